Source: an optimization exercise on an open RTL-to-GDS flow (aim: a short achievable clock period and few clock cycles). Production flows keep margins and buffers that such runs may drop. In this exercise RTL edits were held to simulation tests only and were not proved equivalent to the original. Order is by start time. A run may have started before the one above it ended, and the first run may already hold edits. The series may have gaps, and a smaller design here may also do less where the tests do not look. Power figures rest on the tool's default switching activity, not on a simulated workload.

==> flow/run.sh <==
#!/bin/bash
# synth_recipe.tcl (not shown) runs the flow's synth.tcl, then flattens the netlist and writes it again
# the make line also repeats each setting of config.mk as NAME=value (left out here)
make -C /OpenROAD-flow-scripts/flow DESIGN_CONFIG=/design/flow/config.mk WORK_HOME=/design/flow/orfs CLKGATE_MAP_FILE= SYNTH_SCRIPT=/design/flow/synth_recipe.tcl finish
==> flow/config.mk <==
export PLATFORM = sky130hd
export DESIGN_NAME = dcpu16_core
export DESIGN_NICKNAME = dcpu16_core
export VERILOG_FILES = /design/flow/design.v
export SDC_FILE = /design/flow/constraint.sdc
export NUM_CORES = 4
export LEC_CHECK = 0
export CAP_MARGIN = 20
export CORE_MARGIN = 2
export CORE_UTILIZATION = 40
export SETUP_SLACK_MARGIN = 4.0
export SLEW_MARGIN = 20
==> flow/constraint.sdc <==
create_clock -name core_clock -period 10.0 [get_ports {clk}]
set_input_delay 2.0000 -clock core_clock [delete_from_list [all_inputs] [get_ports {clk}]]
set_output_delay 2.0000 -clock core_clock [all_outputs]
set_load 0.01 [all_outputs]
==> flow/design.v <==
module dcpu16_div (
    input  wire        clk,
    input  wire        rst,
    input  wire        start,
    input  wire [15:0] num,
    input  wire [15:0] den,
    output reg         busy,
    output reg  [31:0] quot,
    output reg  [15:0] rem16
);
    reg [15:0] r;
    reg [15:0] n;
    reg [15:0] d;
    reg [3:0]  cnt;
    wire [16:0] s1  = {r, n[15]};
    wire [16:0] t1  = s1 - {1'b0, d};
    wire        g1  = !t1[16];
    wire [15:0] r1  = g1 ? t1[15:0] : s1[15:0];
    wire [16:0] s2  = {r1, n[14]};
    wire [16:0] t2  = s2 - {1'b0, d};
    wire        g2  = !t2[16];
    wire [15:0] r2  = g2 ? t2[15:0] : s2[15:0];
    always @(posedge clk) begin
        if (rst) begin
            busy  <= 1'b0;
            cnt   <= 4'd0;
            r     <= 16'd0;
            n     <= 16'd0;
            d     <= 16'd0;
            quot  <= 32'd0;
            rem16 <= 16'd0;
        end else if (start) begin
            busy <= 1'b1;
            cnt  <= 4'd0;
            r    <= 16'd0;
            n    <= num;
            d    <= den;
            quot <= 32'd0;
        end else if (busy) begin
            r    <= r2;
            n    <= {n[13:0], 2'b00};
            quot <= {quot[29:0], g1, g2};
            if (cnt == 4'd7)
                rem16 <= r2;
            cnt <= cnt + 4'd1;
            if (cnt == 4'd15)
                busy <= 1'b0;
        end
    end
endmodule
module dcpu16_core (
    input  wire        clk,
    input  wire        rst,
    output reg         mem_req,
    output reg         mem_we,
    output reg  [15:0] mem_addr,
    output reg  [15:0] mem_wdata,
    input  wire        mem_ready,
    input  wire [15:0] mem_rdata,
    output wire        halted,
    output wire        fault,
    input  wire [3:0]  dbg_sel,
    output reg  [15:0] dbg_data
);
    localparam OP_SET = 5'h01, OP_ADD = 5'h02, OP_SUB = 5'h03, OP_MUL = 5'h04,
               OP_MLI = 5'h05, OP_DIV = 5'h06, OP_DVI = 5'h07, OP_MOD = 5'h08,
               OP_MDI = 5'h09, OP_AND = 5'h0A, OP_BOR = 5'h0B, OP_XOR = 5'h0C,
               OP_SHR = 5'h0D, OP_ASR = 5'h0E, OP_SHL = 5'h0F, OP_IFB = 5'h10,
               OP_IFC = 5'h11, OP_IFE = 5'h12, OP_IFN = 5'h13, OP_IFG = 5'h14,
               OP_IFA = 5'h15, OP_IFL = 5'h16, OP_IFU = 5'h17, OP_ADX = 5'h1A,
               OP_SBX = 5'h1B, OP_STI = 5'h1E, OP_STD = 5'h1F;
    localparam B_IDLE = 3'd0,   
               B_RA   = 3'd1,   
               B_RB   = 3'd2,   
               B_WT   = 3'd3,   
               B_MUL  = 3'd4,   
               B_DST  = 3'd5,   
               B_DIV  = 3'd6,   
               B_EX   = 3'd7;   
    localparam R_SP = 4'd8, R_PC = 4'd9, R_EX = 4'd10;
    reg [15:0] gpr [0:7];
    reg [15:0] pc, sp, ex;
    reg        skip;
    reg [31:0] cycles;
    reg        halt_r, fault_r;
    reg [15:0] q0, q1, q2, q3;   
    reg [2:0]  qn;               
    reg [15:0] fa;               
    reg        fpend;            
    reg        wb_v;
    reg [15:0] wb_addr, wb_data;
    reg [2:0]  bs;
    reg [4:0]  b_op;         
    reg        b_jsr;        
    reg        b_amem;       
    reg        b_bread;      
    reg        b_bmem;       
    reg        b_breg_v;     
    reg [3:0]  b_breg;
    reg [15:0] aaddr, baddr, va, vb, b_pcn;
    reg        capa, capb;   
    reg [7:0]  b_wmask;
    reg        b_wex;
    reg        b_block;      
    reg [31:0] pp0, pp1;
    integer i;
    function needs_nw(input [5:0] c);
        needs_nw = (c >= 6'h10 && c <= 6'h17) || c == 6'h1A || c == 6'h1E || c == 6'h1F;
    endfunction
    function [3:0] cost(input basic, input [4:0] o);
        if (!basic) cost = 4'd3;                         
        else case (o)
            OP_SET: cost = 4'd1;
            OP_ADD, OP_SUB, OP_MUL, OP_MLI: cost = 4'd2;
            OP_DIV, OP_DVI, OP_MOD, OP_MDI: cost = 4'd3;
            OP_AND, OP_BOR, OP_XOR, OP_SHR, OP_ASR, OP_SHL: cost = 4'd1;
            OP_ADX, OP_SBX: cost = 4'd3;
            OP_STI, OP_STD: cost = 4'd2;
            default: cost = 4'd2;                        
        endcase
    endfunction
    wire [4:0] d_o     = q0[4:0];
    wire [4:0] d_bc    = q0[9:5];
    wire [5:0] d_ac    = q0[15:10];
    wire       d_basic = d_o != 5'd0;
    wire       d_halt  = !d_basic && d_bc == 5'd0;
    wire       d_jsr   = !d_basic && d_bc == 5'd1;
    wire       d_legal = d_basic ? !(d_o == 5'h18 || d_o == 5'h19 || d_o == 5'h1C || d_o == 5'h1D)
                                 : d_jsr;
    wire       d_cond  = d_basic && d_o >= OP_IFB && d_o <= OP_IFU;
    wire       d_move  = d_basic && (d_o == OP_SET || d_o == OP_STI || d_o == OP_STD);
    wire       d_na    = needs_nw(d_ac);
    wire       d_nb    = d_basic && needs_nw({1'b0, d_bc});
    wire [1:0] d_nt    = {1'b0, d_na} + {1'b0, d_nb};
    wire [2:0] d_len   = {1'b0, d_nt} + 3'd1;
    wire       d_avail = qn >= d_len;
    wire [15:0] d_nwa  = q1;
    wire [15:0] d_nwb  = d_na ? q2 : q1;
    wire [15:0] d_pcn  = pc + {13'd0, d_len};
    wire       d_pop   = d_ac == 6'h18;
    wire       d_push  = d_basic && d_bc == 5'h18;
    wire [15:0] sp_p1  = sp + 16'd1;
    wire [15:0] sp_m1  = sp - 16'd1;
    wire [15:0] d_spadj = (d_pop && !d_push) ? sp_p1 : (d_push && !d_pop) ? sp_m1 : sp;
    reg        da_mem;
    reg [15:0] da_addr, da_val;
    wire [15:0] da_base = d_ac == 6'h1A ? sp : gpr[d_ac[2:0]];
    wire [15:0] da_sum  = da_base + d_nwa;
    always @(*) begin
        da_mem  = 1'b1;
        da_addr = gpr[d_ac[2:0]];
        da_val  = gpr[d_ac[2:0]];
        if (d_ac <= 6'h07)      da_mem = 1'b0;
        else if (d_ac <= 6'h0F) da_addr = gpr[d_ac[2:0]];
        else if (d_ac <= 6'h17) da_addr = da_sum;
        else if (d_ac == 6'h18) da_addr = sp;
        else if (d_ac == 6'h19) da_addr = sp;
        else if (d_ac == 6'h1A) da_addr = da_sum;
        else if (d_ac == 6'h1B) begin da_mem = 1'b0; da_val = d_spadj; end
        else if (d_ac == 6'h1C) begin da_mem = 1'b0; da_val = d_pcn; end
        else if (d_ac == 6'h1D) begin da_mem = 1'b0; da_val = ex; end
        else if (d_ac == 6'h1E) da_addr = d_nwa;
        else if (d_ac == 6'h1F) begin da_mem = 1'b0; da_val = d_nwa; end
        else begin da_mem = 1'b0; da_val = {10'd0, d_ac} - 16'h0021; end
    end
    reg        db_mem, db_reg;
    reg [3:0]  db_regn;
    reg [15:0] db_addr, db_val;
    wire [15:0] db_base = d_bc == 5'h1A ? sp : gpr[d_bc[2:0]];
    wire [15:0] db_sum  = db_base + d_nwb;
    always @(*) begin
        db_mem  = 1'b1;
        db_reg  = 1'b0;
        db_regn = {1'b0, d_bc[2:0]};
        db_addr = gpr[d_bc[2:0]];
        db_val  = gpr[d_bc[2:0]];
        if (d_bc <= 5'h07)      begin db_mem = 1'b0; db_reg = 1'b1; end
        else if (d_bc <= 5'h0F) db_addr = gpr[d_bc[2:0]];
        else if (d_bc <= 5'h17) db_addr = db_sum;
        else if (d_bc == 5'h18) db_addr = sp_m1;
        else if (d_bc == 5'h19) db_addr = sp;
        else if (d_bc == 5'h1A) db_addr = db_sum;
        else if (d_bc == 5'h1B) begin db_mem = 1'b0; db_reg = 1'b1; db_regn = R_SP; db_val = d_spadj; end
        else if (d_bc == 5'h1C) begin db_mem = 1'b0; db_reg = 1'b1; db_regn = R_PC; db_val = d_pcn; end
        else if (d_bc == 5'h1D) begin db_mem = 1'b0; db_reg = 1'b1; db_regn = R_EX; db_val = ex; end
        else if (d_bc == 5'h1E) db_addr = d_nwb;
        else begin db_mem = 1'b0; db_val = d_nwb; end    
    end
    wire [7:0] d_rmask = ((d_ac <= 6'h17) ? (8'd1 << d_ac[2:0]) : 8'd0)
                       | ((d_basic && d_bc <= 5'h17) ? (8'd1 << d_bc[2:0]) : 8'd0);
    wire       d_rex   = d_ac == 6'h1D || (d_basic && d_bc == 5'h1D);
    wire       d_wb_bmem = d_basic && !d_cond && db_mem;
    wire       d_wb_reg  = d_basic && !d_cond && db_reg;
    wire       d_ex_op   = d_o == OP_ADD || d_o == OP_SUB || d_o == OP_MUL || d_o == OP_MLI ||
                           d_o == OP_DIV || d_o == OP_DVI || d_o == OP_SHR || d_o == OP_ASR ||
                           d_o == OP_SHL || d_o == OP_ADX || d_o == OP_SBX;
    wire [7:0] d_wmask = ((d_wb_reg && !db_regn[3]) ? (8'd1 << db_regn[2:0]) : 8'd0)
                       | ((d_basic && (d_o == OP_STI || d_o == OP_STD)) ? 8'hC0 : 8'd0);
    wire       d_wex   = d_basic && ((d_ex_op) || (d_wb_reg && db_regn == R_EX));
    wire       d_block = !d_basic || d_cond || d_wb_bmem ||
                         (d_wb_reg && (db_regn == R_SP || db_regn == R_PC));
    wire       d_early_br = d_basic && d_o == OP_SET && d_bc == 5'h1C && !da_mem;
    wire       d_mul = d_basic && (d_o == OP_MUL || d_o == OP_MLI);
    wire       d_div = d_basic && d_o >= OP_DIV && d_o <= OP_MDI;
    wire       d_bread = db_mem && !d_move && d_basic;
    wire       stopped  = halt_r || fault_r;
    wire       be_last  = bs == B_EX && !wb_v && !b_block;      
    wire       be_free  = bs == B_IDLE || be_last;
    wire       hazard   = bs == B_EX &&
                          ((d_rmask & b_wmask) != 8'd0 || (d_rex && b_wex));
    wire [15:0] wb_off  = wb_addr - pc;
    wire [15:0] fa_off  = fa - pc;
    wire       wr_hit   = wb_v && wb_off < fa_off;
    wire       d_stop   = qn != 3'd0 && (d_halt || !d_legal);
    wire       dec_go   = !stopped && qn != 3'd0 && !d_halt && d_legal && d_avail &&
                          be_free && !wr_hit && !(hazard && !skip);
    wire       dec_exec = dec_go && !skip;                        
    wire       dec_be   = dec_exec && !d_early_br;                
    wire       stop_go  = !stopped && d_stop && bs == B_IDLE && !wb_v;
    wire        div_signed = b_op == OP_DVI || b_op == OP_MDI;
    wire        neg_b      = div_signed && vb[15];
    wire        neg_a      = div_signed && va[15];
    wire [15:0] div_num    = neg_b ? 16'd0 - vb : vb;
    wire [15:0] div_den    = neg_a ? 16'd0 - va : va;
    wire        div_start  = bs == B_DST && va != 16'd0;
    wire        div_busy;
    wire [31:0] div_quot;
    wire [15:0] div_rem;
    dcpu16_div u_div (
        .clk   (clk),
        .rst   (rst),
        .start (div_start),
        .num   (div_num),
        .den   (div_den),
        .busy  (div_busy),
        .quot  (div_quot),
        .rem16 (div_rem)
    );
    wire        mli = b_op == OP_MLI;
    wire signed [16:0] mul_a  = {mli && va[15], va};
    wire signed [9:0]  mul_bl = {2'b00, vb[7:0]};
    wire signed [8:0]  mul_bh = {mli && vb[15], vb[15:8]};
    wire signed [31:0] pp0_t  = mul_a * mul_bl;
    wire signed [31:0] pp1_t  = mul_a * mul_bh;
    wire [31:0] mul_t = pp0 + {pp1[23:0], 8'd0};
    reg  [15:0] alu_res;
    reg  [15:0] alu_ex;
    reg         alu_ex_we;
    reg         alu_cond;
    wire [16:0] add_t  = {1'b0, vb} + {1'b0, va};
    wire [16:0] sub_t  = {1'b0, vb} - {1'b0, va};
    wire [17:0] adx_t  = {2'b0, vb} + {2'b0, va} + {2'b0, ex};
    wire [17:0] sbx_t  = {2'b0, vb} - {2'b0, va} + {2'b0, ex};
    wire        sh_big  = va >= 16'd32;
    wire [31:0] shr_t   = {vb, 16'h0000} >> va[4:0];
    wire [31:0] shl_t   = {16'h0000, vb} << va[4:0];
    wire signed [15:0] asr_s = $signed(vb) >>> va[3:0];
    wire [15:0] asr_r   = va >= 16'd16 ? {16{vb[15]}} : asr_s;
    wire        div_neg = neg_a ^ neg_b;
    always @(*) begin
        alu_res   = va;
        alu_ex    = 16'd0;
        alu_ex_we = 1'b0;
        alu_cond  = 1'b1;
        case (b_op)
            OP_SET, OP_STI, OP_STD: alu_res = va;
            OP_ADD: begin alu_res = add_t[15:0]; alu_ex = {15'd0, add_t[16]}; alu_ex_we = 1'b1; end
            OP_SUB: begin alu_res = sub_t[15:0]; alu_ex = {16{sub_t[16]}};    alu_ex_we = 1'b1; end
            OP_MUL, OP_MLI: begin
                alu_res = mul_t[15:0]; alu_ex = mul_t[31:16]; alu_ex_we = 1'b1;
            end
            OP_DIV: begin
                alu_ex_we = 1'b1;
                if (va == 16'd0) begin alu_res = 16'd0; alu_ex = 16'd0; end
                else begin alu_res = div_quot[31:16]; alu_ex = div_quot[15:0]; end
            end
            OP_DVI: begin
                alu_ex_we = 1'b1;
                if (va == 16'd0) begin alu_res = 16'd0; alu_ex = 16'd0; end
                else begin
                    alu_res = div_neg ? 16'd0 - div_quot[31:16] : div_quot[31:16];
                    alu_ex  = div_neg ? 16'd0 - div_quot[15:0]  : div_quot[15:0];
                end
            end
            OP_MOD: alu_res = va == 16'd0 ? 16'd0 : div_rem;
            OP_MDI: alu_res = va == 16'd0 ? 16'd0 : (neg_b ? 16'd0 - div_rem : div_rem);
            OP_AND: alu_res = vb & va;
            OP_BOR: alu_res = vb | va;
            OP_XOR: alu_res = vb ^ va;
            OP_SHR: begin
                alu_ex_we = 1'b1;
                alu_res = sh_big ? 16'd0 : shr_t[31:16];
                alu_ex  = sh_big ? 16'd0 : shr_t[15:0];
            end
            OP_ASR: begin
                alu_ex_we = 1'b1;
                alu_res = asr_r;
                alu_ex  = sh_big ? 16'd0 : shr_t[15:0];
            end
            OP_SHL: begin
                alu_ex_we = 1'b1;
                alu_res = sh_big ? 16'd0 : shl_t[15:0];
                alu_ex  = sh_big ? 16'd0 : shl_t[31:16];
            end
            OP_IFB: alu_cond = (vb & va) != 16'd0;
            OP_IFC: alu_cond = (vb & va) == 16'd0;
            OP_IFE: alu_cond = vb == va;
            OP_IFN: alu_cond = vb != va;
            OP_IFG: alu_cond = vb > va;
            OP_IFA: alu_cond = $signed(vb) > $signed(va);
            OP_IFL: alu_cond = vb < va;
            OP_IFU: alu_cond = $signed(vb) < $signed(va);
            OP_ADX: begin
                alu_res = adx_t[15:0]; alu_ex = adx_t[17:16] != 2'd0 ? 16'd1 : 16'd0; alu_ex_we = 1'b1;
            end
            OP_SBX: begin
                alu_res = sbx_t[15:0]; alu_ex_we = 1'b1;
                if (sbx_t[17])      alu_ex = 16'hFFFF;
                else if (sbx_t[16]) alu_ex = 16'h0001;
                else                alu_ex = 16'h0000;
            end
            default: ;
        endcase
    end
    wire b_cond = b_op >= OP_IFB && b_op <= OP_IFU;
    wire ex_go  = bs == B_EX && !wb_v;
    wire fetch_en = !stopped && ({1'b0, qn} + {3'd0, fpend}) <= 4'd3;
    always @(*) begin
        mem_req   = 1'b0;
        mem_we    = 1'b0;
        mem_addr  = fa;
        mem_wdata = wb_data;
        if (wb_v) begin
            mem_req = 1'b1; mem_we = 1'b1; mem_addr = wb_addr;
        end else if (bs == B_RA) begin
            mem_req = 1'b1; mem_addr = aaddr;
        end else if (bs == B_RB) begin
            mem_req = 1'b1; mem_addr = baddr;
        end else if (fetch_en) begin
            mem_req = 1'b1; mem_addr = fa;
        end
    end
    wire wr_acc    = wb_v && mem_ready;
    wire ra_acc    = !wb_v && bs == B_RA && mem_ready;
    wire rb_acc    = !wb_v && bs == B_RB && mem_ready;
    wire fetch_acc = !wb_v && bs != B_RA && bs != B_RB && fetch_en && mem_ready;
    assign halted = halt_r;
    assign fault  = fault_r;
    always @(*) begin
        case (dbg_sel)
            4'd8:    dbg_data = pc;
            4'd9:    dbg_data = sp;
            4'd10:   dbg_data = ex;
            4'd11:   dbg_data = cycles[15:0];
            4'd12:   dbg_data = cycles[31:16];
            4'd13, 4'd14, 4'd15: dbg_data = 16'd0;
            default: dbg_data = gpr[dbg_sel[2:0]];
        endcase
    end
    wire       ex_br    = ex_go && (b_jsr || (b_breg_v && b_breg == R_PC && !b_cond));
    wire [15:0] ex_tgt  = b_jsr ? va : alu_res;
    wire       dec_br   = dec_exec && d_early_br;
    wire       flush    = ex_br || dec_br || wr_hit;
    wire [15:0] flush_to = ex_br ? ex_tgt : dec_br ? da_val : pc;
    wire [2:0] cons = dec_go ? d_len : 3'd0;
    wire [2:0] qrem = qn - cons;
    wire [15:0] qarr [0:6];
    assign qarr[0] = q0; assign qarr[1] = q1; assign qarr[2] = q2; assign qarr[3] = q3;
    assign qarr[4] = mem_rdata; assign qarr[5] = mem_rdata; assign qarr[6] = mem_rdata;
    function [15:0] qsel(input [2:0] k);
        qsel = ({1'b0, k} < {1'b0, qn}) ? qarr[k] : mem_rdata;
    endfunction
    always @(posedge clk) begin
        if (rst) begin
            q0 <= 16'd0; q1 <= 16'd0; q2 <= 16'd0; q3 <= 16'd0;
            qn <= 3'd0; fa <= 16'd0; fpend <= 1'b0;
        end else begin
            q0 <= qsel(cons);
            q1 <= qsel(cons + 3'd1);
            q2 <= qsel(cons + 3'd2);
            q3 <= qsel(cons + 3'd3);
            if (flush) begin
                qn    <= 3'd0;
                fpend <= 1'b0;
                fa    <= flush_to;
            end else begin
                qn    <= qrem + {2'd0, fpend};
                fpend <= fetch_acc;
                if (fetch_acc) fa <= fa + 16'd1;
            end
        end
    end
    always @(posedge clk) begin
        if (rst) begin
            for (i = 0; i < 8; i = i + 1) gpr[i] <= 16'd0;
            pc      <= 16'd0;
            sp      <= 16'd0;
            ex      <= 16'd0;
            skip    <= 1'b0;
            cycles  <= 32'd0;
            halt_r  <= 1'b0;
            fault_r <= 1'b0;
            wb_v    <= 1'b0;
            wb_addr <= 16'd0;
            wb_data <= 16'd0;
            bs      <= B_IDLE;
            b_op    <= 5'd0;
            b_jsr   <= 1'b0;
            b_amem  <= 1'b0;
            b_bread <= 1'b0;
            b_bmem  <= 1'b0;
            b_breg_v <= 1'b0;
            b_breg  <= 4'd0;
            aaddr   <= 16'd0;
            baddr   <= 16'd0;
            va      <= 16'd0;
            vb      <= 16'd0;
            b_pcn   <= 16'd0;
            capa    <= 1'b0;
            capb    <= 1'b0;
            b_wmask <= 8'd0;
            b_wex   <= 1'b0;
            b_block <= 1'b0;
            pp0     <= 32'd0;
            pp1     <= 32'd0;
        end else begin
            if (stop_go) begin
                if (d_halt) halt_r  <= 1'b1;
                else        fault_r <= 1'b1;
            end
            if (wr_acc) wb_v <= 1'b0;
            capa <= ra_acc;
            capb <= rb_acc;
            if (capa) va <= mem_rdata;
            if (capb) vb <= mem_rdata;
            case (bs)
                B_RA: if (ra_acc) bs <= b_bread ? B_RB : B_WT;
                B_RB: if (rb_acc) bs <= B_WT;
                B_WT: bs <= (b_op == OP_MUL || b_op == OP_MLI) && !b_jsr ? B_MUL :
                            (b_op >= OP_DIV && b_op <= OP_MDI && !b_jsr) ? B_DST : B_EX;
                B_MUL: begin
                    pp0 <= pp0_t;
                    pp1 <= pp1_t;
                    bs  <= B_EX;
                end
                B_DST: bs <= va != 16'd0 ? B_DIV : B_EX;
                B_DIV: if (!div_busy) bs <= B_EX;
                B_EX: if (ex_go) bs <= B_IDLE;
                default: ;
            endcase
            if (ex_go) begin
                if (b_jsr) begin
                    sp      <= sp_m1;
                    wb_v    <= 1'b1;
                    wb_addr <= sp_m1;
                    wb_data <= b_pcn;
                    pc      <= va;
                end else if (b_cond) begin
                    if (!alu_cond) skip <= 1'b1;
                end else begin
                    if (b_breg_v) begin
                        case (b_breg)
                            R_SP:    sp <= alu_res;
                            R_PC:    pc <= alu_res;
                            R_EX:    ex <= alu_res;
                            default: gpr[b_breg[2:0]] <= alu_res;
                        endcase
                    end
                    if (b_bmem) begin
                        wb_v    <= 1'b1;
                        wb_addr <= baddr;
                        wb_data <= alu_res;
                    end
                    if (alu_ex_we) ex <= alu_ex;
                    if (b_op == OP_STI || b_op == OP_STD) begin
                        gpr[6] <= ((b_breg_v && b_breg == 4'd6) ? alu_res : gpr[6])
                                  + (b_op == OP_STI ? 16'd1 : 16'hFFFF);
                        gpr[7] <= ((b_breg_v && b_breg == 4'd7) ? alu_res : gpr[7])
                                  + (b_op == OP_STI ? 16'd1 : 16'hFFFF);
                    end
                end
            end
            if (dec_go) begin
                if (skip) begin
                    pc     <= pc + {13'd0, d_len};
                    skip   <= d_cond;
                    cycles <= cycles + 32'd1;
                end else begin
                    cycles <= cycles + {30'd0, d_nt} + {28'd0, cost(d_basic, d_o)};
                    sp     <= d_spadj;
                    pc     <= d_early_br ? da_val : d_pcn;
                end
            end
            if (dec_be) begin
                b_op     <= d_o;
                b_jsr    <= !d_basic;
                b_amem   <= da_mem;
                b_bread  <= d_bread;
                b_bmem   <= d_wb_bmem;
                b_breg_v <= d_wb_reg;
                b_breg   <= db_regn;
                aaddr    <= da_addr;
                baddr    <= db_addr;
                if (!da_mem) va <= da_val;
                if (!db_mem) vb <= db_val;
                b_pcn    <= d_pcn;
                b_wmask  <= d_wmask;
                b_wex    <= d_wex;
                b_block  <= d_block;
                bs <= da_mem ? B_RA :
                      d_bread ? B_RB :
                      d_mul ? B_MUL :
                      d_div ? B_DST : B_EX;
            end
        end
    end
endmodule
==> reports/summary.log, run 1 <==
[sta] Final Cycle Share 62.1%
[layout] fraction of layout instances using a drive strength above 1 15.4%
[sta] final number of hold-violating endpoints 0
[floorplanning] count of pins on the block boundary 75
[critical_path] reg2reg setup slack 3790 ps
[layout] fill count 14800
[clocking] Skew-Pair Late Insertion Delay 730 ps
[synthesis] simple-gate share of the synthesized area 18.7%
[critical_path] category of the worst setup path capture point flip-flop
[synthesis] post-synthesis instance total 7684
[layout] sequential standard cell area 13300 um^2
[sta] setup repair after global routing missed its margin true
[synthesis] dominant combinational cell family by area after synthesis compound AO/OA/AOI/OAI gates
[grt] total global routing overflow 0
[grt] aggregate global-route resource usage 37.7%
[critical_path] cell count of the worst reg-to-reg path 28
[sta] Min Clock Period, post-route 6210 ps
[routing] number of search-and-repair iterations in the first detailed-routing pass 10
[floorplanning] die outline height 395 um
[place] Port-buffer cells 74
[synthesis] Synth top area share 15.3%
[floorplanning] effective utilization at floorplan 40.3%
[critical_path] crit path max fanout 4
[clocking] CTS H-tree lvls 3
[sta] post-route setup slack 3790 ps
[clocking] root buf cell clkbuf_16
[routing] WL final 309000 um
[clocking] total clock buffers created by CTS 77
[synthesis] most used flip-flop cell after synthesis dfxtp_1
[sta] Slew HR 10.6%
[layout] layout overhead on the synthesized area 17.0%
[synthesis] adder and majority gate portion of the synthesized area 16.4%
[worst_hold_path] Hold WC Path Type flip-flop to flip-flop
[sta] worst clock skew 33.4 ps
[sta] # setup viols final 0
[critical_path] worst setup path endpoint gpr[6][13]
[run_status] run status no timing/DRC/antenna violations
[synthesis] fraction of synthesis flops using an asynchronous set or reset pin 0%
[layout] Multi-input gate area 46000 um^2
[grt] wire length of the first global-routing pass 433000 um
[grt] number of global-route vias before repair 60300
[critical_path] category of the most critical setup path flip-flop to flip-flop
[critical_path] start of the worst register-to-register path vb[0]
[synthesis] sequential share of the synthesized area 21.6%
[critical_path] arrival time of the worst setup path 6640 ps
[place] worst setup timing slack at the placement stage 1700 ps
[floorplanning] width of the die 395 um
[synthesis] post-synthesis share of cell area spent on xor and xnor gates 4.71%
[power_and_ir_drop] total power per unit cell area 307 nW/um^2
[sta] Slew Limit Fails 0
[routing] average via count per standard cell 6.63
[place] RD Place Congestion 1.10
[synthesis] commonest cells in the netlist nor2_1, nand2_1, a21oi_1
[routing] number of remaining DRC errors 0
[synthesis] synth warn 2
[layout] net count of the finished layout 8444
[power_and_ir_drop] LEAKAGE 27.7 nW
[routing] DR vias 65600
[critical_path] Critical Path RT 10440 ps
[run] max-cap viol count 0
[floorplanning] total number of placement rows 143
[critical_path] slowest cell on the critical path nor4b_4
[critical_path] startpoint of the worst setup timing path vb[0]
[power_and_ir_drop] total power consumption of the routed design 22.0 mW
[critical_path] CP top delay family compound AO/OA/AOI/OAI gates
[grt] antenna violations before repair 34
[synthesis] cell with the most instances after synthesis nor2_1
[synthesis] total of flip-flops plus latches after synthesis 595
[critical_path] cell depth of the worst setup path 28
[synthesis] Avg Inst Size Synth 7.96 um^2
[place] post-detailed-placement cell area 64500 um^2
[place] DP HPWL 223000 um
[sta] Slew @ Worst Pin 1340 ps
[critical_path] buffers plus inverters on the worst setup path 4
[critical_path] slowest stage delay, CP 460 ps
[synthesis] number of flops mapped to enable cells by yosys 128
[clocking] TritonCTS clock tree built
[clocking] largest buffer count on any clock path 3
[synthesis] complex-gate fraction of the synthesized area 23.6%
[grt] maximum number of pins on one net before global-route repair 140
[sta] setup tns final 0 ps
[floorplanning] overall die area 156000 um^2
[routing] iteration-0 DRC count of the detailed router 10400
[critical_path] Worst R2R End gpr[6][13]
[routing] routed length per placed instance 31.3 um
[synthesis] top post-synthesis cells by area dfxtp_1, fa_1, ha_1
[floorplanning] core outline area 152000 um^2
[routing] final antenna-violating net count 0
[synthesis] post-synthesis mux area share 8.37%
[power_and_ir_drop] worst-case vdd ir drop 0.000308 V
[sta] highest clock rate 161 MHz
[worst_hold_path] Worst Hold Depth 2
[synthesis] post-synth top area cell dfxtp_1
[critical_path] category of the worst setup path launch point flip-flop
[synthesis] count of cell types in the netlist 119
[clocking] CTS sink cnt 595
[synthesis] post-synth net total 8354
[layout] finished layout cell area 71600 um^2
[clocking] Clock Pin Slew Worst Setup and Hold Paths 60 ps
[synthesis] cell area after technology mapping 61200 um^2
==> routing by layer <==
metal / vias to the layer above / GRT usage [%] / part of all wire, %
met5: - / 0 / 0.14
met2: 4666 / 52.0 / 39
met1: 31800 / 48.6 / 38
met4: 40 / 22.3 / 7.4
li1: 28000 / - / -
met3: 1118 / 15.7 / 15
==> registers in the layout, indices dropped and copies added, names as in the netlist, 24 cells and up, named ones only <==
signal      flops
gpr           128
cycles         32
u_div.quot     32
pp0            26
pp1            24
==> repair_timing <==
action | in CTS | in global routing
endpoints found under the setup margin | 344 | 241
gates resized for setup | 327 | 245
hold buffers | 0 | 0
setup buffers | 125 | 108
pin swaps | 88 | 127
cloned | 12 | 10
hold endpoints to repair | 0 | 0
==> logic make-up (layout without fill, tap and decap cells) <==
| logic type | after synthesis | in the layout |
|---|---|---|
| AO/OA/AOI/OAI | 2150 | 2150 |
| XOR/XNOR | 328 | 328 |
| adder cells (fa/ha/maj) | 647 | 647 |
| buffers and inverters | 1050 | 1197 |
| flip-flops | 595 | 595 |
| multiplexers | 358 | 358 |
| other | 0 | 18 |
| AND/OR/NAND/NOR | 2556 | 2562 |
==> worst register-to-register path: cells and delay by family (launching register included) <==
family / cells / cell delay, ps
AO/OA/AOI/OAI: 12 / 2200
XOR/XNOR: 2 / 340
adder cells (fa/ha/maj): 4 / 1310
buffers and inverters: 4 / 650
flip-flops: 1 / 360
AND/OR/NAND/NOR: 6 / 1070
==> power by group <==
part           switching (mW)  internal (mW)
clock network            1.27           1.61
logic                    10.3           5.45
registers               0.560           2.79
==> layout by cell type, fill, tap and decap left out, drive strengths merged, types with 66 or more instances in the layout <==
master / Yosys / routed
mux2i: 183 / 183
nand2: 767 / 767
o21ai: 401 / 401
inv: 485 / 480
clkbuf: 447 / 119
mux4: 117 / 117
a211oi: 252 / 252
xor2: 112 / 112
dfxtp: 467 / 467
a222oi: 66 / 66
xnor2: 216 / 216
nand3: 141 / 142
fa: 261 / 261
o211ai: 91 / 91
ha: 386 / 386
a21oi: 531 / 531
buf: 106 / 472
a22oi: 92 / 92
o22ai: 109 / 109
edfxtp: 128 / 128
nor3: 169 / 169
nor2: 1018 / 1020
==> metrics by stage <==
step | hold slack [ps] | instances | util [%]
6_report | 456 | 9885 | 47.1
4_1_cts | 451 | 9748 | 45.8
3_3_place_gp | 442 | 9467 | 42.4
5_1_grt | 468 | 9867 | 47.1
3_5_place_dp | 444 | 9469 | 42.5
2_1_floorplan | 432 | 7684 | -
==> worst min-delay path by stage <==
| stage | from | end | slack [ps] |
|---|---|---|---|
| 2_1_floorplan | aaddr[2] | aaddr[2] | 430 |
| 3_3_place_gp | aaddr[2] | aaddr[2] | 440 |
| 3_5_place_dp | b_pcn[1] | b_pcn[1] | 440 |
| 4_1_cts | b_pcn[1] | b_pcn[1] | 450 |
| 5_1_grt | b_pcn[1] | b_pcn[1] | 470 |
| 6_report | aaddr[6] | aaddr[6] | 460 |
==> layout make-up <==
type / instances / area share, %
Timing Repair Buffer: 558 / 7.37
Inverter: 497 / 2.76
Tap cell: 2030 / 3.55
Multi-Input combinational cell: 6045 / 64.2
Sequential cell: 595 / 18.6
Clock buffer: 107 / 2.99
Antenna cell: 18 / 0.0629
Clock inverter: 35 / 0.507
Testbench counts, summed over its fixed seeds: cycles 119,458.
==> inputs of run 2 (changes only) <==
==> flow/design.v (replaced) <==
module dcpu16_div (
    input  wire        clk,
    input  wire        rst,
    input  wire        start,
    input  wire [15:0] num,
    input  wire [15:0] den,
    output reg         busy,
    output reg  [31:0] quot,
    output reg  [15:0] rem16
);
    reg [15:0] r;
    reg [15:0] n;
    reg [15:0] d;
    reg [19:0] dm [1:15];    
    reg        prep;         
    reg [2:0]  cnt;
    integer    m;
    wire [19:0] s = {r, n[15:12]};
    reg  [20:0] t  [1:15];
    reg  [15:0] ge;
    reg  [3:0]  qd;
    reg  [15:0] rn;
    always @(*) begin
        ge[0] = 1'b1;
        for (m = 1; m < 16; m = m + 1) begin
            t[m]  = {1'b0, s} - {1'b0, dm[m]};
            ge[m] = !t[m][20];
        end
        qd = 4'd0;
        rn = s[15:0];
        for (m = 1; m < 16; m = m + 1)
            if (ge[m]) begin
                qd = m[3:0];
                rn = t[m][15:0];
            end
    end
    always @(posedge clk) begin
        if (rst) begin
            busy  <= 1'b0;
            prep  <= 1'b0;
            cnt   <= 3'd0;
            r     <= 16'd0;
            n     <= 16'd0;
            d     <= 16'd0;
            quot  <= 32'd0;
            rem16 <= 16'd0;
            for (m = 1; m < 16; m = m + 1) dm[m] <= 20'd0;
        end else if (start) begin
            busy <= 1'b1;
            prep <= 1'b1;
            cnt  <= 3'd0;
            r    <= 16'd0;
            n    <= num;
            d    <= den;
            quot <= 32'd0;
        end else if (prep) begin
            prep <= 1'b0;
            for (m = 1; m < 16; m = m + 1)
                dm[m] <= (m[0] ? {4'd0, d} : 20'd0) + (m[1] ? {3'd0, d, 1'b0} : 20'd0) +
                         (m[2] ? {2'd0, d, 2'b0} : 20'd0) + (m[3] ? {1'd0, d, 3'b0} : 20'd0);
        end else if (busy) begin
            r    <= rn;
            n    <= {n[11:0], 4'b0000};
            quot <= {quot[27:0], qd};
            if (cnt == 3'd3)
                rem16 <= rn;
            cnt <= cnt + 3'd1;
            if (cnt == 3'd7)
                busy <= 1'b0;
        end
    end
endmodule
module dcpu16_core (
    input  wire        clk,
    input  wire        rst,
    output reg         mem_req,
    output reg         mem_we,
    output reg  [15:0] mem_addr,
    output reg  [15:0] mem_wdata,
    input  wire        mem_ready,
    input  wire [15:0] mem_rdata,
    output wire        halted,
    output wire        fault,
    input  wire [3:0]  dbg_sel,
    output reg  [15:0] dbg_data
);
    localparam OP_SET = 5'h01, OP_ADD = 5'h02, OP_SUB = 5'h03, OP_MUL = 5'h04,
               OP_MLI = 5'h05, OP_DIV = 5'h06, OP_DVI = 5'h07, OP_MOD = 5'h08,
               OP_MDI = 5'h09, OP_AND = 5'h0A, OP_BOR = 5'h0B, OP_XOR = 5'h0C,
               OP_SHR = 5'h0D, OP_ASR = 5'h0E, OP_SHL = 5'h0F, OP_IFB = 5'h10,
               OP_IFC = 5'h11, OP_IFE = 5'h12, OP_IFN = 5'h13, OP_IFG = 5'h14,
               OP_IFA = 5'h15, OP_IFL = 5'h16, OP_IFU = 5'h17, OP_ADX = 5'h1A,
               OP_SBX = 5'h1B, OP_STI = 5'h1E, OP_STD = 5'h1F;
    localparam X_MUL = 2'd0,   
               X_DST = 2'd1,   
               X_DIV = 2'd2,   
               X_EX  = 2'd3;   
    localparam R_SP = 4'd8, R_PC = 4'd9, R_EX = 4'd10;
    reg [15:0] gpr [0:7];
    reg [15:0] pc, sp, ex;
    reg        skip;
    reg [31:0] cycles;
    reg        halt_r, fault_r;
    reg [15:0] q0, q1, q2, q3, q4, q5;   
    reg [2:0]  qn;               
    reg [15:0] fa;               
    reg        fpend;            
    reg        ic_v   [0:31];
    reg [10:0] ic_tag [0:31];
    reg [15:0] ic_d   [0:31];
    reg        fl_any;           
    reg [15:0] fl_addr;          
    reg        cw_v;             
    reg [15:0] cw_addr, cw_data;  
    reg        wb_v;
    reg [15:0] wb_addr, wb_data;
    reg        r_v;
    reg [4:0]  r_op;
    reg        r_jsr, r_amem, r_bread, r_bmem, r_breg_v, r_setpc;
    reg [3:0]  r_breg;
    reg [15:0] r_aaddr, r_baddr, r_va, r_vb, r_pcn;
    reg [7:0]  r_wmask;
    reg        r_wex, r_block;
    reg        r_aiss, r_biss;   
    reg        capa, capb;       
    reg        x_v;
    reg [1:0]  xs;
    reg [4:0]  x_op;
    reg        x_jsr, x_bmem, x_breg_v;
    reg [3:0]  x_breg;
    reg [15:0] x_baddr, va, vb, x_pcn;
    reg [7:0]  x_wmask;
    reg        x_wex, x_block;
    reg [31:0] pp0, pp1, pp2;
    reg [15:0] ma, mb;       
    reg        m_signed;
    integer i;
    function needs_nw(input [5:0] c);
        needs_nw = (c >= 6'h10 && c <= 6'h17) || c == 6'h1A || c == 6'h1E || c == 6'h1F;
    endfunction
    function ifcond(input [4:0] o, input [15:0] b, input [15:0] a);
        case (o)
            OP_IFB: ifcond = (b & a) != 16'd0;
            OP_IFC: ifcond = (b & a) == 16'd0;
            OP_IFE: ifcond = b == a;
            OP_IFN: ifcond = b != a;
            OP_IFG: ifcond = b > a;
            OP_IFA: ifcond = $signed(b) > $signed(a);
            OP_IFL: ifcond = b < a;
            default: ifcond = $signed(b) < $signed(a);
        endcase
    endfunction
    function [3:0] cost(input basic, input [4:0] o);
        if (!basic) cost = 4'd3;                         
        else case (o)
            OP_SET: cost = 4'd1;
            OP_ADD, OP_SUB, OP_MUL, OP_MLI: cost = 4'd2;
            OP_DIV, OP_DVI, OP_MOD, OP_MDI: cost = 4'd3;
            OP_AND, OP_BOR, OP_XOR, OP_SHR, OP_ASR, OP_SHL: cost = 4'd1;
            OP_ADX, OP_SBX: cost = 4'd3;
            OP_STI, OP_STD: cost = 4'd2;
            default: cost = 4'd2;                        
        endcase
    endfunction
    wire [4:0] d_o     = q0[4:0];
    wire [4:0] d_bc    = q0[9:5];
    wire [5:0] d_ac    = q0[15:10];
    wire       d_basic = d_o != 5'd0;
    wire       d_halt  = !d_basic && d_bc == 5'd0;
    wire       d_jsr   = !d_basic && d_bc == 5'd1;
    wire       d_legal = d_basic ? !(d_o == 5'h18 || d_o == 5'h19 || d_o == 5'h1C || d_o == 5'h1D)
                                 : d_jsr;
    wire       d_cond  = d_basic && d_o >= OP_IFB && d_o <= OP_IFU;
    wire       d_move  = d_basic && (d_o == OP_SET || d_o == OP_STI || d_o == OP_STD);
    wire       d_na    = needs_nw(d_ac);
    wire       d_nb    = d_basic && needs_nw({1'b0, d_bc});
    wire [1:0] d_nt    = {d_na & d_nb, d_na ^ d_nb};
    wire [2:0] d_len   = {1'b0, d_na | d_nb, !(d_na ^ d_nb)};
    wire       d_avail = qn >= 3'd3 || (qn == 3'd2 && !(d_na && d_nb)) ||
                         (qn == 3'd1 && !d_na && !d_nb);
    wire [15:0] d_nwa  = q1;
    wire [15:0] d_nwb  = d_na ? q2 : q1;
    wire [15:0] pc_p1  = pc + 16'd1;
    wire [15:0] pc_p2  = pc + 16'd2;
    wire [15:0] pc_p3  = pc + 16'd3;
    wire [15:0] d_pcn  = (d_na && d_nb) ? pc_p3 : (d_na || d_nb) ? pc_p2 : pc_p1;
    wire       d_pop   = d_ac == 6'h18;
    wire       d_push  = d_basic && d_bc == 5'h18;
    wire [15:0] sp_p1  = sp + 16'd1;
    wire [15:0] sp_m1  = sp - 16'd1;
    wire [15:0] d_spadj = (d_pop && !d_push) ? sp_p1 : (d_push && !d_pop) ? sp_m1 : sp;
    reg        da_mem;
    reg [15:0] da_addr, da_val;
    wire [15:0] da_base = d_ac == 6'h1A ? sp : gpr[d_ac[2:0]];
    wire [15:0] da_sum  = da_base + d_nwa;
    always @(*) begin
        da_mem  = 1'b1;
        da_addr = gpr[d_ac[2:0]];
        da_val  = gpr[d_ac[2:0]];
        if (d_ac <= 6'h07)      da_mem = 1'b0;
        else if (d_ac <= 6'h0F) da_addr = gpr[d_ac[2:0]];
        else if (d_ac <= 6'h17) da_addr = da_sum;
        else if (d_ac == 6'h18) da_addr = sp;
        else if (d_ac == 6'h19) da_addr = sp;
        else if (d_ac == 6'h1A) da_addr = da_sum;
        else if (d_ac == 6'h1B) begin da_mem = 1'b0; da_val = d_spadj; end
        else if (d_ac == 6'h1C) begin da_mem = 1'b0; da_val = d_pcn; end
        else if (d_ac == 6'h1D) begin da_mem = 1'b0; da_val = ex; end
        else if (d_ac == 6'h1E) da_addr = d_nwa;
        else if (d_ac == 6'h1F) begin da_mem = 1'b0; da_val = d_nwa; end
        else begin da_mem = 1'b0; da_val = (d_ac[4:0] == 5'd0) ? 16'hFFFF : {11'd0, d_ac[4:0] - 5'd1}; end
    end
    reg        db_mem, db_reg;
    reg [3:0]  db_regn;
    reg [15:0] db_addr, db_val;
    wire [15:0] db_base = d_bc == 5'h1A ? sp : gpr[d_bc[2:0]];
    wire [15:0] db_sum  = db_base + d_nwb;
    always @(*) begin
        db_mem  = 1'b1;
        db_reg  = 1'b0;
        db_regn = {1'b0, d_bc[2:0]};
        db_addr = gpr[d_bc[2:0]];
        db_val  = gpr[d_bc[2:0]];
        if (d_bc <= 5'h07)      begin db_mem = 1'b0; db_reg = 1'b1; end
        else if (d_bc <= 5'h0F) db_addr = gpr[d_bc[2:0]];
        else if (d_bc <= 5'h17) db_addr = db_sum;
        else if (d_bc == 5'h18) db_addr = sp_m1;
        else if (d_bc == 5'h19) db_addr = sp;
        else if (d_bc == 5'h1A) db_addr = db_sum;
        else if (d_bc == 5'h1B) begin db_mem = 1'b0; db_reg = 1'b1; db_regn = R_SP; db_val = d_spadj; end
        else if (d_bc == 5'h1C) begin db_mem = 1'b0; db_reg = 1'b1; db_regn = R_PC; db_val = d_pcn; end
        else if (d_bc == 5'h1D) begin db_mem = 1'b0; db_reg = 1'b1; db_regn = R_EX; db_val = ex; end
        else if (d_bc == 5'h1E) db_addr = d_nwb;
        else begin db_mem = 1'b0; db_val = d_nwb; end    
    end
    wire [7:0] d_rmask = ((d_ac <= 6'h17) ? (8'd1 << d_ac[2:0]) : 8'd0)
                       | ((d_basic && (d_bc >= 5'h08 || !d_move) && d_bc <= 5'h17) ? (8'd1 << d_bc[2:0]) : 8'd0);
    wire       d_rex   = d_ac == 6'h1D || (d_basic && !d_move && d_bc == 5'h1D);
    wire       d_wb_bmem = d_basic && !d_cond && db_mem;
    wire       d_wb_reg  = d_basic && !d_cond && db_reg;
    wire       d_ex_op   = d_o == OP_ADD || d_o == OP_SUB || d_o == OP_MUL || d_o == OP_MLI ||
                           d_o == OP_DIV || d_o == OP_DVI || d_o == OP_SHR || d_o == OP_ASR ||
                           d_o == OP_SHL || d_o == OP_ADX || d_o == OP_SBX;
    wire [7:0] d_wmask = ((d_wb_reg && !db_regn[3]) ? (8'd1 << db_regn[2:0]) : 8'd0)
                       | ((d_basic && (d_o == OP_STI || d_o == OP_STD)) ? 8'hC0 : 8'd0);
    wire       d_wex   = d_basic && ((d_ex_op) || (d_wb_reg && db_regn == R_EX));
    wire       d_block = !d_basic || d_cond ||
                         (d_wb_reg && (db_regn == R_SP || db_regn == R_PC));
    wire       d_early_br = d_basic && d_o == OP_SET && d_bc == 5'h1C && !da_mem;
    wire       d_if_early = d_cond && !da_mem && !db_mem;
    wire       d_jsr_early = d_jsr && !da_mem;
    wire       d_local = d_early_br || d_if_early || d_jsr_early;
    wire       d_if_true = ifcond(d_o, db_val, da_val);
    wire       d_mul   = d_basic && (d_o == OP_MUL || d_o == OP_MLI);
    wire       d_div   = d_basic && d_o >= OP_DIV && d_o <= OP_MDI;
    wire       d_bread = db_mem && !d_move && d_basic;
    wire       d_reads = da_mem || d_bread;
    wire [1:0] d_xs    = d_mul ? X_MUL : d_div ? X_DST : X_EX;
    wire       d_setpc = d_basic && d_o == OP_SET && d_bc == 5'h1C;
    wire       stopped  = halt_r || fault_r;
    wire       ex_go    = x_v && xs == X_EX && !(wb_v && (x_bmem || x_jsr));
    wire       x_free   = !x_v || ex_go;
    wire       r_wanta  = r_v && r_amem && !r_aiss;
    wire       r_wantb  = r_v && r_bread && !r_biss && !r_wanta;
    wire [15:0] r_addr  = r_wanta ? r_aaddr : r_baddr;
    wire       r_conf   = x_v && x_bmem && r_addr == x_baddr;    
    wire       r_req    = (r_wanta || r_wantb) && !r_conf && !wb_v;
    wire       r_acc    = r_req && mem_ready;
    wire       r_done   = r_v && (!r_amem || r_aiss) && (!r_bread || r_biss);
    wire       r_redir  = r_done && r_setpc;                     
    wire       r_cond   = r_op >= OP_IFB && r_op <= OP_IFU && !r_jsr;
    wire       r_ifdone = r_done && r_cond;                      
    wire       r_xfer   = r_done && !r_setpc && !r_cond && x_free;
    wire [15:0] r_va_now = capa ? mem_rdata : r_va;
    wire [15:0] r_vb_now = capb ? mem_rdata : r_vb;
    wire       blocked  = (r_v && r_block) || (x_v && x_block);
    wire       hazard   = (x_v && ((d_rmask & x_wmask) != 8'd0 || (d_rex && x_wex))) ||
                          (r_v && ((d_rmask & r_wmask) != 8'd0 || (d_rex && r_wex)));
    wire [15:0] xw_off  = x_baddr - pc;
    wire [15:0] rw_off  = r_baddr - pc;
    wire [15:0] wb_off  = wb_addr - pc;
    wire       xw_c     = xw_off[15:2] == 14'd0 && {1'b0, xw_off[1:0]} < d_len;
    wire       rw_c     = rw_off[15:2] == 14'd0 && {1'b0, rw_off[1:0]} < d_len;
    wire       wb_c     = wb_off[15:2] == 14'd0 && {1'b0, wb_off[1:0]} < d_len;
    wire       pw_hit   = (x_v && x_bmem && xw_c) || (r_v && r_bmem && rw_c) || (wb_v && wb_c);
    wire [3:0] nq       = {1'b0, qn} + {3'd0, fpend};
    wire       wr_hit   = wb_v && wb_off[15:3] == 13'd0 && {1'b0, wb_off[2:0]} < nq;
    wire       pend_w   = (x_v && x_bmem) || (r_v && r_bmem);
    wire       jsr_wait = d_jsr_early && (wb_v || pend_w || r_v);
    wire       d_stop   = qn != 3'd0 && (d_halt || !d_legal);
    wire       to_x     = !d_reads && !r_v && x_free;
    wire       r_free   = !r_v || r_xfer;
    wire       r_if_true = ifcond(r_op, r_vb_now, r_va_now);
    wire       dest_ok  = d_local || to_x || r_free;
    wire       dec_go   = !stopped && qn != 3'd0 && !d_halt && d_legal && d_avail &&
                          !blocked && !pw_hit &&
                          (skip || (!hazard && !jsr_wait && dest_ok));
    wire       dec_exec = dec_go && !skip;                        
    wire       dec_x    = dec_exec && !d_local && to_x;           
    wire       dec_r    = dec_exec && !d_local && !to_x;          
    wire       stop_go  = !stopped && d_stop && !r_v && !x_v && !wb_v;
    wire       ef       = (q0 == 16'h7F81 || (q0 == 16'h7C20 && !pend_w)) &&
                          qn >= 3'd2 && !skip && !stopped && !wb_v && !blocked &&
                          !pend_w && !r_wanta && !r_wantb;
    wire       er_acode = (d_ac >= 6'h08 && d_ac <= 6'h0F) || d_ac == 6'h18 ||
                          d_ac == 6'h19 || (d_ac == 6'h1E && qn >= 3'd2);
    wire       er_bcode = d_basic && !d_move && !da_mem &&
                          ((d_bc >= 5'h08 && d_bc <= 5'h0F) || d_bc == 5'h19 ||
                           (d_bc == 5'h1E && qn >= (d_na ? 3'd3 : 3'd2)));
    wire       er       = (er_acode || er_bcode) && d_avail && qn != 3'd0 && !skip && !stopped &&
                          !wb_v && !r_wanta && !r_wantb && !pend_w;
    wire [15:0] er_addr = er_acode ? (d_ac == 6'h1E ? q1 : d_ac[4] ? sp : gpr[d_ac[2:0]])
                                   : (d_bc == 5'h1E ? d_nwb : d_bc[4] ? sp : gpr[d_bc[2:0]]);
    wire        div_signed = x_op == OP_DVI || x_op == OP_MDI;
    wire        neg_b      = div_signed && vb[15];
    wire        neg_a      = div_signed && va[15];
    wire [15:0] div_num    = neg_b ? 16'd0 - vb : vb;
    wire [15:0] div_den    = neg_a ? 16'd0 - va : va;
    wire        div_start  = x_v && xs == X_DST && va != 16'd0;
    wire        div_busy;
    wire [31:0] div_quot;
    wire [15:0] div_rem;
    dcpu16_div u_div (
        .clk   (clk),
        .rst   (rst),
        .start (div_start),
        .num   (div_num),
        .den   (div_den),
        .busy  (div_busy),
        .quot  (div_quot),
        .rem16 (div_rem)
    );
    wire signed [16:0] mul_a  = {m_signed && ma[15], ma};
    wire signed [6:0]  mul_b0 = {1'b0, mb[5:0]};
    wire signed [6:0]  mul_b1 = {1'b0, mb[11:6]};
    wire signed [4:0]  mul_b2 = {m_signed && mb[15], mb[15:12]};
    wire signed [23:0] pp0_t  = mul_a * mul_b0;
    wire signed [23:0] pp1_t  = mul_a * mul_b1;
    wire signed [21:0] pp2_t  = mul_a * mul_b2;
    wire [31:0] mul_t = pp0 + {pp1[25:0], 6'd0} + {pp2[19:0], 12'd0};
    reg  [15:0] alu_res;
    reg  [15:0] alu_ex;
    reg         alu_ex_we;
    reg         alu_cond;
    wire [16:0] add_t  = {1'b0, vb} + {1'b0, va};
    wire [16:0] sub_t  = {1'b0, vb} - {1'b0, va};
    wire [17:0] adx_t  = {2'b0, vb} + {2'b0, va} + {2'b0, ex};
    wire [17:0] sbx_t  = {2'b0, vb} - {2'b0, va} + {2'b0, ex};
    wire        sh_big  = va >= 16'd32;
    wire [31:0] shr_t   = {vb, 16'h0000} >> va[4:0];
    wire [31:0] shl_t   = {16'h0000, vb} << va[4:0];
    wire signed [15:0] asr_s = $signed(vb) >>> va[3:0];
    wire [15:0] asr_r   = va >= 16'd16 ? {16{vb[15]}} : asr_s;
    wire        div_neg = neg_a ^ neg_b;
    always @(*) begin
        alu_res   = va;
        alu_ex    = 16'd0;
        alu_ex_we = 1'b0;
        alu_cond  = 1'b1;
        case (x_op)
            OP_SET, OP_STI, OP_STD: alu_res = va;
            OP_ADD: begin alu_res = add_t[15:0]; alu_ex = {15'd0, add_t[16]}; alu_ex_we = 1'b1; end
            OP_SUB: begin alu_res = sub_t[15:0]; alu_ex = {16{sub_t[16]}};    alu_ex_we = 1'b1; end
            OP_MUL, OP_MLI: begin
                alu_res = mul_t[15:0]; alu_ex = mul_t[31:16]; alu_ex_we = 1'b1;
            end
            OP_DIV: begin
                alu_ex_we = 1'b1;
                if (va == 16'd0) begin alu_res = 16'd0; alu_ex = 16'd0; end
                else begin alu_res = div_quot[31:16]; alu_ex = div_quot[15:0]; end
            end
            OP_DVI: begin
                alu_ex_we = 1'b1;
                if (va == 16'd0) begin alu_res = 16'd0; alu_ex = 16'd0; end
                else begin
                    alu_res = div_neg ? 16'd0 - div_quot[31:16] : div_quot[31:16];
                    alu_ex  = div_neg ? 16'd0 - div_quot[15:0]  : div_quot[15:0];
                end
            end
            OP_MOD: alu_res = va == 16'd0 ? 16'd0 : div_rem;
            OP_MDI: alu_res = va == 16'd0 ? 16'd0 : (neg_b ? 16'd0 - div_rem : div_rem);
            OP_AND: alu_res = vb & va;
            OP_BOR: alu_res = vb | va;
            OP_XOR: alu_res = vb ^ va;
            OP_SHR: begin
                alu_ex_we = 1'b1;
                alu_res = sh_big ? 16'd0 : shr_t[31:16];
                alu_ex  = sh_big ? 16'd0 : shr_t[15:0];
            end
            OP_ASR: begin
                alu_ex_we = 1'b1;
                alu_res = asr_r;
                alu_ex  = sh_big ? 16'd0 : shr_t[15:0];
            end
            OP_SHL: begin
                alu_ex_we = 1'b1;
                alu_res = sh_big ? 16'd0 : shl_t[15:0];
                alu_ex  = sh_big ? 16'd0 : shl_t[31:16];
            end
            OP_IFB, OP_IFC, OP_IFE, OP_IFN, OP_IFG, OP_IFA, OP_IFL, OP_IFU:
                alu_cond = ifcond(x_op, vb, va);
            OP_ADX: begin
                alu_res = adx_t[15:0]; alu_ex = adx_t[17:16] != 2'd0 ? 16'd1 : 16'd0; alu_ex_we = 1'b1;
            end
            OP_SBX: begin
                alu_res = sbx_t[15:0]; alu_ex_we = 1'b1;
                if (sbx_t[17])      alu_ex = 16'hFFFF;
                else if (sbx_t[16]) alu_ex = 16'h0001;
                else                alu_ex = 16'h0000;
            end
            default: ;
        endcase
    end
    wire x_cond = x_op >= OP_IFB && x_op <= OP_IFU;
    wire fetch_en = !stopped && ({1'b0, qn} + {3'd0, fpend}) <= 4'd5;
    always @(*) begin
        mem_req   = 1'b0;
        mem_we    = 1'b0;
        mem_addr  = fa;
        mem_wdata = wb_data;
        if (wb_v) begin
            mem_req = 1'b1; mem_we = 1'b1; mem_addr = wb_addr;
        end else if (r_req) begin
            mem_req = 1'b1; mem_addr = r_addr;
        end else if (ef) begin
            mem_req = 1'b1; mem_addr = q1;
        end else if (er) begin
            mem_req = 1'b1; mem_addr = er_addr;
        end else if (fetch_en) begin
            mem_req = 1'b1; mem_addr = fa;
        end
    end
    wire wr_acc    = wb_v && mem_ready;
    wire ef_acc    = ef && !r_req && mem_ready;
    wire [15:0] ic_fa   = ic_d[fa[4:0]];
    wire        ic_hfa  = ic_v[fa[4:0]] && ic_tag[fa[4:0]] == fa[15:5];
    wire [15:0] ic_tg   = ic_d[q1[4:0]];
    wire        ic_htg  = ic_v[q1[4:0]] && ic_tag[q1[4:0]] == q1[15:5];
    wire [15:0] fa1     = fa + 16'd1;
    wire [15:0] ic_fa1  = ic_d[fa1[4:0]];
    wire        ic_hfa1 = ic_v[fa1[4:0]] && ic_tag[fa1[4:0]] == fa1[15:5];
    wire        chit    = ic_hfa && !wb_v && !cw_v && !stopped && ({1'b0, qn} + {3'd0, fpend}) <= 4'd5;
    wire        chit2   = chit && ic_hfa1 && ({1'b0, qn} + {3'd0, fpend}) <= 4'd4;
    wire        ef_hit  = ef && ic_htg && !cw_v;
    wire er_acc    = er && !r_req && !ef && mem_ready;
    wire fetch_acc = !wb_v && !r_req && !ef && !er && fetch_en && mem_ready;
    assign halted = halt_r;
    assign fault  = fault_r;
    always @(*) begin
        case (dbg_sel)
            4'd8:    dbg_data = pc;
            4'd9:    dbg_data = sp;
            4'd10:   dbg_data = ex;
            4'd11:   dbg_data = cycles[15:0];
            4'd12:   dbg_data = cycles[31:16];
            4'd13, 4'd14, 4'd15: dbg_data = 16'd0;
            default: dbg_data = gpr[dbg_sel[2:0]];
        endcase
    end
    wire       ex_br    = ex_go && (x_jsr || (x_breg_v && x_breg == R_PC && !x_cond));
    wire [15:0] ex_tgt  = x_jsr ? va : alu_res;
    wire       dec_br   = dec_exec && (d_early_br || d_jsr_early);
    wire       flush    = ex_br || r_redir || dec_br || wr_hit;
    wire [15:0] flush_to = ex_br ? ex_tgt : r_redir ? r_va_now : dec_br ? da_val :
                           dec_go ? d_pcn : pc;
    wire [2:0] qn_in = qn + {2'd0, fpend} + {2'd0, chit} + {2'd0, chit2};
    wire [15:0] qarr [0:8];
    assign qarr[0] = q0; assign qarr[1] = q1; assign qarr[2] = q2; assign qarr[3] = q3;
    assign qarr[4] = q4; assign qarr[5] = q5; assign qarr[6] = mem_rdata; assign qarr[7] = mem_rdata; assign qarr[8] = mem_rdata;
    wire [15:0] qc [0:8];
    wire [15:0] qnx [0:5];
    genvar g;
    generate
        for (g = 0; g < 9; g = g + 1) begin : g_qc
            assign qc[g] = (g < qn) ? qarr[g] :
                           (fpend && g == qn) ? mem_rdata :
                           (g == qn + fpend) ? ic_fa : ic_fa1;
        end
        for (g = 0; g < 6; g = g + 1) begin : g_qnx
            assign qnx[g] = !dec_go ? qc[g] :
                            d_len == 3'd1 ? qc[g + 1] :
                            d_len == 3'd2 ? qc[g + 2] : qc[g + 3];
        end
    endgenerate
    always @(posedge clk) begin
        if (rst) begin
            for (i = 0; i < 32; i = i + 1) ic_v[i] <= 1'b0;
        end else if (cw_v) begin
            ic_v[cw_addr[4:0]]   <= 1'b1;
            ic_tag[cw_addr[4:0]] <= cw_addr[15:5];
            ic_d[cw_addr[4:0]]   <= cw_data;
        end else if (fl_any) begin
            ic_v[fl_addr[4:0]]   <= 1'b1;
            ic_tag[fl_addr[4:0]] <= fl_addr[15:5];
            ic_d[fl_addr[4:0]]   <= mem_rdata;
        end
    end
    always @(posedge clk) begin
        if (rst) begin
            fl_any <= 1'b0; fl_addr <= 16'd0;
            cw_v <= 1'b0; cw_addr <= 16'd0; cw_data <= 16'd0;
            q0 <= 16'd0; q1 <= 16'd0; q2 <= 16'd0; q3 <= 16'd0; q4 <= 16'd0; q5 <= 16'd0;
            qn <= 3'd0; fa <= 16'd0; fpend <= 1'b0;
        end else begin
            q0 <= (flush && ef_hit) ? ic_tg : qnx[0];
            q1 <= qnx[1];
            q2 <= qnx[2];
            q3 <= qnx[3];
            q4 <= qnx[4];
            q5 <= qnx[5];
            fl_any  <= fetch_acc || ef_acc;
            cw_v    <= wr_acc;
            cw_addr <= wb_addr;
            cw_data <= wb_data;
            fl_addr <= ef ? q1 : fa;
            if (flush) begin
                if (ef_hit) begin
                    qn    <= 3'd1;
                    fpend <= 1'b0;
                    fa    <= q1 + 16'd1;
                end else begin
                    qn    <= 3'd0;
                    fpend <= ef_acc;
                    fa    <= ef_acc ? q1 + 16'd1 : flush_to;
                end
            end else begin
                qn    <= dec_go ? qn_in - d_len : qn_in;
                fpend <= fetch_acc && !chit;
                if (chit2) fa <= fa + 16'd2;
                else if (fetch_acc || chit) fa <= fa1;
            end
        end
    end
    always @(posedge clk) begin
        if (rst) begin
            for (i = 0; i < 8; i = i + 1) gpr[i] <= 16'd0;
            pc      <= 16'd0;
            sp      <= 16'd0;
            ex      <= 16'd0;
            skip    <= 1'b0;
            cycles  <= 32'd0;
            halt_r  <= 1'b0;
            fault_r <= 1'b0;
            wb_v    <= 1'b0;
            wb_addr <= 16'd0;
            wb_data <= 16'd0;
            r_v     <= 1'b0;
            r_op    <= 5'd0;
            r_jsr   <= 1'b0;
            r_amem  <= 1'b0;
            r_bread <= 1'b0;
            r_bmem  <= 1'b0;
            r_breg_v <= 1'b0;
            r_setpc <= 1'b0;
            r_breg  <= 4'd0;
            r_aaddr <= 16'd0;
            r_baddr <= 16'd0;
            r_va    <= 16'd0;
            r_vb    <= 16'd0;
            r_pcn   <= 16'd0;
            r_wmask <= 8'd0;
            r_wex   <= 1'b0;
            r_block <= 1'b0;
            r_aiss  <= 1'b0;
            r_biss  <= 1'b0;
            capa    <= 1'b0;
            capb    <= 1'b0;
            x_v     <= 1'b0;
            xs      <= X_EX;
            x_op    <= 5'd0;
            x_jsr   <= 1'b0;
            x_bmem  <= 1'b0;
            x_breg_v <= 1'b0;
            x_breg  <= 4'd0;
            x_baddr <= 16'd0;
            va      <= 16'd0;
            vb      <= 16'd0;
            x_pcn   <= 16'd0;
            x_wmask <= 8'd0;
            x_wex   <= 1'b0;
            x_block <= 1'b0;
            pp0     <= 32'd0;
            pp1     <= 32'd0;
            pp2     <= 32'd0;
            ma      <= 16'd0;
            mb      <= 16'd0;
            m_signed <= 1'b0;
        end else begin
            if (stop_go) begin
                if (d_halt) halt_r  <= 1'b1;
                else        fault_r <= 1'b1;
            end
            if (wr_acc) wb_v <= 1'b0;
            capa <= (r_acc && r_wanta) || (er_acc && dec_r && er_acode);
            capb <= (r_acc && !r_wanta) || (er_acc && dec_r && !er_acode);
            if (r_acc) begin
                if (r_wanta) r_aiss <= 1'b1;
                else         r_biss <= 1'b1;
            end
            if (capa) r_va <= mem_rdata;
            if (capb) r_vb <= mem_rdata;
            if (r_redir) begin
                r_v <= 1'b0;
                pc  <= r_va_now;
            end
            if (r_xfer) r_v <= 1'b0;
            if (r_ifdone) begin
                r_v <= 1'b0;
                if (!r_if_true) skip <= 1'b1;
            end
            case (xs)
                X_MUL: if (x_v) begin
                    pp0 <= {{8{pp0_t[23]}}, pp0_t};
                    pp1 <= {{8{pp1_t[23]}}, pp1_t};
                    pp2 <= {{10{pp2_t[21]}}, pp2_t};
                    xs  <= X_EX;
                end
                X_DST: if (x_v) xs <= va != 16'd0 ? X_DIV : X_EX;
                X_DIV: if (x_v && !div_busy) xs <= X_EX;
                default: ;
            endcase
            if (ex_go) begin
                x_v <= 1'b0;
                if (x_jsr) begin
                    sp      <= sp_m1;
                    wb_v    <= 1'b1;
                    wb_addr <= sp_m1;
                    wb_data <= x_pcn;
                    pc      <= va;
                end else if (x_cond) begin
                    if (!alu_cond) skip <= 1'b1;
                end else begin
                    if (x_breg_v) begin
                        case (x_breg)
                            R_SP:    sp <= alu_res;
                            R_PC:    pc <= alu_res;
                            R_EX:    ex <= alu_res;
                            default: gpr[x_breg[2:0]] <= alu_res;
                        endcase
                    end
                    if (x_bmem) begin
                        wb_v    <= 1'b1;
                        wb_addr <= x_baddr;
                        wb_data <= alu_res;
                    end
                    if (alu_ex_we) ex <= alu_ex;
                    if (x_op == OP_STI || x_op == OP_STD) begin
                        gpr[6] <= ((x_breg_v && x_breg == 4'd6) ? va : gpr[6])
                                  + (x_op == OP_STI ? 16'd1 : 16'hFFFF);
                        gpr[7] <= ((x_breg_v && x_breg == 4'd7) ? va : gpr[7])
                                  + (x_op == OP_STI ? 16'd1 : 16'hFFFF);
                    end
                end
            end
            if (r_xfer) begin
                x_v      <= 1'b1;
                xs       <= (r_op == OP_MUL || r_op == OP_MLI) && !r_jsr ? X_MUL :
                            (r_op >= OP_DIV && r_op <= OP_MDI && !r_jsr) ? X_DST : X_EX;
                x_op     <= r_op;
                x_jsr    <= r_jsr;
                x_bmem   <= r_bmem;
                x_breg_v <= r_breg_v;
                x_breg   <= r_breg;
                x_baddr  <= r_baddr;
                va       <= r_va_now;
                vb       <= r_vb_now;
                if ((r_op == OP_MUL || r_op == OP_MLI) && !r_jsr) begin
                    ma       <= r_va_now;
                    mb       <= r_vb_now;
                    m_signed <= r_op == OP_MLI;
                end
                x_pcn    <= r_pcn;
                x_wmask  <= r_wmask;
                x_wex    <= r_wex;
                x_block  <= r_block;
            end
            if (dec_go) begin
                if (skip) begin
                    pc     <= d_pcn;
                    skip   <= d_cond;
                    cycles <= cycles + 32'd1;
                end else begin
                    cycles <= cycles + {30'd0, d_nt} + {28'd0, cost(d_basic, d_o)};
                    sp     <= d_jsr_early ? sp_m1 : d_spadj;
                    pc     <= (d_early_br || d_jsr_early) ? da_val : d_pcn;
                    if (d_if_early && !d_if_true) skip <= 1'b1;
                    if (d_jsr_early) begin
                        wb_v    <= 1'b1;
                        wb_addr <= sp_m1;
                        wb_data <= d_pcn;
                    end
                end
            end
            if (dec_x) begin
                x_v      <= 1'b1;
                xs       <= d_xs;
                x_op     <= d_o;
                x_jsr    <= !d_basic;
                x_bmem   <= d_wb_bmem;
                x_breg_v <= d_wb_reg;
                x_breg   <= db_regn;
                x_baddr  <= db_addr;
                va       <= da_val;
                vb       <= db_val;
                if (d_mul) begin
                    ma       <= da_val;
                    mb       <= db_val;
                    m_signed <= d_o == OP_MLI;
                end
                x_pcn    <= d_pcn;
                x_wmask  <= d_wmask;
                x_wex    <= d_wex;
                x_block  <= d_block;
            end
            if (dec_r) begin
                r_v      <= 1'b1;
                r_op     <= d_o;
                r_jsr    <= !d_basic;
                r_amem   <= da_mem;
                r_bread  <= d_bread;
                r_bmem   <= d_wb_bmem;
                r_breg_v <= d_wb_reg;
                r_breg   <= db_regn;
                r_setpc  <= d_setpc && da_mem;
                r_aaddr  <= da_addr;
                r_baddr  <= db_addr;
                r_va     <= da_val;
                r_vb     <= db_val;
                r_pcn    <= d_pcn;
                r_wmask  <= d_wmask;
                r_wex    <= d_wex;
                r_block  <= d_block;
                r_aiss   <= er_acc && er_acode;
                r_biss   <= er_acc && !er_acode;
            end
        end
    end
endmodule
--- a/flow/config.mk
+++ b/flow/config.mk
@@ -7,6 +7,6 @@
 export LEC_CHECK = 0
 export CAP_MARGIN = 20
 export CORE_MARGIN = 2
-export CORE_UTILIZATION = 40
-export SETUP_SLACK_MARGIN = 4.0
+export CORE_UTILIZATION = 65
+export SETUP_SLACK_MARGIN = 4.5
 export SLEW_MARGIN = 20
==> reports/summary.log, run 2 <==
[run_status] run status stopped before the end
[run_status] last stage reached global routing (5_1_grt)
[run_status] error that halted the flow [ERROR GRT-0116] Global routing finished with congestion. Check the congestion regions in the DRC Viewer.
[place] DP HPWL 525000 um [+140%]
[place] RD Place Congestion 1.12 [+2.0%]
[clocking] total clock buffers created by CTS 199 [+160%]
[grt] aggregate global-route resource usage 87.5%
[clocking] cts hold-fix bufs 0 [unchanged]
[synthesis] Avg Inst Size Synth 9.57 um^2 [+20%]
[floorplanning] effective utilization at floorplan 65.5% [+25 points]
[grt] maximum number of pins on one net before global-route repair 152
[synthesis] fraction of synthesis flops using an asynchronous set or reset pin 0% [unchanged]
[synthesis] commonest cells in the netlist nand2_1, nor2_1, a21oi_1
[place] Port-buffer cells 74 [unchanged]
[place] placed cells 17800 [+88%]
[clocking] CTS H-tree lvls 4 [+1]
[synthesis] sequential share of the synthesized area 31.9% [+10 points]
[clocking] largest buffer count on any clock path 3 [unchanged]
[synthesis] cell with the most instances after synthesis nand2_1
[grt] wire length of the first global-routing pass 1430000 um
[floorplanning] count of pins on the block boundary 75 [unchanged]
[synthesis] cell area after technology mapping 147000 um^2 [+140%]
[synthesis] post-synth net total 16500 [+97%]
[synthesis] number of flops mapped to enable cells by yosys 992 [+680%]
[synthesis] Synth top area share 20.2% [+4.9 points]
[synthesis] total of flip-flops plus latches after synthesis 1855 [+210%]
[clocking] CTS sink cnt 1855 [+210%]
[synthesis] count of cell types in the netlist 101 [-15%]
[grt] number of global-route vias before repair 170000
[synthesis] top post-synthesis cells by area edfxtp_1, mux4_2, dfxtp_1
[synthesis] post-synthesis instance total 15400 [+100%]
[synthesis] most used flip-flop cell after synthesis edfxtp_1
[floorplanning] die outline height 480 um [+22%]
[synthesis] post-synth top area cell edfxtp_1
[floorplanning] width of the die 480 um [+22%]
[floorplanning] total number of placement rows 174 [+22%]
[clocking] root buf cell clkbuf_16
[synthesis] synth warn 4 [+2]
[grt] total global routing overflow 7487
run 2: cell types whose count changed after synthesis, sizes merged, moves of 389 or more:
cell / before / now
nor2: 1018 / 1494
a21oi: 531 / 1153
edfxtp: 128 / 992
clkbuf: 447 / 836
ha: 386 / 815
nand2: 767 / 1597
dfxtp: 467 / 863
mux4: 117 / 924
run 2: worst max path at each step:
stage               startpoint           to  cells past startpoint
floorplan            flip-flop  mem_addr[3]                     14
global placement         q0[4]       vb[15]                     18
detailed placement       q0[4]        va[1]                     18
CTS                     q0[11]  mem_addr[7]                     17
run 2: timing repair:
| action | 4_1_cts |
|---|---|
| pin swaps | 98 |
| gates cloned | 22 |
| setup buffers | 170 |
| resized for setup | 728 |
| setup endpoints to repair | 670 |
run 2: metrics by stage:
| step | setup slack, ps | cell area (um^2) | util, % |
|---|---|---|---|
| floorplan | 4510 | 148000 | - |
| global placement | 2430 | 152000 | 67.5 |
| detailed placement | 2090 | 152000 | 67.5 |
| CTS | 3620 | 163000 | 72.6 |
run 2: power groups by stage:
| stage | Combinational, mW | Sequential (mW) | Clock, mW |
|---|---|---|---|
| after global placement | 24.2 | 9.67 | 0 |
| after CTS | 27.9 | 9.48 | 8.07 |
| after floorplan | 16.1 | 9.08 | 0 |
| after detailed placement | 25.4 | 9.72 | 0 |
run 2: cells by family after synthesis:
| logic type | count (synthesis) | synth area share [%] |
|---|---|---|
| compound gates | 4107 | 18.1 |
| xor+xnor | 664 | 3.94 |
| fa+ha+maj | 1054 | 10.2 |
| buf+inv | 1793 | 4.74 |
| flops | 1855 | 31.9 |
| mux | 1353 | 17.1 |
| simple gates | 4589 | 14.0 |
run 2: per-layer routing:
metal | track usage [%] | GRT overflow
met1 | 87.2 | 831
met4 | 85.3 | 1672
met2 | 101 | 3947
met3 | 74.9 | 874
met5 | 58.4 | 163
Testbench counts for the RTL of run 2, summed over its fixed seeds: cycles 88,844.
==> inputs of run 3 (changes only) <==
--- a/flow/design.v
+++ b/flow/design.v
@@ -102,6 +102,7 @@
     reg [31:0] cycles;
     reg        halt_r, fault_r;
     reg [15:0] q0, q1, q2, q3, q4, q5;   
+    reg [5:0]  qp0, qp1, qp2, qp3, qp4, qp5;   
     reg [2:0]  qn;               
     reg [15:0] fa;               
     reg        fpend;            
@@ -138,6 +139,23 @@
     function needs_nw(input [5:0] c);
         needs_nw = (c >= 6'h10 && c <= 6'h17) || c == 6'h1A || c == 6'h1E || c == 6'h1F;
     endfunction
+    function [5:0] pd(input [15:0] w);
+        reg [5:0] c;
+        reg [4:0] b, o;
+        reg basic, mv, amem;
+        begin
+            c = w[15:10]; b = w[9:5]; o = w[4:0];
+            basic = o != 5'd0;
+            mv    = basic && (o == 5'h01 || o == 5'h1E || o == 5'h1F);
+            amem  = (c >= 6'h08 && c <= 6'h1A) || c == 6'h1E;
+            pd[5] = w == 16'h7F81;
+            pd[4] = w == 16'h7C20;
+            pd[3] = needs_nw(c);
+            pd[2] = basic && needs_nw({1'b0, b});
+            pd[1] = (c >= 6'h08 && c <= 6'h0F) || c == 6'h18 || c == 6'h19 || c == 6'h1E;
+            pd[0] = basic && !mv && !amem && ((b >= 5'h08 && b <= 5'h0F) || b == 5'h19 || b == 5'h1E);
+        end
+    endfunction
     function ifcond(input [4:0] o, input [15:0] b, input [15:0] a);
         case (o)
             OP_IFB: ifcond = (b & a) != 16'd0;
@@ -172,8 +190,8 @@
                                  : d_jsr;
     wire       d_cond  = d_basic && d_o >= OP_IFB && d_o <= OP_IFU;
     wire       d_move  = d_basic && (d_o == OP_SET || d_o == OP_STI || d_o == OP_STD);
-    wire       d_na    = needs_nw(d_ac);
-    wire       d_nb    = d_basic && needs_nw({1'b0, d_bc});
+    wire       d_na    = qp0[3];
+    wire       d_nb    = qp0[2];
     wire [1:0] d_nt    = {d_na & d_nb, d_na ^ d_nb};
     wire [2:0] d_len   = {1'b0, d_na | d_nb, !(d_na ^ d_nb)};
     wire       d_avail = qn >= 3'd3 || (qn == 3'd2 && !(d_na && d_nb)) ||
@@ -247,10 +265,14 @@
     wire       d_block = !d_basic || d_cond ||
                          (d_wb_reg && (db_regn == R_SP || db_regn == R_PC));
     wire       d_early_br = d_basic && d_o == OP_SET && d_bc == 5'h1C && !da_mem;
-    wire       d_if_early = d_cond && !da_mem && !db_mem;
+    wire       d_if_early = d_cond && (d_ac <= 6'h07 || d_ac >= 6'h1F) &&
+                            (d_bc <= 5'h07 || d_bc == 5'h1F);
+    wire [15:0] ca = d_ac <= 6'h07 ? gpr[d_ac[2:0]] : d_ac == 6'h1F ? d_nwa :
+                     (d_ac[4:0] == 5'd0) ? 16'hFFFF : {11'd0, d_ac[4:0] - 5'd1};
+    wire [15:0] cb = d_bc <= 5'h07 ? gpr[d_bc[2:0]] : d_nwb;
     wire       d_jsr_early = d_jsr && !da_mem;
     wire       d_local = d_early_br || d_if_early || d_jsr_early;
-    wire       d_if_true = ifcond(d_o, db_val, da_val);
+    wire       d_if_true = ifcond(d_o, cb, ca);
     wire       d_mul   = d_basic && (d_o == OP_MUL || d_o == OP_MLI);
     wire       d_div   = d_basic && d_o >= OP_DIV && d_o <= OP_MDI;
     wire       d_bread = db_mem && !d_move && d_basic;
@@ -264,8 +286,8 @@
     wire       r_wantb  = r_v && r_bread && !r_biss && !r_wanta;
     wire [15:0] r_addr  = r_wanta ? r_aaddr : r_baddr;
     wire       r_conf   = x_v && x_bmem && r_addr == x_baddr;    
-    wire       r_req    = (r_wanta || r_wantb) && !r_conf && !wb_v;
-    wire       r_acc    = r_req && mem_ready;
+    wire       r_req    = (r_wanta || r_wantb) && !wb_v;
+    wire       r_acc    = r_req && !r_conf && mem_ready;
     wire       r_done   = r_v && (!r_amem || r_aiss) && (!r_bread || r_biss);
     wire       r_redir  = r_done && r_setpc;                     
     wire       r_cond   = r_op >= OP_IFB && r_op <= OP_IFU && !r_jsr;
@@ -276,12 +298,13 @@
     wire       blocked  = (r_v && r_block) || (x_v && x_block);
     wire       hazard   = (x_v && ((d_rmask & x_wmask) != 8'd0 || (d_rex && x_wex))) ||
                           (r_v && ((d_rmask & r_wmask) != 8'd0 || (d_rex && r_wex)));
-    wire [15:0] xw_off  = x_baddr - pc;
-    wire [15:0] rw_off  = r_baddr - pc;
     wire [15:0] wb_off  = wb_addr - pc;
-    wire       xw_c     = xw_off[15:2] == 14'd0 && {1'b0, xw_off[1:0]} < d_len;
-    wire       rw_c     = rw_off[15:2] == 14'd0 && {1'b0, rw_off[1:0]} < d_len;
-    wire       wb_c     = wb_off[15:2] == 14'd0 && {1'b0, wb_off[1:0]} < d_len;
+    wire       xw_c     = x_baddr == pc || ((d_na || d_nb) && x_baddr == pc_p1) ||
+                          (d_na && d_nb && x_baddr == pc_p2);
+    wire       rw_c     = r_baddr == pc || ((d_na || d_nb) && r_baddr == pc_p1) ||
+                          (d_na && d_nb && r_baddr == pc_p2);
+    wire       wb_c     = wb_addr == pc || ((d_na || d_nb) && wb_addr == pc_p1) ||
+                          (d_na && d_nb && wb_addr == pc_p2);
     wire       pw_hit   = (x_v && x_bmem && xw_c) || (r_v && r_bmem && rw_c) || (wb_v && wb_c);
     wire [3:0] nq       = {1'b0, qn} + {3'd0, fpend};
     wire       wr_hit   = wb_v && wb_off[15:3] == 13'd0 && {1'b0, wb_off[2:0]} < nq;
@@ -299,14 +322,11 @@
     wire       dec_x    = dec_exec && !d_local && to_x;           
     wire       dec_r    = dec_exec && !d_local && !to_x;          
     wire       stop_go  = !stopped && d_stop && !r_v && !x_v && !wb_v;
-    wire       ef       = (q0 == 16'h7F81 || (q0 == 16'h7C20 && !pend_w)) &&
+    wire       ef       = (qp0[5] || (qp0[4] && !pend_w)) &&
                           qn >= 3'd2 && !skip && !stopped && !wb_v && !blocked &&
                           !pend_w && !r_wanta && !r_wantb;
-    wire       er_acode = (d_ac >= 6'h08 && d_ac <= 6'h0F) || d_ac == 6'h18 ||
-                          d_ac == 6'h19 || (d_ac == 6'h1E && qn >= 3'd2);
-    wire       er_bcode = d_basic && !d_move && !da_mem &&
-                          ((d_bc >= 5'h08 && d_bc <= 5'h0F) || d_bc == 5'h19 ||
-                           (d_bc == 5'h1E && qn >= (d_na ? 3'd3 : 3'd2)));
+    wire       er_acode = qp0[1] && (!d_na || qn >= 3'd2);
+    wire       er_bcode = qp0[0] && (!d_nb || qn >= (d_na ? 3'd3 : 3'd2));
     wire       er       = (er_acode || er_bcode) && d_avail && qn != 3'd0 && !skip && !stopped &&
                           !wb_v && !r_wanta && !r_wantb && !pend_w;
     wire [15:0] er_addr = er_acode ? (d_ac == 6'h1E ? q1 : d_ac[4] ? sp : gpr[d_ac[2:0]])
@@ -469,6 +489,14 @@
     assign qarr[4] = q4; assign qarr[5] = q5; assign qarr[6] = mem_rdata; assign qarr[7] = mem_rdata; assign qarr[8] = mem_rdata;
     wire [15:0] qc [0:8];
     wire [15:0] qnx [0:5];
+    wire [5:0]  qparr [0:8];
+    wire [5:0]  qpc [0:8];
+    wire [5:0]  qpnx [0:5];
+    wire [5:0]  pd_rd  = pd(mem_rdata);
+    wire [5:0]  pd_ic  = pd(ic_fa);
+    wire [5:0]  pd_ic1 = pd(ic_fa1);
+    assign qparr[0] = qp0; assign qparr[1] = qp1; assign qparr[2] = qp2; assign qparr[3] = qp3;
+    assign qparr[4] = qp4; assign qparr[5] = qp5; assign qparr[6] = pd_rd; assign qparr[7] = pd_rd; assign qparr[8] = pd_rd;
     genvar g;
     generate
         for (g = 0; g < 9; g = g + 1) begin : g_qc
@@ -481,6 +509,16 @@
                             d_len == 3'd1 ? qc[g + 1] :
                             d_len == 3'd2 ? qc[g + 2] : qc[g + 3];
         end
+        for (g = 0; g < 9; g = g + 1) begin : g_qpc
+            assign qpc[g] = (g < qn) ? qparr[g] :
+                            (fpend && g == qn) ? pd_rd :
+                            (g == qn + fpend) ? pd_ic : pd_ic1;
+        end
+        for (g = 0; g < 6; g = g + 1) begin : g_qpnx
+            assign qpnx[g] = !dec_go ? qpc[g] :
+                             d_len == 3'd1 ? qpc[g + 1] :
+                             d_len == 3'd2 ? qpc[g + 2] : qpc[g + 3];
+        end
     endgenerate
     always @(posedge clk) begin
         if (rst) begin
@@ -500,9 +538,12 @@
             fl_any <= 1'b0; fl_addr <= 16'd0;
             cw_v <= 1'b0; cw_addr <= 16'd0; cw_data <= 16'd0;
             q0 <= 16'd0; q1 <= 16'd0; q2 <= 16'd0; q3 <= 16'd0; q4 <= 16'd0; q5 <= 16'd0;
+            qp0 <= 6'd0; qp1 <= 6'd0; qp2 <= 6'd0; qp3 <= 6'd0; qp4 <= 6'd0; qp5 <= 6'd0;
             qn <= 3'd0; fa <= 16'd0; fpend <= 1'b0;
         end else begin
             q0 <= (flush && ef_hit) ? ic_tg : qnx[0];
+            qp0 <= (flush && ef_hit) ? pd(ic_tg) : qpnx[0];
+            qp1 <= qpnx[1]; qp2 <= qpnx[2]; qp3 <= qpnx[3]; qp4 <= qpnx[4]; qp5 <= qpnx[5];
             q1 <= qnx[1];
             q2 <= qnx[2];
             q3 <= qnx[3];
@@ -652,8 +693,8 @@
                     end
                 end
             end
+            if (r_xfer || dec_x) x_v <= 1'b1;
             if (r_xfer) begin
-                x_v      <= 1'b1;
                 xs       <= (r_op == OP_MUL || r_op == OP_MLI) && !r_jsr ? X_MUL :
                             (r_op >= OP_DIV && r_op <= OP_MDI && !r_jsr) ? X_DST : X_EX;
                 x_op     <= r_op;
@@ -691,8 +732,7 @@
                     end
                 end
             end
-            if (dec_x) begin
-                x_v      <= 1'b1;
+            if (x_free && !r_xfer) begin
                 xs       <= d_xs;
                 x_op     <= d_o;
                 x_jsr    <= !d_basic;
@@ -702,7 +742,7 @@
                 x_baddr  <= db_addr;
                 va       <= da_val;
                 vb       <= db_val;
-                if (d_mul) begin
+                if (d_mul && dec_x) begin
                     ma       <= da_val;
                     mb       <= db_val;
                     m_signed <= d_o == OP_MLI;
@@ -712,8 +752,8 @@
                 x_wex    <= d_wex;
                 x_block  <= d_block;
             end
-            if (dec_r) begin
-                r_v      <= 1'b1;
+            if (dec_r) r_v <= 1'b1;
+            if (!r_v || r_xfer || r_redir || r_ifdone) begin
                 r_op     <= d_o;
                 r_jsr    <= !d_basic;
                 r_amem   <= da_mem;
--- a/flow/config.mk
+++ b/flow/config.mk
@@ -7,6 +7,6 @@
 export LEC_CHECK = 0
 export CAP_MARGIN = 20
 export CORE_MARGIN = 2
-export CORE_UTILIZATION = 65
+export CORE_UTILIZATION = 50
 export SETUP_SLACK_MARGIN = 4.5
 export SLEW_MARGIN = 20
==> reports/summary.log, run 3 <==
[routing] average via count per standard cell 6.98
[routing] iteration-0 DRC count of the detailed router 21300
[layout] leading cell type in the layout, fill and taps excluded nand2_1
[synthesis] post-synth top area cell edfxtp_1
[worst_hold_path] Worst Hold Depth 2
[grt] met1 demand-to-capacity share in global routing 55.2%
[place] DP HPWL 473000 um [-9.8%]
[grt] met3 demand-to-capacity share in global routing 13.0%
[clocking] Clock Pin Slew Worst Setup and Hold Paths 60 ps
[power_and_ir_drop] worst-case vdd ir drop 0.000200 V
[synthesis] synth warn 4 [unchanged]
[place] Port-buffer cells 74 [unchanged]
[critical_path] Critical Path RT 8000 ps
[critical_path] crit path max fanout 6
[worst_hold_path] Min-Delay Startpoint u_div.dm[13][11]
[grt] aggregate global-route resource usage 43.3%
[synthesis] adder and majority gate portion of the synthesized area 9.50% [-0.65 points]
[clocking] TritonCTS clock tree built
[synthesis] most used flip-flop cell after synthesis edfxtp_1
[synthesis] simple-gate share of the synthesized area 14.7% [+0.74 points]
[sta] worst hold margin 451 ps
[layout] layout overhead on the synthesized area 12.4%
[place] worst setup timing slack at the placement stage 2890 ps [+797 ps]
[synthesis] number of flops mapped to enable cells by yosys 992 [unchanged]
[critical_path] reg2reg setup slack 4430 ps
[routing] WL final 693000 um
[sta] highest clock rate 165 MHz
[sta] Slew Limit Fails 0
[grt] number of global-route vias before repair 131000
[floorplanning] count of pins on the block boundary 75 [unchanged]
[worst_hold_path] Hold WC Path Type flip-flop to flip-flop
[grt] antenna violations before repair 48
[sta] worst clock skew 143 ps
[sta] final number of hold-violating endpoints 0
[power_and_ir_drop] total power per unit cell area 265 nW/um^2
[routing] routed length per placed instance 33.8 um
[sta] Slew HR 8.69%
[sta] Slew @ Worst Pin 1360 ps
[floorplanning] effective utilization at floorplan 50.2% [-15 points]
[floorplanning] overall die area 310000 um^2
[layout] commonest cells after routing, fill and taps aside nand2_1, nor2_1, a21oi_1
[floorplanning] core outline area 305000 um^2
[synthesis] post-synthesis mux area share 16.8% [-0.36 points]
[clocking] CTS H-tree lvls 4 [unchanged]
[synthesis] count of cell types in the netlist 118 [+17%]
[synthesis] commonest cells in the netlist nand2_1, nor2_1, a21oi_1
[grt] maximum number of pins on one net before global-route repair 149
[sta] # setup viols final 0
[clocking] CTS sink cnt 1891 [+1.9%]
[synthesis] fraction of synthesis flops using an asynchronous set or reset pin 0% [unchanged]
[routing] number of search-and-repair iterations in the first detailed-routing pass 13
[critical_path] category of the most critical setup path flip-flop to output pin
[layout] fraction of layout instances using a drive strength above 1 17.6%
[synthesis] Synth top area share 19.5% [-0.73 points]
[synthesis] top post-synthesis cells by area edfxtp_1, mux4_2, dfxtp_1
[synthesis] post-synthesis instance total 16300 [+5.7%]
[clocking] Skew-Pair Late Insertion Delay 980 ps
[clocking] total clock buffers created by CTS 219 [+10%]
[critical_path] category of the worst setup path launch point flip-flop
[grt] global routing met2 resource utilization 62.6%
[layout] Post-Route Utilization 56.4%
[synthesis] sequential share of the synthesized area 31.2% [-0.68 points]
[synthesis] post-synthesis share of cell area spent on xor and xnor gates 4.39% [+0.45 points]
[floorplanning] total number of placement rows 203 [+17%]
[critical_path] start of the worst register-to-register path wb_addr[0]
[critical_path] cell count of the worst reg-to-reg path 15
[place] RD Place Congestion 1.08 [-3.4%]
[synthesis] cell with the most instances after synthesis nand2_1
[routing] number of remaining DRC errors 0
[synthesis] dominant combinational cell family by area after synthesis compound AO/OA/AOI/OAI gates
[critical_path] category of the worst setup path capture point output pin
[routing] final antenna-violating net count 0
[synthesis] total of flip-flops plus latches after synthesis 1891 [+1.9%]
[run] max-cap viol count 0
[sta] post-route setup slack 3940 ps
[sta] setup repair after global routing missed its margin true
[critical_path] arrival time of the worst setup path 4060 ps
[grt] routing layer with the top usage in global route met2
[synthesis] complex-gate fraction of the synthesized area 18.4% [+0.26 points]
[layout] net count of the finished layout 17200
[layout] number of flip-flops in the largest register 512
[clocking] largest buffer count on any clock path 4 [+1]
[routing] DR vias 143000
[synthesis] Avg Inst Size Synth 9.39 um^2 [-1.9%]
[run_status] run status no timing/DRC/antenna violations
[worst_hold_path] worst min-delay path endpoint u_div.dm[13][11]
[clocking] cts hold-fix bufs 0 [unchanged]
[clocking] root buf cell clkbuf_16
[sta] Min Clock Period, post-route 6060 ps
[power_and_ir_drop] LEAKAGE 64.1 nW
[sta] setup tns final 0 ps
[grt] total global routing overflow 0
[synthesis] cell area after technology mapping 153000 um^2 [+3.7%]
[floorplanning] width of the die 557 um [+16%]
[floorplanning] die outline height 557 um [+16%]
[sta] Final Cycle Share 60.6%
[synthesis] post-synth net total 17300 [+5.1%]
[grt] wire length of the first global-routing pass 972000 um
## run 3: cell count changes after synthesis, sizes merged, moves of 60 or more
cell and change:
nand2 +110, nor2 +138, a21oi +154, clkbuf +88, nand3 +60, xnor2 +62, a211oi +148
## run 3: per-layer routing
layer	up-vias	part of all wire, %	wire length, um
met1	69300	37	254000
met4	50	8.8	60800
met3	2775	13	89700
met5	-	0.081	563
li1	60600	-	-
met2	10300	42	288000
## run 3: worst max path at each step
stage                         to  slack (ps)
global placement          qp0[5]        2990
detailed placement        qp0[5]        2890
finish              mem_addr[14]        3940
floorplan             gpr[6][15]        4500
CTS                  mem_addr[2]        4000
global route         mem_addr[0]        3950
## run 3: power breakdown
group / switching [mW] / internal [mW]
logic: 17.1 / 10.0
clock network: 3.66 / 5.10
registers: 0.885 / 8.82
## run 3: cell families (layout without fill, tap and decap cells)
logic type	Yosys count	in the layout
adders and majority gates	1020	1020
DFF	1891	1891
xor gates and xnor gates	756	756
and+or+nand+nor	4999	5001
buffers and inverters	1889	1944
muxes	1407	1407
AOI/OAI and AO/OA	4332	4332
other	0	36
## run 3: what timing repair did
| action | in CTS | in global routing |
|---|---|---|
| setup buffers | 163 | 99 |
| resized for setup | 617 | 315 |
| cloned | 16 | 9 |
| endpoints found under the setup margin | 388 | 370 |
| pin swaps | 97 | 122 |
| endpoints found under the hold margin | 0 | 0 |
## run 3: critical path, stage by stage, from the launching register on
cell and delay, ps:
dfxtp_4 470, buf_12 180, buf_12 120, mux4_2 490
mux2_4 380, nor2_2 120, o21ai_0 130, a31oi_2 410
o211ai_1 150, o211ai_1 100, o21ai_0 110, mux2_4 320
buf_2 150
## run 3: per-stage QoR
step           std cells  instance area, um^2  power [mW]
2_1_floorplan      16300               153000        25.0
6_report           20500               172000        45.6
4_1_cts            20300               170000        43.5
3_5_place_dp       19800               158000        33.4
3_3_place_gp       19800               158000        33.4
5_1_grt            20500               172000        46.6
## run 3: final cells by class
cell class / count / area [um^2]
Fill cell: 27100 / 133000
Clock buffer: 275 / 6020
Inverter: 672 / 2600
Sequential cell: 1891 / 48000
Tap cell: 4100 / 5130
Multi-Input combinational cell: 12500 / 100000
Antenna cell: 36 / 90.1
Timing Repair inverter: 2 / 12.5
Timing Repair Buffer: 864 / 8160
Clock inverter: 131 / 1670
Testbench counts for the RTL of run 3, summed over its fixed seeds: cycles 89,101.
==> inputs of run 4 (changes only) <==
--- a/flow/design.v
+++ b/flow/design.v
@@ -152,8 +152,8 @@
             pd[4] = w == 16'h7C20;
             pd[3] = needs_nw(c);
             pd[2] = basic && needs_nw({1'b0, b});
-            pd[1] = (c >= 6'h08 && c <= 6'h0F) || c == 6'h18 || c == 6'h19 || c == 6'h1E;
-            pd[0] = basic && !mv && !amem && ((b >= 5'h08 && b <= 5'h0F) || b == 5'h19 || b == 5'h1E);
+            pd[1] = c == 6'h18 || c == 6'h19 || c == 6'h1E;
+            pd[0] = basic && !mv && !amem && (b == 5'h19 || b == 5'h1E);
         end
     endfunction
     function ifcond(input [4:0] o, input [15:0] b, input [15:0] a);
@@ -329,8 +329,7 @@
     wire       er_bcode = qp0[0] && (!d_nb || qn >= (d_na ? 3'd3 : 3'd2));
     wire       er       = (er_acode || er_bcode) && d_avail && qn != 3'd0 && !skip && !stopped &&
                           !wb_v && !r_wanta && !r_wantb && !pend_w;
-    wire [15:0] er_addr = er_acode ? (d_ac == 6'h1E ? q1 : d_ac[4] ? sp : gpr[d_ac[2:0]])
-                                   : (d_bc == 5'h1E ? d_nwb : d_bc[4] ? sp : gpr[d_bc[2:0]]);
+    wire [15:0] er_addr = er_acode ? (d_ac[1] ? q1 : sp) : (d_bc[1] ? d_nwb : sp);
     wire        div_signed = x_op == OP_DVI || x_op == OP_MDI;
     wire        neg_b      = div_signed && vb[15];
     wire        neg_a      = div_signed && va[15];
@@ -457,8 +456,10 @@
     wire [15:0] ic_tg   = ic_d[q1[4:0]];
     wire        ic_htg  = ic_v[q1[4:0]] && ic_tag[q1[4:0]] == q1[15:5];
     wire [15:0] fa1     = fa + 16'd1;
-    wire [15:0] ic_fa1  = ic_d[fa1[4:0]];
-    wire        ic_hfa1 = ic_v[fa1[4:0]] && ic_tag[fa1[4:0]] == fa1[15:5];
+    wire [4:0]  fa1i    = fa[4:0] + 5'd1;           
+    wire [10:0] fa_tg1  = fa[15:5] + 11'd1;         
+    wire [15:0] ic_fa1  = ic_d[fa1i];
+    wire        ic_hfa1 = ic_v[fa1i] && ic_tag[fa1i] == ((fa[4:0] == 5'h1F) ? fa_tg1 : fa[15:5]);
     wire        chit    = ic_hfa && !wb_v && !cw_v && !stopped && ({1'b0, qn} + {3'd0, fpend}) <= 4'd5;
     wire        chit2   = chit && ic_hfa1 && ({1'b0, qn} + {3'd0, fpend}) <= 4'd4;
     wire        ef_hit  = ef && ic_htg && !cw_v;
@@ -466,16 +467,15 @@
     wire fetch_acc = !wb_v && !r_req && !ef && !er && fetch_en && mem_ready;
     assign halted = halt_r;
     assign fault  = fault_r;
+    wire [15:0] dsel = 16'd1 << dbg_sel;
     always @(*) begin
-        case (dbg_sel)
-            4'd8:    dbg_data = pc;
-            4'd9:    dbg_data = sp;
-            4'd10:   dbg_data = ex;
-            4'd11:   dbg_data = cycles[15:0];
-            4'd12:   dbg_data = cycles[31:16];
-            4'd13, 4'd14, 4'd15: dbg_data = 16'd0;
-            default: dbg_data = gpr[dbg_sel[2:0]];
-        endcase
+        dbg_data = ({16{dsel[0]}}  & gpr[0]) | ({16{dsel[1]}}  & gpr[1]) |
+                   ({16{dsel[2]}}  & gpr[2]) | ({16{dsel[3]}}  & gpr[3]) |
+                   ({16{dsel[4]}}  & gpr[4]) | ({16{dsel[5]}}  & gpr[5]) |
+                   ({16{dsel[6]}}  & gpr[6]) | ({16{dsel[7]}}  & gpr[7]) |
+                   ({16{dsel[8]}}  & pc)     | ({16{dsel[9]}}  & sp)     |
+                   ({16{dsel[10]}} & ex)     | ({16{dsel[11]}} & cycles[15:0]) |
+                   ({16{dsel[12]}} & cycles[31:16]);
     end
     wire       ex_br    = ex_go && (x_jsr || (x_breg_v && x_breg == R_PC && !x_cond));
     wire [15:0] ex_tgt  = x_jsr ? va : alu_res;
@@ -483,7 +483,14 @@
     wire       flush    = ex_br || r_redir || dec_br || wr_hit;
     wire [15:0] flush_to = ex_br ? ex_tgt : r_redir ? r_va_now : dec_br ? da_val :
                            dec_go ? d_pcn : pc;
-    wire [2:0] qn_in = qn + {2'd0, fpend} + {2'd0, chit} + {2'd0, chit2};
+    wire [3:0] qb    = {1'b0, qn} + {3'd0, fpend};
+    wire [3:0] qb_m3 = qb - 4'd3, qb_m2 = qb - 4'd2, qb_m1 = qb - 4'd1;
+    wire [3:0] qb_p1 = qb + 4'd1, qb_p2 = qb + 4'd2;
+    wire [3:0] qn_c0 = chit2 ? qb_p2 : chit ? qb_p1 : qb;       
+    wire [3:0] qn_c1 = chit2 ? qb_p1 : chit ? qb    : qb_m1;
+    wire [3:0] qn_c2 = chit2 ? qb    : chit ? qb_m1 : qb_m2;
+    wire [3:0] qn_c3 = chit2 ? qb_m1 : chit ? qb_m2 : qb_m3;
+    wire [3:0] qn_nx = !dec_go ? qn_c0 : (d_na && d_nb) ? qn_c3 : (d_na || d_nb) ? qn_c2 : qn_c1;
     wire [15:0] qarr [0:8];
     assign qarr[0] = q0; assign qarr[1] = q1; assign qarr[2] = q2; assign qarr[3] = q3;
     assign qarr[4] = q4; assign qarr[5] = q5; assign qarr[6] = mem_rdata; assign qarr[7] = mem_rdata; assign qarr[8] = mem_rdata;
@@ -525,10 +532,15 @@
             for (i = 0; i < 32; i = i + 1) ic_v[i] <= 1'b0;
         end else if (cw_v) begin
             ic_v[cw_addr[4:0]]   <= 1'b1;
+        end else if (fl_any) begin
+            ic_v[fl_addr[4:0]]   <= 1'b1;
+        end
+    end
+    always @(posedge clk) begin
+        if (cw_v) begin
             ic_tag[cw_addr[4:0]] <= cw_addr[15:5];
             ic_d[cw_addr[4:0]]   <= cw_data;
         end else if (fl_any) begin
-            ic_v[fl_addr[4:0]]   <= 1'b1;
             ic_tag[fl_addr[4:0]] <= fl_addr[15:5];
             ic_d[fl_addr[4:0]]   <= mem_rdata;
         end
@@ -565,7 +577,7 @@
                     fa    <= ef_acc ? q1 + 16'd1 : flush_to;
                 end
             end else begin
-                qn    <= dec_go ? qn_in - d_len : qn_in;
+                qn    <= qn_nx[2:0];
                 fpend <= fetch_acc && !chit;
                 if (chit2) fa <= fa + 16'd2;
                 else if (fetch_acc || chit) fa <= fa1;
==> reports/summary.log, run 4 <==
[run_status] run status no timing/DRC/antenna violations
[routing] number of search-and-repair iterations in the first detailed-routing pass 9 [-4]
[sta] Final Cycle Share 57.5% [-3.2 points]
[worst_hold_path] Worst Hold Depth 2 [unchanged]
[grt] wire length of the first global-routing pass 1010000 um [+3.6%]
[sta] setup tns final 0 ps [unchanged]
[critical_path] Worst R2R End fa[13]
[sta] Slew Limit Fails 0 [unchanged]
[floorplanning] core outline area 303000 um^2 [-0.66%]
[power_and_ir_drop] LEAKAGE 63.6 nW [-0.91%]
[place] DP HPWL 507000 um [+7.1%]
[synthesis] number of flops mapped to enable cells by yosys 992 [unchanged]
[grt] met1 demand-to-capacity share in global routing 55.0% [-0.21 points]
[sta] Slew @ Worst Pin 1330 ps [-24.9 ps]
[layout] commonest cells after routing, fill and taps aside nand2_1, nor2_1, a21oi_1
[grt] maximum number of pins on one net before global-route repair 127 [-15%]
[grt] number of global-route vias before repair 132000 [+1.2%]
[clocking] Skew-Pair Late Insertion Delay 1010 ps [+30 ps]
[synthesis] cell area after technology mapping 152000 um^2 [-0.35%]
[critical_path] crit path max fanout 18 [+12]
[layout] fraction of layout instances using a drive strength above 1 16.3% [-1.2 points]
[place] Port-buffer cells 74 [unchanged]
[clocking] Clock Pin Slew Worst Setup and Hold Paths 60 ps [about the same]
[place] placed cells 19800 [+0.42%]
[place] RD Place Congestion 1.08 [about the same]
[clocking] total clock buffers created by CTS 221 [+0.91%]
[routing] DR vias 143000 [+0.20%]
[synthesis] post-synth top area cell edfxtp_1
[sta] Slew HR 11.0% [+2.3 points]
[grt] total global routing overflow 0 [unchanged]
[sta] # setup viols final 0 [unchanged]
[synthesis] Avg Inst Size Synth 9.26 um^2 [-1.4%]
[critical_path] category of the worst setup path launch point flip-flop
[sta] final number of hold-violating endpoints 0 [unchanged]
[synthesis] most used flip-flop cell after synthesis edfxtp_1
[critical_path] category of the most critical setup path flip-flop to output pin
[routing] number of remaining DRC errors 0 [unchanged]
[routing] iteration-0 DRC count of the detailed router 19300 [-9.5%]
[sta] setup repair after global routing missed its margin true
[critical_path] CP top delay family compound AO/OA/AOI/OAI gates
[critical_path] reg2reg setup slack 4390 ps [-40 ps]
[routing] final antenna-violating net count 0 [unchanged]
[critical_path] cell count of the worst reg-to-reg path 17 [+2]
[routing] average via count per standard cell 7.00 [+0.31%]
[grt] met3 demand-to-capacity share in global routing 10.4% [-2.6 points]
[worst_hold_path] Hold WC Path Type flip-flop to flip-flop
[layout] net count of the finished layout 17300 [+0.60%]
[critical_path] slowest stage delay, CP 1060 ps [+570 ps]
[routing] routed length per placed instance 35.2 um [+4.2%]
[critical_path] category of the worst setup path capture point output pin
[floorplanning] total number of placement rows 202 [-0.49%]
[synthesis] fraction of synthesis flops using an asynchronous set or reset pin 0% [unchanged]
[grt] antenna violations before repair 48 [unchanged]
[critical_path] Critical Path RT 8000 ps [about the same]
[layout] number of flip-flops in the largest register 512 [unchanged]
[critical_path] arrival time of the worst setup path 3750 ps [-310 ps]
[critical_path] buffers plus inverters on the worst setup path 3 [unchanged]
[synthesis] Synth top area share 19.5% [+0.068 points]
[sta] worst clock skew 112 ps [-31.3 ps]
[clocking] largest buffer count on any clock path 4 [unchanged]
[floorplanning] die outline height 556 um [-0.17%]
[synthesis] sequential share of the synthesized area 31.3% [+0.11 points]
[clocking] CTS sink cnt 1891 [unchanged]
[floorplanning] count of pins on the block boundary 75 [unchanged]
[synthesis] post-synth net total 17500 [+1.0%]
[grt] routing layer with the top usage in global route met2
[synthesis] total of flip-flops plus latches after synthesis 1891 [unchanged]
[grt] global routing met2 resource utilization 68.4% [+5.8 points]
[critical_path] slowest cell on the critical path a222oi_1
[floorplanning] overall die area 309000 um^2 [-0.35%]
[synthesis] top post-synthesis cells by area edfxtp_1, mux4_2, dfxtp_1
[synthesis] commonest cells in the netlist nand2_1, nor2_1, a21oi_1
[grt] aggregate global-route resource usage 45.4% [+2.1 points]
[clocking] root buf cell clkbuf_16
[synthesis] cell with the most instances after synthesis nand2_1
[sta] highest clock rate 174 MHz [+5.5%]
[run] max-cap viol count 0 [unchanged]
[worst_hold_path] worst min-delay path endpoint u_div.dm[9][12]
[floorplanning] width of the die 556 um [-0.17%]
[clocking] TritonCTS clock tree built
[floorplanning] effective utilization at floorplan 50.3% [+0.16 points]
[critical_path] Critical Path Most Common Cell buf_12
[worst_hold_path] Min-Delay Startpoint u_div.dm[9][12]
[synthesis] synth warn 4 [unchanged]
[power_and_ir_drop] total power per unit cell area 294 nW/um^2 [+11%]
[synthesis] count of cell types in the netlist 102 [-14%]
[clocking] CTS H-tree lvls 4 [unchanged]
[critical_path] CP cell instances buf_12, or2_4, nand3_4, nor3_4, buf_12, a222oi_1, o21ai_2, buf_2
[power_and_ir_drop] worst-case vdd ir drop 0.000251 V [+25%]
[critical_path] start of the worst register-to-register path q0[11]
[synthesis] post-synthesis instance total 16500 [+1.1%]
[layout] layout overhead on the synthesized area 11.5%
[routing] WL final 721000 um [+4.1%]
[layout] post-layout instance count excluding filler cells 20500 [-0.12%]
[sta] Min Clock Period, post-route 5750 ps [-317 ps]
[layout] leading cell type in the layout, fill and taps excluded nand2_1
==> run 4: cell count changes in the layout (fill, tap and decap cells not counted), moves of 28 or more <==
cell | before | now
a211oi_1 | 525 | 458
a21oi_1 | 1249 | 1301
a222oi_1 | 22 | 50
buf_6 | 75 | 46
mux4_2 | 910 | 881
nand2_1 | 1686 | 1760
nand2b_1 | 133 | 105
nor2_1 | 1569 | 1635
nor3_1 | 303 | 335
o211ai_1 | 219 | 173
o21ai_0 | 667 | 741
o22ai_1 | 143 | 186
==> run 4: timing repair <==
| item | CTS | global route |
|---|---|---|
| endpoints found under the setup margin | 424 | 250 |
| hold buffers | 0 | 0 |
| gates resized for setup | 483 | 264 |
| pin swaps | 61 | 62 |
| gates cloned | 13 | 3 |
| hold endpoints to repair | 0 | 0 |
| setup buffers | 98 | 68 |
==> run 4: routing by layer <==
layer | vias up | share of wire (%)
met1 | 69900 | 36
met5 | - | 0.038
met3 | 2830 | 10
met2 | 9451 | 43
li1 | 61000 | -
met4 | 34 | 11
==> run 4: report_power, final <==
group	internal [mW]	switching [mW]	leakage, nW
sequential	9.05	1.03	16.5
clock	4.95	3.72	3.65
combinational	10.9	20.3	43.4
==> run 4: layout make-up <==
type,count,area [um^2]
Tap cell,3978,4980
Sequential cell,1891,48000
Multi-Input combinational cell,12700,99700
Antenna cell,27,67.6
Timing Repair Buffer,799,7190
Inverter,664,2540
Clock buffer,277,5940
Fill cell,27200,133000
Clock inverter,134,1620
==> run 4: kinds of logic after synthesis <==
family	synth area share, %
compound gates	18.4
xor+xnor	4.37
fa+ha+maj	9.52
buf+inv	4.86
flops	31.3
mux	16.2
simple gates	15.3
==> run 4: per-stage QoR <==
step / hold slack, ps / util, % / power, mW / setup slack [ps] / area [um^2]
floorplan: 427 / - / 28.1 / 4610 / 152000
global placement: 439 / 52.2 / 38.8 / 3030 / 158000
detailed placement: 445 / 52.2 / 38.7 / 2990 / 158000
CTS: 452 / 55.5 / 48.2 / 4290 / 168000
global route: 470 / 56.1 / 51.4 / 4310 / 170000
finish: 453 / 56.1 / 50.0 / 4250 / 170000
==> run 4: worst max-delay path by stage <==
stage	depth (start not counted)	slack [ps]	endpoint	startpoint
2_1_floorplan	6	4610	dbg_data[10]	dbg_sel[1]
3_3_place_gp	9	3030	dbg_data[6]	dbg_sel[3]
3_5_place_dp	9	2990	dbg_data[6]	dbg_sel[3]
4_1_cts	14	4290	mem_addr[14]	qp0[3]
5_1_grt	9	4310	mem_addr[7]	r_bread
6_report	8	4250	mem_addr[7]	qn[1]
==> run 4: tightest hold or removal path: cells and delay by family (launching register included) <==
| family | cells | cell delay (ps) |
|---|---|---|
| AO/OA/AOI/OAI | 1 | 50 |
| flip-flops | 1 | 310 |
| AND/OR/NAND/NOR | 1 | 50 |
Testbench counts for the RTL of run 4, summed over its fixed seeds: cycles 89,710.
==> inputs of run 5 (changes only) <==
--- a/flow/config.mk
+++ b/flow/config.mk
@@ -5,8 +5,8 @@
 export SDC_FILE = /design/flow/constraint.sdc
 export NUM_CORES = 4
 export LEC_CHECK = 0
-export CAP_MARGIN = 20
+export CAP_MARGIN = 40
 export CORE_MARGIN = 2
 export CORE_UTILIZATION = 50
 export SETUP_SLACK_MARGIN = 4.5
-export SLEW_MARGIN = 20
+export SLEW_MARGIN = 60
==> reports/summary.log, run 5 <==
[run_status] run status no timing/DRC/antenna violations
[critical_path] crit path max fanout 41 [+23]
[clocking] total clock buffers created by CTS 222 [+0.45%]
[synthesis] post-synth top area cell edfxtp_1
[floorplanning] effective utilization at floorplan 50.3% [unchanged]
[power_and_ir_drop] total power per unit cell area 294 nW/um^2 [about the same]
[power_and_ir_drop] switching part of the total power 49.9% [-0.25 points]
[grt] number of global-route vias before repair 132000 [+0.034%]
[clocking] TritonCTS clock tree built
[synthesis] top post-synthesis cells by area edfxtp_1, mux4_2, dfxtp_1
[synthesis] post-synthesis instance total 16500 [unchanged]
[synthesis] count of cell types in the netlist 102 [unchanged]
[layout] fraction of layout instances using a drive strength above 1 18.0% [+1.6 points]
[floorplanning] count of pins on the block boundary 75 [unchanged]
[sta] highest clock rate 180 MHz [+3.4%]
[floorplanning] core outline area 303000 um^2 [unchanged]
[routing] iteration-0 DRC count of the detailed router 19100 [-0.71%]
[layout] leading cell type in the layout, fill and taps excluded nand2_1
[layout] post-layout instance count excluding filler cells 20500 [+0.10%]
[sta] worst clock skew 96.4 ps [-15.2 ps]
[synthesis] most used flip-flop cell after synthesis edfxtp_1
[routing] DR vias 143000 [-0.087%]
[floorplanning] die outline height 556 um [unchanged]
[sta] Slew HR 51.7% [+41 points]
[sta] Final Cycle Share 55.6% [-1.9 points]
[synthesis] Avg Inst Size Synth 9.26 um^2 [unchanged]
[grt] maximum number of pins on one net before global-route repair 86 [-32%]
[synthesis] synth warn 4 [unchanged]
[routing] WL final 718000 um [-0.50%]
[critical_path] Critical Path RT 10850 ps [+2850 ps]
[critical_path] category of the worst setup path launch point flip-flop
[grt] total global routing overflow 0 [unchanged]
[place] RD Place Congestion 1.08 [unchanged]
[worst_hold_path] Hold WC Path Type flip-flop to flip-flop
[power_and_ir_drop] LEAKAGE 64.2 nW [+0.99%]
[routing] average via count per standard cell 6.99 [-0.19%]
[routing] number of search-and-repair iterations in the first detailed-routing pass 9 [unchanged]
[critical_path] category of the most critical setup path flip-flop to flip-flop
[clocking] CTS H-tree lvls 4 [unchanged]
[synthesis] total of flip-flops plus latches after synthesis 1891 [unchanged]
[clocking] Skew-Pair Late Insertion Delay 1030 ps [+20 ps]
[routing] number of remaining DRC errors 0 [unchanged]
[grt] wire length of the first global-routing pass 1000000 um [-0.34%]
[power_and_ir_drop] Gate power share 62.7% [+0.2 points]
[synthesis] sequential share of the synthesized area 31.3% [unchanged]
[critical_path] category of the worst setup path capture point flip-flop
[synthesis] post-synth net total 17500 [unchanged]
[layout] commonest cells after routing, fill and taps aside nand2_1, nor2_1, a21oi_1
[power_and_ir_drop] Internal Pwr Total 25.4 mW [+1.7%]
[run] max-cap viol count 0 [unchanged]
[sta] # setup viols final 0 [unchanged]
[power_and_ir_drop] share of power burned in registers 19.9% [-0.3 points]
[synthesis] Synth top area share 19.5% [unchanged]
[clocking] Clock Pin Slew Worst Setup and Hold Paths 70 ps [about the same]
[grt] antenna violations before repair 43 [-10%]
[layout] Post-Route Utilization 56.8% [+0.73 points]
[floorplanning] width of the die 556 um [unchanged]
[place] placed cells 19900 [+0.46%]
[layout] net count of the finished layout 17300 [+0.098%]
[synthesis] fraction of synthesis flops using an asynchronous set or reset pin 0% [unchanged]
[layout] number of flip-flops in the largest register 512 [unchanged]
[layout] finished layout cell area 172000 um^2 [+1.3%]
[place] Port-buffer cells 74 [unchanged]
[sta] setup tns final 0 ps [unchanged]
[sta] final number of hold-violating endpoints 0 [unchanged]
[clocking] CTS sink cnt 1891 [unchanged]
[clocking] root buf cell clkbuf_16
[floorplanning] total number of placement rows 202 [unchanged]
[place] DP HPWL 513000 um [+1.2%]
[place] post-detailed-placement cell area 161000 um^2 [+2.0%]
[grt] aggregate global-route resource usage 45.1% [-0.23 points]
[sta] Min Clock Period, post-route 5560 ps [-189 ps]
[synthesis] cell with the most instances after synthesis nand2_1
[sta] Slew Limit Fails 0 [unchanged]
[sta] Slew @ Worst Pin 719 ps [-616 ps]
[clocking] largest buffer count on any clock path 4 [unchanged]
[synthesis] number of flops mapped to enable cells by yosys 992 [unchanged]
[floorplanning] overall die area 309000 um^2 [unchanged]
[clocking] cts hold-fix bufs 0 [unchanged]
[synthesis] cell area after technology mapping 152000 um^2 [unchanged]
[power_and_ir_drop] switching power total 25.2 mW [+0.69%]
[routing] final antenna-violating net count 0 [unchanged]
[power_and_ir_drop] worst-case vdd ir drop 0.000224 V [-11%]
[power_and_ir_drop] proportion of power drawn by the clock network 17.4% [about the same]
[critical_path] arrival time of the worst setup path 6410 ps [+2660 ps]
[sta] setup repair after global routing missed its margin true
[synthesis] commonest cells in the netlist nand2_1, nor2_1, a21oi_1
[layout] fill count 26900 [-0.84%]
[routing] routed length per placed instance 35.0 um [-0.60%]
[layout] layout overhead on the synthesized area 13.0%
==> run 5: per-layer routing <==
| metal | part of all wire [%] | GRT usage, % | wire length (um) | vias to the layer above |
|---|---|---|---|---|
| met5 | 0.026 | 0 | 186 | - |
| met4 | 10 | 37.3 | 72800 | 30 |
| met3 | 11 | 10.1 | 75400 | 2660 |
| met2 | 43 | 68.1 | 311000 | 9484 |
| met1 | 36 | 55.3 | 258000 | 69800 |
| li1 | - | - | - | 61100 |
==> run 5: cell type report <==
| cell class | count | area, um^2 | area share [%] |
|---|---|---|---|
| tap | 3978 | 4980 | 2.89 |
| antenna | 29 | 72.6 | 0.0421 |
| timing repair buffer | 814 | 7820 | 4.54 |
| inverter | 664 | 2550 | 1.48 |
| clock inverter | 146 | 1770 | 1.03 |
| clock buffer | 268 | 5950 | 3.45 |
| sequential | 1891 | 48000 | 27.9 |
| multi-input combinational | 12700 | 101000 | 58.7 |
==> run 5: worst paths after layout <==
path / from / endpoint / slack, ps / cells after the start
hold reg to reg: u_div.dm[15][6] / u_div.dm[15][6] / 450 / 2
hold / removal: u_div.dm[15][6] / u_div.dm[15][6] / 450 / 2
setup / recovery: q0[11] / fa[13] / 4440 / 17
setup reg to reg: q0[11] / fa[13] / 4440 / 17
==> run 5: worst max-delay path, cell delays in order, from the launching register on <==
cell	delay, ps
dfxtp_1	420
inv_1	220
ha_1	480
nor3_1	90
o21bai_1	320
a21oi_1	200
o211ai_1	450
nand4_1	290
a311oi_1	470
nand4_1	210
buf_4	280
nor2_4	150
buf_6	420
o21ai_0	160
nor2_1	280
o22ai_1	300
o311ai_0	490
o22ai_1	130
==> run 5: power groups by stage <==
| stage | sequential [mW] | clock, mW | combinational (mW) |
|---|---|---|---|
| 6_report | 10.1 | 8.80 | 31.8 |
| 5_1_grt | 10.1 | 9.11 | 32.8 |
| 4_1_cts | 9.98 | 8.83 | 29.9 |
| 3_5_place_dp | 10.1 | 0 | 29.4 |
| 3_3_place_gp | 10.3 | 0 | 28.5 |
| 2_1_floorplan | 9.55 | 0 | 18.5 |
==> run 5: what timing repair did <==
item / CTS / global route
pin swaps: 56 / 73
gates resized for setup: 336 / 227
endpoints found under the setup margin: 174 / 139
setup buffers: 45 / 41
cloned: 6 / 6
==> run 5: metrics by stage <==
| step | worst slack, ps | total power [mW] | hold slack [ps] |
|---|---|---|---|
| 3_5_place_dp | 3180 | 39.5 | 445 |
| 3_3_place_gp | 3030 | 38.8 | 439 |
| 4_1_cts | 4430 | 48.7 | 451 |
| 5_1_grt | 4450 | 52.0 | 469 |
| 2_1_floorplan | 4610 | 28.1 | 427 |
| 6_report | 4440 | 50.6 | 452 |
==> run 5: cell families after synthesis <==
| family | after synthesis | synth area share, % |
|---|---|---|
| buffers and inverters | 1893 | 4.86 |
| adders and majority gates | 1020 | 9.52 |
| AOI/OAI and AO/OA | 4369 | 18.4 |
| DFF | 1891 | 31.3 |
| and+or+nand+nor | 5197 | 15.3 |
| muxes | 1346 | 16.2 |
| xor gates and xnor gates | 757 | 4.37 |
==> inputs of run 6 (changes only) <==
==> flow/config.mk (replaced) <==
export PLATFORM = sky130hd
export DESIGN_NAME = dcpu16_core
export DESIGN_NICKNAME = dcpu16_core
export VERILOG_FILES = /design/flow/design.v
export SDC_FILE = /design/flow/constraint.sdc
export NUM_CORES = 4
export LEC_CHECK = 0
export CAP_MARGIN = 60
export CORE_MARGIN = 2
export CORE_UTILIZATION = 50
export SETUP_SLACK_MARGIN = 4.7
export SLEW_MARGIN = 80
==> reports/summary.log, run 6 <==
[run_status] run status no timing/DRC/antenna violations
[synthesis] number of flops mapped to enable cells by yosys 992 [unchanged]
[layout] finished layout cell area 200000 um^2 [+16%]
[worst_hold_path] Hold WC Path Type flip-flop to flip-flop
[clocking] largest buffer count on any clock path 4 [unchanged]
[clocking] total clock buffers created by CTS 220 [-0.90%]
[floorplanning] core outline area 303000 um^2 [unchanged]
[sta] highest clock rate 182 MHz [+1.4%]
[synthesis] count of cell types in the netlist 102 [unchanged]
[sta] setup repair after global routing missed its margin true
[sta] Final Cycle Share 54.8% [-0.77 points]
[run] max-cap viol count 0 [unchanged]
[critical_path] slowest cell on the critical path dfxtp_4
[sta] Slew @ Worst Pin 436 ps [-283 ps]
[clocking] Skew-Pair Late Insertion Delay 1020 ps [about the same]
[synthesis] commonest cells in the netlist nand2_1, nor2_1, a21oi_1
[synthesis] post-synth net total 17500 [unchanged]
[synthesis] post-synthesis instance total 16500 [unchanged]
[synthesis] cell with the most instances after synthesis nand2_1
[floorplanning] width of the die 556 um [unchanged]
[floorplanning] count of pins on the block boundary 75 [unchanged]
[critical_path] buffers plus inverters on the worst setup path 6 [+3]
[floorplanning] overall die area 309000 um^2 [unchanged]
[synthesis] Synth top area share 19.5% [unchanged]
[grt] maximum number of pins on one net before global-route repair 49 [-43%]
[layout] commonest cells after routing, fill and taps aside nand2_1, nor2_1, a21oi_1
[layout] layout overhead on the synthesized area 31.1%
[clocking] CTS H-tree lvls 4 [unchanged]
[synthesis] most used flip-flop cell after synthesis edfxtp_1
[floorplanning] total number of placement rows 202 [unchanged]
[synthesis] Avg Inst Size Synth 9.26 um^2 [unchanged]
[critical_path] category of the worst setup path launch point flip-flop
[grt] aggregate global-route resource usage 46.7% [+1.5 points]
[clocking] root buf cell clkbuf_16
[place] post-detailed-placement cell area 183000 um^2 [+13%]
[routing] routed length per placed instance 34.2 um [-2.5%]
[place] worst setup timing slack at the placement stage 2170 ps [-1010 ps]
[grt] antenna violations before repair 52 [+21%]
[sta] setup tns final 0 ps [unchanged]
[layout] fraction of layout instances using a drive strength above 1 31.4% [+13 points]
[sta] Slew HR 70.9% [+19 points]
[critical_path] CP top delay family compound AO/OA/AOI/OAI gates
[synthesis] fraction of synthesis flops using an asynchronous set or reset pin 0% [unchanged]
[clocking] CTS sink cnt 1891 [unchanged]
[clocking] cts hold-fix bufs 0 [unchanged]
[power_and_ir_drop] worst-case vdd ir drop 0.000219 V [-2.3%]
[sta] worst clock skew 127 ps [+30.2 ps]
[power_and_ir_drop] total power per unit cell area 291 nW/um^2 [-1.1%]
[routing] number of search-and-repair iterations in the first detailed-routing pass 28 [+19]
[sta] # setup viols final 0 [unchanged]
[routing] WL final 744000 um [+3.7%]
[routing] final antenna-violating net count 0 [unchanged]
[synthesis] synth warn 4 [unchanged]
[sta] final number of hold-violating endpoints 0 [unchanged]
[layout] leading cell type in the layout, fill and taps excluded nand2_1
[synthesis] post-synth top area cell edfxtp_1
[critical_path] slowest stage delay, CP 360 ps [-130 ps]
[grt] wire length of the first global-routing pass 1040000 um [+4.1%]
[layout] number of flip-flops in the largest register 512 [unchanged]
[power_and_ir_drop] LEAKAGE 74.6 nW [+16%]
[place] DP HPWL 548000 um [+6.9%]
[synthesis] cell area after technology mapping 152000 um^2 [unchanged]
[critical_path] CP cell instances buf_12, ha_4, inv_2, a21boi_4, o31ai_4, buf_6, a21oi_4, nand2_4, buf_12, buf_16, o311ai_4, o211ai_1, o21ai_1, mux2_4, buf_6
[place] RD Place Congestion 1.09 [+0.52%]
[synthesis] total of flip-flops plus latches after synthesis 1891 [unchanged]
[critical_path] Critical Path RT 8000 ps [-2850 ps]
[sta] Min Clock Period, post-route 5480 ps [-77.1 ps]
[routing] average via count per standard cell 6.96 [-0.45%]
[layout] net count of the finished layout 18600 [+7.4%]
[layout] Post-Route Utilization 66.0% [+9.1 points]
[critical_path] arrival time of the worst setup path 3480 ps [-2930 ps]
[sta] Slew Limit Fails 0 [unchanged]
[synthesis] sequential share of the synthesized area 31.3% [unchanged]
[critical_path] category of the most critical setup path flip-flop to output pin
[critical_path] crit path max fanout 6 [-85%]
[routing] DR vias 152000 [+5.9%]
[grt] total global routing overflow 0 [unchanged]
[synthesis] top post-synthesis cells by area edfxtp_1, mux4_2, dfxtp_1
[floorplanning] effective utilization at floorplan 50.3% [unchanged]
[routing] number of remaining DRC errors 0 [unchanged]
[routing] iteration-0 DRC count of the detailed router 20800 [+8.6%]
[floorplanning] die outline height 556 um [unchanged]
[clocking] TritonCTS clock tree built
[clocking] Clock Pin Slew Worst Setup and Hold Paths 60 ps [about the same]
[place] Port-buffer cells 74 [unchanged]
[grt] number of global-route vias before repair 142000 [+7.1%]
[sta] post-route setup slack 4520 ps [+77.1 ps]
[critical_path] category of the worst setup path capture point output pin
==> run 6: changes by cell type in the layout (fill, tap and decap cells not counted), sizes merged, moves of 3 or more <==
cell	previous run	this run
buf	751	1895
clkdlybuf4s50	31	96
clkbuf	292	334
clkdlybuf4s25	0	14
clkinv	86	98
clkinvlp	30	18
clkdlybuf4s15	5	16
dlygate4sd2	0	11
bufinv	30	20
clkdlybuf4s18	0	8
diode	29	36
dlymetal6s2s	2	9
bufbuf	1	4
or2	58	55
==> run 6: cell families (layout without fill, tap and decap cells) <==
family / Yosys count / count (layout) / synth area share (%)
other: 0 / 36 / 0
multiplexers: 1346 / 1346 / 16.2
adder cells (fa/ha/maj): 1020 / 1020 / 9.52
flip-flops: 1891 / 1891 / 31.3
AND/OR/NAND/NOR: 5197 / 5197 / 15.3
XOR/XNOR: 757 / 757 / 4.37
AO/OA/AOI/OAI: 4369 / 4369 / 18.4
buffers and inverters: 1893 / 3187 / 4.86
==> run 6: report_power, final <==
group | switching [mW] | leakage, nW | internal, mW
Clock | 3.74 | 3.64 | 4.80
Combinational | 23.5 | 54.4 | 16.0
Sequential | 0.956 | 16.6 | 9.08
==> run 6: what timing repair did <==
action                     in CTS  in global routing
cloned                         15                  7
setup endpoints to repair     224                123
gates resized for setup       743                405
pin swaps                     140                256
setup buffers                 175                193
==> run 6: final timing paths <==
kind	from	endpoint	cells past startpoint	slack [ps]
max	qp0[3]	mem_addr[14]	15	4520
min	u_div.dm[13][7]	u_div.dm[13][7]	2	450
max reg2reg	fa[1]	qp0[3]	21	4570
min reg2reg	u_div.dm[13][7]	u_div.dm[13][7]	2	450
==> run 6: cell type report <==
type,instances,area (um^2)
diodes,36,90.1
clock buffers,278,5980
clock inverters,136,1500
fillers,23700,103000
inverters,664,2650
multi-input cells,12700,113000
flip-flops and latches,1891,48300
well taps,3978,4980
repair buffers,2109,23400
==> run 6: per-stage QoR <==
stage	hold WS, ps	total power, mW	std cells
3_3_place_gp	439	38.5	19800
4_1_cts	451	54.5	21500
5_1_grt	469	59.5	21800
6_report	450	58.1	21800
3_5_place_dp	444	44.8	20900
2_1_floorplan	427	28.1	16500
==> run 6: worst min-delay path: cells and delay by family, from the launching register on <==
kind / cells / cell delay, ps
AO/OA/AOI/OAI: 1 / 50
flip-flops: 1 / 310
AND/OR/NAND/NOR: 1 / 50
==> run 6: metal layers <==
metal / GRT usage, % / part of all wire (%) / up-vias
li1: - / - / 63700
met1: 54.7 / 34 / 73300
met2: 69.2 / 43 / 10900
met3: 14.2 / 12 / 3592
met4: 41.2 / 11 / 20
met5: 0.563 / 0.041 / -
==> inputs of run 7 (changes only) <==
==> flow/config.mk (replaced) <==
export PLATFORM = sky130hd
export DESIGN_NAME = dcpu16_core
export DESIGN_NICKNAME = dcpu16_core
export VERILOG_FILES = /design/flow/design.v
export SDC_FILE = /design/flow/constraint.sdc
export NUM_CORES = 4
export LEC_CHECK = 0
export CAP_MARGIN = 40
export CORE_MARGIN = 2
export CORE_UTILIZATION = 50
export PLACE_DENSITY = 0.7
export SETUP_SLACK_MARGIN = 4.5
export SLEW_MARGIN = 60
==> reports/summary.log, run 7 <==
[clocking] root buf cell clkbuf_16
[synthesis] fraction of synthesis flops using an asynchronous set or reset pin 0% [unchanged]
[routing] number of search-and-repair iterations in the first detailed-routing pass 9 [-68%]
[grt] wire length of the first global-routing pass 1000000 um [-3.9%]
[critical_path] Critical Path RT 8000 ps [about the same]
[routing] WL final 715000 um [-3.9%]
[routing] routed length per placed instance 34.9 um [+2.3%]
[clocking] TritonCTS clock tree built
[sta] highest clock rate 178 MHz [-2.6%]
[synthesis] commonest cells in the netlist nand2_1, nor2_1, a21oi_1
[sta] worst hold margin 452 ps [+1.61 ps]
[synthesis] cell area after technology mapping 152000 um^2 [unchanged]
[sta] Slew Limit Fails 0 [unchanged]
[critical_path] crit path max fanout 17 [+11]
[clocking] total clock buffers created by CTS 218 [-0.91%]
[floorplanning] width of the die 556 um [unchanged]
[clocking] CTS sink cnt 1891 [unchanged]
[clocking] CTS H-tree lvls 4 [unchanged]
[power_and_ir_drop] LEAKAGE 64.2 nW [-14%]
[floorplanning] overall die area 309000 um^2 [unchanged]
[synthesis] sequential share of the synthesized area 31.3% [unchanged]
[synthesis] number of flops mapped to enable cells by yosys 992 [unchanged]
[critical_path] slowest cell on the critical path dfxtp_4
[clocking] cts hold-fix bufs 0 [unchanged]
[layout] number of flip-flops in the largest register 512 [unchanged]
[grt] maximum number of pins on one net before global-route repair 91 [+86%]
[layout] finished layout cell area 172000 um^2 [-14%]
[sta] worst clock skew 145 ps [+18.7 ps]
[power_and_ir_drop] worst-case vdd ir drop 0.000246 V [+12%]
[critical_path] category of the most critical setup path flip-flop to output pin
[synthesis] top post-synthesis cells by area edfxtp_1, mux4_2, dfxtp_1
[routing] number of remaining DRC errors 0 [unchanged]
[critical_path] slowest stage delay, CP 370 ps [about the same]
[synthesis] post-synthesis instance total 16500 [unchanged]
[power_and_ir_drop] total power per unit cell area 294 nW/um^2 [+1.1%]
[floorplanning] total number of placement rows 202 [unchanged]
[synthesis] Synth top area share 19.5% [unchanged]
[synthesis] synth warn 4 [unchanged]
[synthesis] Avg Inst Size Synth 9.26 um^2 [unchanged]
[synthesis] post-synth net total 17500 [unchanged]
[place] placed cells 19900 [-4.5%]
[worst_hold_path] Hold WC Path Type flip-flop to flip-flop
[run] max-cap viol count 0 [unchanged]
[layout] Post-Route Utilization 56.8% [-9.1 points]
[run_status] run status no timing/DRC/antenna violations
[synthesis] cell with the most instances after synthesis nand2_1
[critical_path] CP cell instances ha_1, buf_6, inv_8, o22ai_1, a21boi_2, nand2_4, buf_12, nor3_4, a211oi_2, nor3_2, nor3_2, a21oi_4, buf_6
[grt] number of global-route vias before repair 136000 [-4.2%]
[sta] final number of hold-violating endpoints 0 [unchanged]
[place] post-detailed-placement cell area 161000 um^2 [-12%]
[place] Port-buffer cells 74 [unchanged]
[routing] iteration-0 DRC count of the detailed router 20900 [+0.38%]
[sta] setup tns final 0 ps [unchanged]
[synthesis] total of flip-flops plus latches after synthesis 1891 [unchanged]
[clocking] Clock Pin Slew Worst Setup and Hold Paths 70 ps [about the same]
[layout] fill count 26200 [+11%]
[critical_path] arrival time of the worst setup path 3630 ps [+150 ps]
[layout] commonest cells after routing, fill and taps aside nand2_1, nor2_1, a21oi_1
[layout] leading cell type in the layout, fill and taps excluded nand2_1
[sta] Final Cycle Share 56.3% [+1.5 points]
[sta] Slew HR 53.4% [-18 points]
[routing] DR vias 146000 [-3.9%]
[layout] layout overhead on the synthesized area 13.0%
[place] RD Place Congestion 1.10 [+1.4%]
[floorplanning] effective utilization at floorplan 50.3% [unchanged]
[sta] Min Clock Period, post-route 5630 ps [+146 ps]
[routing] final antenna-violating net count 0 [unchanged]
[floorplanning] core outline area 303000 um^2 [unchanged]
[grt] aggregate global-route resource usage 44.8% [-1.9 points]
[floorplanning] die outline height 556 um [unchanged]
[critical_path] category of the worst setup path launch point flip-flop
[sta] Slew @ Worst Pin 699 ps [+263 ps]
[layout] fraction of layout instances using a drive strength above 1 17.9% [-13 points]
[routing] average via count per standard cell 7.11 [+2.3%]
[grt] total global routing overflow 0 [unchanged]
[synthesis] post-synth top area cell edfxtp_1
[sta] setup repair after global routing missed its margin true
[place] DP HPWL 496000 um [-9.6%]
[clocking] Skew-Pair Late Insertion Delay 1030 ps [about the same]
[layout] post-layout instance count excluding filler cells 20500 [-6.0%]
[clocking] largest buffer count on any clock path 4 [unchanged]
[synthesis] most used flip-flop cell after synthesis edfxtp_1
[layout] net count of the finished layout 17300 [-6.9%]
[sta] # setup viols final 0 [unchanged]
[grt] antenna violations before repair 48 [-7.7%]
[floorplanning] count of pins on the block boundary 75 [unchanged]
[synthesis] count of cell types in the netlist 102 [unchanged]
[critical_path] category of the worst setup path capture point output pin
[run 7: cell counts after synthesis]
Identical to the previous run, type by type.
[run 7: metrics by stage]
step	power (mW)	setup WS (ps)
after global placement	38.3	3030
after floorplan	28.1	4610
after global routing	51.8	4320
after CTS	48.4	4450
final	50.6	4370
after detailed placement	39.3	3170
[run 7: critical path: cells and delay by family, from the launching register on]
family	cells	cell delay (ps)
compound gates	4	820
flops	1	370
fa+ha+maj	1	220
simple gates	4	590
buf+inv	4	690
[run 7: cell families after synthesis]
logic type,count (synthesis),synth area share (%)
compound gates,4369,18.4
xor+xnor,757,4.37
fa+ha+maj,1020,9.52
buf+inv,1893,4.86
flops,1891,31.3
mux,1346,16.2
simple gates,5197,15.3
[run 7: where the power goes]
part	total, mW	internal, mW	leakage [nW]	switching [mW]
registers	10.1	9.05	16.5	1.01
logic	31.9	11.4	44.0	20.6
clock network	8.63	4.92	3.65	3.72
[run 7: what timing repair did]
action | in CTS | in global routing
setup buffers | 55 | 32
gates cloned | 11 | 6
pin swaps | 50 | 69
gates resized for setup | 348 | 222
endpoints found under the setup margin | 192 | 181
[run 7: final cells by class]
| class | count | area [um^2] | area share, % |
|---|---|---|---|
| multi-input cells | 12700 | 101000 | 58.7 |
| inverters | 664 | 2550 | 1.48 |
| clock buffers | 274 | 5890 | 3.42 |
| repair buffers | 816 | 8050 | 4.68 |
| well taps | 3978 | 4980 | 2.89 |
| flip-flops and latches | 1891 | 48000 | 27.9 |
| diodes | 34 | 85.1 | 0.0494 |
| clock inverters | 125 | 1580 | 0.920 |
[run 7: final timing paths]
| check | start | endpoint | slack, ps | depth (start not counted) |
|---|---|---|---|---|
| max | qp0[3] | mem_addr[0] | 4370 | 13 |
| min | u_div.dm[15][11] | u_div.dm[15][11] | 450 | 2 |
| max reg2reg | q0[11] | ma[10] | 4480 | 18 |
| min reg2reg | u_div.dm[15][11] | u_div.dm[15][11] | 450 | 2 |
[run 7: routing by layer]
metal	share of wire, %	GRT usage, %	vias up	wire [um]
met1	34	53.7	69900	246000
met4	11	40.4	8	79600
met3	12	11.6	3379	86900
li1	-	-	61100	-
met5	0.0060	0	-	43
met2	42	66.1	11300	302000
==> inputs of run 8 (changes only) <==
==> flow/config.mk (replaced) <==
export PLATFORM = sky130hd
export DESIGN_NAME = dcpu16_core
export DESIGN_NICKNAME = dcpu16_core
export VERILOG_FILES = /design/flow/design.v
export SDC_FILE = /design/flow/constraint.sdc
export NUM_CORES = 4
export LEC_CHECK = 0
export CAP_MARGIN = 60
export CORE_MARGIN = 2
export CORE_UTILIZATION = 50
export PLACE_DENSITY = 0.7
export SETUP_SLACK_MARGIN = 4.7
export SLEW_MARGIN = 80
==> reports/summary.log, run 8 <==
[layout] sequential standard cell area 48400 um^2 [+0.79%]
[worst_hold_path] Min-Delay Startpoint u_div.dm[13][17]
[synthesis] Synth top area share 19.5% [unchanged]
[critical_path] Critical Path RT 8000 ps [about the same]
[grt] antenna violations before repair 44 [-8.3%]
[clocking] largest buffer count on any clock path 4 [unchanged]
[floorplanning] overall die area 309000 um^2 [unchanged]
[sta] Slew Limit Fails 0 [unchanged]
[synthesis] commonest cells in the netlist nand2_1, nor2_1, a21oi_1
[power_and_ir_drop] LEAKAGE 74.9 nW [+17%]
[synthesis] cell with the most instances after synthesis nand2_1
[synthesis] post-synth net total 17500 [unchanged]
[synthesis] most used flip-flop cell after synthesis edfxtp_1
[synthesis] post-synthesis instance total 16500 [unchanged]
[layout] Multi-input gate area 113000 um^2 [+12%]
[layout] net count of the finished layout 18600 [+7.4%]
[clocking] TritonCTS clock tree built
[power_and_ir_drop] total power per unit cell area 297 nW/um^2 [+1.2%]
[synthesis] number of flops mapped to enable cells by yosys 992 [unchanged]
[routing] DR vias 159000 [+9.1%]
[sta] setup repair after global routing missed its margin true
[floorplanning] count of pins on the block boundary 75 [unchanged]
[routing] average via count per standard cell 7.31 [+2.7%]
[synthesis] synth warn 4 [unchanged]
[grt] aggregate global-route resource usage 47.8% [+3.1 points]
[routing] number of remaining DRC errors 0 [unchanged]
[layout] fill count 22400 [-15%]
[routing] WL final 791000 um [+11%]
[layout] commonest cells after routing, fill and taps aside nand2_1, nor2_1, a21oi_1
[floorplanning] die outline height 556 um [unchanged]
[floorplanning] width of the die 556 um [unchanged]
[sta] Slew @ Worst Pin 641 ps [-58.0 ps]
[sta] setup tns final 0 ps [unchanged]
[floorplanning] effective utilization at floorplan 50.3% [unchanged]
[routing] final antenna-violating net count 0 [unchanged]
[layout] number of flip-flops in the largest register 512 [unchanged]
[worst_hold_path] Hold WC Path Type flip-flop to flip-flop
[grt] total global routing overflow 0 [unchanged]
[critical_path] cell count of the worst reg-to-reg path 18 [unchanged]
[place] DP HPWL 540000 um [+8.9%]
[place] Port-buffer cells 74 [unchanged]
[clocking] CTS H-tree lvls 4 [unchanged]
[sta] final number of hold-violating endpoints 0 [unchanged]
[power_and_ir_drop] total power consumption of the routed design 59.5 mW [+18%]
[clocking] root buf cell clkbuf_16
[critical_path] reg2reg setup slack 4610 ps [+130 ps]
[sta] Slew HR 56.4% [+3.0 points]
[layout] fraction of layout instances using a drive strength above 1 31.1% [+13 points]
[grt] maximum number of pins on one net before global-route repair 47 [-48%]
[synthesis] cell area after technology mapping 152000 um^2 [unchanged]
[synthesis] sequential share of the synthesized area 31.3% [unchanged]
[critical_path] arrival time of the worst setup path 3570 ps [-60 ps]
[critical_path] start of the worst register-to-register path fa[1]
[sta] Min Clock Period, post-route 5570 ps [-51.9 ps]
[routing] number of search-and-repair iterations in the first detailed-routing pass 14 [+5]
[power_and_ir_drop] worst-case vdd ir drop 0.000260 V [+5.5%]
[sta] # setup viols final 0 [unchanged]
[clocking] total clock buffers created by CTS 217 [-0.46%]
[critical_path] category of the worst setup path launch point input port
[floorplanning] core outline area 303000 um^2 [unchanged]
[grt] number of global-route vias before repair 147000 [+8.7%]
[critical_path] worst setup path endpoint dbg_data[7]
[synthesis] Avg Inst Size Synth 9.26 um^2 [unchanged]
[synthesis] fraction of synthesis flops using an asynchronous set or reset pin 0% [unchanged]
[critical_path] startpoint of the worst setup timing path dbg_sel[2]
[critical_path] crit path max fanout 6 [-11]
[clocking] CTS sink cnt 1891 [unchanged]
[sta] Final Cycle Share 55.7% [-0.52 points]
[routing] routed length per placed instance 36.3 um [+4.1%]
[grt] wire length of the first global-routing pass 1070000 um [+7.1%]
[run] max-cap viol count 0 [unchanged]
[layout] leading cell type in the layout, fill and taps excluded nand2_1
[critical_path] category of the most critical setup path input port to output pin
[synthesis] post-synth top area cell edfxtp_1
[synthesis] count of cell types in the netlist 102 [unchanged]
[critical_path] category of the worst setup path capture point output pin
[sta] highest clock rate 179 MHz [+0.93%]
[sta] worst clock skew 148 ps [+3.12 ps]
[run_status] run status no timing/DRC/antenna violations
[place] RD Place Congestion 1.12 [+1.9%]
[layout] layout overhead on the synthesized area 31.3%
[routing] iteration-0 DRC count of the detailed router 26100 [+25%]
[floorplanning] total number of placement rows 202 [unchanged]
[synthesis] total of flip-flops plus latches after synthesis 1891 [unchanged]
[synthesis] top post-synthesis cells by area edfxtp_1, mux4_2, dfxtp_1
[clocking] Skew-Pair Late Insertion Delay 1050 ps [+20 ps]
[clocking] Clock Pin Slew Worst Setup and Hold Paths 60 ps [about the same]
==> run 8: power breakdown <==
part	switching [mW]	internal (mW)
clock	3.85	4.93
combinational	24.5	16.1
sequential	1.10	9.09
==> run 8: kinds of logic (layout without fill, tap and decap cells) <==
| family | Yosys count | after routing | synth area share [%] |
|---|---|---|---|
| AND/OR/NAND/NOR | 5197 | 5197 | 15.3 |
| AO/OA/AOI/OAI | 4369 | 4369 | 18.4 |
| buffers and inverters | 1893 | 3170 | 4.86 |
| flip-flops | 1891 | 1891 | 31.3 |
| multiplexers | 1346 | 1347 | 16.2 |
| adder cells (fa/ha/maj) | 1020 | 1020 | 9.52 |
| XOR/XNOR | 757 | 757 | 4.37 |
| other | 0 | 26 | 0 |
==> run 8: per-layer routing <==
metal  global-route usage (%)  part of all wire (%)  vias up
met5                    0.547                 0.088        -
met4                     45.0                    13       39
met3                     16.0                    14     5187
met2                     69.3                    41    14700
met1                     55.4                    32    75300
li1                         -                     -    63700
==> run 8: how the worst min path moves through the flow <==
stage	to	depth (start not counted)	slack, ps
floorplan	r_amem	2	430
global placement	r_amem	2	440
detailed placement	u_div.dm[13][11]	2	440
CTS	u_div.dm[13][11]	2	450
global route	u_div.dm[13][10]	2	460
finish	u_div.dm[13][17]	2	450
==> run 8: cell type report <==
type	count	area share (%)
Clock buffer	283	3.04
Timing Repair Buffer	2102	11.9
Multi-Input combinational cell	12700	56.3
Clock inverter	121	0.719
Inverter	664	1.30
Sequential cell	1891	24.2
Antenna cell	26	0.0325
Tap cell	3978	2.49
==> run 8: what timing repair did <==
item | 4_1_cts | 5_1_grt
cloned | 19 | 11
resized for setup | 757 | 378
setup endpoints to repair | 444 | 212
hold buffers | 0 | 0
setup buffers | 224 | 168
pin swaps | 183 | 238
==> run 8: critical path, cell delays in order <==
cell and delay, ps:
buf_12 120, buf_4 150, nor3_4 270, buf_6 180, buf_6 100, a222oi_1 80
buf_2 160, dlymetal6s4s_1 270, nand3_4 120, buf_6 110
==> run 8: metrics by stage <==
step,setup slack [ps],hold slack (ps),util (%),std cells,instance area [um^2]
floorplan,4720,427,-,16500,152000
global placement,3140,438,52.2,19800,158000
detailed placement,2220,443,59.9,20800,181000
CTS,4440,451,63.7,21400,193000
global route,4390,462,66.0,21700,200000
finish,4430,451,66.1,21800,200000
==> inputs of run 9 (changes only) <==
--- a/flow/config.mk
+++ b/flow/config.mk
@@ -8,6 +8,5 @@
 export CAP_MARGIN = 60
 export CORE_MARGIN = 2
 export CORE_UTILIZATION = 50
-export PLACE_DENSITY = 0.7
-export SETUP_SLACK_MARGIN = 4.7
+export SETUP_SLACK_MARGIN = 4.9
 export SLEW_MARGIN = 80
==> reports/summary.log, run 9 <==
[run_status] run status no timing/DRC/antenna violations
[critical_path] cell count of the worst reg-to-reg path 33 [+15]
[power_and_ir_drop] share of power burned in registers 17.0% [about the same]
[synthesis] number of flops mapped to enable cells by yosys 992 [unchanged]
[power_and_ir_drop] switching power total 28.7 mW [-2.5%]
[grt] antenna violations before repair 31 [-30%]
[layout] commonest cells after routing, fill and taps aside nand2_1, nor2_1, a21oi_1
[critical_path] category of the worst setup path launch point input port
[synthesis] Synth top area share 19.5% [unchanged]
[floorplanning] count of pins on the block boundary 75 [unchanged]
[routing] number of search-and-repair iterations in the first detailed-routing pass 15 [+1]
[place] worst setup timing slack at the placement stage 1790 ps [-429 ps]
[place] DP HPWL 546000 um [+1.0%]
[synthesis] synth warn 4 [unchanged]
[power_and_ir_drop] total power per unit cell area 292 nW/um^2 [-1.9%]
[clocking] CTS H-tree lvls 4 [unchanged]
[sta] setup repair after global routing missed its margin true
[power_and_ir_drop] Internal Pwr Total 30.5 mW [+1.2%]
[critical_path] CP cell instances buf_12, nand2b_4, nor2_4, buf_8, buf_6, a222oi_1, nand3_2, buf_6
[synthesis] post-synth top area cell edfxtp_1
[sta] Slew Limit Fails 0 [unchanged]
[power_and_ir_drop] Gate power share 68.3% [+0.2 points]
[power_and_ir_drop] proportion of power drawn by the clock network 14.6% [-0.2 points]
[layout] net count of the finished layout 18800 [+1.1%]
[layout] fill count 23600 [+5.0%]
[critical_path] category of the most critical setup path input port to output pin
[layout] leading cell type in the layout, fill and taps excluded nand2_1
[synthesis] most used flip-flop cell after synthesis edfxtp_1
[floorplanning] die outline height 556 um [unchanged]
[sta] setup tns final 0 ps [unchanged]
[routing] DR vias 153000 [-3.8%]
[run] max-cap viol count 0 [unchanged]
[place] placed cells 20800 [+0.25%]
[floorplanning] core outline area 303000 um^2 [unchanged]
[critical_path] Critical Path RT 8000 ps [about the same]
[clocking] largest buffer count on any clock path 4 [unchanged]
[sta] post-route setup slack 4450 ps [+24.6 ps]
[power_and_ir_drop] switching part of the total power 48.5% [-0.94 points]
[critical_path] Critical Path Most Common Cell buf_6
[power_and_ir_drop] worst-case vdd ir drop 0.000221 V [-15%]
[grt] met1 demand-to-capacity share in global routing 56.5% [+1.1 points]
[critical_path] category of the worst setup path capture point output pin
[critical_path] slowest cell on the critical path a222oi_1
[routing] iteration-0 DRC count of the detailed router 21000 [-19%]
[floorplanning] overall die area 309000 um^2 [unchanged]
[routing] number of remaining DRC errors 0 [unchanged]
[sta] Min Clock Period, post-route 5550 ps [-24.6 ps]
[routing] average via count per standard cell 6.96 [-4.7%]
[critical_path] arrival time of the worst setup path 3550 ps [-20 ps]
[synthesis] sequential share of the synthesized area 31.3% [unchanged]
[layout] layout overhead on the synthesized area 33.0%
[sta] highest clock rate 180 MHz [+0.44%]
[clocking] total clock buffers created by CTS 224 [+3.2%]
[layout] post-layout instance count excluding filler cells 22000 [+0.95%]
[grt] wire length of the first global-routing pass 1050000 um [-2.1%]
[place] RD Place Congestion 1.09 [-2.4%]
[grt] aggregate global-route resource usage 47.0% [-0.83 points]
[clocking] cts hold-fix bufs 0 [unchanged]
[place] Port-buffer cells 74 [unchanged]
[synthesis] cell area after technology mapping 152000 um^2 [unchanged]
[clocking] Skew-Pair Late Insertion Delay 1030 ps [-20 ps]
[synthesis] post-synthesis instance total 16500 [unchanged]
[synthesis] post-synth net total 17500 [unchanged]
[layout] Post-Route Utilization 66.9% [+0.84 points]
[clocking] root buf cell clkbuf_16
[clocking] CTS sink cnt 1891 [unchanged]
[sta] worst clock skew 130 ps [-18.0 ps]
[critical_path] slowest stage delay, CP 410 ps [+140 ps]
[worst_hold_path] Hold WC Path Type flip-flop to flip-flop
[synthesis] total of flip-flops plus latches after synthesis 1891 [unchanged]
[layout] number of flip-flops in the largest register 512 [unchanged]
[floorplanning] effective utilization at floorplan 50.3% [unchanged]
[critical_path] crit path max fanout 8 [+2]
[floorplanning] total number of placement rows 202 [unchanged]
[clocking] TritonCTS clock tree built
[grt] routing layer with the top usage in global route met2
[grt] maximum number of pins on one net before global-route repair 51 [+8.5%]
[sta] Slew HR 54.7% [-1.8 points]
[synthesis] fraction of synthesis flops using an asynchronous set or reset pin 0% [unchanged]
[power_and_ir_drop] LEAKAGE 76.2 nW [+1.7%]
[clocking] Clock Pin Slew Worst Setup and Hold Paths 50 ps [about the same]
[grt] met3 demand-to-capacity share in global routing 13.0% [-3.0 points]
[synthesis] count of cell types in the netlist 102 [unchanged]
[grt] total global routing overflow 0 [unchanged]
[worst_hold_path] Worst Hold Depth 2 [unchanged]
[grt] global routing met2 resource utilization 69.9% [+0.56 points]
[synthesis] Avg Inst Size Synth 9.26 um^2 [unchanged]
[sta] # setup viols final 0 [unchanged]
[sta] Final Cycle Share 55.5% [-0.25 points]
[grt] number of global-route vias before repair 143000 [-3.0%]
[layout] fraction of layout instances using a drive strength above 1 32.6% [+1.5 points]
[synthesis] cell with the most instances after synthesis nand2_1
[sta] Slew @ Worst Pin 661 ps [+20.2 ps]
[floorplanning] width of the die 556 um [unchanged]
[sta] final number of hold-violating endpoints 0 [unchanged]
[routing] WL final 752000 um [-5.0%]
[routing] routed length per placed instance 34.2 um [-5.9%]
[synthesis] top post-synthesis cells by area edfxtp_1, mux4_2, dfxtp_1
[synthesis] commonest cells in the netlist nand2_1, nor2_1, a21oi_1
[routing] final antenna-violating net count 0 [unchanged]
-- run 9: metrics by stage --
stage	power (mW)	area [um^2]	hold WS (ps)
2_1_floorplan	28.1	153000	427
3_3_place_gp	38.6	158000	437
3_5_place_dp	44.7	182000	441
4_1_cts	55.2	196000	452
5_1_grt	60.5	203000	467
6_report	59.2	203000	451
-- run 9: cell families (layout without fill, tap and decap cells) --
group / after synthesis / in the layout / synth area share (%)
compound gates: 4369 / 4369 / 18.4
flops: 1891 / 1891 / 31.3
simple gates: 5197 / 5198 / 15.3
fa+ha+maj: 1020 / 1020 / 9.52
buf+inv: 1893 / 3373 / 4.86
xor+xnor: 757 / 757 / 4.37
other cells: 0 / 30 / 0
mux: 1346 / 1346 / 16.2
-- run 9: path summary, 6_finish.rpt --
path	slack [ps]	endpoint	startpoint
max reg2reg	4700	ex[12]	pp1[0]
max	4450	dbg_data[12]	dbg_sel[3]
min	450	u_div.dm[15][17]	u_div.dm[15][17]
min reg2reg	450	u_div.dm[15][17]	u_div.dm[15][17]
-- run 9: final cells by class --
cell class                 count  area [um^2]  share of cell area (%)
sequential                  1891        48300                    23.8
antenna                       30         75.1                  0.0370
tap                         3978         4980                    2.46
multi-input combinational  12700       114000                    56.2
inverter                     664         2620                    1.29
timing repair buffer        2295        25300                    12.5
clock inverter               128         1410                   0.694
clock buffer                 286         6180                    3.05
-- run 9: worst max-delay path: cells and delay by family --
family	cells	cell delay, ps
AND/OR/NAND/NOR	3	560
AO/OA/AOI/OAI	1	410
buffers and inverters	4	580
-- run 9: power by group through the flow --
stage	clock, mW	combinational, mW	sequential, mW
floorplan	0	18.5	9.55
global placement	0	28.4	10.3
detailed placement	0	34.5	10.2
CTS	8.67	36.6	10.0
global route	8.96	41.5	10.1
finish	8.66	40.4	10.1
-- run 9: timing repair --
item | CTS | global route
cloned | 23 | 11
endpoints found under the hold margin | 0 | 0
setup buffers | 343 | 227
endpoints found under the setup margin | 449 | 232
resized for setup | 1000 | 479
pin swaps | 282 | 325
-- run 9: routing by layer --
metal  wire [um]  up-vias
met4       78700       20
met3       86700     3439
li1            -    64100
met1      264000    74400
met2      322000    11000
met5         264        -

static timing again, ports no longer ideal:
The flow's constraints put no driver on any port. The routed layouts listed below were extracted and timed again, unchanged, in two steps. Step 1 (the two cells are an assumption about what drives the block):
set clk [get_ports {clk}]
set_driving_cell -lib_cell sky130_fd_sc_hd__clkbuf_16 $clk
set_driving_cell -lib_cell sky130_fd_sc_hd__buf_2 [delete_from_list [all_inputs] $clk]
Step 2 also shifts input and output timing later by t, the mid clock arrival at the registers, as if the neighbouring blocks saw the same clock. Three values: ideal, step 1, step 2; two values: the first two.
run | t, ns | setup slack, ns | hold WS [ns] | worst setup path after step 2
run 1 | 0.799 | 3.794 / 3.794 / 3.794 | 0.456 / 0.456 / 0.456 | register to register
run 3 | 1.018 | 3.936 / 3.832 / 3.468 | 0.451 / 0.451 / 0.451 | input to register
run 4 | 1.054 | 4.253 / 4.146 / 3.771 | 0.453 / 0.453 / 0.453 | input to register
run 5 | 1.088 | 4.442 / 4.327 / 3.979 | 0.452 / 0.452 / 0.452 | input to register
run 6 | 1.063 | 4.519 / 4.405 / 3.992 | 0.450 / 0.450 / 0.450 | input to register
run 7 | 1.054 | 4.373 / 4.271 / 3.848 | 0.452 / 0.452 / 0.452 | input to register
run 8 | 1.097 | 4.425 / 4.328 / 4.062 | 0.451 / 0.451 / 0.451 | input to register
run 9 | 1.065 | 4.450 / 4.362 / 4.253 | 0.451 / 0.451 / 0.451 | input to register
After both steps every run listed still meets setup and hold. The setup slack of run 6, which loses most, moves by -0.114 ns with the drivers and by -0.527 ns with both steps.
